What follows belongs to an exercise in optimizing a design on an open flow for a short achievable clock period and few clock cycles; a production flow would make more cautious choices. RTL that was checked went through simulation tests only; none was proved equivalent to the original. Runs are listed by start time; runs that overlapped did not see each other's results, and the first one shown may already differ from the original design. Not every run is shown, and edits may drop behaviour that the tests do not exercise. No functional check of the RTL was part of runs 2 to 7, 9 to 17, 20, 23 to 27 and 32.

$ cat flow/design.v
module csc16 (
    input  wire        clk,
    input  wire        rst,
    input  wire        cmd_valid,
    output wire        cmd_ready,
    input  wire [39:0] cmd_word,
    output wire        rsp_valid,
    output reg  [2:0]  rsp_status,
    output reg  [31:0] rsp_res,
    output reg         str_valid,
    output reg  [7:0]  str_data,
    output wire        tx_valid,
    output wire [7:0]  tx_data,
    input  wire        tx_ok,
    input  wire        tx_fail,
    output wire        rx_req,
    input  wire        rx_valid,
    input  wire [7:0]  rx_data,
    input  wire        rx_timeout,
    input  wire        rx_err
);
    localparam [2:0] ST_OK       = 3'd0;
    localparam [2:0] ST_SHORT    = 3'd1;
    localparam [2:0] ST_MISMATCH = 3'd2;
    localparam [2:0] ST_TRANSP   = 3'd3;
    localparam [2:0] ST_ILLEGAL  = 3'd4;
    localparam [7:0] OP_CLR    = 8'h00;
    localparam [7:0] OP_UPD    = 8'h01;
    localparam [7:0] OP_VAL    = 8'h02;
    localparam [7:0] OP_ENCU8  = 8'h10;
    localparam [7:0] OP_ENCU16 = 8'h11;
    localparam [7:0] OP_ENCU32 = 8'h12;
    localparam [7:0] OP_ENCS8  = 8'h14;
    localparam [7:0] OP_ENCS16 = 8'h15;
    localparam [7:0] OP_ENCS32 = 8'h16;
    localparam [7:0] OP_DECU8  = 8'h20;
    localparam [7:0] OP_DECU16 = 8'h21;
    localparam [7:0] OP_DECU32 = 8'h22;
    localparam [7:0] OP_DECS8  = 8'h24;
    localparam [7:0] OP_DECS16 = 8'h25;
    localparam [7:0] OP_DECS32 = 8'h26;
    localparam [7:0] OP_DECSTR = 8'h28;
    localparam [7:0] OP_TXCK   = 8'h30;
    localparam [7:0] OP_RXCK   = 8'h31;
    localparam [5:0] MAXSTR = 6'd48;
    localparam [2:0] S_IDLE   = 3'd0;
    localparam [2:0] S_DECODE = 3'd1;
    localparam [2:0] S_TX     = 3'd2;
    localparam [2:0] S_RX     = 3'd3;
    localparam [2:0] S_FIN    = 3'd4;
    localparam [2:0] S_RESP   = 3'd5;
    function [15:0] crc_step;
        input [15:0] s;
        input [7:0]  b;
        integer i;
        reg [15:0] t;
        begin
            t = s ^ {b, 8'h00};
            for (i = 0; i < 8; i = i + 1)
                if (t[15]) t = (t << 1) ^ 16'h1021;
                else       t = t << 1;
            crc_step = t;
        end
    endfunction
    reg [2:0]  state;
    reg [15:0] crc;
    reg [7:0]  op;
    reg [31:0] imm;
    reg [31:0] shreg;      
    reg [5:0]  count;      
    reg [5:0]  nbytes;     
    reg        feed;       
    wire [1:0] w      = op[1:0];
    wire       signd  = op[2];
    wire [5:0] width_bytes = (w == 2'd0) ? 6'd1 : (w == 2'd1) ? 6'd2 : 6'd4;
    assign cmd_ready = (state == S_IDLE);
    assign rsp_valid = (state == S_RESP);
    assign tx_valid  = (state == S_TX);
    assign tx_data   = shreg[31:24];
    assign rx_req    = (state == S_RX);
    reg [31:0] dec_value;
    always @(*) begin
        case (w)
            2'd0:    dec_value = signd ? {{24{shreg[7]}},  shreg[7:0]}  : {24'd0, shreg[7:0]};
            2'd1:    dec_value = signd ? {{16{shreg[15]}}, shreg[15:0]} : {16'd0, shreg[15:0]};
            default: dec_value = shreg;
        endcase
    end
    always @(posedge clk) begin
        if (rst) begin
            state     <= S_IDLE;
            crc       <= 16'h0000;
            str_valid <= 1'b0;
        end else begin
            str_valid <= 1'b0;
            case (state)
                S_IDLE: begin
                    if (cmd_valid) begin
                        op    <= cmd_word[39:32];
                        imm   <= cmd_word[31:0];
                        state <= S_DECODE;
                    end
                end
                S_DECODE: begin
                    rsp_status <= ST_OK;
                    rsp_res    <= 32'd0;
                    count      <= 6'd0;
                    case (op)
                        OP_CLR: begin
                            crc   <= 16'h0000;
                            state <= S_RESP;
                        end
                        OP_UPD: begin
                            crc   <= crc_step(crc, imm[7:0]);
                            state <= S_RESP;
                        end
                        OP_VAL: begin
                            rsp_res <= {16'd0, crc};
                            state   <= S_RESP;
                        end
                        OP_ENCU8, OP_ENCU16, OP_ENCU32,
                        OP_ENCS8, OP_ENCS16, OP_ENCS32: begin
                            case (w)
                                2'd0:    shreg <= {imm[7:0], 24'd0};
                                2'd1:    shreg <= {imm[15:0], 16'd0};
                                default: shreg <= imm;
                            endcase
                            count <= width_bytes;
                            feed  <= 1'b1;
                            state <= S_TX;
                        end
                        OP_TXCK: begin
                            shreg <= {crc, 16'd0};
                            count <= 6'd2;
                            feed  <= 1'b0;
                            state <= S_TX;
                        end
                        OP_DECU8, OP_DECU16, OP_DECU32,
                        OP_DECS8, OP_DECS16, OP_DECS32: begin
                            shreg  <= 32'd0;
                            nbytes <= width_bytes;
                            feed   <= 1'b1;
                            state  <= S_RX;
                        end
                        OP_DECSTR: begin
                            shreg  <= 32'd0;
                            nbytes <= MAXSTR;
                            feed   <= 1'b1;
                            state  <= S_RX;
                        end
                        OP_RXCK: begin
                            shreg  <= 32'd0;
                            nbytes <= 6'd2;
                            feed   <= 1'b0;
                            state  <= S_RX;
                        end
                        default: begin
                            rsp_status <= ST_ILLEGAL;
                            state      <= S_RESP;
                        end
                    endcase
                end
                S_TX: begin
                    if (tx_fail) begin
                        rsp_status <= ST_TRANSP;
                        state      <= S_RESP;
                    end else if (tx_ok) begin
                        if (feed)
                            crc <= crc_step(crc, shreg[31:24]);
                        shreg <= {shreg[23:0], 8'd0};
                        count <= count - 6'd1;
                        if (count == 6'd1)
                            state <= S_RESP;
                    end
                end
                S_RX: begin
                    if (rx_timeout) begin
                        rsp_status <= ST_SHORT;
                        state      <= S_RESP;
                    end else if (rx_err) begin
                        rsp_status <= ST_TRANSP;
                        state      <= S_RESP;
                    end else if (rx_valid) begin
                        if (feed)
                            crc <= crc_step(crc, rx_data);
                        shreg <= {shreg[23:0], rx_data};
                        count <= count + 6'd1;
                        if (op == OP_DECSTR) begin
                            if (rx_data == 8'h00) begin
                                rsp_res <= {26'd0, count};
                                state   <= S_RESP;
                            end else begin
                                str_valid <= 1'b1;
                                str_data  <= rx_data;
                                if (count + 6'd1 == nbytes) begin
                                    rsp_res <= {26'd0, count + 6'd1};
                                    state   <= S_RESP;
                                end
                            end
                        end else if (count + 6'd1 == nbytes) begin
                            state <= S_FIN;
                        end
                    end
                end
                S_FIN: begin
                    if (op == OP_RXCK) begin
                        if (shreg[15:0] == crc) begin
                            rsp_res <= {16'd0, shreg[15:0]};
                        end else begin
                            rsp_status <= ST_MISMATCH;
                        end
                    end else begin
                        rsp_res <= dec_value;
                    end
                    state <= S_RESP;
                end
                S_RESP: begin
                    state <= S_IDLE;
                end
                default: state <= S_IDLE;
            endcase
        end
    end
endmodule
$ cat flow/run.sh
#!/bin/bash
# synth_recipe.tcl (not shown) runs the flow's synth.tcl, then flattens the netlist and writes it again
# the make line also repeats each setting of config.mk as NAME=value (left out here)
make -C /OpenROAD-flow-scripts/flow DESIGN_CONFIG=/design/flow/config.mk WORK_HOME=/design/flow/orfs CLKGATE_MAP_FILE= SYNTH_SCRIPT=/design/flow/synth_recipe.tcl finish
$ cat flow/config.mk
export PLATFORM = sky130hd
export DESIGN_NAME = csc16
export DESIGN_NICKNAME = csc16
export VERILOG_FILES = /design/flow/design.v
export SDC_FILE = /design/flow/constraint.sdc
export NUM_CORES = 4
export LEC_CHECK = 0
export CAP_MARGIN = 20
export CORE_MARGIN = 2
export CORE_UTILIZATION = 40
export SLEW_MARGIN = 20
$ cat flow/constraint.sdc
create_clock -name core_clock -period 4.0 [get_ports {clk}]
set_input_delay 0.8000 -clock core_clock [delete_from_list [all_inputs] [get_ports {clk}]]
set_output_delay 0.8000 -clock core_clock [all_outputs]
set_load 0.01 [all_outputs]
==> results_dict.tcl, run 1 <==
set metrics [dict create \
    maxCapViolations 0 \
    worstSkewPairLatency_ps 430 \
    drive_gt1_share_pct 8.40 \
    ys_ff_latch 146 \
    vias 6002 \
    portBuffers 111 \
    seq_area_frac_synth_pct 54.2 \
    period_needed_ps 3110 \
    fin_nets 833 \
    yosysWarnings 1 \
    antenna_left 0 \
    firstDrtPassIters 5 \
    die_w_microns 143 \
    pin_count 112 \
    r2r-end "rsp_res[19]" \
    synthSimpleGateAreaFrac_pct 10.8 \
    cts_resized 0 \
    grt_max_degree 46 \
    antenna_found_initial 0 \
    end_kind "flop" \
    fin_crit_sh_pct 77.7 \
    async_flop_share_pct 0 \
    clock-root-buffer "clkbuf_16" \
    synth_comb_area_leader "compound AO/OA/AOI/OAI gates" \
    clock_skew_ps 8.53 \
    rsz0062_at_grt "false" \
    syn2layout_area_growth_pct 24.3 \
    synth_top_cell_area_share_pct 49.0 \
    dp_hpwl_mm 17.0 \
    tightestPinTransition_ps 1060 \
    rows 50 \
    antenna_cells 0 \
    max_slew_margin_pct 29.0 \
    yosysMostFrequentCell "edfxtp_1" \
    r2r_slack_ps 890 \
    grt_usage_pct 24.0 \
    hold_class "flop to flop" \
    synth-edff-count 126 \
    finalMaxSlewViolations 0 \
    synth_area_leaders "edfxtp_1 (49%), dfxtp_1 (5.2%), xor2_1 (4.4%), xnor2_1 (4.0%), a21oi_1 (3.5%)" \
    cts_hold_buf 0 \
    fp.dieArea_sq_um 20400 \
    cts-buffers-inserted 17 \
    drt-total-wl_mm 23.7 \
    grt-ovfl-total 0 \
    muxShareOfSynthArea_pct 3.00 \
    path_clk_slew_ps 60 \
    synth_compound_area_share_pct 16.4 \
    synth_commonest_cells "edfxtp_1 (126), a21oi_1 (54), nor2_1 (48)" \
    synth-xor-area-share_pct 9.84 \
    reg2reg_depth 9 \
    setup_viol 0 \
    whs_endpoint "crc[15]" \
    synth_ff_type "edfxtp_1" \
    crit_type "flop to flop" \
    drt-wirelength-per-cell_microns 22.7 \
    core_sq_um 18800 \
    hp-start "crc[7]" \
    fp.dieH_microns 143 \
    post_cts_buffers 0 \
    synth_fa_ha_area_share_pct 0.486 \
    synth_cell_types 67 \
    start_kind "flop" \
    gp_congestion 0.928 \
    critPathMaxFanout 32 \
    grt_pass1_vias 5846 \
    status "finished clean" \
    yosys.area.top_type "edfxtp_1" \
    clock.fmax_mhz 322 \
    cts_tree "done" \
    start_util_pct 41.0 \
    drc_errors 0 \
    setup_tns_ps 0 \
    cp.arrival_ps 3190 \
    hold_depth 2 \
    cts.path.max_buffers 2 \
    drt_iter0_markers 563 \
    syn-cell-area_sq_um 7720 \
    syn_inst 688 \
    cts.sinks 146 \
    syn_avg_cell_area_sq_um 11.2 \
    hold_viol 0 \
    avgViaCountPerCell 5.74 \
    r2r_start "count[0]" \
    cts_max_level 4 \
    cp.required_ps 4080 \
    grt_pass1_wl_mm 36.2 \
]
==> metal layers <==
metal | GRT usage, % | share of wire [%] | up-vias
met3 | 3.86 | 7.0 | 50
met5 | 0 | 0 | -
met4 | 9.28 | 3.0 | 0
met1 | 34.8 | 45 | 2932
li1 | - | - | 2707
met2 | 36.3 | 45 | 313
==> worst max path at each step <==
stage	startpoint	endpoint	slack [ps]
detailed placement	rx_data[6]	rsp_res[16]	690
global route	count[0]	rsp_res[16]	690
global placement	rx_data[6]	rsp_res[16]	750
finish	count[0]	rsp_res[19]	890
CTS	count[0]	rsp_res[10]	920
floorplan	count[0]	rsp_res[0]	300
==> flip-flops by register name, summed over array words and instances (netlist names) <==
| signal | count |
|---|---|
| rsp_res | 32 |
| state | 3 |
| op | 8 |
| str_data | 8 |
| shreg | 32 |
| nbytes | 4 |
| count | 6 |
| str_valid | 1 |
| feed | 1 |
| imm | 32 |
| crc | 16 |
| rsp_status | 3 |
==> final cells by class <==
type	instances	area (sq um)
inverters	27	101
clock buffers	19	433
multi-input cells	454	3150
well taps	260	325
fillers	1642	9240
repair buffers	128	1240
flip-flops and latches	146	4180
clock inverters	12	156
==> layout by cell type (no fill, tap or decap), types with 4 or more instances in the layout <==
cell type | synthesis | routed
nand3_1 | 10 | 10
inv_1 | 25 | 25
o22ai_1 | 10 | 10
a22o_1 | 26 | 26
nor2_1 | 48 | 48
a211oi_1 | 4 | 4
edfxtp_1 | 126 | 126
o21ai_0 | 20 | 20
nand2b_1 | 6 | 6
a221oi_1 | 17 | 17
nand2_1 | 42 | 42
and3_1 | 5 | 4
xor2_1 | 39 | 39
o21ai_1 | 7 | 7
a21oi_1 | 54 | 53
nor3_1 | 11 | 11
nor4_1 | 10 | 10
nand4_1 | 4 | 4
xnor2_1 | 35 | 35
dfxtp_1 | 20 | 20
mux2i_1 | 22 | 22
a22oi_1 | 11 | 11
a21o_1 | 10 | 10
buf_4 | 9 | 17
and2_1 | 4 | 4
nor2b_1 | 4 | 4
clkdlybuf4s50_1 | 0 | 111
inv_6 | 0 | 4
clkbuf_16 | 0 | 17
==> critical path, stage by stage, from the launching register on <==
cell,delay (ps)
edfxtp_1,530
ha_1,400
nor2b_1,170
a22oi_1,100
o22ai_1,170
a21oi_1,110
nor4_2,480
o21ai_0,230
a21oi_4,170
buf_4,380
==> kinds of logic (layout without fill, tap and decap cells) <==
group / count (synthesis) / in the layout
XOR/XNOR: 79 / 79
flip-flops: 146 / 146
multiplexers: 23 / 23
adder cells (fa/ha/maj): 3 / 3
AND/OR/NAND/NOR: 163 / 163
buffers and inverters: 88 / 186
AO/OA/AOI/OAI: 186 / 186
==> through the flow <==
| stage | hold slack (ps) | utilization, % | instance area (sq um) | setup slack [ps] | cells |
|---|---|---|---|---|---|
| 2_1_floorplan | 488 | - | 7720 | 295 | 688 |
| 3_3_place_gp | 537 | 47.8 | 9000 | 751 | 1015 |
| 3_5_place_dp | 541 | 47.8 | 9000 | 687 | 1015 |
| 4_1_cts | 553 | 50.9 | 9590 | 923 | 1046 |
| 5_1_grt | 579 | 50.9 | 9590 | 692 | 1046 |
| 6_report | 554 | 50.9 | 9590 | 891 | 1046 |
Power of run 1 is not shown: the default activity estimate is doubtful for this run.
==> inputs of run 2 (changes only) <==
==> flow/design.v (replaced) <==
module csc16 (
    input  wire        clk,
    input  wire        rst,
    input  wire        cmd_valid,
    output wire        cmd_ready,
    input  wire [39:0] cmd_word,
    output wire        rsp_valid,
    output wire [2:0]  rsp_status,
    output wire [31:0] rsp_res,
    output reg         str_valid,
    output reg  [7:0]  str_data,
    output wire        tx_valid,
    output wire [7:0]  tx_data,
    input  wire        tx_ok,
    input  wire        tx_fail,
    output wire        rx_req,
    input  wire        rx_valid,
    input  wire [7:0]  rx_data,
    input  wire        rx_timeout,
    input  wire        rx_err
);
    localparam [2:0] ST_OK       = 3'd0;
    localparam [2:0] ST_SHORT    = 3'd1;
    localparam [2:0] ST_MISMATCH = 3'd2;
    localparam [2:0] ST_TRANSP   = 3'd3;
    localparam [2:0] ST_ILLEGAL  = 3'd4;
    function [15:0] crc_step;
        input [15:0] s;
        input [7:0]  b;
        integer i;
        reg [15:0] t;
        begin
            t = s ^ {b, 8'h00};
            for (i = 0; i < 8; i = i + 1)
                if (t[15]) t = (t << 1) ^ 16'h1021;
                else       t = t << 1;
            crc_step = t;
        end
    endfunction
    reg [15:0] crc;
    reg        ir;       
    reg        rr;       
    reg        txm;      
    reg        rxm;      
    reg        last;     
    reg        tl;       
    reg        dl;       
    reg        feed;     
    reg        tck;      
    reg        decm;     
    reg        strm;     
    reg        ckm;      
    reg        s8;       
    reg        s16;      
    reg        hm;       
    reg        clrp;     
    reg        updp;     
    reg        valm;     
    reg [2:0]  st;
    reg [31:0] R;        
    reg [31:0] sh;       
    reg [5:0]  cnt;      
    wire tdone = tl & tx_ok;
    wire ddone = dl & rx_valid;
    assign rsp_valid  = rr | tdone | ddone;
    assign cmd_ready  = ir | tdone | ddone;
    assign rsp_status = st;
    assign rsp_res    = R | {16'd0, valm ? crc : 16'd0}
                          | (dl ? {{24{s8 & rx_data[7]}}, rx_data} : 32'd0);
    assign tx_valid   = txm;
    assign rx_req     = rxm;
    assign tx_data    = tck ? (last ? crc[7:0] : crc[15:8]) : sh[31:24];
    wire       take  = cmd_valid & cmd_ready;
    wire [7:0] op    = cmd_word[39:32];
    wire [31:0] imm  = cmd_word[31:0];
    wire [7:0] fbyte   = rxm ? rx_data : sh[31:24];
    wire       feed_en = (txm & feed & tx_ok) | (rxm & feed & rx_valid) | updp;
    always @(posedge clk) begin
        if (rst)
            crc <= 16'h0000;
        else if (clrp)
            crc <= 16'h0000;
        else if (feed_en)
            crc <= crc_step(crc, fbyte);
    end
    always @(posedge clk) begin
        str_valid <= 1'b0;
        str_data  <= rx_data;
        rr   <= 1'b0;
        clrp <= 1'b0;
        updp <= 1'b0;
        valm <= 1'b0;
        if (rst) begin
            ir  <= 1'b1;
            txm <= 1'b0;
            rxm <= 1'b0;
            tl  <= 1'b0;
            dl  <= 1'b0;
            s8  <= 1'b0;
        end else begin
            if (txm) begin
                if (tx_fail) begin
                    txm <= 1'b0;
                    tl  <= 1'b0;
                    ir  <= 1'b1;
                    rr  <= 1'b1;
                    st  <= ST_TRANSP;
                    R   <= 32'd0;
                end else if (tx_ok) begin
                    sh   <= {sh[23:0], 8'd0};
                    cnt  <= cnt - 6'd1;
                    last <= (cnt == 6'd2);
                    tl   <= (cnt == 6'd2);
                    if (last) begin
                        txm <= 1'b0;
                        ir  <= 1'b1;
                    end
                end
            end
            if (rxm) begin
                if (rx_timeout | rx_err) begin
                    rxm <= 1'b0;
                    dl  <= 1'b0;
                    s8  <= 1'b0;
                    ir  <= 1'b1;
                    rr  <= 1'b1;
                    st  <= rx_timeout ? ST_SHORT : ST_TRANSP;
                    R   <= 32'd0;
                end else if (rx_valid) begin
                    if (strm) begin
                        cnt <= cnt + 6'd1;
                        if (rx_data == 8'h00) begin
                            rxm <= 1'b0;
                            ir  <= 1'b1;
                            rr  <= 1'b1;
                            R   <= {26'd0, cnt};
                        end else begin
                            str_valid <= 1'b1;
                            if (cnt == 6'd47) begin
                                rxm <= 1'b0;
                                ir  <= 1'b1;
                                rr  <= 1'b1;
                                R   <= {26'd0, cnt + 6'd1};
                            end
                        end
                    end else if (ckm) begin
                        last <= 1'b1;
                        if (!last) begin
                            hm       <= (rx_data == crc[15:8]);
                            R[15:8]  <= rx_data;
                        end else begin
                            rxm <= 1'b0;
                            ir  <= 1'b1;
                            rr  <= 1'b1;
                            if (hm && rx_data == crc[7:0]) begin
                                R <= {16'd0, R[15:8], rx_data};
                            end else begin
                                R  <= 32'd0;
                                st <= ST_MISMATCH;
                            end
                        end
                    end else begin
                        cnt  <= cnt - 6'd1;
                        last <= (cnt == 6'd2);
                        dl   <= (cnt == 6'd2);
                        R    <= {s16 ? {16{rx_data[7]}} : R[23:8], rx_data, 8'd0};
                        if (last) begin
                            rxm <= 1'b0;
                            dl  <= 1'b0;
                            s8  <= 1'b0;
                            ir  <= 1'b1;
                        end
                    end
                end
            end
            if (take) begin
                st   <= ST_OK;
                R    <= 32'd0;
                txm  <= 1'b0;
                rxm  <= 1'b0;
                tl   <= 1'b0;
                dl   <= 1'b0;
                s8   <= 1'b0;
                s16  <= 1'b0;
                tck  <= 1'b0;
                decm <= 1'b0;
                strm <= 1'b0;
                ckm  <= 1'b0;
                feed <= 1'b0;
                last <= 1'b0;
                ir   <= 1'b1;
                cnt  <= 6'd0;
                sh   <= {imm[7:0], 24'd0};
                case (op)
                    8'h00: begin
                        clrp <= 1'b1;
                        rr   <= 1'b1;
                    end
                    8'h01: begin
                        updp <= 1'b1;
                        rr   <= 1'b1;
                    end
                    8'h02: begin
                        valm <= 1'b1;
                        rr   <= 1'b1;
                    end
                    8'h10, 8'h11, 8'h12, 8'h14, 8'h15, 8'h16: begin
                        txm  <= 1'b1;
                        ir   <= 1'b0;
                        feed <= 1'b1;
                        case (op[1:0])
                            2'd0: begin
                                sh   <= {imm[7:0], 24'd0};
                                cnt  <= 6'd1;
                                last <= 1'b1;
                                tl   <= 1'b1;
                            end
                            2'd1: begin
                                sh  <= {imm[15:0], 16'd0};
                                cnt <= 6'd2;
                            end
                            default: begin
                                sh  <= imm;
                                cnt <= 6'd4;
                            end
                        endcase
                    end
                    8'h30: begin
                        txm <= 1'b1;
                        ir  <= 1'b0;
                        tck <= 1'b1;
                        sh  <= 32'd0;
                        cnt <= 6'd2;
                    end
                    8'h20, 8'h21, 8'h22, 8'h24, 8'h25, 8'h26: begin
                        rxm  <= 1'b1;
                        ir   <= 1'b0;
                        feed <= 1'b1;
                        decm <= 1'b1;
                        case (op[1:0])
                            2'd0: begin
                                cnt  <= 6'd1;
                                last <= 1'b1;
                                dl   <= 1'b1;
                                s8   <= op[2];
                            end
                            2'd1: begin
                                cnt <= 6'd2;
                                s16 <= op[2];
                            end
                            default: cnt <= 6'd4;
                        endcase
                    end
                    8'h28: begin
                        rxm  <= 1'b1;
                        ir   <= 1'b0;
                        feed <= 1'b1;
                        strm <= 1'b1;
                    end
                    8'h31: begin
                        rxm <= 1'b1;
                        ir  <= 1'b0;
                        ckm <= 1'b1;
                        cnt <= 6'd2;
                    end
                    default: begin
                        st <= ST_ILLEGAL;
                        rr <= 1'b1;
                    end
                endcase
            end
        end
    end
endmodule
==> run 2 against run 1 <==
Still clean on timing, DRC and antenna. First-iteration DRC count is 44% higher. Utilization grew 2.3 points. Count of clock-buffer cells in the layout rose by 2. Register-to-register slack improved by 380 ps. Sequential cell count is 31 lower. Routed wire length down 16%. Hold slack got worse by 33 ps. Critical path depth down 4. Clock skew down 1.5 ps. Die area fell by 14%. Critical path type is now input pin to output port. Largest cell class is now multi-input combinational cells. Highest routed layer unchanged.
==> results_dict.tcl, run 2 <==
set metrics [dict create \
    status "finished clean" \
    rsz0062_at_grt "false" \
    setup_viol 0 \
    cp.arrival_ps 2540 \
    r2r-end "R[11]" \
    cts_tree "done" \
    tightestPinTransition_ps 998 \
    synth_compound_area_share_pct 22.3 \
    synthSimpleGateAreaFrac_pct 18.3 \
    fin_crit_sh_pct 83.4 \
    dp_hpwl_mm 14.1 \
    post_cts_buffers 0 \
    synth_fa_ha_area_share_pct 0.568 \
    final_cell_mix "clkdlybuf4s50_1 (111), edfxtp_1 (80), nand2_1 (56), a21oi_1 (56), nor2_1 (48)" \
    synth_ff_type "edfxtp_1" \
    drive_gt1_share_pct 7.92 \
    whs_endpoint "sh[18]" \
    nFillCells 1476 \
    syn_inst 684 \
    hp-start "sh[10]" \
    die_w_microns 132 \
    core_sq_um 16000 \
    grt_max_degree 41 \
    drt-wirelength-per-cell_microns 19.7 \
    synth_comb_area_leader "compound AO/OA/AOI/OAI gates" \
    clock.fmax_mhz 300 \
    synth_cell_types 63 \
    drc_errors 0 \
    maxCapViolations 0 \
    finalMaxSlewViolations 0 \
    reg2reg_depth 5 \
    synth-xor-area-share_pct 5.17 \
    cts-buffers-inserted 17 \
    hold_depth 2 \
    crit_type "input pin to output port" \
    grt-ovfl-total 0 \
    end_kind "output port" \
    firstDrtPassIters 5 \
    grt_pass1_wl_mm 31.5 \
    fp.dieH_microns 132 \
    cts.path.max_buffers 2 \
    clock-root-buffer "clkbuf_16" \
    syn-cell-area_sq_um 6600 \
    syn2layout_area_growth_pct 29.0 \
    cts_resized 0 \
    grt_usage_pct 22.8 \
    antenna_cells 0 \
    yosysWarnings 1 \
    syn_avg_cell_area_sq_um 9.65 \
    rows 46 \
    ys_ff_latch 115 \
    layout_commonest_cell "clkdlybuf4s50_1" \
    path_clk_slew_ps 60 \
    antenna_found_initial 0 \
    seq_area_frac_synth_pct 47.0 \
    hold_class "flop to flop" \
    cp.required_ps 3200 \
    start_util_pct 41.3 \
    avgViaCountPerCell 5.85 \
    synth_top_cell_area_share_pct 36.4 \
    synth-edff-count 80 \
    muxShareOfSynthArea_pct 2.43 \
    yosys.area.top_type "edfxtp_1" \
    fp.dieArea_sq_um 17600 \
    start_kind "input pin" \
    async_flop_share_pct 0 \
    drt-total-wl_mm 19.9 \
    cts_max_level 4 \
    critPathMaxFanout 24 \
    drt_iter0_markers 810 \
    worstSkewPairLatency_ps 420 \
    max_slew_margin_pct 33.1 \
    cts_hold_buf 0 \
    period_needed_ps 3340 \
    synth_area_leaders "edfxtp_1 (36%), dfxtp_1 (11%), a21oi_1 (4.3%), xnor2_1 (3.6%), nand2_1 (3.2%)" \
    r2r_start "strm" \
    yosysMostFrequentCell "edfxtp_1" \
    clock_skew_ps 7.01 \
    grt_pass1_vias 5571 \
    r2r_slack_ps 1270 \
    gp_congestion 0.909 \
    hold_viol 0 \
    cts.sinks 115 \
    vias 5914 \
    antenna_left 0 \
    synth_commonest_cells "edfxtp_1 (80), a21oi_1 (57), nand2_1 (57)" \
    fin_nets 841 \
    setup_tns_ps 0 \
    pin_count 112 \
    portBuffers 111 \
]
-- run 2: changes by cell type in the layout (fill, tap and decap cells not counted), sizes merged, moves of 14 or more --
cell / delta
edfxtp: -46
xor2: -27
o2bb2ai: +16
inv: -16
nor3: +20
dfxtp: +15
a221o: +18
nand2: +14
nand3: +18
-- run 2: worst max-delay path by stage --
stage	start	endpoint	slack (ps)	depth (start not counted)
after global routing	rx_data[7]	rsp_res[17]	530	5
after floorplan	tx_ok	sh[0]	90	6
after global placement	rx_data[7]	R[7]	580	6
after detailed placement	rx_data[7]	R[7]	570	6
final	rx_data[7]	rsp_res[10]	660	5
after CTS	rx_data[7]	rsp_res[23]	650	5
-- run 2: layout make-up --
cell class	count	area, sq um	share of cell area (%)
multi-input combinational	500	3230	37.9
clock buffer	21	450	5.29
sequential	115	3100	36.4
clock inverter	11	136	1.60
tap	216	270	3.17
inverter	15	56.3	0.661
timing repair buffer	133	1270	15.0
-- run 2: logic make-up (layout without fill, tap and decap cells) --
group	after synthesis	count (layout)
and+or+nand+nor	238	238
AOI/OAI and AO/OA	204	204
DFF	115	115
buffers and inverters	69	180
xor gates and xnor gates	39	39
muxes	16	16
adders and majority gates	3	3
-- run 2: per-stage QoR --
step / cell area [sq um] / hold slack (ps) / worst slack, ps / cells / utilization, %
after floorplan: 6600 / 472 / 87.5 / 684 / -
after global placement: 7920 / 503 / 582 / 978 / 49.5
after detailed placement: 7920 / 505 / 573 / 978 / 49.5
after CTS: 8510 / 520 / 648 / 1010 / 53.2
after global routing: 8520 / 555 / 532 / 1011 / 53.2
final: 8520 / 521 / 664 / 1011 / 53.2
-- run 2: worst max-delay path: stages --
cell and delay (ps):
clkdlybuf4s50_1 730, nand3_1 120, buf_4 240, nand2_1 90, clkdlybuf4s50_1 540
-- run 2: per-layer routing --
metal  part of all wire, %  up-vias  GRT usage [%]
li1                      -     2788              -
met5                     0        -              0
met3                   7.3       30           5.59
met1                    46     2821           32.4
met2                    45      275           34.1
met4                   1.7        0           7.65
Power of run 2 is not shown: the default activity estimate is doubtful for this run.
==> inputs of run 3 (changes only) <==
--- a/flow/config.mk
+++ b/flow/config.mk
@@ -7,2 +7,3 @@
 export LEC_CHECK = 0
+export ABC_CLOCK_PERIOD_IN_PS = 1500
 export CAP_MARGIN = 20
@@ -10,2 +11,4 @@
 export CORE_UTILIZATION = 40
+export SETUP_SLACK_MARGIN = 3.0
 export SLEW_MARGIN = 20
+export TNS_END_PERCENT = 100
==> run 3 against run 2 <==
Final area is 41% higher. Sequential share of layout area is 10 points lower. Global-route usage is 6.3 points higher. Still clean on timing, DRC and antenna. Highest routed layer unchanged. Die area stayed put. Via count is 23% higher.
==> results_dict.tcl, run 3 <==
set metrics [dict create \
    gp_congestion 0.863 \
    setup_ws_ps 1640 \
    yosys.area.top_type "edfxtp_1" \
    drt-total-wl_mm 27.6 \
    grt_pass1_wl_mm 39.6 \
    antenna_found_initial 0 \
    hold_class "input pin to flop" \
    syn_inst 684 \
    postLayoutCoreUtil_pct 75.2 \
    critPathMaxFanout 9 \
    fp.dieH_microns 132 \
    drt-wirelength-per-cell_microns 23.4 \
    ys_ff_latch 115 \
    path_clk_slew_ps 60 \
    setup_viol 0 \
    grt_max_degree 19 \
    rsz0062_at_grt "true" \
    synth_ff_type "edfxtp_1" \
    portBuffers 111 \
    drc_errors 0 \
    nFillCells 1029 \
    vias 7278 \
    die_w_microns 132 \
    antenna_cells 0 \
    yosysWarnings 1 \
    dp_hpwl_mm 14.6 \
    status "finished clean" \
    dpl_cell_area_sq_um 8430 \
    cp.required_ps 3200 \
    drive_gt1_share_pct 53.7 \
    fin_nets 1009 \
    syn_avg_cell_area_sq_um 9.65 \
    cts.path.max_buffers 2 \
    clock_skew_ps 8.43 \
    synth-edff-count 80 \
    start_util_pct 41.3 \
    setup_tns_ps 0 \
    grt_pass1_vias 6952 \
    cts_tree "done" \
    syn-cell-area_sq_um 6600 \
    grt_usage_pct 29.1 \
    async_flop_share_pct 0 \
    cp.arrival_ps 1560 \
    finalMaxSlewViolations 0 \
    pin_count 112 \
    rows 46 \
    fin_crit_sh_pct 59.1 \
    fp.dieArea_sq_um 17600 \
    crit_type "flop to output port" \
    max_slew_margin_pct 62.1 \
    dp_slack_ps 659 \
    worstSkewPairLatency_ps 420 \
    synth_area_leaders "edfxtp_1 (36%), dfxtp_1 (11%), a21oi_1 (4.3%), xnor2_1 (3.6%), nand2_1 (3.2%)" \
    synth_cell_types 63 \
    synth_top_cell_area_share_pct 36.4 \
    clock-root-buffer "clkbuf_16" \
    cts_max_level 4 \
    seq_area_frac_synth_pct 47.0 \
    antenna_left 0 \
    core_sq_um 16000 \
    cts-buffers-inserted 17 \
    synth_commonest_cells "edfxtp_1 (80), a21oi_1 (57), nand2_1 (57)" \
    yosysMostFrequentCell "edfxtp_1" \
    period_needed_ps 2360 \
    cts.sinks 115 \
    end_kind "output port" \
    start_kind "flop" \
    maxCapViolations 0 \
    syn2layout_area_growth_pct 82.2 \
    avgViaCountPerCell 6.17 \
    firstDrtPassIters 6 \
    tightestPinTransition_ps 568 \
    final_cell_area_sq_um 12000 \
    layout_commonest_cell "buf_6" \
    grt-ovfl-total 0 \
    clock.fmax_mhz 423 \
    drt_iter0_markers 774 \
    hold_viol 0 \
    final_cell_mix "buf_6 (109), edfxtp_1 (80), buf_4 (78)" \
]
==> run 3: through the flow <==
| step | std cells | hold slack [ps] |
|---|---|---|
| floorplan | 684 | 495 |
| global placement | 983 | 501 |
| detailed placement | 983 | 507 |
| CTS | 1133 | 495 |
| global route | 1179 | 499 |
| finish | 1179 | 511 |
==> run 3: metal layers <==
metal  global-route usage (%)  part of all wire (%)  vias to the layer above
met5                        0                     0                        -
met4                     13.0                   4.0                        0
met3                     6.40                   8.3                       92
met2                     46.8                    48                      454
met1                     37.7                    40                     3572
li1                         -                     -                     3160
==> run 3: cell type report <==
type	instances	area [sq um]	area share [%]
sequential	115	3130	26.0
clock buffer	25	538	4.47
multi-input combinational	503	4610	38.3
clock inverter	7	41.3	0.343
inverter	15	60.1	0.499
tap	216	270	2.25
timing repair buffer	298	3380	28.1
==> run 3: worst paths after layout <==
kind                    from          end  slack [ps]  cells past startpoint
hold reg to reg        sh[8]       sh[16]         520                      2
hold / removal    rx_data[0]  str_data[0]         510                      1
setup reg to reg          dl        R[29]        1900                      9
setup / recovery        last   tx_data[6]        1640                      4
==> run 3: logic make-up after synthesis <==
group,Yosys count,synth area share [%]
flops,115,47.0
fa+ha+maj,3,0.568
simple gates,238,18.3
compound gates,204,22.3
mux,16,2.43
xor+xnor,39,5.17
buf+inv,69,4.26
==> run 3: worst max-delay path, stage by stage (launching register included) <==
cell and delay, ps:
edfxtp_1 410, buf_12 180, mux2i_2 170, a21oi_2 140, clkdlybuf4s15_2 230
==> run 3: what timing repair did <==
action,CTS,global route
setup endpoints to repair,251,243
setup buffers,102,43
pin swaps,95,100
resized for setup,578,128
hold buffers,0,0
gates cloned,16,3
Power of run 3 is not shown: the default activity estimate is doubtful for this run.
==> inputs of run 4 (changes only) <==
--- a/flow/config.mk
+++ b/flow/config.mk
@@ -11,3 +11,3 @@
 export CORE_UTILIZATION = 40
-export SETUP_SLACK_MARGIN = 3.0
+export SETUP_SLACK_MARGIN = 2.0
 export SLEW_MARGIN = 20
==> run 4 against run 3 <==
Still clean on timing, DRC and antenna. Hold slack gained 21 ps. Utilization fell by 12 points. Sequential share of layout area is 5.0 points higher. Critical path depth is 4 higher. Sequential cell count unchanged. Worst setup slack worse by 43 ps. Final area is 16% lower. Area after synthesis unchanged. Routed wire length decreased by 16%.
==> results_dict.tcl, run 4 <==
set metrics [dict create \
    clock-root-buffer "clkbuf_16" \
    period_needed_ps 2410 \
    die_w_microns 132 \
    syn_inst 684 \
    clock_skew_ps 8.13 \
    fin_nets 913 \
    slowest_stage "nor2_1" \
    grt_pass1_vias 6085 \
    cts_max_level 4 \
    hold_class "flop to flop" \
    drt-wirelength-per-cell_microns 21.3 \
    rsz0062_at_grt "true" \
    path_cells "buf_8, buf_6, buf_6, or4_4, nor2_1, a311o_1, o211ai_1, a221oi_1" \
    finalMaxSlewViolations 0 \
    cts-buffers-inserted 17 \
    cts_hold_buf 0 \
    dp_hpwl_mm 14.5 \
    cts_tree "done" \
    crit_type "input pin to flop" \
    drt-total-wl_mm 23.1 \
    hold_viol 0 \
    whs_endpoint "sh[16]" \
    synth_commonest_cells "edfxtp_1 (80), a21oi_1 (57), nand2_1 (57)" \
    path_clk_slew_ps 60 \
    pin_count 112 \
    ys_ff_latch 115 \
    grt_pass1_wl_mm 35.0 \
    end_kind "flop" \
    yosys.area.top_type "edfxtp_1" \
    fp.dieArea_sq_um 17600 \
    start_util_pct 41.3 \
    drc_errors 0 \
    syn_avg_cell_area_sq_um 9.65 \
    antenna_cells 0 \
    reg2reg_depth 6 \
    start_kind "input pin" \
    grt-ovfl-total 0 \
    r2r_slack_ps 1780 \
    crit_path_frequent_cell "buf_6" \
    tightestPinTransition_ps 710 \
    synth_ff_type "edfxtp_1" \
    antenna_left 0 \
    async_flop_share_pct 0 \
    gp_congestion 0.877 \
    cts.path.max_buffers 2 \
    grt_max_degree 35 \
    critPathMaxFanout 5 \
    yosysMostFrequentCell "edfxtp_1" \
    core_sq_um 16000 \
    firstDrtPassIters 6 \
    antenna_found_initial 0 \
    cp.arrival_ps 2630 \
    max_slew_margin_pct 52.6 \
    setup_tns_ps 0 \
    synth_top_cell_area_share_pct 36.4 \
    yosysWarnings 1 \
    maxCapViolations 0 \
    fp.dieH_microns 132 \
    grt_usage_pct 25.5 \
    synth_cell_types 63 \
    vias 6522 \
    setup_viol 0 \
    hold_depth 2 \
    cts.sinks 115 \
    synth-edff-count 80 \
    syn2layout_area_growth_pct 52.3 \
    fin_crit_sh_pct 60.1 \
    worstSkewPairLatency_ps 420 \
    seq_area_frac_synth_pct 47.0 \
    cp_top_family "simple AND/OR/NAND/NOR gates" \
    clock.fmax_mhz 416 \
    cp.required_ps 4230 \
    synth_area_leaders "edfxtp_1 (36%), dfxtp_1 (11%), a21oi_1 (4.3%), xnor2_1 (3.6%), nand2_1 (3.2%)" \
    worst_path_largest_cell_delay_ps 480 \
    hp-start "sh[8]" \
    r2r-end "R[28]" \
    drt_iter0_markers 761 \
    drive_gt1_share_pct 34.5 \
    path_buf_inv 3 \
    syn-cell-area_sq_um 6600 \
    status "finished clean" \
    portBuffers 111 \
    rows 46 \
    final_cell_mix "edfxtp_1 (80), buf_6 (59), a21oi_1 (52)" \
    r2r_start "cnt[1]" \
    layout_commonest_cell "edfxtp_1" \
    avgViaCountPerCell 6.02 \
]
run 4: layout make-up:
cell class	count	area [sq um]
multi-input cells	501	3930
repair buffers	204	2020
fillers	1334	5940
inverters	15	60.1
well taps	216	270
clock inverters	9	175
clock buffers	23	488
flip-flops and latches	115	3120
run 4: per-stage QoR:
| stage | setup WS [ps] | hold slack [ps] | cell area [sq um] | std cells | utilization (%) |
|---|---|---|---|---|---|
| final | 1590 | 531 | 10100 | 1083 | 62.9 |
| after global routing | 1530 | 555 | 10100 | 1083 | 62.9 |
| after CTS | 1640 | 533 | 9710 | 1067 | 60.7 |
| after detailed placement | 678 | 514 | 8220 | 983 | 51.4 |
| after global placement | 712 | 508 | 8220 | 983 | 51.4 |
| after floorplan | 1430 | 493 | 7060 | 684 | - |
run 4: cell families (layout without fill, tap and decap cells):
logic type | after synthesis | count (layout) | synth area share (%)
buf+inv | 69 | 251 | 4.26
mux | 16 | 16 | 2.43
fa+ha+maj | 3 | 3 | 0.568
flops | 115 | 115 | 47.0
compound gates | 204 | 204 | 22.3
simple gates | 238 | 239 | 18.3
xor+xnor | 39 | 39 | 5.17
run 4: worst max-delay path by stage:
stage | startpoint | end | slack [ps] | cells past startpoint
finish | rx_data[7] | R[0] | 1590 | 8
global placement | rx_data[7] | R[31] | 710 | 8
detailed placement | rx_data[7] | R[27] | 680 | 8
global route | rx_data[7] | R[0] | 1530 | 8
floorplan | rx_data[5] | R[17] | 1430 | 7
CTS | rx_data[7] | R[28] | 1640 | 9
run 4: timing repair:
item | CTS | global route
endpoints found under the setup margin | 203 | 130
cloned | 5 | 3
resized for setup | 371 | 68
pin swaps | 40 | 41
endpoints found under the hold margin | 0 | 0
setup buffers | 47 | 13
run 4: metal layers:
metal / vias to the layer above / track usage, % / routed length, microns
met5: - / 0 / 0
met2: 384 / 40.7 / 11000
met4: 0 / 8.54 / 585
li1: 2948 / - / -
met1: 3136 / 34.5 / 9650
met3: 54 / 5.67 / 1830
run 4: worst min-delay path, delay by kind of cell, from the launching register on:
family / cells / cell delay (ps)
simple gates: 1 / 50
compound gates: 1 / 60
flops: 1 / 320
Power of run 4 is not shown: the default activity estimate is doubtful for this run.
==> inputs of run 5 (changes only) <==
--- a/flow/design.v
+++ b/flow/design.v
@@ -48,3 +48,2 @@
     reg        feed;     
-    reg        tck;      
     reg        decm;     
@@ -57,3 +56,2 @@
     reg        updp;     
-    reg        valm;     
     reg [2:0]  st;
@@ -67,7 +65,6 @@
     assign rsp_status = st;
-    assign rsp_res    = R | {16'd0, valm ? crc : 16'd0}
-                          | (dl ? {{24{s8 & rx_data[7]}}, rx_data} : 32'd0);
+    assign rsp_res    = R | (dl ? {{24{s8 & rx_data[7]}}, rx_data} : 32'd0);
     assign tx_valid   = txm;
     assign rx_req     = rxm;
-    assign tx_data    = tck ? (last ? crc[7:0] : crc[15:8]) : sh[31:24];
+    assign tx_data    = sh[31:24];
     wire       take  = cmd_valid & cmd_ready;
@@ -77,2 +74,3 @@
     wire       feed_en = (txm & feed & tx_ok) | (rxm & feed & rx_valid) | updp;
+    wire [15:0] crc_nx = clrp ? 16'h0000 : feed_en ? crc_step(crc, fbyte) : crc;
     always @(posedge clk) begin
@@ -80,6 +78,4 @@
             crc <= 16'h0000;
-        else if (clrp)
-            crc <= 16'h0000;
-        else if (feed_en)
-            crc <= crc_step(crc, fbyte);
+        else
+            crc <= crc_nx;
     end
@@ -91,3 +87,2 @@
         updp <= 1'b0;
-        valm <= 1'b0;
         if (rst) begin
@@ -184,3 +179,2 @@
                 s16  <= 1'b0;
-                tck  <= 1'b0;
                 decm <= 1'b0;
@@ -203,3 +197,3 @@
                     8'h02: begin
-                        valm <= 1'b1;
+                        R    <= {16'd0, crc_nx};
                         rr   <= 1'b1;
@@ -230,4 +224,3 @@
                         ir  <= 1'b0;
-                        tck <= 1'b1;
-                        sh  <= 32'd0;
+                        sh  <= {crc_nx, 16'd0};
                         cnt <= 6'd2;
--- a/flow/config.mk
+++ b/flow/config.mk
@@ -11,3 +11,3 @@
 export CORE_UTILIZATION = 40
-export SETUP_SLACK_MARGIN = 2.0
+export SETUP_SLACK_MARGIN = 3.0
 export SLEW_MARGIN = 20
==> run 5 against run 4 <==
Via count up 20%. Critical path type is now flop to output port. Critical path depth down 2. Area after synthesis up 1.1%. Worst setup slack about the same. Fmax about the same. Register-to-register slack worse by 90 ps. Die area up 1.0%. Count of clock-buffer cells in the layout down 3. Cell count up 17%.
==> results_dict.tcl, run 5 <==
set metrics [dict create \
    hold_class "flop to flop" \
    fp.dieH_microns 133 \
    cts_hold_buf 0 \
    cp.required_ps 3200 \
    end_kind "output port" \
    tightestPinTransition_ps 689 \
    dp_hpwl_mm 15.6 \
    hold_viol 0 \
    maxCapViolations 0 \
    seq_area_frac_synth_pct 45.7 \
    setup_tns_ps 0 \
    r2r-end "R[13]" \
    grt_usage_pct 31.1 \
    setup_viol 0 \
    synth_top_cell_area_share_pct 35.5 \
    final_cell_mix "buf_6 (116), buf_4 (103), edfxtp_1 (79)" \
    path_buf_inv 5 \
    fin_crit_sh_pct 60.1 \
    clock_skew_ps 15.0 \
    drt_iter0_markers 1119 \
    synth_area_leaders "edfxtp_1 (36%), dfxtp_1 (10%), nand2_1 (4.8%), xnor2_1 (4.5%), nor2_1 (4.2%)" \
    vias 7853 \
    antenna_left 0 \
    clock-root-buffer "clkbuf_16" \
    hold_depth 2 \
    grt_pass1_wl_mm 42.4 \
    layout_commonest_cell "buf_6" \
    gp_congestion 0.917 \
    fin_nets 1090 \
    cts.sinks 113 \
    yosysMostFrequentCell "nand2_1" \
    drt-wirelength-per-cell_microns 25.8 \
    firstDrtPassIters 6 \
    antenna_cells 0 \
    status "finished clean" \
    critPathMaxFanout 4 \
    synth-edff-count 79 \
    period_needed_ps 2400 \
    die_w_microns 133 \
    whs_endpoint "sh[8]" \
    crit_type "flop to output port" \
    grt_pass1_vias 7399 \
    yosys.area.top_type "edfxtp_1" \
    grt-ovfl-total 0 \
    drc_errors 0 \
    reg2reg_depth 10 \
    hp-start "sh[0]" \
    avgViaCountPerCell 6.21 \
    postLayoutCoreUtil_pct 79.9 \
    syn_inst 721 \
    yosysWarnings 1 \
    r2r_slack_ps 1690 \
    syn_avg_cell_area_sq_um 9.26 \
    worst_hold_slack_ps 516 \
    worst_path_largest_cell_delay_ps 330 \
    grt_max_degree 23 \
    syn-cell-area_sq_um 6670 \
    portBuffers 111 \
    ys_ff_latch 113 \
    max_slew_margin_pct 54.0 \
    cp.arrival_ps 1600 \
    pin_count 112 \
    start_util_pct 40.5 \
    clock.fmax_mhz 416 \
    place_inst 1007 \
    drt-total-wl_mm 32.6 \
    path_clk_slew_ps 60 \
    cp_top_family "buffers and inverters" \
    final_cells 1264 \
    rsz0062_at_grt "true" \
    cts.path.max_buffers 2 \
    cts_tree "done" \
    rows 47 \
    slowest_stage "dfxtp_2" \
    start_kind "flop" \
    antenna_found_initial 0 \
    core_sq_um 16500 \
    synth_cell_types 69 \
    synth_commonest_cells "nand2_1 (85), edfxtp_1 (79), nor2_1 (75)" \
    cts_max_level 4 \
    cts-buffers-inserted 17 \
    fp.dieArea_sq_um 17700 \
    synth_ff_type "edfxtp_1" \
    syn2layout_area_growth_pct 97.2 \
    drive_gt1_share_pct 58.7 \
    async_flop_share_pct 0 \
    path_cells "buf_6, buf_4, buf_6, buf_4, a21o_1, buf_2" \
    r2r_start "rxm" \
    worstSkewPairLatency_ps 430 \
    finalMaxSlewViolations 0 \
]
## run 5: changes by cell type after synthesis, sizes merged, moves of 9 or more
| cell | delta |
|---|---|
| o2bb2ai | -14 |
| a221o | -16 |
| a21oi | -33 |
| nand2 | +28 |
| buf | +11 |
| nor3 | -17 |
| a221oi | +9 |
| nand2b | +9 |
| nor2 | +25 |
| a22o | -17 |
| a21o | +11 |
| o21ai | +22 |
## run 5: through the flow
stage               worst slack [ps]  cell area, sq um
CTS                             1620             11700
floorplan                       1460              7600
global route                    1580             13200
detailed placement               410              8420
finish                          1600             13200
global placement                 393              8420
## run 5: per-layer routing
metal  wire length [microns]  global-route usage, %  vias up  part of all wire [%]
met2                   15500                   51.5      631                    48
met1                   11800                   39.4     3778                    36
met4                    1940                   13.1        0                   6.0
met5                       0                      0        -                     0
met3                    3330                   7.19      169                    10
li1                        -                      -     3275                     -
## run 5: final cells by class
type / instances / area [sq um]
Clock buffer: 20 / 468
Clock inverter: 12 / 82.6
Fill cell: 858 / 3310
Inverter: 12 / 51.3
Multi-Input combinational cell: 540 / 5170
Sequential cell: 113 / 3080
Tap cell: 220 / 275
Timing Repair Buffer: 347 / 4030
## run 5: timing repair
item / CTS / global route
gates cloned: 17 / 8
gates resized for setup: 637 / 188
setup buffers: 147 / 53
pin swaps: 94 / 99
setup endpoints to repair: 248 / 240
## run 5: worst max-delay path by stage
stage	from	end	slack, ps	depth (start not counted)
3_5_place_dp	rx_valid	sh[25]	410	7
4_1_cts	dl	rsp_res[30]	1620	6
5_1_grt	dl	rsp_res[30]	1580	6
2_1_floorplan	tx_ok	sh[0]	1460	6
6_report	dl	rsp_res[2]	1600	6
3_3_place_gp	rx_valid	sh[25]	390	7
## run 5: cells by family (layout without fill, tap and decap cells)
| family | count (synthesis) | after routing | share of synthesized area (%) |
|---|---|---|---|
| XOR/XNOR | 46 | 46 | 6.15 |
| multiplexers | 15 | 15 | 2.25 |
| AND/OR/NAND/NOR | 292 | 294 | 21.2 |
| buffers and inverters | 72 | 391 | 5.62 |
| adder cells (fa/ha/maj) | 3 | 3 | 0.562 |
| AO/OA/AOI/OAI | 180 | 182 | 18.5 |
| flip-flops | 113 | 113 | 45.7 |
## run 5: worst reg2reg max path, delay by kind of cell, from the launching register on
kind,cells,cell delay (ps)
buffers and inverters,4,540
xor gates and xnor gates,3,510
AOI/OAI and AO/OA,1,140
DFF,1,380
muxes,2,470
Power of run 5 is not shown: the default activity estimate is doubtful for this run.
==> inputs of run 6 (changes only) <==
--- a/flow/config.mk
+++ b/flow/config.mk
@@ -7,6 +7,7 @@
 export LEC_CHECK = 0
-export ABC_CLOCK_PERIOD_IN_PS = 1500
+export ABC_CLOCK_PERIOD_IN_PS = 1000
 export CAP_MARGIN = 20
 export CORE_MARGIN = 2
-export CORE_UTILIZATION = 40
+export CORE_UTILIZATION = 50
+export GPL_TIMING_DRIVEN = 1
 export SETUP_SLACK_MARGIN = 3.0
==> run 6 against run 5 <==
Global-route usage grew 11 points. Synthesized cell count is the same. Clock skew grew 4.3 ps. Routed wire length increased by 20%.
==> results_dict.tcl, run 6 <==
set metrics [dict create \
    setup_ws_ps 1530 \
    vias 8798 \
    cts_max_level 4 \
    async_flop_share_pct 0 \
    crit_type "input pin to flop" \
    layout_commonest_cell "buf_6" \
    setup_viol 0 \
    gp_congestion 0.951 \
    drt-total-wl_mm 39.1 \
    final_cell_area_sq_um 12500 \
    maxCapViolations 0 \
    synth_top_cell_area_share_pct 35.5 \
    synth_ff_type "edfxtp_1" \
    yosysMostFrequentCell "nand2_1" \
    fp.dieH_microns 120 \
    synth_commonest_cells "nand2_1 (85), edfxtp_1 (79), nor2_1 (75)" \
    cts.path.max_buffers 2 \
    tightestPinTransition_ps 799 \
    avgViaCountPerCell 7.42 \
    synth-edff-count 79 \
    drt_iter0_markers 1445 \
    fin_crit_sh_pct 61.7 \
    die_w_microns 120 \
    grt_pass1_vias 7737 \
    hold_viol 0 \
    drive_gt1_share_pct 57.2 \
    critPathMaxFanout 6 \
    antenna_cells 0 \
    cts-buffers-inserted 17 \
    core_sq_um 13100 \
    end_kind "flop" \
    cts.sinks 113 \
    seq_area_frac_synth_pct 45.7 \
    clock_skew_ps 19.3 \
    grt_pass1_wl_mm 45.5 \
    cp.required_ps 4220 \
    firstDrtPassIters 9 \
    start_kind "input pin" \
    yosysWarnings 1 \
    clock.fmax_mhz 405 \
    clock-root-buffer "clkbuf_16" \
    ys_ff_latch 113 \
    place_inst 963 \
    grt_max_degree 19 \
    synth_cell_types 69 \
    drc_errors 0 \
    nFillCells 293 \
    setup_tns_ps 0 \
    fp.dieArea_sq_um 14300 \
    final_cell_mix "buf_6 (105), buf_4 (93), edfxtp_1 (79)" \
    cts_tree "done" \
    fin_nets 1055 \
    antenna_found_initial 1 \
    hold_class "input pin to flop" \
    dp_hpwl_mm 15.1 \
    syn2layout_area_growth_pct 87.2 \
    antenna_left 0 \
    start_util_pct 50.8 \
    path_clk_slew_ps 60 \
    syn-cell-area_sq_um 6670 \
    final_cells 1185 \
    portBuffers 111 \
    dp_slack_ps 509 \
    period_needed_ps 2470 \
    syn_inst 721 \
    rows 42 \
    synth_area_leaders "edfxtp_1 (36%), dfxtp_1 (10%), nand2_1 (4.8%), xnor2_1 (4.5%), nor2_1 (4.2%)" \
    rsz0062_at_grt "true" \
    syn_avg_cell_area_sq_um 9.26 \
    yosys.area.top_type "edfxtp_1" \
    grt_usage_pct 42.6 \
    cp.arrival_ps 2690 \
    finalMaxSlewViolations 0 \
    grt-ovfl-total 0 \
    dpl_cell_area_sq_um 8360 \
    status "finished clean" \
    max_slew_margin_pct 46.8 \
    pin_count 112 \
    drt-wirelength-per-cell_microns 33.0 \
    worstSkewPairLatency_ps 450 \
]
-- run 6: cell types whose count changed in the layout (fill, tap and decap cells not counted), sizes merged --
cell | previous run | this run
buf | 306 | 274
bufinv | 0 | 1
clkdlybuf4s15 | 1 | 0
clkinv | 8 | 5
dlygate4sd2 | 0 | 1
inv | 14 | 12
nand2 | 85 | 86
-- run 6: path summary, 6_finish.rpt --
| check | slack (ps) | to | startpoint | depth (start not counted) |
|---|---|---|---|---|
| setup / recovery | 1530 | R[2] | rx_data[1] | 7 |
| hold / removal | 480 | str_data[0] | rx_data[0] | 1 |
| setup reg to reg | 1560 | R[2] | crc[1] | 6 |
| hold reg to reg | 530 | sh[9] | sh[1] | 2 |
-- run 6: area by class of cell --
type	instances	area, sq um	share of cell area, %
Clock buffer	25	551	4.41
Clock inverter	7	65.1	0.521
Inverter	12	48.8	0.391
Multi-Input combinational cell	541	5030	40.3
Sequential cell	113	3080	24.7
Tap cell	176	220	1.76
Timing Repair Buffer	310	3490	27.9
Timing Repair inverter	1	7.51	0.0601
-- run 6: layer usage --
layer  routed length [microns]  global-route usage (%)
met5                        11                       0
met1                     12400                    49.9
met4                      4050                    27.1
met2                     16900                    68.8
met3                      5780                    11.9
-- run 6: worst max-delay path, cell delays in order --
cell,delay [ps]
buf_8,110
xnor2_2,130
nand4_1,190
or4_4,640
nor2_2,310
a21oi_1,140
o31ai_1,370
-- run 6: timing repair --
item	4_1_cts	5_1_grt
setup buffers	121	45
endpoints found under the setup margin	248	240
pin swaps	93	92
hold buffers	0	0
resized for setup	627	153
gates cloned	23	1
-- run 6: metrics by stage --
stage	hold slack (ps)	util, %
floorplan	484	-
global placement	488	63.6
detailed placement	495	63.6
CTS	485	87.4
global route	473	95.1
finish	481	95.1
-- run 6: logic make-up after synthesis --
| family | synth area share [%] |
|---|---|
| mux | 2.25 |
| compound gates | 18.5 |
| buf+inv | 5.62 |
| xor+xnor | 6.15 |
| fa+ha+maj | 0.562 |
| simple gates | 21.2 |
| flops | 45.7 |
Power of run 6 is not shown: the default activity estimate is doubtful for this run.
==> inputs of run 7 (changes only) <==
--- a/flow/design.v
+++ b/flow/design.v
@@ -65,3 +65,3 @@
     assign rsp_status = st;
-    assign rsp_res    = R | (dl ? {{24{s8 & rx_data[7]}}, rx_data} : 32'd0);
+    assign rsp_res    = {R[31:8], rxm ? rx_data : R[7:0]};
     assign tx_valid   = txm;
@@ -72,5 +72,8 @@
     wire [31:0] imm  = cmd_word[31:0];
-    wire [7:0] fbyte   = rxm ? rx_data : sh[31:24];
-    wire       feed_en = (txm & feed & tx_ok) | (rxm & feed & rx_valid) | updp;
-    wire [15:0] crc_nx = clrp ? 16'h0000 : feed_en ? crc_step(crc, fbyte) : crc;
+    wire [15:0] crc_a  = crc_step(crc, 8'h00);
+    wire [15:0] crc_rx = crc_a ^ crc_step(16'h0000, rx_data);
+    wire [15:0] crc_tx = crc_a ^ crc_step(16'h0000, sh[31:24]);
+    wire        fd_rx  = rxm & feed & rx_valid;
+    wire        fd_tx  = (txm & feed & tx_ok) | updp;
+    wire [15:0] crc_nx = clrp ? 16'h0000 : fd_rx ? crc_rx : fd_tx ? crc_tx : crc;
     always @(posedge clk) begin
@@ -156,2 +159,8 @@
                         end
+                    end else if (s8) begin
+                        rxm <= 1'b0;
+                        s8  <= 1'b0;
+                        ir  <= 1'b1;
+                        rr  <= 1'b1;
+                        R   <= {{24{rx_data[7]}}, rx_data};
                     end else begin
@@ -236,3 +245,3 @@
                                 last <= 1'b1;
-                                dl   <= 1'b1;
+                                dl   <= !op[2];
                                 s8   <= op[2];
--- a/flow/config.mk
+++ b/flow/config.mk
@@ -7,7 +7,6 @@
 export LEC_CHECK = 0
-export ABC_CLOCK_PERIOD_IN_PS = 1000
+export ABC_CLOCK_PERIOD_IN_PS = 1500
 export CAP_MARGIN = 20
 export CORE_MARGIN = 2
-export CORE_UTILIZATION = 50
-export GPL_TIMING_DRIVEN = 1
+export CORE_UTILIZATION = 40
 export SETUP_SLACK_MARGIN = 3.0
==> run 7 against run 6 <==
Still clean. Utilization is 23 points lower. Final area is 16% higher. Critical path depth is 2 higher. Worst setup slack worse by 64 ps. Global-route usage is 11 points lower. Fmax is 2.5% lower. Area after synthesis is 21% higher. Critical path type unchanged. Largest cell class unchanged.
==> results_dict.tcl, run 7 <==
set metrics [dict create \
    syn_inst 907 \
    firstDrtPassIters 8 \
    r2r-end "R[29]" \
    grt-ovfl-total 0 \
    worstSkewPairLatency_ps 430 \
    pin_count 112 \
    rsz0062_at_grt "true" \
    core_sq_um 20000 \
    drt-total-wl_mm 37.6 \
    cts_tree "done" \
    path_clk_slew_ps 60 \
    synth_commonest_cells "edfxtp_1 (79), nand2_1 (77), nor2_1 (75)" \
    dp_hpwl_mm 19.5 \
    synth-edff-count 79 \
    reg2reg_depth 6 \
    start_util_pct 40.4 \
    fp.dieArea_sq_um 21400 \
    maxCapViolations 0 \
    tightestPinTransition_ps 714 \
    r2r_start "cnt[0]" \
    portBuffers 111 \
    drive_gt1_share_pct 53.1 \
    fp.dieH_microns 146 \
    ys_ff_latch 113 \
    critPathMaxFanout 6 \
    yosysMostFrequentCell "edfxtp_1" \
    cts_max_level 4 \
    status "finished clean" \
    startpoint "rx_data[5]" \
    antenna_found_initial 0 \
    vias 9378 \
    clock-root-buffer "clkbuf_16" \
    hold_class "flop to flop" \
    setup_viol 0 \
    seq_area_frac_synth_pct 37.7 \
    die_w_microns 146 \
    synth_top_cell_area_share_pct 29.3 \
    synth_ff_type "edfxtp_1" \
    cts_hold_buf 0 \
    grt_pass1_vias 8776 \
    syn-cell-area_sq_um 8090 \
    gp_congestion 0.954 \
    endpoint "R[1]" \
    cts.sinks 113 \
    setup_ws_ps 1470 \
    antenna_left 0 \
    async_flop_share_pct 0 \
    start_kind "input pin" \
    cp.required_ps 4240 \
    drt_iter0_markers 1240 \
    syn2layout_area_growth_pct 79.1 \
    yosysWarnings 1 \
    worst_hold_slack_ps 519 \
    cp.arrival_ps 2770 \
    drt-wirelength-per-cell_microns 25.1 \
    cts-buffers-inserted 17 \
    hold_viol 0 \
    yosys.area.top_type "edfxtp_1" \
    r2r_slack_ps 1630 \
    avgViaCountPerCell 6.26 \
    grt_pass1_wl_mm 52.4 \
    layout_commonest_cell "buf_4" \
    dp_slack_ps 441 \
    cts.path.max_buffers 2 \
    syn_avg_cell_area_sq_um 8.92 \
    clock_skew_ps 13.6 \
    final_cell_mix "buf_4 (162), buf_6 (107), edfxtp_1 (79)" \
    synth_area_leaders "edfxtp_1 (29%), dfxtp_1 (8.4%), xnor2_1 (4.8%), nand2_1 (3.6%), nor2_1 (3.5%)" \
    period_needed_ps 2530 \
    rows 52 \
    synth_cell_types 78 \
    max_slew_margin_pct 52.4 \
    grt_max_degree 25 \
    end_kind "flop" \
    setup_tns_ps 0 \
    crit_type "input pin to flop" \
    drc_errors 0 \
    fin_crit_sh_pct 63.3 \
    antenna_cells 0 \
    fin_nets 1275 \
    grt_usage_pct 31.7 \
    finalMaxSlewViolations 0 \
    clock.fmax_mhz 395 \
]
[run 7: stage by stage]
| step | area [sq um] | utilization, % | cells |
|---|---|---|---|
| finish | 14500 | 72.3 | 1499 |
| global route | 14500 | 72.3 | 1499 |
| CTS | 13400 | 66.8 | 1432 |
| detailed placement | 9810 | 49.0 | 1210 |
| global placement | 9810 | 49.0 | 1210 |
| floorplan | 9100 | - | 907 |
[run 7: layout make-up]
cell class	instances	area [sq um]
Multi-Input combinational cell	669	6230
Timing Repair Buffer	401	4200
Sequential cell	113	3080
Inverter	14	58.8
Clock buffer	17	425
Tap cell	270	338
Clock inverter	15	159
Fill cell	1357	5540
[run 7: critical path: stages]
cell      delay, ps
buf_8           100
buf_8           110
buf_12          140
xnor2_2         170
nand4_1         340
o311ai_4        480
buf_6           190
o211ai_1        160
o221ai_1        260
[run 7: how the worst min path moves through the flow]
stage | endpoint | cells after the start | startpoint | slack, ps
2_1_floorplan | sh[10] | 2 | sh[2] | 490
3_3_place_gp | sh[11] | 2 | sh[3] | 500
3_5_place_dp | sh[12] | 2 | sh[4] | 500
4_1_cts | sh[15] | 2 | sh[7] | 520
5_1_grt | sh[15] | 2 | sh[7] | 540
6_report | sh[15] | 2 | sh[7] | 520
[run 7: timing repair]
item / 4_1_cts / 5_1_grt
gates cloned: 13 / 3
pin swaps: 125 / 87
gates resized for setup: 658 / 120
setup buffers: 177 / 64
setup endpoints to repair: 248 / 240
[run 7: logic make-up after synthesis]
logic type	Yosys count	share of synthesized area [%]
compound gates	291	25.6
xor+xnor	60	7.56
fa+ha+maj	3	0.464
buf+inv	128	8.02
flops	113	37.7
mux	24	3.18
simple gates	288	17.4
[run 7: per-layer routing]
metal  track usage (%)  part of all wire [%]
met3              7.00                   9.8
met2              51.7                    48
met5                 0                     0
met1              41.0                    37
met4              13.2                   5.4
Power of run 7 is not shown: the default activity estimate is doubtful for this run.
==> inputs of run 8 (changes only) <==
--- a/flow/design.v
+++ b/flow/design.v
@@ -65,3 +65,3 @@
     assign rsp_status = st;
-    assign rsp_res    = {R[31:8], rxm ? rx_data : R[7:0]};
+    assign rsp_res    = {R[31:8] | {24{s8 & rx_data[7]}}, rxm ? rx_data : R[7:0]};
     assign tx_valid   = txm;
@@ -159,8 +159,2 @@
                         end
-                    end else if (s8) begin
-                        rxm <= 1'b0;
-                        s8  <= 1'b0;
-                        ir  <= 1'b1;
-                        rr  <= 1'b1;
-                        R   <= {{24{rx_data[7]}}, rx_data};
                     end else begin
@@ -245,3 +239,3 @@
                                 last <= 1'b1;
-                                dl   <= !op[2];
+                                dl   <= 1'b1;
                                 s8   <= op[2];
==> run 8 against run 7 <==
Clock skew is 2.5 ps lower. Die area is 13% lower. Non-clock buffer count down 63. Hold slack about the same. Cell count shrank 14%. Via count down 15%. Synthesized cell count shrank 17%. Final area is 7.3% lower. Sequential cell count is the same. Worst setup slack improved by 170 ps. Routed wire length is 14% lower. Still clean on timing, DRC and antenna. Count of clock-buffer cells in the layout up 3.
==> results_dict.tcl, run 8 <==
set metrics [dict create \
    start_util_pct 40.7 \
    fin_crit_sh_pct 59.1 \
    yosysMostFrequentCell "nor2_1" \
    cts.sinks 113 \
    clock-root-buffer "clkbuf_16" \
    grt_pass1_wl_mm 44.9 \
    start_kind "input pin" \
    antenna_cells 0 \
    layout_commonest_cell "buf_6" \
    grt_usage_pct 32.4 \
    cp.arrival_ps 2550 \
    finalMaxSlewViolations 0 \
    synth_cell_types 82 \
    synth_ff_type "edfxtp_1" \
    synthSimpleGateAreaFrac_pct 19.6 \
    grt_max_degree 18 \
    vias 7998 \
    cts.path.max_buffers 2 \
    setup_tns_ps 0 \
    avgViaCountPerCell 6.20 \
    clock.fmax_mhz 423 \
    synth-xor-area-share_pct 7.73 \
    grt_pass1_vias 7809 \
    cp.required_ps 4180 \
    hold_class "flop to flop" \
    synth_comb_area_leader "compound AO/OA/AOI/OAI gates" \
    hold_viol 0 \
    crit_type "input pin to flop" \
    drt-total-wl_mm 32.2 \
    end_kind "flop" \
    clock_skew_ps 11.0 \
    synth_compound_area_share_pct 22.0 \
    drc_errors 0 \
    worstSkewPairLatency_ps 430 \
    antenna_left 0 \
    drt-wirelength-per-cell_microns 25.0 \
    antenna_found_initial 0 \
    pin_count 112 \
    syn_inst 755 \
    rsz0062_at_grt "true" \
    dp_hpwl_mm 17.2 \
    tightestPinTransition_ps 702 \
    muxShareOfSynthArea_pct 1.57 \
    synth_area_leaders "edfxtp_1 (34%), dfxtp_1 (9.7%), xnor2_1 (5.4%), nor2_1 (4.4%), nand2_1 (3.3%)" \
    gp_congestion 0.955 \
    max_slew_margin_pct 53.2 \
    firstDrtPassIters 7 \
    fin_nets 1111 \
    rows 48 \
    drt_iter0_markers 924 \
    critPathMaxFanout 8 \
    status "finished clean" \
    path_clk_slew_ps 60 \
    nFillCells 963 \
    cts_max_level 4 \
    die_w_microns 136 \
    fp.dieArea_sq_um 18600 \
    core_sq_um 17200 \
    synth_fa_ha_area_share_pct 0.535 \
    syn_avg_cell_area_sq_um 9.29 \
    maxCapViolations 0 \
    drive_gt1_share_pct 59.5 \
    syn2layout_area_growth_pct 91.6 \
    cts_tree "done" \
    cts-buffers-inserted 17 \
    final_cell_mix "buf_6 (136), buf_4 (98), edfxtp_1 (79)" \
    portBuffers 111 \
    seq_area_frac_synth_pct 43.5 \
    synth-edff-count 79 \
    synth_commonest_cells "nor2_1 (83), edfxtp_1 (79), nand2_1 (61)" \
    setup_viol 0 \
    fp.dieH_microns 136 \
    yosys.area.top_type "edfxtp_1" \
    async_flop_share_pct 0 \
    synth_top_cell_area_share_pct 33.8 \
    grt-ovfl-total 0 \
    ys_ff_latch 113 \
    yosysWarnings 1 \
    period_needed_ps 2360 \
    syn-cell-area_sq_um 7010 \
]
run 8: final timing paths:
| path | startpoint | end | slack, ps | depth (start not counted) |
|---|---|---|---|---|
| hold reg to reg | dl | dl | 520 | 2 |
| setup reg to reg | rxm | last | 1850 | 11 |
| hold / removal | dl | dl | 520 | 2 |
| setup / recovery | cmd_word[39] | sh[26] | 1640 | 7 |
run 8: repair_timing:
| item | 4_1_cts | 5_1_grt |
|---|---|---|
| endpoints found under the hold margin | 0 | 0 |
| hold buffers | 0 | 0 |
| pin swaps | 78 | 101 |
| gates resized for setup | 672 | 184 |
| endpoints found under the setup margin | 248 | 241 |
| gates cloned | 19 | 3 |
| setup buffers | 143 | 48 |
run 8: area by class of cell:
| class | count | area [sq um] | area share, % |
|---|---|---|---|
| Clock buffer | 20 | 437 | 3.25 |
| Tap cell | 225 | 282 | 2.10 |
| Inverter | 12 | 51.3 | 0.382 |
| Multi-Input combinational cell | 570 | 5560 | 41.3 |
| Timing Repair Buffer | 338 | 3860 | 28.7 |
| Clock inverter | 12 | 166 | 1.24 |
| Sequential cell | 113 | 3090 | 23.0 |
run 8: layer usage:
layer | GRT usage (%) | vias to the layer above | share of wire (%)
met4 | 16.0 | 0 | 5.2
met5 | 0 | - | 0
met2 | 55.0 | 523 | 49
met3 | 5.85 | 140 | 9.2
met1 | 39.5 | 3911 | 36
li1 | - | 3424 | -
run 8: cells by family after synthesis:
family,count (synthesis)
muxes,10
DFF,113
and+or+nand+nor,271
adders and majority gates,3
xor gates and xnor gates,56
AOI/OAI and AO/OA,226
buffers and inverters,76
run 8: worst max-delay path, stage by stage:
cell and delay [ps]:
buf_8 90, or4b_4 560, inv_4 80, o311ai_4 180
a222oi_1 510, o211ai_1 180, o21a_1 130
run 8: per-stage QoR:
step	cell area [sq um]	util [%]	cells	setup slack [ps]	hold slack, ps
4_1_cts	12200	70.5	1239	1700	512
2_1_floorplan	8010	-	755	1470	491
3_3_place_gp	8810	51.1	1045	621	508
6_report	13400	78.0	1290	1640	519
5_1_grt	13400	78.0	1290	1600	529
3_5_place_dp	8810	51.1	1045	623	511
Testbench counts for the RTL of run 8, summed over its fixed seeds: cycles 19,303.
Power of run 8 is not shown: the default activity estimate is doubtful for this run.
==> inputs of run 9 (changes only) <==
--- a/flow/design.v
+++ b/flow/design.v
@@ -78,2 +78,6 @@
     wire [15:0] crc_nx = clrp ? 16'h0000 : fd_rx ? crc_rx : fd_tx ? crc_tx : crc;
+    wire [31:0] sh_ld = op[5]           ? {crc_nx, 16'd0}    :
+                        (op[4] & op[1]) ? imm                :
+                        (op[4] & op[0]) ? {imm[15:0], 16'd0} :
+                                          {imm[7:0], 24'd0};
     always @(posedge clk) begin
@@ -189,3 +193,3 @@
                 cnt  <= 6'd0;
-                sh   <= {imm[7:0], 24'd0};
+                sh   <= sh_ld;
                 case (op)
@@ -209,3 +213,2 @@
                             2'd0: begin
-                                sh   <= {imm[7:0], 24'd0};
                                 cnt  <= 6'd1;
@@ -215,3 +218,2 @@
                             2'd1: begin
-                                sh  <= {imm[15:0], 16'd0};
                                 cnt <= 6'd2;
@@ -219,3 +221,2 @@
                             default: begin
-                                sh  <= imm;
                                 cnt <= 6'd4;
@@ -227,3 +228,2 @@
                         ir  <= 1'b0;
-                        sh  <= {crc_nx, 16'd0};
                         cnt <= 6'd2;
==> run 9 against run 8 <==
Still clean. Non-clock buffer count up 11. Count of clock-buffer cells in the layout down 2. Die area down 3.1%. Utilization up 0.21 points. Area after synthesis down 3.2%. Global-route usage up 0.14 points.
==> results_dict.tcl, run 9 <==
set metrics [dict create \
    status "finished clean" \
    drt-total-wl_mm 32.2 \
    syn_avg_cell_area_sq_um 9.31 \
    syn2layout_area_growth_pct 91.0 \
    grt_usage_pct 32.5 \
    syn_inst 729 \
    place_inst 1019 \
    fin_crit_sh_pct 59.7 \
    cp.arrival_ps 2530 \
    synth_compound_area_share_pct 21.6 \
    cts_tree "done" \
    end_kind "flop" \
    hold_class "flop to flop" \
    yosysWarnings 1 \
    grt-ovfl-total 0 \
    ys_ff_latch 113 \
    cts_hold_buf 0 \
    critPathMaxFanout 5 \
    slowest_stage "a221o_2" \
    drc_errors 0 \
    avgViaCountPerCell 6.23 \
    use_met1_pct 43.0 \
    worst_path_largest_cell_delay_ps 400 \
    layout_commonest_cell "buf_6" \
    worst_hold_slack_ps 545 \
    async_flop_share_pct 0 \
    maxCapViolations 0 \
    synth-xor-area-share_pct 8.46 \
    tightestPinTransition_ps 743 \
    max_slew_margin_pct 49.9 \
    yosysMostFrequentCell "nor2_1" \
    crit_type "input pin to flop" \
    start_util_pct 40.9 \
    start_kind "input pin" \
    path_clk_slew_ps 60 \
    clock_skew_ps 10.2 \
    vias 7967 \
    synth_ff_type "edfxtp_1" \
    cts.path.max_buffers 2 \
    grtUsageMet2_pct 52.4 \
    cp.required_ps 4140 \
    synth_area_leaders "edfxtp_1 (35%), dfxtp_1 (10%), xnor2_1 (7.2%), nor2_1 (4.8%), o21ai_0 (3.6%)" \
    path_cells "buf_8, a221o_2, buf_6, nand2_8, buf_8, nor4_4, buf_6, buf_6, a222oi_1, o21ai_1" \
    pin_count 112 \
    grt_max_degree 23 \
    clock-root-buffer "clkbuf_16" \
    top_usage_layer "met2" \
    fp.dieH_microns 134 \
    gp_congestion 0.927 \
    portBuffers 111 \
    cts-buffers-inserted 17 \
    period_needed_ps 2390 \
    drt-wirelength-per-cell_microns 25.2 \
    antenna_cells 0 \
    antenna_left 0 \
    synth_top_cell_area_share_pct 34.9 \
    setup_viol 0 \
    crit_path_frequent_cell "buf_6" \
    antenna_found_initial 1 \
    syn-cell-area_sq_um 6790 \
    hold_viol 0 \
    drt_iter0_markers 1028 \
    die_w_microns 134 \
    cts_max_level 4 \
    synth_cell_types 68 \
    rsz0062_at_grt "true" \
    fin_nets 1105 \
    worstSkewPairLatency_ps 430 \
    synth_fa_ha_area_share_pct 0.553 \
    core_sq_um 16600 \
    synth-edff-count 79 \
    synthSimpleGateAreaFrac_pct 18.5 \
    grt_pass1_vias 7617 \
    nFillCells 1008 \
    yosys.area.top_type "edfxtp_1" \
    fp.dieArea_sq_um 18000 \
    clock.fmax_mhz 418 \
    seq_area_frac_synth_pct 45.0 \
    drive_gt1_share_pct 54.4 \
    finalMaxSlewViolations 0 \
    dp_hpwl_mm 16.9 \
    grt_pass1_wl_mm 44.6 \
    setup_tns_ps 0 \
    synth_comb_area_leader "compound AO/OA/AOI/OAI gates" \
    final_cell_mix "buf_6 (151), buf_4 (104), edfxtp_1 (79)" \
    grt_use_met3_pct 6.99 \
    final_cells 1279 \
    muxShareOfSynthArea_pct 1.33 \
    rows 47 \
    cts.sinks 113 \
    synth_commonest_cells "nor2_1 (86), edfxtp_1 (79), nand2_1 (60)" \
    firstDrtPassIters 6 \
]
run 9: logic make-up after synthesis:
group           after synthesis
compound gates              211
xor+xnor                     64
fa+ha+maj                     3
buf+inv                      71
flops                       113
mux                           8
simple gates                259
run 9: path summary, 6_finish.rpt:
path / from / to / slack [ps] / cells past startpoint
worst min register to register: dl / dl / 540 / 2
worst min-delay path: dl / dl / 540 / 2
worst max register to register: cnt[3] / R[0] / 1690 / 6
worst max-delay path: tx_ok / sh[20] / 1610 / 10
run 9: per-stage QoR:
step                      area, sq um  utilization [%]  setup slack [ps]
after floorplan                  8000                -              1350
after global placement           8820             53.2               595
after detailed placement         8820             53.2               542
after CTS                       11900             71.7              1570
after global routing            13000             78.2              1580
final                           13000             78.2              1610
run 9: final cells by class:
cell class                      instances  area [sq um]  area share (%)
Inverter                               11          61.3           0.473
Timing Repair Buffer                  349          3830            29.5
Clock buffer                           18           429            3.31
Tap cell                              220           275            2.12
Sequential cell                       113          3080            23.8
Multi-Input combinational cell        554          5120            39.5
Clock inverter                         14           165            1.27
run 9: per-layer routing:
metal  up-vias  part of all wire (%)
met2       567                    49
li1       3375                     -
met1      3895                    38
met3       128                   9.1
met5         -                 0.031
met4         2                   4.1
run 9: critical path, delay by kind of cell:
family | cells | cell delay (ps)
compound gates | 3 | 970
buf+inv | 5 | 630
simple gates | 2 | 130
run 9: repair_timing:
item / CTS / global route
gates resized for setup: 596 / 135
setup buffers: 151 / 58
gates cloned: 18 / 1
pin swaps: 65 / 52
setup endpoints to repair: 248 / 240
Power of run 9 is not shown: the default activity estimate is doubtful for this run.
==> inputs of run 10 (changes only) <==
--- a/flow/config.mk
+++ b/flow/config.mk
@@ -11,3 +11,3 @@
 export CORE_UTILIZATION = 40
-export SETUP_SLACK_MARGIN = 3.0
+export SETUP_SLACK_MARGIN = 2.2
 export SLEW_MARGIN = 20
==> run 10 against run 9 <==
Still clean on timing, DRC and antenna. Critical path depth shrank 3. Utilization decreased by 5.2 points. Sequential share of layout area increased by 1.6 points. Final area decreased by 6.6%. Clock skew is essentially flat. Non-clock buffer count fell by 59. Die area did not move. Routed wire length down 12%. Worst setup slack got worse by 52 ps. Cell count shrank 4.8%. Count of clock-buffer cells in the layout rose by 8.
==> results_dict.tcl, run 10 <==
set metrics [dict create \
    portBuffers 111 \
    clock.fmax_mhz 410 \
    max_slew_margin_pct 38.5 \
    grtUsageMet2_pct 50.9 \
    yosysMostFrequentCell "nor2_1" \
    grt_max_degree 23 \
    gp_congestion 0.905 \
    async_flop_share_pct 0 \
    antenna_found_initial 0 \
    cts.path.max_buffers 2 \
    setup_viol 0 \
    grt-ovfl-total 0 \
    fin_crit_sh_pct 61.0 \
    drt-wirelength-per-cell_microns 23.3 \
    grt_pass1_wl_mm 42.6 \
    antenna_cells 0 \
    nFillCells 1126 \
    yosysWarnings 1 \
    top_usage_layer "met2" \
    yosys.area.top_type "edfxtp_1" \
    ys_ff_latch 113 \
    grt_usage_pct 30.8 \
    critPathMaxFanout 5 \
    period_needed_ps 2440 \
    synth_commonest_cells "nor2_1 (86), edfxtp_1 (79), nand2_1 (60)" \
    core_sq_um 16600 \
    cts_hold_buf 0 \
    layout_commonest_cell "buf_6" \
    synth_top_cell_area_share_pct 34.9 \
    seq_area_frac_synth_pct 45.0 \
    final_cell_mix "buf_6 (105), buf_4 (80), edfxtp_1 (79)" \
    cts_tree "done" \
    maxCapViolations 0 \
    synth_area_leaders "edfxtp_1 (35%), dfxtp_1 (10%), xnor2_1 (7.2%), nor2_1 (4.8%), o21ai_0 (3.6%)" \
    antenna_left 0 \
    clock-root-buffer "clkbuf_16" \
    worst_path_largest_cell_delay_ps 530 \
    cts.sinks 113 \
    drc_errors 0 \
    drt_iter0_markers 897 \
    drt-total-wl_mm 28.3 \
    syn_inst 729 \
    die_w_microns 134 \
    rows 47 \
    dp_hpwl_mm 16.8 \
    crit_type "input pin to flop" \
    grt_pass1_vias 7270 \
    tightestPinTransition_ps 912 \
    dp_slack_ps 526 \
    syn_avg_cell_area_sq_um 9.31 \
    use_met1_pct 40.6 \
    hold_viol 0 \
    cts_max_level 4 \
    finalMaxSlewViolations 0 \
    fin_nets 1043 \
    pin_count 112 \
    setup_ws_ps 1560 \
    crit_path_frequent_cell "or3_4" \
    start_kind "input pin" \
    path_cells "buf_8, or3_4, or4_4, or3_4, nand2b_4, buf_4, o22ai_1" \
    clock_skew_ps 10.3 \
    synth_cell_types 68 \
    place_inst 1023 \
    drive_gt1_share_pct 47.9 \
    path_clk_slew_ps 60 \
    synth_ff_type "edfxtp_1" \
    synth-edff-count 79 \
    cp.arrival_ps 2720 \
    vias 7450 \
    syn-cell-area_sq_um 6790 \
    cts-buffers-inserted 17 \
    final_cells 1217 \
    cp.required_ps 4270 \
    worstSkewPairLatency_ps 430 \
    slowest_stage "or4_4" \
    start_util_pct 40.9 \
    end_kind "flop" \
    status "finished clean" \
    fp.dieH_microns 134 \
    fp.dieArea_sq_um 18000 \
    hold_class "flop to flop" \
    setup_tns_ps 0 \
    firstDrtPassIters 6 \
    syn2layout_area_growth_pct 78.3 \
    avgViaCountPerCell 6.12 \
    grt_use_met3_pct 5.18 \
    rsz0062_at_grt "true" \
]
run 10: cell families (layout without fill, tap and decap cells):
kind of cell,after synthesis,count (layout),synth area share [%]
AND/OR/NAND/NOR,259,264,18.5
flip-flops,113,113,45.0
multiplexers,8,8,1.33
buffers and inverters,71,333,4.55
AO/OA/AOI/OAI,211,212,21.6
adder cells (fa/ha/maj),3,3,0.553
XOR/XNOR,64,64,8.46
run 10: cell type report:
class                           count  area (sq um)  share of cell area (%)
Tap cell                          220           275                    2.27
Sequential cell                   113          3070                    25.4
Timing Repair Buffer              290          3230                    26.7
Multi-Input combinational cell    551          4950                    40.9
Inverter                           11          50.0                   0.413
Clock buffer                       26           499                    4.12
Clock inverter                      6          32.5                   0.269
run 10: timing repair:
item                       in CTS  in global routing
setup endpoints to repair     226                185
cloned                         15                  1
pin swaps                      53                 36
gates resized for setup       525                108
setup buffers                 112                 34
run 10: per-stage QoR:
step / hold WS (ps) / cell area [sq um] / utilization (%)
floorplan: 449 / 7820 / -
global placement: 473 / 8750 / 52.7
detailed placement: 481 / 8750 / 52.7
CTS: 489 / 11400 / 68.5
global route: 530 / 12100 / 73.0
finish: 510 / 12100 / 73.0
run 10: path summary, 6_finish.rpt:
check,startpoint,endpoint,slack [ps],depth (start not counted)
min reg2reg,dl,dl,510,2
max,cmd_word[35],R[8],1560,7
max reg2reg,cnt[3],R[3],1650,6
min,dl,dl,510,2
run 10: routing by layer:
metal	share of wire, %	vias to the layer above
met3	7.3	87
met5	0	-
met4	3.4	0
met2	49	431
met1	40	3681
li1	-	3251
run 10: critical path, delay by kind of cell:
kind	cells	cell delay, ps
simple gates	4	1510
buf+inv	2	250
compound gates	1	150
Power of run 10 is not shown: the default activity estimate is doubtful for this run.
==> inputs of run 11 (changes only) <==
--- a/flow/config.mk
+++ b/flow/config.mk
@@ -7,3 +7,3 @@
 export LEC_CHECK = 0
-export ABC_CLOCK_PERIOD_IN_PS = 1500
+export ABC_CLOCK_PERIOD_IN_PS = 500
 export CAP_MARGIN = 20
@@ -11,3 +11,3 @@
 export CORE_UTILIZATION = 40
-export SETUP_SLACK_MARGIN = 2.2
+export SETUP_SLACK_MARGIN = 3.0
 export SLEW_MARGIN = 20
==> run 11 against run 10 <==
Highest routed layer is now met5. Hold slack gained 35 ps. Routed wire length is 14% higher. Largest cell class unchanged. Fmax rose by 2.2%.
==> results_dict.tcl, run 11 <==
set metrics [dict create \
    cts-buffers-inserted 17 \
    setup_viol 0 \
    crit_path_frequent_cell "buf_6" \
    syn_inst 729 \
    grt-ovfl-total 0 \
    clock_skew_ps 10.2 \
    antenna_cells 0 \
    fp.dieArea_sq_um 18000 \
    synth_cell_types 68 \
    max_slew_margin_pct 49.9 \
    dp_hpwl_mm 16.9 \
    nFillCells 1008 \
    drt-wirelength-per-cell_microns 25.2 \
    syn2layout_area_growth_pct 91.0 \
    status "finished clean" \
    drc_errors 0 \
    antenna_left 0 \
    start_kind "input pin" \
    core_sq_um 16600 \
    rows 47 \
    grt_usage_pct 32.5 \
    setup_tns_ps 0 \
    cts.sinks 113 \
    maxCapViolations 0 \
    worstSkewPairLatency_ps 430 \
    pin_count 112 \
    finalMaxSlewViolations 0 \
    vias 7967 \
    ys_ff_latch 113 \
    period_needed_ps 2390 \
    synth_commonest_cells "nor2_1 (86), edfxtp_1 (79), nand2_1 (60)" \
    async_flop_share_pct 0 \
    fp.dieH_microns 134 \
    final_cell_mix "buf_6 (151), buf_4 (104), edfxtp_1 (79)" \
    synth_ff_type "edfxtp_1" \
    fin_crit_sh_pct 59.7 \
    clock-root-buffer "clkbuf_16" \
    antenna_found_initial 1 \
    path_cells "buf_8, a221o_2, buf_6, nand2_8, buf_8, nor4_4, buf_6, buf_6, a222oi_1, o21ai_1" \
    clock.fmax_mhz 418 \
    drive_gt1_share_pct 54.4 \
    grt_pass1_wl_mm 44.6 \
    slowest_stage "a221o_2" \
    cp.required_ps 4140 \
    worst_path_largest_cell_delay_ps 400 \
    portBuffers 111 \
    drt_iter0_markers 1028 \
    seq_area_frac_synth_pct 45.0 \
    grt_pass1_vias 7617 \
    seq_area_sq_um 3080 \
    rsz0062_at_grt "true" \
    die_w_microns 134 \
    crit_type "input pin to flop" \
    hold_class "flop to flop" \
    fin_nets 1105 \
    drt-total-wl_mm 32.2 \
    critPathMaxFanout 5 \
    start_util_pct 40.9 \
    firstDrtPassIters 6 \
    yosys.area.top_type "edfxtp_1" \
    cts.path.max_buffers 2 \
    synth-edff-count 79 \
    hold_viol 0 \
    grt_max_degree 23 \
    layout_commonest_cell "buf_6" \
    gp_congestion 0.927 \
    tightestPinTransition_ps 743 \
    cts_max_level 4 \
    syn_avg_cell_area_sq_um 9.31 \
    avgViaCountPerCell 6.23 \
    yosysWarnings 1 \
    yosysMostFrequentCell "nor2_1" \
    cts_tree "done" \
    multi_input_area_sq_um 5120 \
    cp.arrival_ps 2530 \
    path_clk_slew_ps 60 \
    end_kind "flop" \
    synth_area_leaders "edfxtp_1 (35%), dfxtp_1 (10%), xnor2_1 (7.2%), nor2_1 (4.8%), o21ai_0 (3.6%)" \
    synth_top_cell_area_share_pct 34.9 \
    syn-cell-area_sq_um 6790 \
]
[run 11: worst paths after layout]
check / start / to / slack (ps) / cells past startpoint
worst min register to register: dl / dl / 540 / 2
worst max-delay path: tx_ok / sh[20] / 1610 / 10
worst min-delay path: dl / dl / 540 / 2
worst max register to register: cnt[3] / R[0] / 1690 / 6
[run 11: cell type report]
cell class | count | area share, %
Sequential cell | 113 | 23.8
Inverter | 11 | 0.473
Tap cell | 220 | 2.12
Timing Repair Buffer | 349 | 29.5
Clock inverter | 14 | 1.27
Multi-Input combinational cell | 554 | 39.5
Clock buffer | 18 | 3.31
[run 11: repair_timing]
item                       4_1_cts  5_1_grt
gates resized for setup        596      135
hold buffers                     0        0
setup buffers                  151       58
pin swaps                       65       52
cloned                          18        1
setup endpoints to repair      248      240
[run 11: kinds of logic (layout without fill, tap and decap cells)]
| logic type | Yosys count | after routing | synth area share, % |
|---|---|---|---|
| and+or+nand+nor | 259 | 267 | 18.5 |
| DFF | 113 | 113 | 45.0 |
| buffers and inverters | 71 | 392 | 4.55 |
| xor gates and xnor gates | 64 | 64 | 8.46 |
| muxes | 8 | 8 | 1.33 |
| AOI/OAI and AO/OA | 211 | 212 | 21.6 |
| adders and majority gates | 3 | 3 | 0.553 |
[run 11: per-layer routing]
metal	wire length, microns	global-route usage (%)
met1	12200	43.0
met2	15700	52.4
met3	2940	6.99
met4	1310	12.1
met5	10	0
[run 11: through the flow]
stage	cells	area, sq um	worst slack [ps]	hold slack [ps]	utilization [%]
global placement	1019	8820	595	477	53.2
CTS	1220	11900	1570	505	71.7
finish	1279	13000	1610	545	78.2
detailed placement	1019	8820	542	502	53.2
floorplan	729	8000	1350	449	-
global route	1279	13000	1580	539	78.2
[run 11: worst max-delay path, delay by kind of cell]
family | cells | cell delay (ps)
and+or+nand+nor | 2 | 130
AOI/OAI and AO/OA | 3 | 970
buffers and inverters | 5 | 630
Power of run 11 is not shown: the default activity estimate is doubtful for this run.
==> inputs of run 12 (changes only) <==
--- a/flow/config.mk
+++ b/flow/config.mk
@@ -7,3 +7,3 @@
 export LEC_CHECK = 0
-export ABC_CLOCK_PERIOD_IN_PS = 500
+export ABC_CLOCK_PERIOD_IN_PS = 1500
 export CAP_MARGIN = 20
@@ -11,3 +11,3 @@
 export CORE_UTILIZATION = 40
-export SETUP_SLACK_MARGIN = 3.0
+export SETUP_SLACK_MARGIN = 5.0
 export SLEW_MARGIN = 20
==> run 12 against run 11 <==
Non-clock buffer count is 5 higher. Die area unchanged. Count of clock-buffer cells in the layout is the same. Sequential share of layout area fell by 0.24 points. Utilization grew 0.78 points. Via count is 0.44% lower. Global-route usage is 0.13 points higher. Hold slack lost 40 ps. Largest cell class unchanged. Sequential cell count is the same.
==> results_dict.tcl, run 12 <==
set metrics [dict create \
    status "finished clean" \
    cp.arrival_ps 2670 \
    core_sq_um 16600 \
    drt-wirelength-per-cell_microns 24.8 \
    clock-root-buffer "clkbuf_16" \
    synth_area_leaders "edfxtp_1 (35%), dfxtp_1 (10%), xnor2_1 (7.2%), nor2_1 (4.8%), o21ai_0 (3.6%)" \
    portBuffers 111 \
    fin_nets 1110 \
    async_flop_share_pct 0 \
    ys_ff_latch 113 \
    grt_max_degree 23 \
    antenna_found_initial 0 \
    worst_hold_slack_ps 505 \
    postLayoutCoreUtil_pct 78.9 \
    setup_tns_ps 0 \
    antenna_cells 0 \
    path_cells "buf_8, or3_4, or4_4, or3_4, nand2b_4, or2_1, o211ai_2" \
    cts-buffers-inserted 17 \
    synth-edff-count 79 \
    slowest_stage "or4_4" \
    drc_errors 0 \
    firstDrtPassIters 6 \
    cts.path.max_buffers 2 \
    cts_hold_buf 0 \
    synth_top_cell_area_share_pct 34.9 \
    max_slew_margin_pct 48.8 \
    cts.sinks 113 \
    cp.required_ps 4280 \
    end_kind "flop" \
    crit_path_frequent_cell "or3_4" \
    syn2layout_area_growth_pct 92.9 \
    yosysWarnings 1 \
    layout_commonest_cell "buf_6" \
    yosys.area.top_type "edfxtp_1" \
    final_cell_mix "buf_6 (149), buf_4 (103), edfxtp_1 (79)" \
    drt_iter0_markers 945 \
    worst_path_largest_cell_delay_ps 450 \
    fp.dieH_microns 134 \
    vias 7932 \
    period_needed_ps 2390 \
    avgViaCountPerCell 6.18 \
    setup_viol 0 \
    grt_pass1_vias 7645 \
    clock.fmax_mhz 419 \
    syn-cell-area_sq_um 6790 \
    syn_inst 729 \
    antenna_left 0 \
    worstSkewPairLatency_ps 440 \
    tightestPinTransition_ps 768 \
    rsz0062_at_grt "true" \
    finalMaxSlewViolations 0 \
    drt-total-wl_mm 31.9 \
    hold_class "input pin to flop" \
    crit_type "input pin to flop" \
    cts_tree "done" \
    critPathMaxFanout 5 \
    fp.dieArea_sq_um 18000 \
    grt_usage_pct 32.6 \
    start_kind "input pin" \
    seq_area_frac_synth_pct 45.0 \
    path_clk_slew_ps 60 \
    drive_gt1_share_pct 54.6 \
    grt-ovfl-total 0 \
    cts_max_level 4 \
    fin_crit_sh_pct 59.7 \
    synth_ff_type "edfxtp_1" \
    clock_skew_ps 12.1 \
    start_util_pct 40.9 \
    gp_congestion 0.927 \
    die_w_microns 134 \
    grt_pass1_wl_mm 44.8 \
    maxCapViolations 0 \
    pin_count 112 \
    synth_commonest_cells "nor2_1 (86), edfxtp_1 (79), nand2_1 (60)" \
    synth_cell_types 68 \
    yosysMostFrequentCell "nor2_1" \
    dp_hpwl_mm 16.9 \
    hold_viol 0 \
    syn_avg_cell_area_sq_um 9.31 \
    rows 47 \
]
-- run 12: cell types whose count changed in the layout (fill, tap and decap cells not counted) --
| cell | delta |
|---|---|
| buf_12 | +8 |
| buf_6 | -2 |
| buf_4 | -1 |
-- run 12: per-stage QoR --
stage | cell area (sq um) | std cells | worst slack [ps]
5_1_grt | 13100 | 1284 | 1590
4_1_cts | 12000 | 1221 | 1570
3_5_place_dp | 8820 | 1019 | 542
3_3_place_gp | 8820 | 1019 | 595
6_report | 13100 | 1284 | 1610
2_1_floorplan | 8000 | 729 | 1350
-- run 12: cells by family after synthesis --
logic type	Yosys count	synth area share, %
adder cells (fa/ha/maj)	3	0.553
flip-flops	113	45.0
AO/OA/AOI/OAI	211	21.6
multiplexers	8	1.33
buffers and inverters	71	4.55
AND/OR/NAND/NOR	259	18.5
XOR/XNOR	64	8.46
-- run 12: timing repair --
action / in CTS / in global routing
pin swaps: 65 / 50
cloned: 18 / 1
setup buffers: 152 / 62
gates resized for setup: 615 / 135
setup endpoints to repair: 248 / 248
-- run 12: final timing paths --
path	from	slack, ps	cells after the start	end
hold reg to reg	dl	530	2	dl
setup reg to reg	tl	1780	9	sh[20]
setup / recovery	cmd_word[38]	1610	7	R[5]
hold / removal	rx_data[5]	500	1	str_data[5]
-- run 12: critical path, delay by kind of cell --
kind / cells / cell delay [ps]
simple gates: 5 / 1690
compound gates: 1 / 70
buf+inv: 1 / 90
-- run 12: layout make-up --
cell class	count	area, sq um
clock inverters	14	165
multi-input cells	554	5120
fillers	984	3490
flip-flops and latches	113	3080
repair buffers	354	3960
well taps	220	275
clock buffers	18	429
inverters	11	61.3
-- run 12: per-layer routing --
| metal | vias up | track usage (%) | share of wire (%) |
|---|---|---|---|
| li1 | 3385 | - | - |
| met1 | 3884 | 42.9 | 39 |
| met2 | 531 | 52.8 | 49 |
| met3 | 132 | 7.11 | 8.5 |
| met4 | 0 | 12.3 | 4.2 |
| met5 | - | 0 | 0 |
Power of run 12 is not shown: the default activity estimate is doubtful for this run.
==> inputs of run 13 (changes only) <==
--- a/flow/design.v
+++ b/flow/design.v
@@ -56,2 +56,5 @@
     reg        updp;     
+    reg        pend;     
+    reg        dfr;      
+    reg        dval;     
     reg [2:0]  st;
@@ -72,8 +75,7 @@
     wire [31:0] imm  = cmd_word[31:0];
-    wire [15:0] crc_a  = crc_step(crc, 8'h00);
-    wire [15:0] crc_rx = crc_a ^ crc_step(16'h0000, rx_data);
-    wire [15:0] crc_tx = crc_a ^ crc_step(16'h0000, sh[31:24]);
     wire        fd_rx  = rxm & feed & rx_valid;
     wire        fd_tx  = (txm & feed & tx_ok) | updp;
-    wire [15:0] crc_nx = clrp ? 16'h0000 : fd_rx ? crc_rx : fd_tx ? crc_tx : crc;
+    wire [15:0] crc_ct = pend ? crc_step(crc, str_data) : crc;
+    wire [15:0] crc_tx = crc_step(crc_ct, 8'h00) ^ crc_step(16'h0000, sh[31:24]);
+    wire [15:0] crc_nx = clrp ? 16'h0000 : fd_tx ? crc_tx : crc_ct;
     wire [31:0] sh_ld = op[5]           ? {crc_nx, 16'd0}    :
@@ -83,6 +85,9 @@
     always @(posedge clk) begin
-        if (rst)
-            crc <= 16'h0000;
-        else
-            crc <= crc_nx;
+        if (rst) begin
+            crc  <= 16'h0000;
+            pend <= 1'b0;
+        end else begin
+            crc  <= crc_nx;
+            pend <= fd_rx;
+        end
     end
@@ -101,3 +106,15 @@
             s8  <= 1'b0;
+            dfr <= 1'b0;
         end else begin
+            if (dfr) begin
+                dfr <= 1'b0;
+                if (dval) begin
+                    R  <= {16'd0, crc_nx};
+                    rr <= 1'b1;
+                    ir <= 1'b1;
+                end else begin
+                    sh  <= {crc_nx, 16'd0};
+                    txm <= 1'b1;
+                end
+            end
             if (txm) begin
@@ -150,3 +167,3 @@
                         if (!last) begin
-                            hm       <= (rx_data == crc[15:8]);
+                            hm       <= (rx_data == crc_ct[15:8]);
                             R[15:8]  <= rx_data;
@@ -205,3 +222,9 @@
                         R    <= {16'd0, crc_nx};
-                        rr   <= 1'b1;
+                        if (rxm & feed) begin
+                            dfr  <= 1'b1;
+                            dval <= 1'b1;
+                            ir   <= 1'b0;
+                        end else begin
+                            rr   <= 1'b1;
+                        end
                     end
@@ -226,5 +249,10 @@
                     8'h30: begin
-                        txm <= 1'b1;
                         ir  <= 1'b0;
                         cnt <= 6'd2;
+                        if (rxm & feed) begin
+                            dfr  <= 1'b1;
+                            dval <= 1'b0;
+                        end else begin
+                            txm <= 1'b1;
+                        end
                     end
==> run 13 against run 12 <==
Sequential cell count rose by 3. Still clean on timing, DRC and antenna. Hold slack lost 27 ps. Highest routed layer unchanged. Sequential share of layout area fell by 3.2 points.
==> results_dict.tcl, run 13 <==
set metrics [dict create \
    whs_endpoint "str_data[2]" \
    cts-buffers-inserted 17 \
    synth_top_cell_area_share_pct 29.0 \
    syn-cell-area_sq_um 8270 \
    grt-ovfl-total 0 \
    dp_slack_ps 323 \
    drt-total-wl_mm 41.0 \
    drt_iter0_markers 1389 \
    ys_ff_latch 116 \
    avgViaCountPerCell 6.30 \
    start_util_pct 40.8 \
    antenna_left 0 \
    cts_hold_buf 0 \
    clock_skew_ps 10.2 \
    dp_hpwl_mm 20.9 \
    finalMaxSlewViolations 0 \
    critPathMaxFanout 4 \
    hold_class "input pin to flop" \
    r2r-end "R[8]" \
    synth_cell_types 73 \
    clock.fmax_mhz 384 \
    rsz0062_at_grt "true" \
    syn_inst 959 \
    grt_usage_pct 33.0 \
    syn2layout_area_growth_pct 90.5 \
    maxCapViolations 0 \
    grt_max_degree 33 \
    setup_viol 0 \
    drive_gt1_share_pct 55.2 \
    end_kind "flop" \
    crit_type "input pin to flop" \
    r2r_start "str_data[6]" \
    start_kind "input pin" \
    fp.dieH_microns 148 \
    pin_count 112 \
    seq_area_frac_synth_pct 37.7 \
    cp.arrival_ps 2860 \
    cts_tree "done" \
    synth_area_leaders "edfxtp_1 (29%), dfxtp_1 (8.7%), a21oi_1 (5.5%), xnor2_1 (5.4%), nand2_1 (4.7%)" \
    fin_nets 1390 \
    drt-wirelength-per-cell_microns 25.4 \
    worstSkewPairLatency_ps 440 \
    syn_avg_cell_area_sq_um 8.63 \
    status "finished clean" \
    synth_commonest_cells "nand2_1 (103), nor2_1 (103), a21oi_1 (91)" \
    firstDrtPassIters 8 \
    async_flop_share_pct 0 \
    grt_pass1_vias 9296 \
    gp_congestion 0.907 \
    fin_crit_sh_pct 65.1 \
    cts_max_level 4 \
    drc_errors 0 \
    final_cell_mix "buf_4 (156), buf_6 (148), edfxtp_1 (80)" \
    reg2reg_depth 7 \
    yosys.area.top_type "edfxtp_1" \
    vias 10200 \
    max_slew_margin_pct 50.3 \
    path_clk_slew_ps 60 \
    hold_depth 1 \
    cts.path.max_buffers 2 \
    grt_pass1_wl_mm 55.1 \
    rows 52 \
    r2r_slack_ps 1430 \
    antenna_found_initial 1 \
    cp.required_ps 4260 \
    nFillCells 1162 \
    portBuffers 111 \
    hold_viol 0 \
    tightestPinTransition_ps 743 \
    core_sq_um 20300 \
    synth_ff_type "edfxtp_1" \
    die_w_microns 148 \
    clock-root-buffer "clkbuf_16" \
    synth-edff-count 80 \
    cts.sinks 116 \
    yosysWarnings 1 \
    setup_ws_ps 1400 \
    fp.dieArea_sq_um 21900 \
    hp-start "rx_data[2]" \
    setup_tns_ps 0 \
    layout_commonest_cell "buf_4" \
    period_needed_ps 2600 \
]
run 13: cell count changes in the layout (fill, tap and decap cells not counted), sizes merged, moves of 8 or more:
cell	before	now
o21ai	51	72
xnor3	1	10
o2bb2ai	15	1
a21oi	26	93
nand2	66	108
nor2	86	105
and3	2	21
nor3	11	21
xor2	7	18
a222oi	8	0
buf	312	380
mux2i	0	10
nor4	12	4
run 13: cell families after synthesis:
| logic type | share of synthesized area (%) |
|---|---|
| AOI/OAI and AO/OA | 22.4 |
| xor gates and xnor gates | 11.5 |
| adders and majority gates | 0.454 |
| buffers and inverters | 4.54 |
| DFF | 37.7 |
| muxes | 2.71 |
| and+or+nand+nor | 20.7 |
run 13: per-stage QoR:
| step | instances | cell area [sq um] | hold slack (ps) | util (%) |
|---|---|---|---|---|
| 6_report | 1615 | 15800 | 478 | 77.6 |
| 5_1_grt | 1615 | 15800 | 471 | 77.6 |
| 4_1_cts | 1531 | 14300 | 474 | 70.3 |
| 3_5_place_dp | 1299 | 10400 | 513 | 51.0 |
| 3_3_place_gp | 1299 | 10400 | 507 | 51.0 |
| 2_1_floorplan | 959 | 9400 | 485 | - |
run 13: metal layers:
| metal | wire, microns | global-route usage, % | vias to the layer above |
|---|---|---|---|
| li1 | - | - | 4291 |
| met3 | 4040 | 7.28 | 204 |
| met4 | 2490 | 15.7 | 0 |
| met5 | 0 | 0 | - |
| met1 | 15100 | 42.3 | 4898 |
| met2 | 19400 | 53.1 | 782 |
run 13: worst max-delay path: stages:
cell      delay [ps]
buf_8             90
or3_4            370
or4_4            420
or3_4            410
buf_4            170
buf_6            120
nor2_4           150
a21oi_1          110
a211oi_1         200
run 13: repair_timing:
action | CTS | global route
setup buffers | 179 | 83
cloned | 21 | 0
pin swaps | 111 | 100
endpoints found under the setup margin | 252 | 252
resized for setup | 679 | 193
run 13: worst max-delay path by stage:
stage | depth (start not counted) | slack, ps | startpoint | endpoint
floorplan | 8 | 1120 | cmd_word[35] | R[15]
global placement | 7 | 340 | cmd_word[35] | R[13]
detailed placement | 8 | 320 | cmd_word[35] | R[15]
CTS | 8 | 1440 | cmd_word[35] | R[15]
global route | 7 | 1390 | str_data[6] | R[8]
finish | 9 | 1400 | cmd_word[35] | R[10]
run 13: final cells by class:
cell class / instances / area [sq um] / share of cell area (%)
Sequential cell: 116 / 3210 / 20.3
Multi-Input combinational cell: 765 / 6890 / 43.7
Tap cell: 270 / 338 / 2.14
Inverter: 13 / 65.1 / 0.413
Clock buffer: 20 / 437 / 2.77
Antenna cell: 1 / 2.50 / 0.0159
Timing Repair Buffer: 418 / 4630 / 29.4
Clock inverter: 12 / 185 / 1.18
Power of run 13 is not shown: the default activity estimate is doubtful for this run.
==> inputs of run 14 (changes only) <==
--- a/flow/config.mk
+++ b/flow/config.mk
@@ -11,2 +11,4 @@
 export CORE_UTILIZATION = 40
+export CTS_CLUSTER_DIAMETER = 150
+export CTS_CLUSTER_SIZE = 60
 export SETUP_SLACK_MARGIN = 5.0
==> run 14 against run 13 <==
Still clean. Cell count unchanged. Count of clock-buffer cells in the layout unchanged. Area after synthesis unchanged. Routed wire length unchanged. Via count unchanged. Sequential share of layout area unchanged. Utilization unchanged. Non-clock buffer count unchanged. Highest routed layer unchanged.
==> results_dict.tcl, run 14 <==
set metrics [dict create \
    finalMaxSlewViolations 0 \
    cp.required_ps 4260 \
    setup_ws_ps 1400 \
    start_kind "input pin" \
    cts_tree "done" \
    drt-wirelength-per-cell_microns 25.4 \
    grt_pass1_vias 9296 \
    hold_class "input pin to flop" \
    dp_hpwl_mm 20.9 \
    synth_area_leaders "edfxtp_1 (29%), dfxtp_1 (8.7%), a21oi_1 (5.5%), xnor2_1 (5.4%), nand2_1 (4.7%)" \
    fin_crit_sh_pct 65.1 \
    yosys.area.top_type "edfxtp_1" \
    synth_ff_type "edfxtp_1" \
    cts.path.max_buffers 2 \
    hp-start "rx_data[2]" \
    drc_errors 0 \
    dpl_cell_area_sq_um 10400 \
    die_w_microns 148 \
    multi_input_area_sq_um 6890 \
    grt_usage_pct 33.0 \
    path_clk_slew_ps 60 \
    final_cell_mix "buf_4 (156), buf_6 (148), edfxtp_1 (80)" \
    seq_area_sq_um 3210 \
    drt_iter0_markers 1389 \
    status "finished clean" \
    setup_tns_ps 0 \
    firstDrtPassIters 8 \
    drive_gt1_share_pct 55.2 \
    portBuffers 111 \
    antenna_left 0 \
    syn_inst 959 \
    cts-buffers-inserted 17 \
    synth_commonest_cells "nand2_1 (103), nor2_1 (103), a21oi_1 (91)" \
    setup_viol 0 \
    syn_avg_cell_area_sq_um 8.63 \
    postLayoutCoreUtil_pct 77.6 \
    crit_type "input pin to flop" \
    antenna_found_initial 1 \
    grt-ovfl-total 0 \
    grt_max_degree 33 \
    worstSkewPairLatency_ps 440 \
    core_sq_um 20300 \
    cts_max_level 4 \
    cp.arrival_ps 2860 \
    drt-total-wl_mm 41.0 \
    nFillCells 1162 \
    max_slew_margin_pct 50.3 \
    end_kind "flop" \
    avgViaCountPerCell 6.30 \
    syn-cell-area_sq_um 8270 \
    hold_depth 1 \
    r2r_slack_ps 1430 \
    fp.dieArea_sq_um 21900 \
    cts.sinks 116 \
    fin_nets 1390 \
    synth_cell_types 73 \
    final_cell_area_sq_um 15800 \
    clock.fmax_mhz 384 \
    tightestPinTransition_ps 743 \
    seq_area_frac_synth_pct 37.7 \
    gp_congestion 0.907 \
    period_needed_ps 2600 \
    r2r_start "str_data[6]" \
    vias 10200 \
    whs_endpoint "str_data[2]" \
    fp.dieH_microns 148 \
    r2r-end "R[8]" \
    synth_top_cell_area_share_pct 29.0 \
    synth-edff-count 80 \
    async_flop_share_pct 0 \
    grt_pass1_wl_mm 55.1 \
    hold_viol 0 \
    maxCapViolations 0 \
    layout_commonest_cell "buf_4" \
    yosysWarnings 1 \
    reg2reg_depth 7 \
    dp_slack_ps 323 \
    clock_skew_ps 10.2 \
    rsz0062_at_grt "true" \
    pin_count 112 \
    start_util_pct 40.8 \
    clock-root-buffer "clkbuf_16" \
    critPathMaxFanout 4 \
    rows 52 \
    ys_ff_latch 116 \
    syn2layout_area_growth_pct 90.5 \
]
==> run 14: cell counts after synthesis <==
No cell type changed its count.
==> run 14: stage by stage <==
| step | hold WS [ps] | instances |
|---|---|---|
| floorplan | 485 | 959 |
| global placement | 507 | 1299 |
| detailed placement | 513 | 1299 |
| CTS | 474 | 1531 |
| global route | 471 | 1615 |
| finish | 478 | 1615 |
==> run 14: critical path: stages <==
cell	delay, ps
buf_8	90
or3_4	370
or4_4	420
or3_4	410
buf_4	170
buf_6	120
nor2_4	150
a21oi_1	110
a211oi_1	200
==> run 14: worst max-delay path by stage <==
stage / from / end / slack, ps / cells after the start
floorplan: cmd_word[35] / R[15] / 1120 / 8
global placement: cmd_word[35] / R[13] / 340 / 7
detailed placement: cmd_word[35] / R[15] / 320 / 8
CTS: cmd_word[35] / R[15] / 1440 / 8
global route: str_data[6] / R[8] / 1390 / 7
finish: cmd_word[35] / R[10] / 1400 / 9
==> run 14: layout make-up <==
type | instances | share of cell area [%]
Antenna cell | 1 | 0.0159
Clock buffer | 20 | 2.77
Clock inverter | 12 | 1.18
Inverter | 13 | 0.413
Multi-Input combinational cell | 765 | 43.7
Sequential cell | 116 | 20.3
Tap cell | 270 | 2.14
Timing Repair Buffer | 418 | 29.4
==> run 14: cells by family after synthesis <==
kind of cell               Yosys count  share of synthesized area [%]
AOI/OAI and AO/OA                  294                           22.4
xor gates and xnor gates            84                           11.5
adders and majority gates            3                          0.454
buffers and inverters               84                           4.54
DFF                                116                           37.7
muxes                               21                           2.71
and+or+nand+nor                    357                           20.7
==> run 14: per-layer routing <==
metal	GRT usage [%]	wire length, microns	vias up
met5	0	0	-
met4	15.7	2490	0
met3	7.28	4040	204
met2	53.1	19400	782
met1	42.3	15100	4898
li1	-	-	4291
==> run 14: what timing repair did <==
item,4_1_cts,5_1_grt
hold buffers,0,0
setup buffers,179,83
endpoints found under the setup margin,252,252
gates resized for setup,679,193
gates cloned,21,0
endpoints found under the hold margin,0,0
pin swaps,111,100
Power of run 14 is not shown: the default activity estimate is doubtful for this run.
==> inputs of run 15 (changes only) <==
--- a/flow/config.mk
+++ b/flow/config.mk
@@ -7,3 +7,3 @@
 export LEC_CHECK = 0
-export ABC_CLOCK_PERIOD_IN_PS = 1500
+export ABC_CLOCK_PERIOD_IN_PS = 50
 export CAP_MARGIN = 20
@@ -11,4 +11,2 @@
 export CORE_UTILIZATION = 40
-export CTS_CLUSTER_DIAMETER = 150
-export CTS_CLUSTER_SIZE = 60
 export SETUP_SLACK_MARGIN = 5.0
==> run 15 against run 14 <==
Critical path depth unchanged. Still clean on timing, DRC and antenna. Non-clock buffer count stayed put. First-iteration DRC count is the same.
==> results_dict.tcl, run 15 <==
set metrics [dict create \
    drc_errors 0 \
    hp-start "rx_data[2]" \
    yosysWarnings 1 \
    finalMaxSlewViolations 0 \
    die_w_microns 148 \
    async_flop_share_pct 0 \
    vias 10200 \
    cts_tree "done" \
    dpl_cell_area_sq_um 10400 \
    r2r-end "R[8]" \
    grt_pass1_wl_mm 55.1 \
    grt-ovfl-total 0 \
    syn-cell-area_sq_um 8270 \
    fin_nets 1390 \
    layout_commonest_cell "buf_4" \
    synth-edff-count 80 \
    yosys.area.top_type "edfxtp_1" \
    worst_hold_slack_ps 478 \
    pin_count 112 \
    synth_cell_types 73 \
    portBuffers 111 \
    synth_commonest_cells "nand2_1 (103), nor2_1 (103), a21oi_1 (91)" \
    rows 52 \
    syn_avg_cell_area_sq_um 8.63 \
    max_slew_margin_pct 50.3 \
    cts.path.max_buffers 2 \
    maxCapViolations 0 \
    grt_usage_pct 33.0 \
    syn_inst 959 \
    drt-total-wl_mm 41.0 \
    cp.required_ps 4260 \
    nFillCells 1162 \
    cts.sinks 116 \
    clock.fmax_mhz 384 \
    period_needed_ps 2600 \
    fin_crit_sh_pct 65.1 \
    place_inst 1299 \
    seq_area_frac_synth_pct 37.7 \
    grt_max_degree 33 \
    startpoint "cmd_word[35]" \
    final_cells 1615 \
    dp_hpwl_mm 20.9 \
    r2r_start "str_data[6]" \
    firstDrtPassIters 8 \
    critPathMaxFanout 4 \
    setup_viol 0 \
    whs_endpoint "str_data[2]" \
    hold_class "input pin to flop" \
    drive_gt1_share_pct 55.2 \
    start_kind "input pin" \
    grt_pass1_vias 9296 \
    worstSkewPairLatency_ps 440 \
    fp.dieH_microns 148 \
    cts_hold_buf 0 \
    hold_depth 1 \
    cts_max_level 4 \
    setup_tns_ps 0 \
    drt_iter0_markers 1389 \
    syn2layout_area_growth_pct 90.5 \
    rsz0062_at_grt "true" \
    final_cell_area_sq_um 15800 \
    clock_skew_ps 10.2 \
    core_sq_um 20300 \
    status "finished clean" \
    cts-buffers-inserted 17 \
    end_kind "flop" \
    clock-root-buffer "clkbuf_16" \
    cp.arrival_ps 2860 \
    fp.dieArea_sq_um 21900 \
    tightestPinTransition_ps 743 \
    gp_congestion 0.907 \
    start_util_pct 40.8 \
    synth_ff_type "edfxtp_1" \
    crit_type "input pin to flop" \
    drt-wirelength-per-cell_microns 25.4 \
    hold_viol 0 \
    path_clk_slew_ps 60 \
    avgViaCountPerCell 6.30 \
    synth_top_cell_area_share_pct 29.0 \
    final_cell_mix "buf_4 (156), buf_6 (148), edfxtp_1 (80)" \
    antenna_left 0 \
    ys_ff_latch 116 \
    reg2reg_depth 7 \
    antenna_found_initial 1 \
    r2r_slack_ps 1430 \
    synth_area_leaders "edfxtp_1 (29%), dfxtp_1 (8.7%), a21oi_1 (5.5%), xnor2_1 (5.4%), nand2_1 (4.7%)" \
]
-- run 15: cell counts after synthesis --
No cell type changed its count.
-- run 15: logic make-up (layout without fill, tap and decap cells) --
logic type                 after synthesis  in the layout  synth area share [%]
and+or+nand+nor                        357            362                  20.7
AOI/OAI and AO/OA                      294            295                  22.4
DFF                                    116            116                  37.7
xor gates and xnor gates                84             84                  11.5
buffers and inverters                   84            463                  4.54
muxes                                   21             21                  2.71
adders and majority gates                3              3                 0.454
other                                    0              1                     0
-- run 15: worst max path at each step --
stage / endpoint / slack (ps) / cells after the start
2_1_floorplan: R[15] / 1120 / 8
3_3_place_gp: R[13] / 340 / 7
3_5_place_dp: R[15] / 320 / 8
4_1_cts: R[15] / 1440 / 8
5_1_grt: R[8] / 1390 / 7
6_report: R[10] / 1400 / 9
-- run 15: layout make-up --
type	count	area (sq um)	area share, %
diodes	1	2.50	0.0159
repair buffers	418	4630	29.4
inverters	13	65.1	0.413
well taps	270	338	2.14
clock inverters	12	185	1.18
clock buffers	20	437	2.77
multi-input cells	765	6890	43.7
flip-flops and latches	116	3210	20.3
-- run 15: layer usage --
layer	track usage, %	share of wire, %	routed length, microns
met1	42.3	37	15100
met2	53.1	47	19400
met3	7.28	9.9	4040
met4	15.7	6.1	2490
met5	0	0	0
-- run 15: worst max-delay path, stage by stage --
cell,delay [ps]
buf_8,90
or3_4,370
or4_4,420
or3_4,410
buf_4,170
buf_6,120
nor2_4,150
a21oi_1,110
a211oi_1,200
-- run 15: metrics by stage --
| stage | setup slack (ps) | util (%) |
|---|---|---|
| 6_report | 1400 | 77.6 |
| 3_3_place_gp | 343 | 51.0 |
| 2_1_floorplan | 1120 | - |
| 3_5_place_dp | 323 | 51.0 |
| 5_1_grt | 1390 | 77.6 |
| 4_1_cts | 1440 | 70.3 |
-- run 15: what timing repair did --
| action | in CTS | in global routing |
|---|---|---|
| endpoints found under the setup margin | 252 | 252 |
| setup buffers | 179 | 83 |
| pin swaps | 111 | 100 |
| gates cloned | 21 | 0 |
| resized for setup | 679 | 193 |
Power of run 15 is not shown: the default activity estimate is doubtful for this run.
==> inputs of run 16 (changes only) <==
==> flow/design.v: back to that of run 9 <==
==> run 16 against run 15 <==
Critical path depth fell by 2. Cell count down 20%. Register-to-register slack gained 350 ps. Clock skew up 1.9 ps. Still clean. Sequential cell count down 3. Worst setup slack better by 210 ps. Global-route usage decreased by 0.37 points. Highest routed layer unchanged. Fmax increased by 9.0%. Synthesized cell count shrank 24%. Non-clock buffer count shrank 64. Sequential share of layout area is 3.2 points higher.
==> results_dict.tcl, run 16 <==
set metrics [dict create \
    status "finished clean" \
    cts_tree "done" \
    wl_met2_mm 15.5 \
    path_buf_inv 1 \
    cts.path.max_buffers 2 \
    fp.dieArea_sq_um 18000 \
    slowest_stage "or4_4" \
    critPathMaxFanout 5 \
    synthSimpleGateAreaFrac_pct 18.5 \
    drt_iter0_markers 945 \
    hold_viol 0 \
    synth_fa_ha_area_share_pct 0.553 \
    grt_max_degree 23 \
    fin_crit_sh_pct 59.7 \
    pin_count 112 \
    seq_area_frac_synth_pct 45.0 \
    cp.required_ps 4280 \
    fp.dieH_microns 134 \
    clock-root-buffer "clkbuf_16" \
    synth_cell_types 68 \
    fin_nets 1110 \
    avgViaCountPerCell 6.18 \
    synth-xor-area-share_pct 8.46 \
    yosysWarnings 1 \
    dp_hpwl_mm 16.9 \
    antenna_cells 0 \
    layout_commonest_cell "buf_6" \
    dpl_cell_area_sq_um 8820 \
    period_needed_ps 2390 \
    gp_congestion 0.927 \
    drt-total-wl_mm 31.9 \
    start_util_pct 40.9 \
    synth_compound_area_share_pct 21.6 \
    antenna_found_initial 0 \
    crit_type "input pin to flop" \
    synth_commonest_cells "nor2_1 (86), edfxtp_1 (79), nand2_1 (60)" \
    final_cell_area_sq_um 13100 \
    crit_path_frequent_cell "or3_4" \
    end_kind "flop" \
    portBuffers 111 \
    setup_viol 0 \
    cts-buffers-inserted 17 \
    start_kind "input pin" \
    final_cell_mix "buf_6 (149), buf_4 (103), edfxtp_1 (79)" \
    grt_usage_pct 32.6 \
    vias 7932 \
    synth_area_leaders "edfxtp_1 (35%), dfxtp_1 (10%), xnor2_1 (7.2%), nor2_1 (4.8%), o21ai_0 (3.6%)" \
    cts_max_level 4 \
    syn-cell-area_sq_um 6790 \
    muxShareOfSynthArea_pct 1.33 \
    synth_ff_type "edfxtp_1" \
    yosys.area.top_type "edfxtp_1" \
    async_flop_share_pct 0 \
    synth_comb_area_leader "compound AO/OA/AOI/OAI gates" \
    nFillCells 984 \
    drive_gt1_share_pct 54.6 \
    route.met3.wl_mm 2.70 \
    path_clk_slew_ps 60 \
    yosysMostFrequentCell "nor2_1" \
    grt_pass1_wl_mm 44.8 \
    max_slew_margin_pct 48.8 \
    dp_slack_ps 542 \
    grt-ovfl-total 0 \
    top_layer_used "met4" \
    syn2layout_area_growth_pct 92.9 \
    synth_top_cell_area_share_pct 34.9 \
    clock_skew_ps 12.1 \
    drt-wirelength-per-cell_microns 24.8 \
    setup_ws_ps 1610 \
    core_sq_um 16600 \
    antenna_left 0 \
    rsz0062_at_grt "true" \
    setup_tns_ps 0 \
    path_cells "buf_8, or3_4, or4_4, or3_4, nand2b_4, or2_1, o211ai_2" \
    worst_hold_slack_ps 505 \
    syn_avg_cell_area_sq_um 9.31 \
    wl_met1_mm 12.3 \
    tightestPinTransition_ps 768 \
    die_w_microns 134 \
    ys_ff_latch 113 \
    firstDrtPassIters 6 \
    clock.fmax_mhz 419 \
    worst_path_largest_cell_delay_ps 450 \
    rows 47 \
    finalMaxSlewViolations 0 \
    hold_class "input pin to flop" \
    cp_top_family "simple AND/OR/NAND/NOR gates" \
    synth-edff-count 79 \
    cts_hold_buf 0 \
    cp.arrival_ps 2670 \
    worstSkewPairLatency_ps 440 \
    cts.sinks 113 \
    grt_pass1_vias 7645 \
    maxCapViolations 0 \
    drc_errors 0 \
    syn_inst 729 \
]
-- run 16: changes by cell type in the layout (fill, tap and decap cells not counted), sizes merged, moves of 11 or more --
cell / previous run / this run
o21ai: 72 / 51
o2bb2ai: 1 / 15
a21oi: 93 / 26
buf: 380 / 312
and3: 21 / 2
nand2: 108 / 66
xor2: 18 / 7
nor2: 105 / 86
-- run 16: final timing paths --
check          startpoint           to  slack [ps]  cells after the start
min reg2reg            dl           dl         530                      2
max          cmd_word[38]         R[5]        1610                      7
max reg2reg            tl       sh[20]        1780                      9
min            rx_data[5]  str_data[5]         500                      1
-- run 16: kinds of logic (layout without fill, tap and decap cells) --
kind of cell,after synthesis,after routing
fa+ha+maj,3,3
buf+inv,71,397
compound gates,211,212
mux,8,8
flops,113,113
simple gates,259,267
xor+xnor,64,64
-- run 16: layout make-up --
| cell class | instances | area, sq um | share of cell area [%] |
|---|---|---|---|
| clock buffers | 18 | 429 | 3.28 |
| clock inverters | 14 | 165 | 1.26 |
| inverters | 11 | 61.3 | 0.468 |
| multi-input cells | 554 | 5120 | 39.1 |
| flip-flops and latches | 113 | 3080 | 23.5 |
| well taps | 220 | 275 | 2.10 |
| repair buffers | 354 | 3960 | 30.2 |
-- run 16: per-layer routing --
layer | track usage (%) | vias up
li1 | - | 3385
met1 | 42.9 | 3884
met2 | 52.8 | 531
met3 | 7.11 | 132
met4 | 12.3 | 0
met5 | 0 | -
-- run 16: repair_timing --
item	in CTS	in global routing
setup buffers	152	62
gates resized for setup	615	135
pin swaps	65	50
endpoints found under the setup margin	248	248
gates cloned	18	1
-- run 16: per-stage QoR --
stage | instances | utilization, %
floorplan | 729 | -
global placement | 1019 | 53.2
detailed placement | 1019 | 53.2
CTS | 1221 | 72.2
global route | 1284 | 78.9
finish | 1284 | 78.9
Power of run 16 is not shown: the default activity estimate is doubtful for this run.
==> inputs of run 17 (changes only) <==
==> flow/design.v (replaced) <==
module csc16_sel #(
    parameter W = 1
) (
    input  wire         s,
    input  wire [W-1:0] a,
    input  wire [W-1:0] b,
    output wire [W-1:0] y
);
    assign y = s ? a : b;
endmodule
module csc16 (
    input  wire        clk,
    input  wire        rst,
    input  wire        cmd_valid,
    output wire        cmd_ready,
    input  wire [39:0] cmd_word,
    output wire        rsp_valid,
    output wire [2:0]  rsp_status,
    output wire [31:0] rsp_res,
    output reg         str_valid,
    output reg  [7:0]  str_data,
    output wire        tx_valid,
    output wire [7:0]  tx_data,
    input  wire        tx_ok,
    input  wire        tx_fail,
    output wire        rx_req,
    input  wire        rx_valid,
    input  wire [7:0]  rx_data,
    input  wire        rx_timeout,
    input  wire        rx_err
);
    localparam [2:0] ST_OK       = 3'd0;
    localparam [2:0] ST_SHORT    = 3'd1;
    localparam [2:0] ST_MISMATCH = 3'd2;
    localparam [2:0] ST_TRANSP   = 3'd3;
    localparam [2:0] ST_ILLEGAL  = 3'd4;
    function [15:0] crc_step;
        input [15:0] s;
        input [7:0]  b;
        integer i;
        reg [15:0] t;
        begin
            t = s ^ {b, 8'h00};
            for (i = 0; i < 8; i = i + 1)
                if (t[15]) t = (t << 1) ^ 16'h1021;
                else       t = t << 1;
            crc_step = t;
        end
    endfunction
    reg [15:0] crc;
    reg        pend;     
    reg        ir;       
    reg        rr;       
    reg        txm;      
    reg        rxm;      
    reg        last;     
    reg        tl;       
    reg        dl;       
    reg        feed;     
    reg        strm;     
    reg        ckm;      
    reg        s8;       
    reg        s16;      
    reg        hm;       
    reg        clrp;     
    reg        updp;     
    reg        dfr;      
    reg        dval;     
    reg [2:0]  st;
    reg [31:0] R;        
    reg [31:0] sh;       
    reg [5:0]  cnt;      
    wire tdone = tl & tx_ok;
    wire ddone = dl & rx_valid;
    assign rsp_valid  = rr | tdone | ddone;
    assign cmd_ready  = ir | tdone | ddone;
    assign rsp_status = st;
    assign rsp_res    = {R[31:8] | {24{s8 & rx_data[7]}}, rxm ? rx_data : R[7:0]};
    assign tx_valid   = txm;
    assign rx_req     = rxm;
    assign tx_data    = sh[31:24];
    wire        take = cmd_valid & cmd_ready;
    wire [7:0]  op   = cmd_word[39:32];
    wire [31:0] imm  = cmd_word[31:0];
    wire        fd_rx  = rxm & feed & rx_valid;
    wire        fd_tx  = (txm & feed & tx_ok) | updp;
    wire [15:0] crc_ct = pend ? crc_step(crc, str_data) : crc;
    wire [15:0] crc_tx = crc_step(crc_ct, 8'h00) ^ crc_step(16'h0000, sh[31:24]);
    wire [15:0] crc_nx = clrp ? 16'h0000 : fd_tx ? crc_tx : crc_ct;
    always @(posedge clk) begin
        if (rst) begin
            crc  <= 16'h0000;
            pend <= 1'b0;
        end else begin
            crc  <= crc_nx;
            pend <= fd_rx;
        end
    end
    always @(posedge clk) begin
        str_data  <= rx_data;
        if (rst)
            str_valid <= 1'b0;
        else
            str_valid <= rxm & strm & rx_valid & (rx_data != 8'h00);
    end
    reg        ir_c, rr_c, txm_c, rxm_c, last_c, tl_c, dl_c, feed_c, strm_c, ckm_c;
    reg        s8_c, s16_c, hm_c, clrp_c, updp_c, dfr_c, dval_c;
    reg [2:0]  st_c;
    reg [31:0] R_c, sh_c;
    reg [5:0]  cnt_c;
    always @(*) begin
        ir_c   = ir;
        rr_c   = 1'b0;
        txm_c  = txm;
        rxm_c  = rxm;
        last_c = last;
        tl_c   = tl;
        dl_c   = dl;
        feed_c = feed;
        strm_c = strm;
        ckm_c  = ckm;
        s8_c   = s8;
        s16_c  = s16;
        hm_c   = hm;
        clrp_c = 1'b0;
        updp_c = 1'b0;
        dfr_c  = 1'b0;
        dval_c = dval;
        st_c   = st;
        R_c    = R;
        sh_c   = sh;
        cnt_c  = cnt;
        if (dfr) begin
            if (dval) begin
                R_c  = {16'd0, crc_nx};
                rr_c = 1'b1;
                ir_c = 1'b1;
            end else begin
                sh_c  = {crc_nx, 16'd0};
                txm_c = 1'b1;
            end
        end
        if (txm) begin
            if (tx_fail) begin
                txm_c = 1'b0;
                tl_c  = 1'b0;
                ir_c  = 1'b1;
                rr_c  = 1'b1;
                st_c  = ST_TRANSP;
                R_c   = 32'd0;
            end else if (tx_ok) begin
                sh_c   = {sh[23:0], 8'd0};
                cnt_c  = cnt - 6'd1;
                last_c = (cnt == 6'd2);
                tl_c   = (cnt == 6'd2);
                if (last) begin
                    txm_c = 1'b0;
                    ir_c  = 1'b1;
                end
            end
        end
        if (rxm) begin
            if (rx_timeout | rx_err) begin
                rxm_c = 1'b0;
                dl_c  = 1'b0;
                s8_c  = 1'b0;
                ir_c  = 1'b1;
                rr_c  = 1'b1;
                st_c  = rx_timeout ? ST_SHORT : ST_TRANSP;
                R_c   = 32'd0;
            end else if (rx_valid) begin
                if (strm) begin
                    cnt_c = cnt + 6'd1;
                    if (rx_data == 8'h00) begin
                        rxm_c = 1'b0;
                        ir_c  = 1'b1;
                        rr_c  = 1'b1;
                        R_c   = {26'd0, cnt};
                    end else if (cnt == 6'd47) begin
                        rxm_c = 1'b0;
                        ir_c  = 1'b1;
                        rr_c  = 1'b1;
                        R_c   = {26'd0, cnt + 6'd1};
                    end
                end else if (ckm) begin
                    last_c = 1'b1;
                    if (!last) begin
                        hm_c       = (rx_data == crc_ct[15:8]);
                        R_c[15:8]  = rx_data;
                    end else begin
                        rxm_c = 1'b0;
                        ir_c  = 1'b1;
                        rr_c  = 1'b1;
                        if (hm && rx_data == crc_ct[7:0]) begin
                            R_c = {16'd0, R[15:8], rx_data};
                        end else begin
                            R_c  = 32'd0;
                            st_c = ST_MISMATCH;
                        end
                    end
                end else begin
                    cnt_c  = cnt - 6'd1;
                    last_c = (cnt == 6'd2);
                    dl_c   = (cnt == 6'd2);
                    R_c    = {s16 ? {16{rx_data[7]}} : R[23:8], rx_data, 8'd0};
                    if (last) begin
                        rxm_c = 1'b0;
                        dl_c  = 1'b0;
                        s8_c  = 1'b0;
                        ir_c  = 1'b1;
                    end
                end
            end
        end
    end
    reg        ir_n, rr_n, txm_n, rxm_n, last_n, tl_n, dl_n, feed_n, strm_n, ckm_n;
    reg        s8_n, s16_n, clrp_n, updp_n, dfr_n, dval_n;
    reg [2:0]  st_n;
    reg [31:0] R_n, sh_n;
    reg [5:0]  cnt_n;
    always @(*) begin
        st_n   = ST_OK;
        R_n    = 32'd0;
        rr_n   = 1'b0;
        txm_n  = 1'b0;
        rxm_n  = 1'b0;
        tl_n   = 1'b0;
        dl_n   = 1'b0;
        s8_n   = 1'b0;
        s16_n  = 1'b0;
        strm_n = 1'b0;
        ckm_n  = 1'b0;
        feed_n = 1'b0;
        last_n = 1'b0;
        ir_n   = 1'b1;
        cnt_n  = 6'd0;
        clrp_n = 1'b0;
        updp_n = 1'b0;
        dfr_n  = 1'b0;
        dval_n = 1'b0;
        sh_n   = op[5]           ? {crc_nx, 16'd0}    :
                 (op[4] & op[1]) ? imm                :
                 (op[4] & op[0]) ? {imm[15:0], 16'd0} :
                                   {imm[7:0], 24'd0};
        case (op)
            8'h00: begin
                clrp_n = 1'b1;
                rr_n   = 1'b1;
            end
            8'h01: begin
                updp_n = 1'b1;
                rr_n   = 1'b1;
            end
            8'h02: begin
                R_n = {16'd0, crc_nx};
                if (rxm & feed) begin
                    dfr_n  = 1'b1;
                    dval_n = 1'b1;
                    ir_n   = 1'b0;
                end else begin
                    rr_n   = 1'b1;
                end
            end
            8'h10, 8'h11, 8'h12, 8'h14, 8'h15, 8'h16: begin
                txm_n  = 1'b1;
                ir_n   = 1'b0;
                feed_n = 1'b1;
                case (op[1:0])
                    2'd0: begin
                        cnt_n  = 6'd1;
                        last_n = 1'b1;
                        tl_n   = 1'b1;
                    end
                    2'd1:    cnt_n = 6'd2;
                    default: cnt_n = 6'd4;
                endcase
            end
            8'h30: begin
                ir_n  = 1'b0;
                cnt_n = 6'd2;
                if (rxm & feed)
                    dfr_n = 1'b1;
                else
                    txm_n = 1'b1;
            end
            8'h20, 8'h21, 8'h22, 8'h24, 8'h25, 8'h26: begin
                rxm_n  = 1'b1;
                ir_n   = 1'b0;
                feed_n = 1'b1;
                case (op[1:0])
                    2'd0: begin
                        cnt_n  = 6'd1;
                        last_n = 1'b1;
                        dl_n   = 1'b1;
                        s8_n   = op[2];
                    end
                    2'd1: begin
                        cnt_n = 6'd2;
                        s16_n = op[2];
                    end
                    default: cnt_n = 6'd4;
                endcase
            end
            8'h28: begin
                rxm_n  = 1'b1;
                ir_n   = 1'b0;
                feed_n = 1'b1;
                strm_n = 1'b1;
            end
            8'h31: begin
                rxm_n = 1'b1;
                ir_n  = 1'b0;
                ckm_n = 1'b1;
                cnt_n = 6'd2;
            end
            default: begin
                st_n = ST_ILLEGAL;
                rr_n = 1'b1;
            end
        endcase
    end
    localparam NW = 19 + 3 + 32 + 32 + 6;
    wire [NW-1:0] nx;
    csc16_sel #(.W(NW)) u_take (
        .s (take),
        .a ({ir_n, rr_n, txm_n, rxm_n, last_n, tl_n, dl_n, feed_n, strm_n, ckm_n,
             s8_n, s16_n, hm,   clrp_n, updp_n, dfr_n, dval_n, 2'b00,
             st_n, R_n, sh_n, cnt_n}),
        .b ({ir_c, rr_c, txm_c, rxm_c, last_c, tl_c, dl_c, feed_c, strm_c, ckm_c,
             s8_c, s16_c, hm_c, clrp_c, updp_c, dfr_c, dval_c, 2'b00,
             st_c, R_c, sh_c, cnt_c}),
        .y (nx)
    );
    always @(posedge clk) begin
        {hm, st, R, sh, cnt} <= {nx[NW-13], nx[72:0]};
        {last, feed, strm, ckm, s16, dval} <= {nx[NW-5], nx[NW-8], nx[NW-9], nx[NW-10],
                                              nx[NW-12], nx[NW-17]};
        if (rst) begin
            ir   <= 1'b1;
            rr   <= 1'b0;
            txm  <= 1'b0;
            rxm  <= 1'b0;
            tl   <= 1'b0;
            dl   <= 1'b0;
            s8   <= 1'b0;
            clrp <= 1'b0;
            updp <= 1'b0;
            dfr  <= 1'b0;
        end else begin
            {ir, rr, txm, rxm} <= nx[NW-1:NW-4];
            {tl, dl} <= nx[NW-6:NW-7];
            s8   <= nx[NW-11];
            clrp <= nx[NW-14];
            updp <= nx[NW-15];
            dfr  <= nx[NW-16];
        end
    end
endmodule
--- a/flow/config.mk
+++ b/flow/config.mk
@@ -7,3 +7,3 @@
 export LEC_CHECK = 0
-export ABC_CLOCK_PERIOD_IN_PS = 50
+export ABC_CLOCK_PERIOD_IN_PS = 1500
 export CAP_MARGIN = 20
@@ -13,2 +13,4 @@
 export SLEW_MARGIN = 20
+export SYNTH_HIERARCHICAL = 1
+export SYNTH_MINIMUM_KEEP_SIZE = 0
 export TNS_END_PERCENT = 100
==> run 17 against run 16 <==
Cell count is 31% higher. Via count increased by 20%. Sequential share of layout area fell by 7.6 points. Register-to-register slack got worse by 450 ps. Global-route usage shrank 5.4 points. Final area is 17% higher. Critical endpoint is now R[2]. Routed wire length up 7.7%. Synthesized cell count grew 49%. Largest cell class unchanged. Utilization decreased by 11 points. Worst setup slack got worse by 290 ps. First-iteration DRC count decreased by 34%.
==> results_dict.tcl, run 17 <==
set metrics [dict create \
    status "finished clean" \
    fin_nets 1448 \
    max_slew_margin_pct 49.6 \
    worstSkewPairLatency_ps 420 \
    cts.path.max_buffers 2 \
    fp.dieH_microns 156 \
    grt-ovfl-total 0 \
    vias 9506 \
    drc_errors 0 \
    period_needed_ps 2670 \
    antenna_found_initial 0 \
    final_cell_mix "buf_6 (141), buf_4 (107), nor2_1 (103)" \
    final_cell_area_sq_um 15400 \
    cp.arrival_ps 2990 \
    fin_crit_sh_pct 66.9 \
    portBuffers 111 \
    dpl_cell_area_sq_um 11000 \
    finalMaxSlewViolations 0 \
    rsz0062_at_grt "true" \
    place_inst 1444 \
    drt-total-wl_mm 34.3 \
    cts-buffers-inserted 17 \
    avgViaCountPerCell 5.63 \
    syn2layout_area_growth_pct 66.9 \
    r2r_start "str_data[6]" \
    cp.required_ps 4310 \
    syn-cell-area_sq_um 9200 \
    cts_hold_buf 0 \
    grt_pass1_vias 9196 \
    hold_viol 0 \
    clock_skew_ps 9.47 \
    yosysWarnings 7 \
    grt_max_degree 45 \
    cts_max_level 4 \
    pin_count 112 \
    drt_iter0_markers 621 \
    startpoint "str_data[6]" \
    dp_hpwl_mm 21.1 \
    start_util_pct 40.7 \
    firstDrtPassIters 5 \
    end_kind "flop" \
    final_cells 1687 \
    crit_type "flop to flop" \
    gp_congestion 0.918 \
    clock.fmax_mhz 374 \
    clock-root-buffer "clkbuf_16" \
    hold_class "input pin to flop" \
    worst_hold_slack_ps 504 \
    cts_tree "done" \
    hp-start "rx_data[4]" \
    fp.dieArea_sq_um 24200 \
    die_w_microns 156 \
    drive_gt1_share_pct 53.8 \
    drt-wirelength-per-cell_microns 20.3 \
    maxCapViolations 0 \
    antenna_left 0 \
    critPathMaxFanout 3 \
    layout_commonest_cell "buf_6" \
    cts.sinks 116 \
    syn_avg_cell_area_sq_um 8.48 \
    grt_pass1_wl_mm 51.5 \
    syn_inst 1085 \
    path_clk_slew_ps 60 \
    rows 55 \
    start_kind "flop" \
    setup_tns_ps 0 \
    tightestPinTransition_ps 757 \
    setup_viol 0 \
    antenna_cells 0 \
    grt_usage_pct 27.3 \
    core_sq_um 22600 \
]
-- run 17: routing by layer --
metal	wire length, microns	global-route usage (%)	vias to the layer above
met5	0	0	-
li1	-	-	4448
met3	2080	4.64	100
met4	1640	13.5	0
met1	14400	34.7	4561
met2	16200	44.7	397
-- run 17: final timing paths --
| check | to | slack [ps] | cells after the start |
|---|---|---|---|
| worst max-delay path | R[2] | 1330 | 12 |
| worst min-delay path | str_data[4] | 500 | 1 |
| worst max register to register | R[2] | 1330 | 12 |
| worst min register to register | dval | 550 | 1 |
-- run 17: critical path, cell delays in order, from the launching register on --
cell,delay [ps]
dfxtp_4,350
buf_12,130
xor2_4,150
buf_4,150
xor2_2,270
mux2_2,410
o2111ai_4,140
buf_6,150
nor4_4,50
buf_4,140
a32o_2,220
a21o_1,150
mux2_4,250
-- run 17: layout make-up --
cell class / instances / area [sq um]
sequential: 116 / 2440
clock buffer: 19 / 443
timing repair buffer: 349 / 3800
fill: 1667 / 7280
clock inverter: 13 / 108
tap: 285 / 357
inverter: 23 / 90.1
multi-input combinational: 882 / 8110
-- run 17: stage by stage --
stage / setup WS [ps] / util (%)
CTS: 1400 / 63.5
global placement: 317 / 48.7
global route: 1260 / 67.8
finish: 1330 / 67.8
detailed placement: 322 / 48.7
floorplan: 1340 / -
-- run 17: timing repair --
action / CTS / global route
cloned: 10 / 2
resized for setup: 663 / 166
pin swaps: 126 / 55
endpoints found under the setup margin: 172 / 172
setup buffers: 153 / 46
Power of run 17 is not shown: the default activity estimate is doubtful for this run.
==> inputs of run 18 (changes only) <==
--- a/flow/design.v
+++ b/flow/design.v
@@ -50,3 +50,2 @@
     reg [15:0] crc;
-    reg        pend;     
     reg        ir;       
@@ -66,4 +65,2 @@
     reg        updp;     
-    reg        dfr;      
-    reg        dval;     
     reg [2:0]  st;
@@ -86,13 +83,13 @@
     wire        fd_tx  = (txm & feed & tx_ok) | updp;
-    wire [15:0] crc_ct = pend ? crc_step(crc, str_data) : crc;
-    wire [15:0] crc_tx = crc_step(crc_ct, 8'h00) ^ crc_step(16'h0000, sh[31:24]);
-    wire [15:0] crc_nx = clrp ? 16'h0000 : fd_tx ? crc_tx : crc_ct;
+    wire [15:0] crc_a  = crc_step(crc, 8'h00);
+    wire [15:0] crc_rx = crc_a ^ crc_step(16'h0000, rx_data);
+    wire [15:0] crc_tx = crc_a ^ crc_step(16'h0000, sh[31:24]);
+    wire [15:0] crc_e  = clrp ? 16'h0000 : fd_tx ? crc_tx : crc;
+    wire [15:0] crc_nx;
+    csc16_sel #(.W(16)) u_crc (.s(fd_rx), .a(crc_rx), .b(crc_e), .y(crc_nx));
     always @(posedge clk) begin
-        if (rst) begin
-            crc  <= 16'h0000;
-            pend <= 1'b0;
-        end else begin
-            crc  <= crc_nx;
-            pend <= fd_rx;
-        end
+        if (rst)
+            crc <= 16'h0000;
+        else
+            crc <= crc_nx;
     end
@@ -106,3 +103,3 @@
     reg        ir_c, rr_c, txm_c, rxm_c, last_c, tl_c, dl_c, feed_c, strm_c, ckm_c;
-    reg        s8_c, s16_c, hm_c, clrp_c, updp_c, dfr_c, dval_c;
+    reg        s8_c, s16_c, hm_c, clrp_c, updp_c;
     reg [2:0]  st_c;
@@ -126,4 +123,2 @@
         updp_c = 1'b0;
-        dfr_c  = 1'b0;
-        dval_c = dval;
         st_c   = st;
@@ -132,12 +127,2 @@
         cnt_c  = cnt;
-        if (dfr) begin
-            if (dval) begin
-                R_c  = {16'd0, crc_nx};
-                rr_c = 1'b1;
-                ir_c = 1'b1;
-            end else begin
-                sh_c  = {crc_nx, 16'd0};
-                txm_c = 1'b1;
-            end
-        end
         if (txm) begin
@@ -187,3 +172,3 @@
                     if (!last) begin
-                        hm_c       = (rx_data == crc_ct[15:8]);
+                        hm_c       = (rx_data == crc[15:8]);
                         R_c[15:8]  = rx_data;
@@ -193,3 +178,3 @@
                         rr_c  = 1'b1;
-                        if (hm && rx_data == crc_ct[7:0]) begin
+                        if (hm && rx_data == crc[7:0]) begin
                             R_c = {16'd0, R[15:8], rx_data};
@@ -216,3 +201,3 @@
     reg        ir_n, rr_n, txm_n, rxm_n, last_n, tl_n, dl_n, feed_n, strm_n, ckm_n;
-    reg        s8_n, s16_n, clrp_n, updp_n, dfr_n, dval_n;
+    reg        s8_n, s16_n, clrp_n, updp_n;
     reg [2:0]  st_n;
@@ -238,4 +223,2 @@
         updp_n = 1'b0;
-        dfr_n  = 1'b0;
-        dval_n = 1'b0;
         sh_n   = op[5]           ? {crc_nx, 16'd0}    :
@@ -254,10 +237,4 @@
             8'h02: begin
-                R_n = {16'd0, crc_nx};
-                if (rxm & feed) begin
-                    dfr_n  = 1'b1;
-                    dval_n = 1'b1;
-                    ir_n   = 1'b0;
-                end else begin
-                    rr_n   = 1'b1;
-                end
+                R_n  = {16'd0, crc_nx};
+                rr_n = 1'b1;
             end
@@ -278,8 +255,5 @@
             8'h30: begin
+                txm_n = 1'b1;
                 ir_n  = 1'b0;
                 cnt_n = 6'd2;
-                if (rxm & feed)
-                    dfr_n = 1'b1;
-                else
-                    txm_n = 1'b1;
             end
@@ -326,6 +300,6 @@
         .a ({ir_n, rr_n, txm_n, rxm_n, last_n, tl_n, dl_n, feed_n, strm_n, ckm_n,
-             s8_n, s16_n, hm,   clrp_n, updp_n, dfr_n, dval_n, 2'b00,
+             s8_n, s16_n, hm,   clrp_n, updp_n, 4'b0000,
              st_n, R_n, sh_n, cnt_n}),
         .b ({ir_c, rr_c, txm_c, rxm_c, last_c, tl_c, dl_c, feed_c, strm_c, ckm_c,
-             s8_c, s16_c, hm_c, clrp_c, updp_c, dfr_c, dval_c, 2'b00,
+             s8_c, s16_c, hm_c, clrp_c, updp_c, 4'b0000,
              st_c, R_c, sh_c, cnt_c}),
@@ -335,4 +309,4 @@
         {hm, st, R, sh, cnt} <= {nx[NW-13], nx[72:0]};
-        {last, feed, strm, ckm, s16, dval} <= {nx[NW-5], nx[NW-8], nx[NW-9], nx[NW-10],
-                                              nx[NW-12], nx[NW-17]};
+        {last, feed, strm, ckm, s16} <= {nx[NW-5], nx[NW-8], nx[NW-9], nx[NW-10],
+                                        nx[NW-12]};
         if (rst) begin
@@ -347,3 +321,2 @@
             updp <= 1'b0;
-            dfr  <= 1'b0;
         end else begin
@@ -354,3 +327,2 @@
             updp <= nx[NW-15];
-            dfr  <= nx[NW-16];
         end
--- a/flow/config.mk
+++ b/flow/config.mk
@@ -13,4 +13,2 @@
 export SLEW_MARGIN = 20
-export SYNTH_HIERARCHICAL = 1
-export SYNTH_MINIMUM_KEEP_SIZE = 0
 export TNS_END_PERCENT = 100
==> run 18 against run 17 <==
Still clean on timing, DRC and antenna. Via count fell by 17%. Area after synthesis decreased by 29%. Sequential cell count fell by 3. Critical endpoint is now R[7]. Global-route usage rose by 4.8 points. Register-to-register slack better by 410 ps. Routed wire length down 4.9%. Largest cell class unchanged. Die area decreased by 29%. Count of clock-buffer cells in the layout is the same.
==> results_dict.tcl, run 18 <==
set metrics [dict create \
    worst_hold_slack_ps 467 \
    worstSkewPairLatency_ps 420 \
    maxCapViolations 0 \
    fp.dieArea_sq_um 17300 \
    r2r_start "feed" \
    syn-cell-area_sq_um 6500 \
    synth_commonest_cells "nor2_1 (79), nand2_1 (69), dfxtp_1 (68)" \
    ys_ff_latch 113 \
    layout_commonest_cell "buf_6" \
    core_sq_um 15900 \
    avgViaCountPerCell 6.17 \
    cp.arrival_ps 2670 \
    syn_inst 728 \
    drc_errors 0 \
    setup_viol 0 \
    path_clk_slew_ps 50 \
    critPathMaxFanout 7 \
    finalMaxSlewViolations 0 \
    synth_ff_type "dfxtp_1" \
    antenna_left 0 \
    hold_depth 2 \
    clock-root-buffer "clkbuf_16" \
    tightestPinTransition_ps 648 \
    setup_tns_ps 0 \
    period_needed_ps 2320 \
    final_cell_mix "buf_6 (132), buf_4 (113), nor2_1 (57)" \
    cts_max_level 4 \
    cp.required_ps 4350 \
    grt-ovfl-total 0 \
    vias 7877 \
    cts.path.max_buffers 2 \
    clock.fmax_mhz 432 \
    cts-buffers-inserted 17 \
    synth_area_leaders "dfxtp_1 (21%), edfxtp_1 (21%), xnor2_1 (5.7%), nor2_1 (4.6%), nand2_1 (4.0%)" \
    setup_ws_ps 1680 \
    start_util_pct 40.9 \
    firstDrtPassIters 6 \
    grt_pass1_wl_mm 42.7 \
    drt_iter0_markers 825 \
    die_w_microns 131 \
    gp_congestion 0.904 \
    hold_class "flop to flop" \
    rows 46 \
    reg2reg_depth 7 \
    synth_top_cell_area_share_pct 21.0 \
    yosys.area.top_type "dfxtp_1" \
    rsz0062_at_grt "true" \
    syn_avg_cell_area_sq_um 8.92 \
    syn2layout_area_growth_pct 100 \
    whs_endpoint "R[29]" \
    dp_hpwl_mm 15.8 \
    seq_area_frac_synth_pct 41.8 \
    hold_viol 0 \
    clock_skew_ps 9.04 \
    drt-total-wl_mm 32.7 \
    antenna_found_initial 0 \
    antenna_cells 0 \
    yosysWarnings 1 \
    drive_gt1_share_pct 60.8 \
    start_kind "input pin" \
    grt_pass1_vias 7249 \
    cts_tree "done" \
    drt-wirelength-per-cell_microns 25.6 \
    fin_nets 1107 \
    hp-start "R[29]" \
    grt_usage_pct 32.1 \
    synth-edff-count 45 \
    max_slew_margin_pct 56.8 \
    status "finished clean" \
    pin_count 112 \
    r2r-end "R[8]" \
    fp.dieH_microns 131 \
    portBuffers 111 \
    fin_crit_sh_pct 57.9 \
    nFillCells 852 \
    yosysMostFrequentCell "nor2_1" \
    dp_slack_ps 592 \
    synth_cell_types 72 \
    crit_type "input pin to flop" \
    cts.sinks 113 \
    end_kind "flop" \
    cts_hold_buf 0 \
    r2r_slack_ps 1740 \
    grt_max_degree 27 \
    async_flop_share_pct 0 \
]
==> run 18: what timing repair did <==
| item | CTS | global route |
|---|---|---|
| endpoints found under the setup margin | 214 | 214 |
| resized for setup | 658 | 149 |
| gates cloned | 14 | 3 |
| pin swaps | 109 | 87 |
| setup buffers | 152 | 68 |
==> run 18: final cells by class <==
| type | instances | area (sq um) | share of cell area, % |
|---|---|---|---|
| clock inverters | 12 | 144 | 1.11 |
| repair inverters | 1 | 11.3 | 0.0866 |
| flip-flops and latches | 113 | 2750 | 21.2 |
| well taps | 216 | 270 | 2.08 |
| repair buffers | 345 | 3770 | 29.0 |
| multi-input cells | 559 | 5540 | 42.6 |
| clock buffers | 19 | 433 | 3.33 |
| inverters | 11 | 78.8 | 0.606 |
==> run 18: per-stage QoR <==
stage,util (%),std cells,instance area (sq um)
after floorplan,-,728,7580
after global placement,52.9,1008,8400
after detailed placement,52.9,1008,8400
after CTS,73.7,1205,11700
after global routing,81.8,1276,13000
final,81.8,1276,13000
==> run 18: critical path, cell delays in order <==
cell and delay, ps:
buf_8 110, a221o_1 330, buf_6 140, nand2_8 70, buf_6 100, buf_12 110
buf_12 120, clkinv_16 70, nor2_4 270, o311a_4 340, a22oi_2 90, o21ai_1 100
==> run 18: cells by family after synthesis <==
logic type / synth area share, %
compound gates: 20.7
xor+xnor: 8.38
mux: 2.83
fa+ha+maj: 0.578
buf+inv: 5.18
flops: 41.8
simple gates: 20.6
==> run 18: per-layer routing <==
metal	share of wire (%)	track usage, %	vias to the layer above	wire [microns]
met2	48	51.8	573	15700
met5	0	0	-	0
met1	38	41.3	3832	12500
met3	8.8	7.06	136	2870
met4	5.0	13.9	0	1640
li1	-	-	3336	-
==> run 18: worst max-delay path by stage <==
stage	start	end	slack, ps
global placement	rx_data[5]	R[11]	630
global route	sh[31]	R[8]	1690
finish	tx_ok	R[7]	1680
detailed placement	rx_data[5]	R[15]	590
floorplan	rx_data[0]	R[15]	1500
CTS	rxm	rsp_res[5]	1730
Testbench counts for the RTL of run 18, summed over its fixed seeds: cycles 19,303.
Power of run 18 is not shown: the default activity estimate is doubtful for this run.
==> inputs of run 19 (changes only) <==
--- a/flow/config.mk
+++ b/flow/config.mk
@@ -13,2 +13,4 @@
 export SLEW_MARGIN = 20
+export SYNTH_HIERARCHICAL = 1
+export SYNTH_MINIMUM_KEEP_SIZE = 0
 export TNS_END_PERCENT = 100
==> run 19 against run 18 <==
Hold slack improved by 42 ps. Via count shrank 4.6%. Synthesized cell count rose by 21%. Final area rose by 5.1%. Utilization fell by 12 points. Routed wire length decreased by 12%. Fmax rose by 2.2%. Area after synthesis rose by 23%. Count of clock-buffer cells in the layout is the same. Critical path depth decreased by 8. Cell count rose by 9.6%. Global-route usage is 6.6 points lower. Largest cell class unchanged.
==> results_dict.tcl, run 19 <==
set metrics [dict create \
    gp_congestion 0.887 \
    cp.arrival_ps 1470 \
    layout_commonest_cell "buf_6" \
    slowest_stage "dfxtp_4" \
    syn-cell-area_sq_um 8000 \
    cts.path.max_buffers 2 \
    setup_viol 0 \
    grt_max_degree 46 \
    cp.required_ps 3200 \
    grt_usage_pct 25.4 \
    avgViaCountPerCell 5.37 \
    drive_gt1_share_pct 58.6 \
    reg2reg_depth 9 \
    hold_class "input pin to flop" \
    hp-start "rx_data[6]" \
    cts_tree "done" \
    grt_use_met3_pct 3.86 \
    portBuffers 111 \
    clock_skew_ps 8.32 \
    drt_iter0_markers 452 \
    worst_path_largest_cell_delay_ps 370 \
    syn2layout_area_growth_pct 70.8 \
    hold_depth 1 \
    r2r-end "sh[24]" \
    status "finished clean" \
    top_usage_layer "met2" \
    drc_errors 0 \
    grtUsageMet2_pct 42.2 \
    finalMaxSlewViolations 0 \
    clock-root-buffer "clkbuf_16" \
    grt_pass1_vias 7394 \
    grt-ovfl-total 0 \
    path_cells "buf_6, buf_6, mux2_4, buf_6" \
    cts-buffers-inserted 17 \
    syn_avg_cell_area_sq_um 9.11 \
    drt-total-wl_mm 28.7 \
    antenna_found_initial 0 \
    cp_top_family "flip-flops" \
    clock.fmax_mhz 441 \
    period_needed_ps 2270 \
    setup_tns_ps 0 \
    crit_type "flop to output port" \
    start_kind "flop" \
    r2r_start "crc[11]" \
    maxCapViolations 0 \
    cts.sinks 113 \
    dp_hpwl_mm 16.9 \
    grt_pass1_wl_mm 42.5 \
    cts_max_level 4 \
    crit_path_frequent_cell "buf_6" \
    firstDrtPassIters 5 \
    worstSkewPairLatency_ps 430 \
    die_w_microns 145 \
    max_slew_margin_pct 41.2 \
    cts_hold_buf 0 \
    path_buf_inv 3 \
    rows 51 \
    tightestPinTransition_ps 880 \
    syn_inst 878 \
    pin_count 112 \
    hold_viol 0 \
    fin_nets 1180 \
    start_util_pct 41.0 \
    antenna_left 0 \
    yosysWarnings 7 \
    antenna_cells 0 \
    whs_endpoint "str_data[6]" \
    use_met1_pct 33.8 \
    vias 7515 \
    core_sq_um 19500 \
    fp.dieArea_sq_um 21100 \
    r2r_slack_ps 1860 \
    rsz0062_at_grt "true" \
    fin_crit_sh_pct 56.7 \
    end_kind "output port" \
    path_clk_slew_ps 60 \
    fp.dieH_microns 145 \
    critPathMaxFanout 3 \
    final_cell_mix "buf_6 (119), mux2_4 (114), dfxtp_1 (77)" \
    drt-wirelength-per-cell_microns 20.5 \
]
==> run 19: worst max path at each step <==
stage / start / endpoint / slack [ps] / depth (start not counted)
3_3_place_gp: rx_data[7] / rsp_res[21] / 500 / 4
2_1_floorplan: cmd_word[37] / ir / 1300 / 8
5_1_grt: cmd_word[38] / ir / 1700 / 8
4_1_cts: cmd_word[38] / ir / 1700 / 8
6_report: rxm / rsp_res[2] / 1730 / 4
3_5_place_dp: rx_data[7] / rsp_res[29] / 460 / 4
==> run 19: through the flow <==
step                      cells  worst slack [ps]  util, %  hold slack (ps)  area, sq um
final                      1399              1730     69.9              509        13700
after global routing       1399              1700     69.9              500        13700
after CTS                  1344              1700     63.0              499        12300
after detailed placement   1219               460     51.0              532         9960
after global placement     1219               501     51.0              530         9960
after floorplan             900              1300        -              458         9180
==> run 19: timing repair <==
item,CTS,global route
gates cloned,11,9
resized for setup,555,158
pin swaps,44,52
endpoints found under the setup margin,169,169
hold endpoints to repair,0,0
setup buffers,82,46
==> run 19: routing by layer <==
metal / share of wire [%] / vias up / routed length (microns)
li1: - / 3578 / -
met3: 4.7 / 51 / 1340
met4: 2.6 / 0 / 752
met5: 0 / - / 0
met1: 43 / 3640 / 12400
met2: 49 / 246 / 14200
==> run 19: area by class of cell <==
type / count / area (sq um)
multi-input combinational: 699 / 7070
tap: 265 / 332
sequential: 113 / 2340
inverter: 18 / 67.6
clock buffer: 19 / 443
timing repair buffer: 272 / 3270
fill: 1382 / 5870
clock inverter: 13 / 139
Power of run 19 is not shown: the default activity estimate is doubtful for this run.
==> inputs of run 20 (changes only) <==
--- a/flow/design.v
+++ b/flow/design.v
@@ -10,2 +10,24 @@
 endmodule
+module csc16_dec (
+    input  wire [7:0] op,
+    output wire       clr,
+    output wire       upd,
+    output wire       val,
+    output wire       enc,
+    output wire       txck,
+    output wire       dec,
+    output wire       str,
+    output wire       rxck
+);
+    wire lo  = (op[7:6] == 2'b00);
+    wire wok = ~(op[1] & op[0]);    
+    assign clr  = lo & (op[5:0] == 6'h00);
+    assign upd  = lo & (op[5:0] == 6'h01);
+    assign val  = lo & (op[5:0] == 6'h02);
+    assign enc  = lo & (op[5:3] == 3'b010) & wok;
+    assign dec  = lo & (op[5:3] == 3'b100) & wok;
+    assign str  = lo & (op[5:0] == 6'h28);
+    assign txck = lo & (op[5:0] == 6'h30);
+    assign rxck = lo & (op[5:0] == 6'h31);
+endmodule
 module csc16 (
@@ -60,2 +82,3 @@
     reg        ckm;      
+    reg        rsel;     
     reg        s8;       
@@ -74,3 +97,3 @@
     assign rsp_status = st;
-    assign rsp_res    = {R[31:8] | {24{s8 & rx_data[7]}}, rxm ? rx_data : R[7:0]};
+    assign rsp_res    = {R[31:8], rsel ? rx_data : R[7:0]};
     assign tx_valid   = txm;
@@ -81,2 +104,7 @@
     wire [31:0] imm  = cmd_word[31:0];
+    wire is_clr, is_upd, is_val, is_enc, is_txck, is_dec, is_str, is_rxck;
+    csc16_dec u_dec (
+        .op(op), .clr(is_clr), .upd(is_upd), .val(is_val), .enc(is_enc),
+        .txck(is_txck), .dec(is_dec), .str(is_str), .rxck(is_rxck)
+    );
     wire        fd_rx  = rxm & feed & rx_valid;
@@ -185,2 +213,8 @@
                     end
+                end else if (s8) begin
+                    rxm_c = 1'b0;
+                    s8_c  = 1'b0;
+                    ir_c  = 1'b1;
+                    rr_c  = 1'b1;
+                    R_c   = {{24{rx_data[7]}}, rx_data};
                 end else begin
@@ -202,2 +236,3 @@
     reg        s8_n, s16_n, clrp_n, updp_n;
+    wire       rsel_n = is_dec & ~(op[2] & (op[1:0] == 2'd0));
     reg [2:0]  st_n;
@@ -227,4 +262,4 @@
                                    {imm[7:0], 24'd0};
-        case (op)
-            8'h00: begin
+        case (1'b1)
+            is_clr: begin
                 clrp_n = 1'b1;
@@ -232,3 +267,3 @@
             end
-            8'h01: begin
+            is_upd: begin
                 updp_n = 1'b1;
@@ -236,3 +271,3 @@
             end
-            8'h02: begin
+            is_val: begin
                 R_n  = {16'd0, crc_nx};
@@ -240,3 +275,3 @@
             end
-            8'h10, 8'h11, 8'h12, 8'h14, 8'h15, 8'h16: begin
+            is_enc: begin
                 txm_n  = 1'b1;
@@ -254,3 +289,3 @@
             end
-            8'h30: begin
+            is_txck: begin
                 txm_n = 1'b1;
@@ -259,3 +294,3 @@
             end
-            8'h20, 8'h21, 8'h22, 8'h24, 8'h25, 8'h26: begin
+            is_dec: begin
                 rxm_n  = 1'b1;
@@ -267,3 +302,3 @@
                         last_n = 1'b1;
-                        dl_n   = 1'b1;
+                        dl_n   = !op[2];
                         s8_n   = op[2];
@@ -277,3 +312,3 @@
             end
-            8'h28: begin
+            is_str: begin
                 rxm_n  = 1'b1;
@@ -283,3 +318,3 @@
             end
-            8'h31: begin
+            is_rxck: begin
                 rxm_n = 1'b1;
@@ -300,6 +335,6 @@
         .a ({ir_n, rr_n, txm_n, rxm_n, last_n, tl_n, dl_n, feed_n, strm_n, ckm_n,
-             s8_n, s16_n, hm,   clrp_n, updp_n, 4'b0000,
+             s8_n, s16_n, hm,   clrp_n, updp_n, rsel_n, 3'b000,
              st_n, R_n, sh_n, cnt_n}),
         .b ({ir_c, rr_c, txm_c, rxm_c, last_c, tl_c, dl_c, feed_c, strm_c, ckm_c,
-             s8_c, s16_c, hm_c, clrp_c, updp_c, 4'b0000,
+             s8_c, s16_c, hm_c, clrp_c, updp_c, rxm_c & rsel, 3'b000,
              st_c, R_c, sh_c, cnt_c}),
@@ -321,2 +356,3 @@
             updp <= 1'b0;
+            rsel <= 1'b0;
         end else begin
@@ -327,2 +363,3 @@
             updp <= nx[NW-15];
+            rsel <= nx[NW-16];
         end
==> run 20 against run 19 <==
Area after synthesis up 9.8%. Critical path type is now input pin to flop. Worst setup slack worse by 330 ps. Final area up 3.3%. Sequential share of layout area about the same. Global-route usage up 2.1 points. Critical path depth up 6. Count of clock-buffer cells in the layout down 1. Via count up 26%. Sequential cell count up 1. Clock skew up 5.1 ps.
==> results_dict.tcl, run 20 <==
set metrics [dict create \
    cp.required_ps 4370 \
    drt-wirelength-per-cell_microns 22.1 \
    finalMaxSlewViolations 0 \
    drt-total-wl_mm 35.4 \
    postLayoutCoreUtil_pct 65.1 \
    syn2layout_area_growth_pct 60.7 \
    path_cells "buf_8, buf_8, xnor2_2, nand4_1, buf_4, buf_4, o311ai_1, a32oi_1, a21oi_1, mux2_4" \
    cp.arrival_ps 2960 \
    cts.path.max_buffers 2 \
    antenna_left 0 \
    setup_viol 0 \
    path_clk_slew_ps 60 \
    max_slew_margin_pct 32.4 \
    clock.fmax_mhz 385 \
    clock-root-buffer "clkbuf_16" \
    seq_area_sq_um 2410 \
    start_util_pct 40.5 \
    worstSkewPairLatency_ps 430 \
    hold_class "input pin to flop" \
    die_w_microns 152 \
    pin_count 112 \
    tightestPinTransition_ps 1010 \
    cts-buffers-inserted 17 \
    fp.dieArea_sq_um 23200 \
    dp_hpwl_mm 19.6 \
    end_kind "flop" \
    grt_usage_pct 27.6 \
    cts_hold_buf 0 \
    grt-ovfl-total 0 \
    nFillCells 1652 \
    status "finished clean" \
    cts_max_level 4 \
    syn_avg_cell_area_sq_um 8.38 \
    fin_nets 1364 \
    gp_congestion 0.915 \
    antenna_cells 0 \
    fin_crit_sh_pct 64.9 \
    clock_skew_ps 13.4 \
    grt_pass1_wl_mm 51.0 \
    final_cell_mix "nand2_1 (126), buf_4 (124), buf_6 (109)" \
    cts_tree "done" \
    multi_input_area_sq_um 7260 \
    rsz0062_at_grt "true" \
    layout_commonest_cell "nand2_1" \
    slowest_stage "o311ai_1" \
    fp.dieH_microns 152 \
    core_sq_um 21700 \
    avgViaCountPerCell 5.93 \
    maxCapViolations 0 \
    grt_max_degree 40 \
    drc_errors 0 \
    cts.sinks 114 \
    hold_viol 0 \
    setup_tns_ps 0 \
    syn-cell-area_sq_um 8780 \
    drt_iter0_markers 941 \
    period_needed_ps 2590 \
    grt_pass1_vias 8936 \
    worst_hold_slack_ps 485 \
    worst_path_largest_cell_delay_ps 450 \
    antenna_found_initial 1 \
    rows 54 \
    vias 9473 \
    drive_gt1_share_pct 51.8 \
    crit_type "input pin to flop" \
    firstDrtPassIters 6 \
    r2r_slack_ps 1420 \
    critPathMaxFanout 4 \
    yosysWarnings 7 \
    start_kind "input pin" \
    portBuffers 111 \
    syn_inst 1048 \
]
-- run 20: final timing paths --
check	from	endpoint	cells past startpoint
setup / recovery	rx_data[4]	R[1]	10
hold / removal	rx_data[6]	str_data[6]	1
setup reg to reg	crc[4]	R[1]	8
hold reg to reg	hm	hm	1
-- run 20: worst max-delay path, delay by kind of cell --
kind	cells	cell delay [ps]
AOI/OAI and AO/OA	3	790
buffers and inverters	4	650
and+or+nand+nor	1	400
muxes	1	160
xor gates and xnor gates	1	150
-- run 20: what timing repair did --
| item | CTS | global route |
|---|---|---|
| endpoints found under the setup margin | 170 | 170 |
| resized for setup | 593 | 167 |
| setup buffers | 128 | 41 |
| gates cloned | 13 | 0 |
| pin swaps | 64 | 59 |
-- run 20: cell type report --
class	instances	share of cell area, %
repair buffers	320	23.9
well taps	280	2.48
multi-input cells	825	51.4
inverters	27	0.736
flip-flops and latches	114	17.1
clock inverters	14	1.26
clock buffers	18	3.11
-- run 20: per-layer routing --
layer  global-route usage, %  routed length [microns]  up-vias
li1                        -                        -     4206
met1                    36.2                    14200     4531
met2                    44.4                    16300      589
met3                    5.80                     3060      145
met4                    10.9                     1770        2
met5                       0                       12        -
-- run 20: metrics by stage --
step           setup WS (ps)  cell area, sq um  instances
2_1_floorplan           1260              9490       1070
3_3_place_gp             577             10200       1384
3_5_place_dp             504             10200       1384
4_1_cts                 1650             13000       1557
5_1_grt                 1400             14100       1598
6_report                1410             14100       1598
Power of run 20 is not shown: the default activity estimate is doubtful for this run.
==> inputs of run 21 (changes only) <==
--- a/flow/design.v
+++ b/flow/design.v
@@ -10,24 +10,2 @@
 endmodule
-module csc16_dec (
-    input  wire [7:0] op,
-    output wire       clr,
-    output wire       upd,
-    output wire       val,
-    output wire       enc,
-    output wire       txck,
-    output wire       dec,
-    output wire       str,
-    output wire       rxck
-);
-    wire lo  = (op[7:6] == 2'b00);
-    wire wok = ~(op[1] & op[0]);    
-    assign clr  = lo & (op[5:0] == 6'h00);
-    assign upd  = lo & (op[5:0] == 6'h01);
-    assign val  = lo & (op[5:0] == 6'h02);
-    assign enc  = lo & (op[5:3] == 3'b010) & wok;
-    assign dec  = lo & (op[5:3] == 3'b100) & wok;
-    assign str  = lo & (op[5:0] == 6'h28);
-    assign txck = lo & (op[5:0] == 6'h30);
-    assign rxck = lo & (op[5:0] == 6'h31);
-endmodule
 module csc16 (
@@ -82,3 +60,2 @@
     reg        ckm;      
-    reg        rsel;     
     reg        s8;       
@@ -97,3 +74,3 @@
     assign rsp_status = st;
-    assign rsp_res    = {R[31:8], rsel ? rx_data : R[7:0]};
+    assign rsp_res    = {R[31:8], rxm ? rx_data : R[7:0]};
     assign tx_valid   = txm;
@@ -104,7 +81,2 @@
     wire [31:0] imm  = cmd_word[31:0];
-    wire is_clr, is_upd, is_val, is_enc, is_txck, is_dec, is_str, is_rxck;
-    csc16_dec u_dec (
-        .op(op), .clr(is_clr), .upd(is_upd), .val(is_val), .enc(is_enc),
-        .txck(is_txck), .dec(is_dec), .str(is_str), .rxck(is_rxck)
-    );
     wire        fd_rx  = rxm & feed & rx_valid;
@@ -236,3 +208,2 @@
     reg        s8_n, s16_n, clrp_n, updp_n;
-    wire       rsel_n = is_dec & ~(op[2] & (op[1:0] == 2'd0));
     reg [2:0]  st_n;
@@ -262,4 +233,4 @@
                                    {imm[7:0], 24'd0};
-        case (1'b1)
-            is_clr: begin
+        case (op)
+            8'h00: begin
                 clrp_n = 1'b1;
@@ -267,3 +238,3 @@
             end
-            is_upd: begin
+            8'h01: begin
                 updp_n = 1'b1;
@@ -271,3 +242,3 @@
             end
-            is_val: begin
+            8'h02: begin
                 R_n  = {16'd0, crc_nx};
@@ -275,3 +246,3 @@
             end
-            is_enc: begin
+            8'h10, 8'h11, 8'h12, 8'h14, 8'h15, 8'h16: begin
                 txm_n  = 1'b1;
@@ -289,3 +260,3 @@
             end
-            is_txck: begin
+            8'h30: begin
                 txm_n = 1'b1;
@@ -294,3 +265,3 @@
             end
-            is_dec: begin
+            8'h20, 8'h21, 8'h22, 8'h24, 8'h25, 8'h26: begin
                 rxm_n  = 1'b1;
@@ -312,3 +283,3 @@
             end
-            is_str: begin
+            8'h28: begin
                 rxm_n  = 1'b1;
@@ -318,3 +289,3 @@
             end
-            is_rxck: begin
+            8'h31: begin
                 rxm_n = 1'b1;
@@ -335,6 +306,6 @@
         .a ({ir_n, rr_n, txm_n, rxm_n, last_n, tl_n, dl_n, feed_n, strm_n, ckm_n,
-             s8_n, s16_n, hm,   clrp_n, updp_n, rsel_n, 3'b000,
+             s8_n, s16_n, hm,   clrp_n, updp_n, 4'b0000,
              st_n, R_n, sh_n, cnt_n}),
         .b ({ir_c, rr_c, txm_c, rxm_c, last_c, tl_c, dl_c, feed_c, strm_c, ckm_c,
-             s8_c, s16_c, hm_c, clrp_c, updp_c, rxm_c & rsel, 3'b000,
+             s8_c, s16_c, hm_c, clrp_c, updp_c, 4'b0000,
              st_c, R_c, sh_c, cnt_c}),
@@ -356,3 +327,2 @@
             updp <= 1'b0;
-            rsel <= 1'b0;
         end else begin
@@ -363,3 +333,2 @@
             updp <= nx[NW-15];
-            rsel <= nx[NW-16];
         end
--- a/flow/config.mk
+++ b/flow/config.mk
@@ -11,3 +11,3 @@
 export CORE_UTILIZATION = 40
-export SETUP_SLACK_MARGIN = 5.0
+export SETUP_SLACK_MARGIN = 2.5
 export SLEW_MARGIN = 20
==> run 21 against run 20 <==
Count of clock-buffer cells in the layout is 1 higher. Synthesized cell count fell by 6.3%. Critical path depth down 7. Non-clock buffer count decreased by 46. Register-to-register slack gained 370 ps. Final area is 10% lower. Cell count decreased by 7.8%. Clock skew about the same. Utilization decreased by 2.8 points. Worst setup slack gained 350 ps. Fmax grew 16%. Hold slack better by 67 ps. Critical endpoint is now cmd_ready. Largest cell class unchanged.
==> results_dict.tcl, run 21 <==
set metrics [dict create \
    antenna_found_initial 0 \
    setup_tns_ps 0 \
    drt-wirelength-per-cell_microns 19.9 \
    slowest_stage "a221o_1" \
    clock.fmax_mhz 446 \
    hold_class "input pin to flop" \
    rsz0062_at_grt "true" \
    r2r_start "cnt[0]" \
    syn_inst 982 \
    maxCapViolations 0 \
    hp-start "rx_data[2]" \
    max_slew_margin_pct 47.8 \
    rows 52 \
    cp.required_ps 3200 \
    cts.path.max_buffers 2 \
    drive_gt1_share_pct 49.0 \
    critPathMaxFanout 7 \
    period_needed_ps 2240 \
    grt_max_degree 42 \
    antenna_cells 0 \
    start_util_pct 41.1 \
    postLayoutCoreUtil_pct 62.3 \
    clock_skew_ps 13.3 \
    hold_depth 1 \
    vias 8203 \
    final_cell_mix "nand2_1 (123), buf_4 (110), mux2_4 (103)" \
    grt_usage_pct 24.2 \
    grt_pass1_wl_mm 41.6 \
    core_sq_um 20400 \
    start_kind "input pin" \
    startpoint "rx_valid" \
    grt-ovfl-total 0 \
    path_clk_slew_ps 50 \
    fin_nets 1251 \
    cp_top_family "compound AO/OA/AOI/OAI gates" \
    hold_viol 0 \
    cts_tree "done" \
    path_buf_inv 2 \
    layout_commonest_cell "nand2_1" \
    drc_errors 0 \
    avgViaCountPerCell 5.57 \
    syn-cell-area_sq_um 8380 \
    die_w_microns 149 \
    yosysWarnings 7 \
    antenna_left 0 \
    clock-root-buffer "clkbuf_16" \
    worst_path_largest_cell_delay_ps 360 \
    end_kind "output port" \
    nFillCells 1640 \
    gp_congestion 0.876 \
    reg2reg_depth 8 \
    worstSkewPairLatency_ps 420 \
    syn_avg_cell_area_sq_um 8.53 \
    tightestPinTransition_ps 783 \
    crit_type "input pin to output port" \
    status "finished clean" \
    grt_pass1_vias 7409 \
    drt_iter0_markers 673 \
    drt-total-wl_mm 29.4 \
    fin_crit_sh_pct 56.1 \
    fp.dieArea_sq_um 22100 \
    cts_max_level 4 \
    portBuffers 111 \
    syn2layout_area_growth_pct 51.4 \
    fp.dieH_microns 149 \
    dp_hpwl_mm 17.6 \
    path_cells "buf_12, a221o_1, buf_2" \
    cts-buffers-inserted 17 \
    cts.sinks 113 \
    finalMaxSlewViolations 0 \
    cp.arrival_ps 1440 \
    setup_viol 0 \
    firstDrtPassIters 6 \
    pin_count 112 \
    cp.depth 3 \
]
[run 21: cell count changes in the layout (fill, tap and decap cells not counted), sizes merged, moves of 11 or more]
cell and delta:
buf -47, a21oi -31, o21ai +21, xor2 -13
a22o -12, nand2 -11, nor3 -11
[run 21: routing by layer]
layer | track usage (%) | routed length (microns) | vias up
met5 | 0 | 0 | -
li1 | - | - | 3790
met4 | 12.2 | 1410 | 0
met1 | 32.3 | 12300 | 3901
met3 | 4.08 | 2010 | 100
met2 | 37.9 | 13600 | 412
[run 21: final timing paths]
path | endpoint | slack [ps]
setup reg to reg | R[26] | 1790
hold / removal | str_data[2] | 550
hold reg to reg | hm | 560
setup / recovery | cmd_ready | 1760
[run 21: final cells by class]
cell class / instances / area [sq um] / area share [%]
clock inverters: 11 / 116 / 0.917
flip-flops and latches: 113 / 2390 / 18.9
clock buffers: 19 / 443 / 3.49
repair buffers: 274 / 2760 / 21.7
inverters: 37 / 144 / 1.13
multi-input cells: 749 / 6490 / 51.2
well taps: 270 / 338 / 2.66
[run 21: stage by stage]
stage | hold WS (ps) | setup WS (ps) | instance area, sq um | std cells
CTS | 524 | 1760 | 11400 | 1410
floorplan | 482 | 1510 | 8900 | 1004
global placement | 503 | 636 | 9590 | 1296
finish | 552 | 1760 | 12700 | 1473
global route | 545 | 1740 | 12700 | 1473
detailed placement | 503 | 615 | 9590 | 1296
[run 21: what timing repair did]
item                                    in CTS  in global routing
endpoints found under the setup margin     161                161
setup buffers                               78                 57
hold buffers                                 0                  0
pin swaps                                   29                 51
cloned                                       6                  6
resized for setup                          521                201
hold endpoints to repair                     0                  0
Testbench counts for the RTL of run 21, summed over its fixed seeds: cycles 19,498.
Power of run 21 is not shown: the default activity estimate is doubtful for this run.
==> inputs of run 22 (changes only) <==
--- a/flow/config.mk
+++ b/flow/config.mk
@@ -11,3 +11,3 @@
 export CORE_UTILIZATION = 40
-export SETUP_SLACK_MARGIN = 2.5
+export SETUP_SLACK_MARGIN = 5.0
 export SLEW_MARGIN = 20
==> run 22 against run 21 <==
Die area is the same. Global-route usage grew 2.2 points. Fmax grew 1.0%. Worst setup slack gained 23 ps. Cell count grew 0.54%. Area after synthesis is the same. Via count shrank 0.21%. Final area grew 3.9%. Routed wire length grew 4.3%. Register-to-register slack is essentially flat. First-iteration DRC count shrank 8.5%.
==> results_dict.tcl, run 22 <==
set metrics [dict create \
    status "finished clean" \
    cts-buffers-inserted 17 \
    start_kind "input pin" \
    tightestPinTransition_ps 975 \
    avgViaCountPerCell 5.53 \
    hold_depth 1 \
    vias 8186 \
    drt_iter0_markers 616 \
    worstSkewPairLatency_ps 430 \
    whs_endpoint "str_data[7]" \
    nFillCells 1555 \
    syn2layout_area_growth_pct 57.3 \
    die_w_microns 149 \
    layout_commonest_cell "nand2_1" \
    final_cell_mix "nand2_1 (108), mux2_4 (102), buf_4 (98)" \
    drive_gt1_share_pct 53.9 \
    finalMaxSlewViolations 0 \
    setup_tns_ps 0 \
    setup_viol 0 \
    dp_hpwl_mm 17.6 \
    reg2reg_depth 7 \
    start_util_pct 41.1 \
    portBuffers 111 \
    end_kind "output port" \
    clock-root-buffer "clkbuf_16" \
    syn_avg_cell_area_sq_um 8.53 \
    drt-total-wl_mm 30.6 \
    worst_path_largest_cell_delay_ps 350 \
    hp-start "rx_data[7]" \
    maxCapViolations 0 \
    slowest_stage "a221o_1" \
    rsz0062_at_grt "true" \
    core_sq_um 20400 \
    path_buf_inv 2 \
    path_cells "buf_12, a221o_1, buf_2" \
    cts.sinks 113 \
    drc_errors 0 \
    cts.path.max_buffers 2 \
    grt_pass1_vias 7814 \
    cp_top_family "compound AO/OA/AOI/OAI gates" \
    cp.arrival_ps 1420 \
    firstDrtPassIters 5 \
    hold_viol 0 \
    crit_type "input pin to output port" \
    fp.dieArea_sq_um 22100 \
    syn-cell-area_sq_um 8380 \
    hold_class "input pin to flop" \
    fin_crit_sh_pct 55.5 \
    antenna_left 0 \
    grt_pass1_wl_mm 44.8 \
    gp_congestion 0.871 \
    grt_usage_pct 26.4 \
    cp.required_ps 3200 \
    max_slew_margin_pct 34.9 \
    yosysWarnings 7 \
    clock.fmax_mhz 450 \
    drt-wirelength-per-cell_microns 20.7 \
    clock_skew_ps 6.98 \
    cts_max_level 4 \
    r2r_start "last" \
    rows 52 \
    period_needed_ps 2220 \
    fp.dieH_microns 149 \
    cts_tree "done" \
    grt-ovfl-total 0 \
    pin_count 112 \
    syn_inst 982 \
    path_clk_slew_ps 60 \
    grt_max_degree 27 \
    fin_nets 1259 \
    antenna_cells 0 \
    r2r_slack_ps 1800 \
    r2r-end "R[29]" \
    critPathMaxFanout 4 \
    antenna_found_initial 0 \
]
## run 22: final cells by class
type,count,area (sq um),area share (%)
Sequential cell,113,2400,18.2
Tap cell,270,338,2.56
Clock inverter,10,90.1,0.684
Multi-Input combinational cell,750,6680,50.7
Clock buffer,20,447,3.39
Inverter,37,144,1.09
Timing Repair Buffer,281,3080,23.4
## run 22: worst max-delay path by stage
stage                from         to  slack (ps)  depth (start not counted)
4_1_cts          rx_valid  cmd_ready        1790                          3
3_3_place_gp   rx_data[7]       R[2]         620                          7
2_1_floorplan  rx_data[7]      R[25]        1510                          8
6_report            tx_ok  cmd_ready        1780                          3
3_5_place_dp   rx_data[6]       R[2]         560                          7
5_1_grt              last      R[29]        1730                          7
## run 22: routing by layer
layer	GRT usage [%]	part of all wire (%)	vias to the layer above
met5	0	0	-
met4	11.6	3.8	0
met3	5.43	6.2	84
met2	41.2	46	369
met1	35.4	44	3920
li1	-	-	3813
## run 22: what timing repair did
action / CTS / global route
gates resized for setup: 606 / 160
setup endpoints to repair: 169 / 169
setup buffers: 119 / 22
endpoints found under the hold margin: 0 / 0
hold buffers: 0 / 0
pin swaps: 63 / 75
gates cloned: 17 / 1
## run 22: worst reg2reg max path, cell delays in order, from the launching register on
cell and delay [ps]:
dfxtp_1 610, nand2b_2 350, nor2_1 130, a311oi_4 250, buf_4 190, nor2_4 60
a22o_1 230, mux2_4 260
## run 22: stage by stage
stage / instances / cell area (sq um) / util, % / hold slack (ps) / worst slack (ps)
after floorplan: 1004 / 9030 / - / 482 / 1510
after global placement: 1292 / 9610 / 47.2 / 505 / 622
after detailed placement: 1292 / 9610 / 47.2 / 508 / 556
after CTS: 1458 / 12300 / 60.4 / 504 / 1790
after global routing: 1481 / 13200 / 64.7 / 492 / 1730
final: 1481 / 13200 / 64.7 / 502 / 1780
Power of run 22 is not shown: the default activity estimate is doubtful for this run.
==> inputs of run 23 (changes only) <==
--- a/flow/design.v
+++ b/flow/design.v
@@ -10,2 +10,24 @@
 endmodule
+module csc16_dec (
+    input  wire [7:0] op,
+    output wire       clr,
+    output wire       upd,
+    output wire       val,
+    output wire       enc,
+    output wire       txck,
+    output wire       dec,
+    output wire       str,
+    output wire       rxck
+);
+    wire lo  = (op[7:6] == 2'b00);
+    wire wok = ~(op[1] & op[0]);    
+    assign clr  = lo & (op[5:0] == 6'h00);
+    assign upd  = lo & (op[5:0] == 6'h01);
+    assign val  = lo & (op[5:0] == 6'h02);
+    assign enc  = lo & (op[5:3] == 3'b010) & wok;
+    assign dec  = lo & (op[5:3] == 3'b100) & wok;
+    assign str  = lo & (op[5:0] == 6'h28);
+    assign txck = lo & (op[5:0] == 6'h30);
+    assign rxck = lo & (op[5:0] == 6'h31);
+endmodule
 module csc16 (
@@ -81,2 +103,7 @@
     wire [31:0] imm  = cmd_word[31:0];
+    wire is_clr, is_upd, is_val, is_enc, is_txck, is_dec, is_str, is_rxck;
+    csc16_dec u_dec (
+        .op(op), .clr(is_clr), .upd(is_upd), .val(is_val), .enc(is_enc),
+        .txck(is_txck), .dec(is_dec), .str(is_str), .rxck(is_rxck)
+    );
     wire        fd_rx  = rxm & feed & rx_valid;
@@ -233,4 +260,4 @@
                                    {imm[7:0], 24'd0};
-        case (op)
-            8'h00: begin
+        case (1'b1)
+            is_clr: begin
                 clrp_n = 1'b1;
@@ -238,3 +265,3 @@
             end
-            8'h01: begin
+            is_upd: begin
                 updp_n = 1'b1;
@@ -242,3 +269,3 @@
             end
-            8'h02: begin
+            is_val: begin
                 R_n  = {16'd0, crc_nx};
@@ -246,3 +273,3 @@
             end
-            8'h10, 8'h11, 8'h12, 8'h14, 8'h15, 8'h16: begin
+            is_enc: begin
                 txm_n  = 1'b1;
@@ -260,3 +287,3 @@
             end
-            8'h30: begin
+            is_txck: begin
                 txm_n = 1'b1;
@@ -265,3 +292,3 @@
             end
-            8'h20, 8'h21, 8'h22, 8'h24, 8'h25, 8'h26: begin
+            is_dec: begin
                 rxm_n  = 1'b1;
@@ -283,3 +310,3 @@
             end
-            8'h28: begin
+            is_str: begin
                 rxm_n  = 1'b1;
@@ -289,3 +316,3 @@
             end
-            8'h31: begin
+            is_rxck: begin
                 rxm_n = 1'b1;
==> run 23 against run 22 <==
Still clean. Non-clock buffer count grew 38. Final area grew 5.2%. Die area grew 3.9%. Fmax shrank 6.9%. Hold slack lost 15 ps. Register-to-register slack lost 140 ps. Routed wire length grew 8.2%. Worst setup slack lost 160 ps. Critical path type is now input pin to flop. Highest routed layer unchanged.
==> results_dict.tcl, run 23 <==
set metrics [dict create \
    hold_viol 0 \
    worstSkewPairLatency_ps 430 \
    worst_hold_slack_ps 487 \
    final_cell_mix "buf_6 (122), buf_4 (111), mux2_4 (101)" \
    die_w_microns 152 \
    start_kind "input pin" \
    drt_iter0_markers 964 \
    cp.arrival_ps 2700 \
    nFillCells 1649 \
    cp.required_ps 4310 \
    syn-cell-area_sq_um 8710 \
    layout_commonest_cell "buf_6" \
    drt-wirelength-per-cell_microns 21.4 \
    dp_hpwl_mm 19.3 \
    pin_count 112 \
    antenna_cells 0 \
    drt-total-wl_mm 33.2 \
    fin_nets 1320 \
    maxCapViolations 0 \
    status "finished clean" \
    cts-buffers-inserted 17 \
    clock_skew_ps 9.07 \
    gp_congestion 0.928 \
    drive_gt1_share_pct 53.6 \
    clock-root-buffer "clkbuf_16" \
    syn_avg_cell_area_sq_um 8.69 \
    portBuffers 111 \
    cts.path.max_buffers 2 \
    syn_inst 1003 \
    seq_area_sq_um 2380 \
    finalMaxSlewViolations 0 \
    cts.sinks 113 \
    cts_tree "done" \
    cts_hold_buf 0 \
    cts_max_level 4 \
    rsz0062_at_grt "true" \
    crit_type "input pin to flop" \
    tightestPinTransition_ps 679 \
    start_util_pct 41.1 \
    antenna_left 0 \
    critPathMaxFanout 3 \
    final_cells 1548 \
    syn2layout_area_growth_pct 59.2 \
    avgViaCountPerCell 5.84 \
    place_inst 1337 \
    firstDrtPassIters 6 \
    path_clk_slew_ps 50 \
    grt_pass1_vias 8384 \
    grt_usage_pct 26.9 \
    grt_pass1_wl_mm 47.1 \
    postLayoutCoreUtil_pct 65.3 \
    yosysWarnings 7 \
    hold_class "input pin to flop" \
    grt_max_degree 40 \
    vias 9036 \
    fp.dieH_microns 152 \
    end_kind "flop" \
    setup_tns_ps 0 \
    grt-ovfl-total 0 \
    antenna_found_initial 0 \
    clock.fmax_mhz 419 \
    multi_input_area_sq_um 6940 \
    period_needed_ps 2390 \
    fin_crit_sh_pct 59.6 \
    max_slew_margin_pct 54.7 \
    setup_viol 0 \
    rows 53 \
    fp.dieArea_sq_um 23000 \
    core_sq_um 21200 \
    drc_errors 0 \
]
run 23: layout make-up:
type / count / area share [%]
multi-input combinational: 775 / 50.1
inverter: 35 / 0.947
clock buffer: 22 / 3.49
clock inverter: 9 / 1.28
tap: 275 / 2.48
timing repair buffer: 319 / 24.6
sequential: 113 / 17.1
run 23: path summary, 6_finish.rpt:
path	slack [ps]	cells past startpoint	startpoint	end
max reg2reg	1660	8	cnt[1]	R[8]
max	1610	8	rx_data[6]	R[14]
min reg2reg	580	1	hm	hm
min	490	1	rx_data[1]	str_data[1]
run 23: per-stage QoR:
stage               cell area, sq um  setup slack [ps]
global placement               10100               624
detailed placement             10100               627
finish                         13900              1610
CTS                            12900              1680
floorplan                       9390              1350
global route                   13900              1580
run 23: repair_timing:
item | 4_1_cts | 5_1_grt
endpoints found under the setup margin | 169 | 169
pin swaps | 82 | 56
setup buffers | 130 | 40
gates cloned | 8 | 2
gates resized for setup | 609 | 137
run 23: worst max-delay path: stages:
cell,delay (ps)
buf_8,100
or4_4,570
buf_6,150
o221ai_4,200
nand3_2,130
o21bai_1,200
a211o_1,280
mux2_4,260
run 23: routing by layer:
metal	up-vias	share of wire, %	GRT usage (%)
met2	544	46	42.9
li1	4053	-	-
met5	-	0	0
met4	0	3.9	10.5
met1	4341	41	35.5
met3	98	9.0	5.84
Power of run 23 is not shown: the default activity estimate is doubtful for this run.
==> inputs of run 24 (changes only) <==
--- a/flow/design.v
+++ b/flow/design.v
@@ -82,2 +82,3 @@
     reg        ckm;      
+    reg        rsel;     
     reg        s8;       
@@ -96,3 +97,3 @@
     assign rsp_status = st;
-    assign rsp_res    = {R[31:8], rxm ? rx_data : R[7:0]};
+    assign rsp_res    = {R[31:8], rsel ? rx_data : R[7:0]};
     assign tx_valid   = txm;
@@ -235,2 +236,3 @@
     reg        s8_n, s16_n, clrp_n, updp_n;
+    wire       rsel_n = is_dec & ~(op[2] & (op[1:0] == 2'd0));
     reg [2:0]  st_n;
@@ -333,6 +335,6 @@
         .a ({ir_n, rr_n, txm_n, rxm_n, last_n, tl_n, dl_n, feed_n, strm_n, ckm_n,
-             s8_n, s16_n, hm,   clrp_n, updp_n, 4'b0000,
+             s8_n, s16_n, hm,   clrp_n, updp_n, rsel_n, 3'b000,
              st_n, R_n, sh_n, cnt_n}),
         .b ({ir_c, rr_c, txm_c, rxm_c, last_c, tl_c, dl_c, feed_c, strm_c, ckm_c,
-             s8_c, s16_c, hm_c, clrp_c, updp_c, 4'b0000,
+             s8_c, s16_c, hm_c, clrp_c, updp_c, rxm_c & rsel, 3'b000,
              st_c, R_c, sh_c, cnt_c}),
@@ -354,2 +356,3 @@
             updp <= 1'b0;
+            rsel <= 1'b0;
         end else begin
@@ -360,2 +363,3 @@
             updp <= nx[NW-15];
+            rsel <= nx[NW-16];
         end
--- a/flow/config.mk
+++ b/flow/config.mk
@@ -11,3 +11,3 @@
 export CORE_UTILIZATION = 40
-export SETUP_SLACK_MARGIN = 5.0
+export SETUP_SLACK_MARGIN = 2.5
 export SLEW_MARGIN = 20
==> run 24 against run 23 <==
Still clean on timing, DRC and antenna. Count of clock-buffer cells in the layout is 1 lower. Sequential cell count grew 1. Via count increased by 1.8%. Routed wire length increased by 1.4%. Final area is 0.28% higher. Critical path depth rose by 3. Clock skew grew 4.2 ps. Highest routed layer unchanged.
==> results_dict.tcl, run 24 <==
set metrics [dict create \
    die_w_microns 152 \
    cp_top_family "simple AND/OR/NAND/NOR gates" \
    clock_skew_ps 13.2 \
    status "finished clean" \
    start_kind "input pin" \
    drive_gt1_share_pct 50.4 \
    drt-total-wl_mm 33.6 \
    antenna_cells 0 \
    worstSkewPairLatency_ps 430 \
    antenna_found_initial 0 \
    r2r-end "R[0]" \
    start_util_pct 40.5 \
    final_cell_mix "nand2_1 (126), buf_4 (111), mux2_4 (106), buf_6 (106), dfxtp_1 (60)" \
    syn2layout_area_growth_pct 58.4 \
    drt-wirelength-per-cell_microns 21.2 \
    vias 9200 \
    slowest_stage "nor4_2" \
    r2r_slack_ps 1650 \
    critPathMaxFanout 8 \
    firstDrtPassIters 8 \
    dp_hpwl_mm 19.3 \
    crit_path_frequent_cell "buf_6" \
    final_cells 1586 \
    hp-start "rx_data[2]" \
    cp.arrival_ps 2840 \
    cp.required_ps 4380 \
    antenna_left 0 \
    core_sq_um 21700 \
    layout_commonest_cell "nand2_1" \
    cts_max_level 4 \
    place_inst 1383 \
    r2r_start "crc[4]" \
    cts.path.max_buffers 2 \
    hold_viol 0 \
    clock-root-buffer "clkbuf_16" \
    syn-cell-area_sq_um 8780 \
    rsz0062_at_grt "true" \
    drc_errors 0 \
    fin_nets 1352 \
    avgViaCountPerCell 5.80 \
    syn_inst 1048 \
    setup_tns_ps 0 \
    fp.dieH_microns 152 \
    worst_path_largest_cell_delay_ps 370 \
    drt_iter0_markers 1010 \
    reg2reg_depth 8 \
    grt_pass1_vias 8879 \
    path_buf_inv 5 \
    cts.sinks 114 \
    pin_count 112 \
    maxCapViolations 0 \
    grt-ovfl-total 0 \
    grt_usage_pct 26.6 \
    path_cells "buf_6, buf_6, buf_6, xnor2_2, nand4_1, buf_6, nor3_1, buf_4, a211oi_2, nor4_2, mux2_4" \
    nFillCells 1677 \
    grt_max_degree 40 \
    fp.dieArea_sq_um 23200 \
    max_slew_margin_pct 32.1 \
    finalMaxSlewViolations 0 \
    setup_ws_ps 1540 \
    syn_avg_cell_area_sq_um 8.38 \
    hold_class "input pin to flop" \
    whs_endpoint "str_data[2]" \
    crit_type "input pin to flop" \
    end_kind "flop" \
    cts_tree "done" \
    gp_congestion 0.898 \
    cts-buffers-inserted 17 \
    grt_pass1_wl_mm 49.6 \
    cts_hold_buf 0 \
    dp_slack_ps 579 \
    clock.fmax_mhz 406 \
    period_needed_ps 2460 \
    portBuffers 111 \
    tightestPinTransition_ps 1020 \
    rows 54 \
    hold_depth 1 \
    fin_crit_sh_pct 61.6 \
    yosysWarnings 7 \
    path_clk_slew_ps 60 \
    setup_viol 0 \
]
## run 24: layout make-up
cell class	count	area (sq um)	area share [%]
multi-input combinational	826	7160	51.5
timing repair buffer	307	3270	23.5
sequential	114	2400	17.3
tap	280	350	2.52
clock inverter	11	151	1.09
inverter	27	101	0.729
clock buffer	21	460	3.31
## run 24: what timing repair did
item                       4_1_cts  5_1_grt
setup buffers                  124       32
pin swaps                       73       47
gates cloned                    11        4
setup endpoints to repair      162      162
gates resized for setup        641      141
## run 24: through the flow
stage               hold WS [ps]  util [%]  instance area, sq um
finish                       492      64.1                 13900
floorplan                    474         -                  9320
global route                 484      64.1                 13900
detailed placement           506      46.7                 10100
CTS                          491      59.8                 13000
global placement             496      46.7                 10100
## run 24: worst max path at each step
stage / startpoint / endpoint / slack, ps / cells past startpoint
2_1_floorplan: rx_data[1] / R[15] / 1260 / 8
3_3_place_gp: rx_valid / sh[19] / 610 / 6
3_5_place_dp: rx_data[2] / R[30] / 580 / 7
4_1_cts: rx_data[3] / R[30] / 1660 / 9
5_1_grt: rx_data[7] / R[8] / 1580 / 12
6_report: rx_data[7] / R[0] / 1540 / 11
## run 24: per-layer routing
metal	up-vias	part of all wire [%]	GRT usage (%)
met5	-	0	0
met4	0	3.7	10.5
met3	98	7.3	3.95
met2	466	48	43.6
met1	4453	41	35.5
li1	4183	-	-
Power of run 24 is not shown: the default activity estimate is doubtful for this run.
==> inputs of run 25 (changes only) <==
--- a/flow/design.v
+++ b/flow/design.v
@@ -10,2 +10,12 @@
 endmodule
+module csc16_ans (
+    input  wire r,
+    input  wire t,
+    input  wire tx_ok,
+    input  wire d,
+    input  wire rx_valid,
+    output wire y
+);
+    assign y = r | (t & tx_ok) | (d & rx_valid);
+endmodule
 module csc16_dec (
@@ -94,4 +104,4 @@
     wire ddone = dl & rx_valid;
-    assign rsp_valid  = rr | tdone | ddone;
-    assign cmd_ready  = ir | tdone | ddone;
+    csc16_ans u_rsp (.r(rr), .t(tl), .tx_ok(tx_ok), .d(dl), .rx_valid(rx_valid), .y(rsp_valid));
+    csc16_ans u_rdy (.r(ir), .t(tl), .tx_ok(tx_ok), .d(dl), .rx_valid(rx_valid), .y(cmd_ready));
     assign rsp_status = st;
@@ -101,3 +111,3 @@
     assign tx_data    = sh[31:24];
-    wire        take = cmd_valid & cmd_ready;
+    wire        take = cmd_valid & (ir | tdone | ddone);
     wire [7:0]  op   = cmd_word[39:32];
--- a/flow/config.mk
+++ b/flow/config.mk
@@ -11,3 +11,3 @@
 export CORE_UTILIZATION = 40
-export SETUP_SLACK_MARGIN = 2.5
+export SETUP_SLACK_MARGIN = 5.0
 export SLEW_MARGIN = 20
==> run 25 against run 24 <==
Sequential share of layout area increased by 0.12 points. Fmax increased by 6.4%. Cell count decreased by 1.8%. Area after synthesis decreased by 0.98%. Final area about the same. Die area decreased by 0.96%. Largest cell class unchanged.
==> results_dict.tcl, run 25 <==
set metrics [dict create \
    firstDrtPassIters 5 \
    tightestPinTransition_ps 792 \
    dp_slack_ps 538 \
    dp_hpwl_mm 19.2 \
    grt_pass1_wl_mm 47.2 \
    end_kind "flop" \
    yosysWarnings 7 \
    syn2layout_area_growth_pct 59.8 \
    antenna_left 0 \
    grt_max_degree 40 \
    cts_max_level 4 \
    fp.dieArea_sq_um 22900 \
    worst_path_largest_cell_delay_ps 600 \
    grt-ovfl-total 0 \
    grt_pass1_vias 8294 \
    final_cell_mix "nand2_1 (116), mux2_4 (104), buf_6 (104)" \
    portBuffers 111 \
    seq_area_sq_um 2420 \
    hold_viol 0 \
    syn_inst 1033 \
    rsz0062_at_grt "true" \
    die_w_microns 151 \
    max_slew_margin_pct 47.0 \
    clock-root-buffer "clkbuf_16" \
    syn_avg_cell_area_sq_um 8.42 \
    setup_viol 0 \
    avgViaCountPerCell 5.68 \
    cts.sinks 114 \
    start_util_pct 41.1 \
    vias 8847 \
    hold_class "input pin to flop" \
    pin_count 112 \
    setup_ws_ps 1680 \
    drt-wirelength-per-cell_microns 20.8 \
    syn-cell-area_sq_um 8690 \
    cts_tree "done" \
    nFillCells 1577 \
    slowest_stage "a2111oi_0" \
    fp.dieH_microns 151 \
    maxCapViolations 0 \
    drive_gt1_share_pct 50.7 \
    place_inst 1358 \
    gp_congestion 0.898 \
    layout_commonest_cell "nand2_1" \
    period_needed_ps 2320 \
    cp.required_ps 4320 \
    core_sq_um 21200 \
    antenna_found_initial 0 \
    finalMaxSlewViolations 0 \
    cp.arrival_ps 2640 \
    drt-total-wl_mm 32.5 \
    fin_nets 1329 \
    path_cells "buf_12, buf_6, buf_8, xnor2_2, nand3_2, nor4_1, a2111oi_0, o32ai_2, mux2_4" \
    critPathMaxFanout 5 \
    path_clk_slew_ps 60 \
    drt_iter0_markers 905 \
    cts-buffers-inserted 17 \
    antenna_cells 0 \
    status "finished clean" \
    clock.fmax_mhz 432 \
    setup_tns_ps 0 \
    cts.path.max_buffers 2 \
    drc_errors 0 \
    clock_skew_ps 8.63 \
    multi_input_area_sq_um 7010 \
    rows 53 \
    grt_usage_pct 27.0 \
    start_kind "input pin" \
    crit_type "input pin to flop" \
    final_cells 1558 \
    worstSkewPairLatency_ps 430 \
    fin_crit_sh_pct 57.9 \
]
## run 25: final timing paths
path / startpoint / cells past startpoint / slack [ps] / to
max: rx_data[7] / 9 / 1680 / R[3]
min: rx_data[3] / 1 / 490 / str_data[3]
max reg2reg: last / 6 / 1750 / R[3]
min reg2reg: sh[0] / 3 / 560 / sh[8]
## run 25: per-stage QoR
step | instance area, sq um | hold slack, ps | util, %
after floorplan | 9510 | 458 | -
after global placement | 10200 | 512 | 48.1
after detailed placement | 10200 | 513 | 48.1
after CTS | 13100 | 482 | 61.8
after global routing | 13900 | 484 | 65.7
final | 13900 | 493 | 65.7
## run 25: worst max-delay path: cells and delay by family
kind | cells | cell delay, ps
AOI/OAI and AO/OA | 2 | 790
muxes | 1 | 290
and+or+nand+nor | 2 | 250
xor gates and xnor gates | 1 | 130
buffers and inverters | 3 | 360
## run 25: layout make-up
class	instances	share of cell area [%]
multi-input cells	811	50.4
well taps	275	2.48
inverters	28	0.757
clock inverters	12	1.47
clock buffers	20	3.29
flip-flops and latches	114	17.4
repair buffers	298	24.1
## run 25: what timing repair did
action | in CTS | in global routing
cloned | 15 | 0
hold buffers | 0 | 0
resized for setup | 653 | 111
setup buffers | 115 | 38
endpoints found under the setup margin | 170 | 170
pin swaps | 68 | 47
## run 25: layer usage
metal  global-route usage, %  routed length, microns  share of wire (%)
met5                       0                       0                  0
met4                    11.1                    1250                3.9
met3                    4.58                    2360                7.3
met2                    44.4                   15400                 47
met1                    35.0                   13500                 42
Power of run 25 is not shown: the default activity estimate is doubtful for this run.
==> inputs of run 26 (changes only) <==
--- a/flow/design.v
+++ b/flow/design.v
@@ -20,23 +20,12 @@
 endmodule
-module csc16_dec (
-    input  wire [7:0] op,
-    output wire       clr,
-    output wire       upd,
-    output wire       val,
-    output wire       enc,
-    output wire       txck,
-    output wire       dec,
-    output wire       str,
-    output wire       rxck
+module csc16_cmp (
+    input  wire [7:0]  b,
+    input  wire [15:0] c,
+    output wire        zero,
+    output wire        eq_hi,
+    output wire        eq_lo
 );
-    wire lo  = (op[7:6] == 2'b00);
-    wire wok = ~(op[1] & op[0]);    
-    assign clr  = lo & (op[5:0] == 6'h00);
-    assign upd  = lo & (op[5:0] == 6'h01);
-    assign val  = lo & (op[5:0] == 6'h02);
-    assign enc  = lo & (op[5:3] == 3'b010) & wok;
-    assign dec  = lo & (op[5:3] == 3'b100) & wok;
-    assign str  = lo & (op[5:0] == 6'h28);
-    assign txck = lo & (op[5:0] == 6'h30);
-    assign rxck = lo & (op[5:0] == 6'h31);
+    assign zero  = (b == 8'h00);
+    assign eq_hi = (b == c[15:8]);
+    assign eq_lo = (b == c[7:0]);
 endmodule
@@ -92,3 +81,2 @@
     reg        ckm;      
-    reg        rsel;     
     reg        s8;       
@@ -107,3 +95,3 @@
     assign rsp_status = st;
-    assign rsp_res    = {R[31:8], rsel ? rx_data : R[7:0]};
+    assign rsp_res    = {R[31:8], rxm ? rx_data : R[7:0]};
     assign tx_valid   = txm;
@@ -112,9 +100,6 @@
     wire        take = cmd_valid & (ir | tdone | ddone);
+    wire rx_zero, rx_eq_hi, rx_eq_lo;
+    csc16_cmp u_cmp (.b(rx_data), .c(crc), .zero(rx_zero), .eq_hi(rx_eq_hi), .eq_lo(rx_eq_lo));
     wire [7:0]  op   = cmd_word[39:32];
     wire [31:0] imm  = cmd_word[31:0];
-    wire is_clr, is_upd, is_val, is_enc, is_txck, is_dec, is_str, is_rxck;
-    csc16_dec u_dec (
-        .op(op), .clr(is_clr), .upd(is_upd), .val(is_val), .enc(is_enc),
-        .txck(is_txck), .dec(is_dec), .str(is_str), .rxck(is_rxck)
-    );
     wire        fd_rx  = rxm & feed & rx_valid;
@@ -138,3 +123,3 @@
         else
-            str_valid <= rxm & strm & rx_valid & (rx_data != 8'h00);
+            str_valid <= rxm & strm & rx_valid & ~rx_zero;
     end
@@ -196,8 +181,4 @@
                     cnt_c = cnt + 6'd1;
-                    if (rx_data == 8'h00) begin
-                        rxm_c = 1'b0;
-                        ir_c  = 1'b1;
-                        rr_c  = 1'b1;
-                        R_c   = {26'd0, cnt};
-                    end else if (cnt == 6'd47) begin
+                    R_c   = {26'd0, rx_zero ? cnt : cnt + 6'd1};
+                    if (rx_zero || cnt == 6'd47) begin
                         rxm_c = 1'b0;
@@ -205,3 +186,2 @@
                         rr_c  = 1'b1;
-                        R_c   = {26'd0, cnt + 6'd1};
                     end
@@ -210,3 +190,3 @@
                     if (!last) begin
-                        hm_c       = (rx_data == crc[15:8]);
+                        hm_c       = rx_eq_hi;
                         R_c[15:8]  = rx_data;
@@ -216,3 +196,3 @@
                         rr_c  = 1'b1;
-                        if (hm && rx_data == crc[7:0]) begin
+                        if (hm && rx_eq_lo) begin
                             R_c = {16'd0, R[15:8], rx_data};
@@ -246,3 +226,2 @@
     reg        s8_n, s16_n, clrp_n, updp_n;
-    wire       rsel_n = is_dec & ~(op[2] & (op[1:0] == 2'd0));
     reg [2:0]  st_n;
@@ -272,4 +251,4 @@
                                    {imm[7:0], 24'd0};
-        case (1'b1)
-            is_clr: begin
+        case (op)
+            8'h00: begin
                 clrp_n = 1'b1;
@@ -277,3 +256,3 @@
             end
-            is_upd: begin
+            8'h01: begin
                 updp_n = 1'b1;
@@ -281,3 +260,3 @@
             end
-            is_val: begin
+            8'h02: begin
                 R_n  = {16'd0, crc_nx};
@@ -285,3 +264,3 @@
             end
-            is_enc: begin
+            8'h10, 8'h11, 8'h12, 8'h14, 8'h15, 8'h16: begin
                 txm_n  = 1'b1;
@@ -299,3 +278,3 @@
             end
-            is_txck: begin
+            8'h30: begin
                 txm_n = 1'b1;
@@ -304,3 +283,3 @@
             end
-            is_dec: begin
+            8'h20, 8'h21, 8'h22, 8'h24, 8'h25, 8'h26: begin
                 rxm_n  = 1'b1;
@@ -322,3 +301,3 @@
             end
-            is_str: begin
+            8'h28: begin
                 rxm_n  = 1'b1;
@@ -328,3 +307,3 @@
             end
-            is_rxck: begin
+            8'h31: begin
                 rxm_n = 1'b1;
@@ -345,6 +324,6 @@
         .a ({ir_n, rr_n, txm_n, rxm_n, last_n, tl_n, dl_n, feed_n, strm_n, ckm_n,
-             s8_n, s16_n, hm,   clrp_n, updp_n, rsel_n, 3'b000,
+             s8_n, s16_n, hm,   clrp_n, updp_n, 4'b0000,
              st_n, R_n, sh_n, cnt_n}),
         .b ({ir_c, rr_c, txm_c, rxm_c, last_c, tl_c, dl_c, feed_c, strm_c, ckm_c,
-             s8_c, s16_c, hm_c, clrp_c, updp_c, rxm_c & rsel, 3'b000,
+             s8_c, s16_c, hm_c, clrp_c, updp_c, 4'b0000,
              st_c, R_c, sh_c, cnt_c}),
@@ -366,3 +345,2 @@
             updp <= 1'b0;
-            rsel <= 1'b0;
         end else begin
@@ -373,3 +351,2 @@
             updp <= nx[NW-15];
-            rsel <= nx[NW-16];
         end
==> run 26 against run 25 <==
Clock skew grew 4.5 ps. Non-clock buffer count is 7 lower. Count of clock-buffer cells in the layout grew 1. Synthesized cell count down 2.5%. Hold slack improved by 22 ps. Final area down 3.5%. Critical endpoint is now R[5].
==> results_dict.tcl, run 26 <==
set metrics [dict create \
    status "finished clean" \
    fp.dieH_microns 150 \
    portBuffers 111 \
    grt_pass1_vias 7847 \
    avgViaCountPerCell 5.60 \
    rsz0062_at_grt "true" \
    cp_top_family "simple AND/OR/NAND/NOR gates" \
    drive_gt1_share_pct 52.8 \
    worst_path_largest_cell_delay_ps 540 \
    fin_crit_sh_pct 57.7 \
    drc_errors 0 \
    grt_max_degree 41 \
    firstDrtPassIters 8 \
    cp.required_ps 4310 \
    maxCapViolations 0 \
    fin_nets 1299 \
    crit_type "input pin to flop" \
    worstSkewPairLatency_ps 430 \
    path_cells "buf_12, or4_4, nor2_4, buf_8, buf_6, nor3_2, xnor2_1, a221o_1, o211ai_1, mux2_4" \
    max_slew_margin_pct 56.9 \
    syn_avg_cell_area_sq_um 8.42 \
    grt_pass1_wl_mm 44.6 \
    layout_commonest_cell "nand2_1" \
    grt_usage_pct 25.7 \
    cts.path.max_buffers 2 \
    finalMaxSlewViolations 0 \
    dp_hpwl_mm 18.0 \
    grt-ovfl-total 0 \
    setup_viol 0 \
    clock.fmax_mhz 433 \
    antenna_left 0 \
    syn_inst 1007 \
    core_sq_um 20900 \
    die_w_microns 150 \
    start_util_pct 40.6 \
    tightestPinTransition_ps 646 \
    final_cell_mix "nand2_1 (120), mux2_4 (103), buf_6 (102)" \
    yosysWarnings 7 \
    path_buf_inv 3 \
    cts.sinks 113 \
    critPathMaxFanout 7 \
    period_needed_ps 2310 \
    vias 8555 \
    cp.arrival_ps 2620 \
    start_kind "input pin" \
    hold_class "input pin to flop" \
    rows 53 \
    drt_iter0_markers 685 \
    syn-cell-area_sq_um 8480 \
    fp.dieArea_sq_um 22400 \
    gp_congestion 0.905 \
    antenna_cells 0 \
    slowest_stage "or4_4" \
    end_kind "flop" \
    cts_max_level 4 \
    pin_count 112 \
    cts-buffers-inserted 17 \
    path_clk_slew_ps 60 \
    hold_viol 0 \
    antenna_found_initial 0 \
    drt-wirelength-per-cell_microns 20.2 \
    setup_tns_ps 0 \
    syn2layout_area_growth_pct 58.1 \
    drt-total-wl_mm 30.9 \
    clock-root-buffer "clkbuf_16" \
    cts_tree "done" \
    clock_skew_ps 13.1 \
]
run 26: cell types whose count changed in the layout (fill, tap and decap cells not counted), moves of 9 or more:
cell	change
a21oi_1	+25
a21oi_2	+18
a222oi_1	-9
and2_1	-27
inv_1	-12
nor2_1	-13
nor2b_1	-10
o2bb2ai_1	-13
xnor2_1	+14
run 26: timing repair:
item                       4_1_cts  5_1_grt
setup endpoints to repair      169      169
resized for setup              584      191
hold buffers                     0        0
setup buffers                   97       52
cloned                           8        4
pin swaps                       49       69
run 26: path summary, 6_finish.rpt:
| kind | startpoint | endpoint | slack, ps | cells after the start |
|---|---|---|---|---|
| max | rx_data[1] | R[5] | 1690 | 10 |
| min reg2reg | sh[6] | sh[14] | 570 | 3 |
| max reg2reg | rxm | st[2] | 1880 | 10 |
| min | rx_data[5] | str_data[5] | 510 | 1 |
run 26: metrics by stage:
stage / util, % / setup WS [ps] / instance area, sq um / hold WS [ps] / cells
after CTS: 58.3 / 1730 / 12200 / 508 / 1471
after global routing: 64.2 / 1700 / 13400 / 511 / 1527
after detailed placement: 46.5 / 651 / 9720 / 548 / 1335
after floorplan: - / 1640 / 9010 / 454 / 1029
after global placement: 46.5 / 711 / 9720 / 532 / 1335
final: 64.2 / 1690 / 13400 / 514 / 1527
run 26: layout make-up:
class,count,area [sq um]
flip-flops and latches,113,2390
clock buffers,21,460
multi-input cells,797,6830
repair buffers,291,3200
well taps,275,344
clock inverters,10,87.6
fillers,1625,7490
inverters,20,90.1
run 26: metal layers:
layer  vias up  track usage, %  part of all wire, %
li1       3926               -                    -
met1      4107            35.3                   43
met2       426            40.2                   47
met3        96            3.96                  6.9
met4         0            10.5                  3.6
met5         -               0                    0
run 26: worst register-to-register path, delay by kind of cell, from the launching register on:
| kind | cells | cell delay, ps |
|---|---|---|
| buf+inv | 5 | 570 |
| simple gates | 4 | 790 |
| flops | 1 | 390 |
| mux | 1 | 260 |
Power of run 26 is not shown: the default activity estimate is doubtful for this run.
==> inputs of run 27 (changes only) <==
--- a/flow/design.v
+++ b/flow/design.v
@@ -81,2 +81,3 @@
     reg        ckm;      
+    reg        rsel;     
     reg        s8;       
@@ -95,3 +96,3 @@
     assign rsp_status = st;
-    assign rsp_res    = {R[31:8], rxm ? rx_data : R[7:0]};
+    assign rsp_res    = {R[31:8], rsel ? rx_data : R[7:0]};
     assign tx_valid   = txm;
@@ -225,3 +226,3 @@
     reg        ir_n, rr_n, txm_n, rxm_n, last_n, tl_n, dl_n, feed_n, strm_n, ckm_n;
-    reg        s8_n, s16_n, clrp_n, updp_n;
+    reg        s8_n, s16_n, clrp_n, updp_n, rsel_n;
     reg [2:0]  st_n;
@@ -247,2 +248,3 @@
         updp_n = 1'b0;
+        rsel_n = 1'b0;
         sh_n   = op[5]           ? {crc_nx, 16'd0}    :
@@ -287,2 +289,3 @@
                 feed_n = 1'b1;
+                rsel_n = ~(op[2] & (op[1:0] == 2'd0));
                 case (op[1:0])
@@ -324,6 +327,6 @@
         .a ({ir_n, rr_n, txm_n, rxm_n, last_n, tl_n, dl_n, feed_n, strm_n, ckm_n,
-             s8_n, s16_n, hm,   clrp_n, updp_n, 4'b0000,
+             s8_n, s16_n, hm,   clrp_n, updp_n, rsel_n, 3'b000,
              st_n, R_n, sh_n, cnt_n}),
         .b ({ir_c, rr_c, txm_c, rxm_c, last_c, tl_c, dl_c, feed_c, strm_c, ckm_c,
-             s8_c, s16_c, hm_c, clrp_c, updp_c, 4'b0000,
+             s8_c, s16_c, hm_c, clrp_c, updp_c, rxm_c & rsel, 3'b000,
              st_c, R_c, sh_c, cnt_c}),
@@ -345,2 +348,3 @@
             updp <= 1'b0;
+            rsel <= 1'b0;
         end else begin
@@ -351,2 +355,3 @@
             updp <= nx[NW-15];
+            rsel <= nx[NW-16];
         end
==> run 27 against run 26 <==
Via count increased by 1.4%. Fmax decreased by 1.3%. Still clean. Hold slack got worse by 23 ps.
==> results_dict.tcl, run 27 <==
set metrics [dict create \
    drive_gt1_share_pct 53.9 \
    dp_hpwl_mm 19.4 \
    reg2reg_depth 9 \
    grt_max_degree 41 \
    whs_endpoint "str_data[5]" \
    drt-total-wl_mm 32.6 \
    use_met1_pct 36.3 \
    antenna_cells 0 \
    drt_iter0_markers 744 \
    grt_usage_pct 27.5 \
    fp.dieH_microns 152 \
    vias 8677 \
    yosysWarnings 7 \
    startpoint "rx_data[0]" \
    pin_count 112 \
    start_util_pct 40.4 \
    period_needed_ps 2340 \
    core_sq_um 21600 \
    finalMaxSlewViolations 0 \
    antenna_left 0 \
    rsz0062_at_grt "true" \
    end_kind "flop" \
    nFillCells 1685 \
    clock.fmax_mhz 427 \
    r2r-end "R[1]" \
    drc_errors 0 \
    worstSkewPairLatency_ps 440 \
    hold_depth 1 \
    r2r_slack_ps 1850 \
    portBuffers 111 \
    start_kind "input pin" \
    grt_use_met3_pct 5.39 \
    grt-ovfl-total 0 \
    die_w_microns 152 \
    cts.path.max_buffers 2 \
    setup_viol 0 \
    syn_avg_cell_area_sq_um 8.66 \
    hp-start "rx_data[5]" \
    cts.sinks 114 \
    cts-buffers-inserted 17 \
    path_clk_slew_ps 60 \
    avgViaCountPerCell 5.67 \
    gp_congestion 0.897 \
    hold_viol 0 \
    grt_pass1_vias 8250 \
    layout_commonest_cell "mux2_4" \
    cp.required_ps 4320 \
    critPathMaxFanout 6 \
    cts_hold_buf 0 \
    clock-root-buffer "clkbuf_16" \
    syn_inst 1008 \
    hold_class "input pin to flop" \
    multi_input_area_sq_um 7100 \
    top_usage_layer "met2" \
    grt_pass1_wl_mm 48.0 \
    fp.dieArea_sq_um 23000 \
    fin_nets 1296 \
    firstDrtPassIters 6 \
    maxCapViolations 0 \
    fin_crit_sh_pct 58.5 \
    setup_tns_ps 0 \
    antenna_found_initial 1 \
    status "finished clean" \
    r2r_start "crc[2]" \
    final_cell_mix "mux2_4 (106), nand2_1 (100), buf_6 (100)" \
    cts_tree "done" \
    cp.arrival_ps 2660 \
    postLayoutCoreUtil_pct 64.7 \
    grtUsageMet2_pct 44.9 \
    clock_skew_ps 10.6 \
    cts_max_level 4 \
    tightestPinTransition_ps 964 \
    rows 54 \
    seq_area_sq_um 2420 \
    crit_type "input pin to flop" \
    syn2layout_area_growth_pct 60.3 \
    max_slew_margin_pct 35.7 \
    worst_hold_slack_ps 491 \
    syn-cell-area_sq_um 8730 \
    drt-wirelength-per-cell_microns 21.3 \
]
-- run 27: layout make-up --
| type | count | share of cell area, % |
|---|---|---|
| clock inverter | 15 | 1.40 |
| multi-input combinational | 789 | 50.8 |
| sequential | 114 | 17.3 |
| clock buffer | 17 | 3.04 |
| tap | 280 | 2.51 |
| inverter | 22 | 0.635 |
| timing repair buffer | 293 | 24.4 |
-- run 27: metrics by stage --
step           setup slack [ps]  cells  cell area (sq um)
2_1_floorplan              1530   1030               9330
4_1_cts                    1680   1490              12900
6_report                   1660   1530              14000
5_1_grt                    1590   1530              14000
3_5_place_dp                623   1343              10100
3_3_place_gp                596   1343              10100
-- run 27: how the worst max path moves through the flow --
stage	cells after the start	end	slack (ps)
5_1_grt	9	R[1]	1590
4_1_cts	10	R[1]	1680
6_report	9	R[1]	1660
2_1_floorplan	9	rsel	1530
3_5_place_dp	10	st[1]	620
3_3_place_gp	10	st[1]	600
-- run 27: critical path: stages --
cell      delay (ps)
buf_8            100
or4_4            540
nor2_4           150
buf_6            160
mux2i_1          230
a21oi_1          110
o211ai_1         190
a22oi_1          100
mux2_4           270
-- run 27: what timing repair did --
item / 4_1_cts / 5_1_grt
pin swaps: 66 / 88
setup buffers: 104 / 37
cloned: 11 / 3
setup endpoints to repair: 170 / 170
gates resized for setup: 611 / 157
-- run 27: per-layer routing --
metal / wire [microns] / share of wire, %
met1: 14000 / 43
met2: 15600 / 48
met3: 2150 / 6.6
met4: 917 / 2.8
met5: 0 / 0
Power of run 27 is not shown: the default activity estimate is doubtful for this run.
==> inputs of run 28 (changes only) <==
==> flow/design.v: back to that of run 21 <==
--- a/flow/config.mk
+++ b/flow/config.mk
@@ -10,3 +10,3 @@
 export CORE_MARGIN = 2
-export CORE_UTILIZATION = 40
+export CORE_UTILIZATION = 45
 export SETUP_SLACK_MARGIN = 5.0
==> run 28 against run 27 <==
Critical path depth unchanged. Utilization up 6.4 points. Non-clock buffer count down 8. Count of clock-buffer cells in the layout up 1. Die area down 14%. First-iteration DRC count up 17%. Critical endpoint is now R[0]. Synthesized cell count down 2.6%. Cell count down 5.6%. Still clean on timing, DRC and antenna.
==> results_dict.tcl, run 28 <==
set metrics [dict create \
    r2r_start "cnt[1]" \
    syn_inst 982 \
    cts_max_level 4 \
    grt_max_degree 42 \
    firstDrtPassIters 6 \
    final_cells 1445 \
    dpl_cell_area_sq_um 9540 \
    worst_path_largest_cell_delay_ps 440 \
    yosysWarnings 7 \
    setup_ws_ps 1770 \
    path_clk_slew_ps 60 \
    drt_iter0_markers 870 \
    portBuffers 111 \
    cts.sinks 113 \
    cts.path.max_buffers 2 \
    tightestPinTransition_ps 754 \
    dp_hpwl_mm 17.4 \
    die_w_microns 140 \
    path_cells "ha_4, nand3_4, or3b_4, buf_4, buf_6, o211ai_1, a31oi_1, o32ai_2, mux2_4" \
    nFillCells 1303 \
    rsz0062_at_grt "true" \
    slowest_stage "or3b_4" \
    cp.arrival_ps 2590 \
    drc_errors 0 \
    crit_type "flop to flop" \
    grt_pass1_wl_mm 44.3 \
    avgViaCountPerCell 5.67 \
    place_inst 1248 \
    antenna_found_initial 0 \
    grt_usage_pct 29.0 \
    syn2layout_area_growth_pct 53.4 \
    clock.fmax_mhz 449 \
    fp.dieArea_sq_um 19700 \
    final_cell_area_sq_um 12800 \
    hp-start "rx_data[3]" \
    fin_crit_sh_pct 55.6 \
    end_kind "flop" \
    syn_avg_cell_area_sq_um 8.53 \
    cts-buffers-inserted 17 \
    start_kind "flop" \
    gp_congestion 0.936 \
    clock-root-buffer "clkbuf_16" \
    cp.required_ps 4370 \
    startpoint "cnt[1]" \
    path_buf_inv 2 \
    status "finished clean" \
    setup_tns_ps 0 \
    layout_commonest_cell "nand2_1" \
    drive_gt1_share_pct 50.2 \
    dp_slack_ps 533 \
    rows 49 \
    syn-cell-area_sq_um 8380 \
    antenna_left 0 \
    antenna_cells 0 \
    finalMaxSlewViolations 0 \
    final_cell_mix "nand2_1 (116), buf_4 (115), mux2_4 (102)" \
    cp_top_family "compound AO/OA/AOI/OAI gates" \
    pin_count 112 \
    hold_class "input pin to flop" \
    start_util_pct 46.3 \
    worstSkewPairLatency_ps 430 \
    vias 8193 \
    period_needed_ps 2230 \
    maxCapViolations 0 \
    core_sq_um 18100 \
    grt_pass1_vias 7810 \
    critPathMaxFanout 4 \
    hold_viol 0 \
    setup_viol 0 \
    cts_tree "done" \
    drt-wirelength-per-cell_microns 20.6 \
    drt-total-wl_mm 29.8 \
    grt-ovfl-total 0 \
    clock_skew_ps 8.51 \
    fin_nets 1262 \
    max_slew_margin_pct 49.7 \
    fp.dieH_microns 140 \
]
run 28: worst paths after layout:
path,to,slack (ps),cells past startpoint
worst max-delay path,R[0],1770,9
worst min-delay path,str_data[3],490,1
worst max register to register,R[0],1770,9
worst min register to register,hm,540,1
run 28: worst reg2reg max path, cell delays in order (launching register included):
cell and delay [ps]:
dfxtp_4 380, ha_4 160, nand3_4 90, or3b_4 440, buf_4 170, buf_6 130, o211ai_1 200, a31oi_1 140
o32ai_2 270, mux2_4 200
run 28: per-layer routing:
metal | vias up | global-route usage, % | share of wire, %
met5 | - | 0 | 0
met1 | 3917 | 38.3 | 43
met4 | 0 | 11.2 | 2.9
met3 | 64 | 6.32 | 7.0
li1 | 3828 | - | -
met2 | 384 | 46.2 | 47
run 28: layout make-up:
cell class	count	area, sq um	area share, %
Clock inverter	14	153	1.19
Inverter	37	143	1.11
Timing Repair Buffer	285	3030	23.6
Clock buffer	18	450	3.51
Sequential cell	113	2400	18.7
Tap cell	229	287	2.23
Multi-Input combinational cell	749	6380	49.7
run 28: what timing repair did:
action | in CTS | in global routing
resized for setup | 575 | 107
setup buffers | 121 | 30
gates cloned | 14 | 0
pin swaps | 29 | 45
setup endpoints to repair | 169 | 169
hold buffers | 0 | 0
run 28: metrics by stage:
| step | hold WS (ps) | utilization, % |
|---|---|---|
| after CTS | 483 | 67.3 |
| after global placement | 509 | 52.7 |
| final | 490 | 71.0 |
| after detailed placement | 505 | 52.7 |
| after global routing | 478 | 71.0 |
| after floorplan | 482 | - |
Testbench counts for the RTL of run 28, summed over its fixed seeds: cycles 19,498.
Power of run 28 is not shown: the default activity estimate is doubtful for this run.
==> inputs of run 29 (changes only) <==
--- a/flow/config.mk
+++ b/flow/config.mk
@@ -10,4 +10,4 @@
 export CORE_MARGIN = 2
-export CORE_UTILIZATION = 45
-export SETUP_SLACK_MARGIN = 5.0
+export CORE_UTILIZATION = 40
+export SETUP_SLACK_MARGIN = 4.0
 export SLEW_MARGIN = 20
==> run 29 against run 28 <==
Still clean on timing, DRC and antenna. Synthesized cell count stayed put. Worst setup slack better by 3.9 ps. Count of clock-buffer cells in the layout is 2 higher. Utilization is 6.4 points lower. Critical endpoint is now cmd_ready.
==> results_dict.tcl, run 29 <==
set metrics [dict create \
    top_layer_used "met4" \
    cts_hold_buf 0 \
    worstSkewPairLatency_ps 430 \
    firstDrtPassIters 5 \
    vias 8186 \
    status "finished clean" \
    worst_path_largest_cell_delay_ps 350 \
    startpoint "tx_ok" \
    clock.fmax_mhz 450 \
    cts_max_level 4 \
    end_kind "output port" \
    rows 52 \
    layout_commonest_cell "nand2_1" \
    start_kind "input pin" \
    antenna_left 0 \
    core_sq_um 20400 \
    hold_viol 0 \
    wl_met1_mm 13.4 \
    rsz0062_at_grt "true" \
    clock-root-buffer "clkbuf_16" \
    slowest_stage "a221o_1" \
    pin_count 112 \
    r2r_slack_ps 1800 \
    crit_type "input pin to output port" \
    gp_congestion 0.871 \
    grt_max_degree 27 \
    nFillCells 1555 \
    r2r_start "last" \
    grt_pass1_vias 7814 \
    dp_hpwl_mm 17.6 \
    route.met3.wl_mm 1.90 \
    setup_viol 0 \
    cp.required_ps 3200 \
    yosysWarnings 7 \
    hp-start "rx_data[7]" \
    hold_class "input pin to flop" \
    reg2reg_depth 7 \
    cts_tree "done" \
    grt_usage_pct 26.4 \
    die_w_microns 149 \
    fp.dieArea_sq_um 22100 \
    syn_avg_cell_area_sq_um 8.53 \
    syn2layout_area_growth_pct 57.3 \
    syn_inst 982 \
    multi_input_area_sq_um 6680 \
    drt-total-wl_mm 30.6 \
    cts.path.max_buffers 2 \
    final_cell_mix "nand2_1 (108), mux2_4 (102), buf_4 (98)" \
    fp.dieH_microns 149 \
    worst_hold_slack_ps 502 \
    start_util_pct 41.1 \
    path_buf_inv 2 \
    cp_top_family "compound AO/OA/AOI/OAI gates" \
    syn-cell-area_sq_um 8380 \
    cp.arrival_ps 1420 \
    antenna_found_initial 0 \
    critPathMaxFanout 4 \
    drive_gt1_share_pct 53.9 \
    fin_crit_sh_pct 55.5 \
    wl_met2_mm 14.1 \
    r2r-end "R[29]" \
    drt-wirelength-per-cell_microns 20.7 \
    drc_errors 0 \
    hold_depth 1 \
    grt-ovfl-total 0 \
    fin_nets 1259 \
    portBuffers 111 \
    cts-buffers-inserted 17 \
    tightestPinTransition_ps 975 \
    cts.sinks 113 \
    whs_endpoint "str_data[7]" \
    finalMaxSlewViolations 0 \
    path_clk_slew_ps 60 \
    maxCapViolations 0 \
    avgViaCountPerCell 5.53 \
    path_cells "buf_12, a221o_1, buf_2" \
    setup_tns_ps 0 \
    drt_iter0_markers 616 \
    period_needed_ps 2220 \
    antenna_cells 0 \
    clock_skew_ps 6.98 \
    max_slew_margin_pct 34.9 \
    grt_pass1_wl_mm 44.8 \
    seq_area_sq_um 2400 \
]
## run 29: worst max-delay path by stage
stage,slack (ps),endpoint,cells after the start
after global routing,1730,R[29],7
after global placement,620,R[2],7
final,1780,cmd_ready,3
after CTS,1790,cmd_ready,3
after floorplan,1510,R[25],8
after detailed placement,560,R[2],7
## run 29: repair_timing
action	in CTS	in global routing
resized for setup	606	160
setup buffers	119	22
pin swaps	63	75
cloned	17	1
setup endpoints to repair	169	169
hold endpoints to repair	0	0
## run 29: through the flow
stage | util [%] | instances | cell area (sq um) | setup slack [ps]
floorplan | - | 1004 | 9030 | 1510
global placement | 47.2 | 1292 | 9610 | 622
detailed placement | 47.2 | 1292 | 9610 | 556
CTS | 60.4 | 1458 | 12300 | 1790
global route | 64.7 | 1481 | 13200 | 1730
finish | 64.7 | 1481 | 13200 | 1780
## run 29: worst register-to-register path: stages (launching register included)
cell      delay [ps]
dfxtp_1          610
nand2b_2         350
nor2_1           130
a311oi_4         250
buf_4            190
nor2_4            60
a22o_1           230
mux2_4           260
## run 29: cell type report
cell class | instances | share of cell area [%]
Clock inverter | 10 | 0.684
Tap cell | 270 | 2.56
Timing Repair Buffer | 281 | 23.4
Sequential cell | 113 | 18.2
Multi-Input combinational cell | 750 | 50.7
Clock buffer | 20 | 3.39
Inverter | 37 | 1.09
## run 29: metal layers
layer,global-route usage [%],up-vias
met4,11.6,0
met5,0,-
met1,35.4,3920
li1,-,3813
met2,41.2,369
met3,5.43,84
Power of run 29 is not shown: the default activity estimate is doubtful for this run.
==> inputs of run 30 (changes only) <==
--- a/flow/config.mk
+++ b/flow/config.mk
@@ -11,3 +11,3 @@
 export CORE_UTILIZATION = 40
-export SETUP_SLACK_MARGIN = 4.0
+export SETUP_SLACK_MARGIN = 3.0
 export SLEW_MARGIN = 20
==> run 30 against run 29 <==
Critical endpoint is now rsp_res[3]. Routed wire length is 0.77% lower. Sequential share of layout area grew 0.31 points. First-iteration DRC count is 1.8% higher. Cell count shrank 0.88%.
==> results_dict.tcl, run 30 <==
set metrics [dict create \
    grt_pass1_vias 7780 \
    fp.dieH_microns 149 \
    cp.required_ps 3200 \
    hold_class "flop to flop" \
    yosysWarnings 7 \
    fin_crit_sh_pct 55.3 \
    whs_endpoint "hm" \
    fin_nets 1246 \
    critPathMaxFanout 5 \
    cts.sinks 113 \
    r2r-end "R[29]" \
    worstSkewPairLatency_ps 430 \
    cp.arrival_ps 1410 \
    drt-wirelength-per-cell_microns 20.7 \
    start_util_pct 41.1 \
    fp.dieArea_sq_um 22100 \
    grt_max_degree 27 \
    setup_viol 0 \
    syn-cell-area_sq_um 8380 \
    place_inst 1292 \
    reg2reg_depth 7 \
    drive_gt1_share_pct 53.4 \
    nFillCells 1587 \
    cts_hold_buf 0 \
    gp_congestion 0.871 \
    syn_avg_cell_area_sq_um 8.53 \
    syn_inst 982 \
    hold_depth 1 \
    clock-root-buffer "clkbuf_16" \
    antenna_left 0 \
    seq_area_sq_um 2400 \
    rows 52 \
    path_clk_slew_ps 60 \
    final_cells 1468 \
    core_sq_um 20400 \
    end_kind "output port" \
    syn2layout_area_growth_pct 54.7 \
    setup_tns_ps 0 \
    worst_hold_slack_ps 528 \
    layout_commonest_cell "nand2_1" \
    firstDrtPassIters 5 \
    rsz0062_at_grt "true" \
    status "finished clean" \
    cts.path.max_buffers 2 \
    cts_max_level 4 \
    drt_iter0_markers 627 \
    cts-buffers-inserted 17 \
    portBuffers 111 \
    hold_viol 0 \
    multi_input_area_sq_um 6690 \
    grt_pass1_wl_mm 44.8 \
    grt-ovfl-total 0 \
    max_slew_margin_pct 35.8 \
    tightestPinTransition_ps 961 \
    period_needed_ps 2210 \
    finalMaxSlewViolations 0 \
    clock_skew_ps 8.81 \
    maxCapViolations 0 \
    final_cell_mix "nand2_1 (106), mux2_4 (102), buf_4 (99)" \
    drt-total-wl_mm 30.4 \
    r2r_start "last" \
    avgViaCountPerCell 5.52 \
    antenna_found_initial 0 \
    vias 8107 \
    cts_tree "done" \
    dp_hpwl_mm 17.6 \
    start_kind "flop" \
    r2r_slack_ps 1820 \
    clock.fmax_mhz 452 \
    pin_count 112 \
    grt_usage_pct 26.4 \
    crit_type "flop to output port" \
    antenna_cells 0 \
    hp-start "hm" \
    drc_errors 0 \
    die_w_microns 149 \
]
==> run 30: metal layers <==
metal,global-route usage (%),vias to the layer above,wire length (microns)
met1,35.3,3873,13200
li1,-,3796,-
met4,11.2,0,1130
met3,5.58,75,2040
met5,0,-,0
met2,41.2,363,14100
==> run 30: worst max path at each step <==
| stage | end | depth (start not counted) | slack (ps) | from |
|---|---|---|---|---|
| floorplan | R[25] | 8 | 1510 | rx_data[7] |
| CTS | cmd_ready | 3 | 1790 | rx_valid |
| detailed placement | R[2] | 7 | 560 | rx_data[6] |
| finish | rsp_res[3] | 3 | 1790 | rxm |
| global route | rsp_res[3] | 3 | 1770 | rxm |
| global placement | R[2] | 7 | 620 | rx_data[7] |
==> run 30: critical path, cell delays in order (launching register included) <==
cell and delay [ps]:
dfxtp_4 390, buf_6 160, mux2_4 310, buf_6 120
==> run 30: layout make-up <==
type,count,area share [%]
multi-input combinational,750,51.6
timing repair buffer,268,22.0
sequential,113,18.5
clock buffer,20,3.45
tap,270,2.61
inverter,37,1.11
clock inverter,10,0.695
==> run 30: stage by stage <==
step	utilization, %	area [sq um]	setup WS [ps]
6_report	63.6	13000	1790
5_1_grt	63.6	13000	1770
4_1_cts	60.0	12200	1790
3_5_place_dp	47.2	9610	556
3_3_place_gp	47.2	9610	622
2_1_floorplan	-	9030	1510
==> run 30: repair_timing <==
| action | 4_1_cts | 5_1_grt |
|---|---|---|
| pin swaps | 63 | 74 |
| gates resized for setup | 591 | 157 |
| setup buffers | 116 | 12 |
| cloned | 17 | 1 |
| endpoints found under the hold margin | 0 | 0 |
| endpoints found under the setup margin | 169 | 161 |
Power of run 30 is not shown: the default activity estimate is doubtful for this run.
==> inputs of run 31 (changes only) <==
--- a/flow/config.mk
+++ b/flow/config.mk
@@ -10,3 +10,3 @@
 export CORE_MARGIN = 2
-export CORE_UTILIZATION = 40
+export CORE_UTILIZATION = 35
 export SETUP_SLACK_MARGIN = 3.0
==> run 31 against run 30 <==
Synthesized cell count unchanged. Worst setup slack worse by 62 ps. Sequential cell count unchanged. Routed wire length rose by 1.1%. Global-route usage down 2.2 points. First-iteration DRC count is 15% higher. Critical path depth grew 5. Count of clock-buffer cells in the layout fell by 2. Fmax decreased by 2.7%. Via count up 0.49%. Final area is 1.5% higher. Largest cell class unchanged. Highest routed layer unchanged.
==> results_dict.tcl, run 31 <==
set metrics [dict create \
    status "finished clean" \
    rows 56 \
    clock_skew_ps 12.2 \
    cp.arrival_ps 2580 \
    gp_congestion 0.899 \
    setup_tns_ps 0 \
    clock-root-buffer "clkbuf_16" \
    finalMaxSlewViolations 0 \
    grt_pass1_vias 7868 \
    grt_max_degree 27 \
    fp.dieArea_sq_um 25200 \
    pin_count 112 \
    drc_errors 0 \
    tightestPinTransition_ps 887 \
    dpl_cell_area_sq_um 9670 \
    antenna_found_initial 0 \
    setup_ws_ps 1730 \
    cts.sinks 113 \
    core_sq_um 23500 \
    cp.required_ps 4310 \
    critPathMaxFanout 8 \
    dp_slack_ps 584 \
    die_w_microns 159 \
    dp_hpwl_mm 17.9 \
    crit_type "flop to flop" \
    grt_pass1_wl_mm 46.2 \
    layout_commonest_cell "nand2_1" \
    rsz0062_at_grt "true" \
    final_cell_mix "nand2_1 (123), mux2_4 (101), buf_4 (99)" \
    drt-total-wl_mm 30.7 \
    clock.fmax_mhz 440 \
    final_cell_area_sq_um 13100 \
    start_kind "flop" \
    period_needed_ps 2270 \
    antenna_left 0 \
    drive_gt1_share_pct 51.2 \
    worstSkewPairLatency_ps 430 \
    firstDrtPassIters 5 \
    syn_inst 982 \
    grt-ovfl-total 0 \
    end_kind "flop" \
    nFillCells 1944 \
    fin_crit_sh_pct 56.8 \
    hold_viol 0 \
    drt_iter0_markers 722 \
    cts.path.max_buffers 2 \
    grt_usage_pct 24.2 \
    antenna_cells 0 \
    portBuffers 111 \
    path_clk_slew_ps 60 \
    max_slew_margin_pct 40.9 \
    syn-cell-area_sq_um 8380 \
    drt-wirelength-per-cell_microns 20.1 \
    syn_avg_cell_area_sq_um 8.53 \
    maxCapViolations 0 \
    vias 8147 \
    setup_viol 0 \
    cts_tree "done" \
    yosysWarnings 7 \
    fin_nets 1252 \
    cts_max_level 4 \
    avgViaCountPerCell 5.34 \
    cts-buffers-inserted 17 \
    fp.dieH_microns 159 \
    hold_class "input pin to flop" \
    syn2layout_area_growth_pct 57.0 \
    start_util_pct 35.7 \
]
-- run 31: final timing paths --
| check | start | to | slack (ps) | cells past startpoint |
|---|---|---|---|---|
| worst min-delay path | rx_data[6] | str_data[6] | 550 | 1 |
| worst max register to register | cnt[0] | R[30] | 1730 | 8 |
| worst min register to register | hm | hm | 560 | 1 |
| worst max-delay path | cnt[0] | R[30] | 1730 | 8 |
-- run 31: what timing repair did --
| action | in CTS | in global routing |
|---|---|---|
| setup buffers | 121 | 16 |
| hold buffers | 0 | 0 |
| resized for setup | 596 | 124 |
| pin swaps | 58 | 43 |
| gates cloned | 15 | 0 |
| setup endpoints to repair | 169 | 161 |
-- run 31: cell type report --
cell class	instances	area [sq um]	area share (%)
multi-input combinational	748	6650	50.6
timing repair buffer	276	2980	22.7
tap	319	399	3.04
clock inverter	14	130	0.990
inverter	37	143	1.08
clock buffer	18	439	3.34
sequential	113	2410	18.3
-- run 31: metal layers --
metal,wire length [microns],vias to the layer above,GRT usage (%),share of wire [%]
met4,699,0,7.29,2.3
met3,1880,57,3.48,6.1
met5,0,-,0,0
li1,-,3794,-,-
met1,13200,3928,32.3,43
met2,14900,368,40.4,49
-- run 31: worst max-delay path: stages, from the launching register on --
cell and delay (ps):
dfxtp_4 400, ha_4 160, nand3_4 100, or3b_4 430, a311oi_4 310, buf_4 190, nor2_4 60, a22o_1 250
mux2_4 260
-- run 31: metrics by stage --
step	cells	hold slack (ps)	utilization, %
6_report	1525	550	56.0
4_1_cts	1509	524	53.1
3_3_place_gp	1341	508	41.2
2_1_floorplan	1004	482	-
3_5_place_dp	1341	502	41.2
5_1_grt	1525	540	56.0
Power of run 31 is not shown: the default activity estimate is doubtful for this run.
==> inputs of run 32 (changes only) <==
--- a/flow/design.v
+++ b/flow/design.v
@@ -74,3 +74,3 @@
     assign rsp_status = st;
-    assign rsp_res    = {R[31:8], rxm ? rx_data : R[7:0]};
+    assign rsp_res    = {R[31:8], R[7:0] | (rx_data & {8{rxm}})};
     assign tx_valid   = txm;
--- a/flow/config.mk
+++ b/flow/config.mk
@@ -10,3 +10,3 @@
 export CORE_MARGIN = 2
-export CORE_UTILIZATION = 35
+export CORE_UTILIZATION = 40
 export SETUP_SLACK_MARGIN = 3.0
==> run 32 against run 31 <==
Die area fell by 13%. Cell count rose by 3.3%. Sequential share of layout area fell by 0.77 points. Fmax fell by 2.4%. Count of clock-buffer cells in the layout rose by 1. Via count rose by 7.8%. Worst setup slack got worse by 56 ps. First-iteration DRC count rose by 18%. Clock skew fell by 4.5 ps. Area after synthesis fell by 0.63%. Global-route usage rose by 2.8 points. Highest routed layer unchanged.
==> results_dict.tcl, run 32 <==
set metrics [dict create \
    status "finished clean" \
    end_kind "flop" \
    final_cell_mix "buf_4 (133), nand2_1 (119), buf_6 (117)" \
    worst_path_largest_cell_delay_ps 430 \
    layout_commonest_cell "buf_4" \
    cp.arrival_ps 2640 \
    gp_congestion 0.924 \
    dp_slack_ps 484 \
    tightestPinTransition_ps 679 \
    path_clk_slew_ps 50 \
    setup_viol 0 \
    finalMaxSlewViolations 0 \
    cts-buffers-inserted 17 \
    syn_inst 1022 \
    fp.dieH_microns 148 \
    dp_hpwl_mm 17.9 \
    setup_tns_ps 0 \
    worst_hold_slack_ps 537 \
    path_cells "ha_4, nand3_4, or3b_4, buf_4, buf_12, a21oi_4, a41oi_2, a32oi_1, a21oi_1, mux2_4" \
    fp.dieArea_sq_um 22000 \
    slowest_stage "or3b_4" \
    grt-ovfl-total 0 \
    critPathMaxFanout 4 \
    fin_nets 1352 \
    start_util_pct 41.0 \
    vias 8779 \
    cts_max_level 4 \
    cts_tree "done" \
    multi_input_area_sq_um 6810 \
    seq_area_sq_um 2390 \
    pin_count 112 \
    cp.required_ps 4310 \
    antenna_left 0 \
    drt_iter0_markers 850 \
    start_kind "flop" \
    grt_max_degree 33 \
    drt-total-wl_mm 32.6 \
    drive_gt1_share_pct 53.9 \
    syn2layout_area_growth_pct 63.9 \
    grt_usage_pct 27.0 \
    cp_top_family "compound AO/OA/AOI/OAI gates" \
    grt_pass1_wl_mm 46.0 \
    max_slew_margin_pct 54.7 \
    avgViaCountPerCell 5.57 \
    cts_hold_buf 0 \
    drt-wirelength-per-cell_microns 20.7 \
    grt_pass1_vias 8217 \
    core_sq_um 20300 \
    hold_class "flop to flop" \
    clock-root-buffer "clkbuf_16" \
    setup_ws_ps 1670 \
    clock.fmax_mhz 429 \
    crit_type "flop to flop" \
    syn-cell-area_sq_um 8320 \
    clock_skew_ps 7.68 \
    cts.path.max_buffers 2 \
    firstDrtPassIters 9 \
    drc_errors 0 \
    die_w_microns 148 \
    cts.sinks 113 \
    maxCapViolations 0 \
    hold_viol 0 \
    fin_crit_sh_pct 58.3 \
    rows 52 \
    antenna_cells 0 \
    rsz0062_at_grt "true" \
    antenna_found_initial 0 \
    nFillCells 1499 \
    syn_avg_cell_area_sq_um 8.14 \
    period_needed_ps 2330 \
    yosysWarnings 7 \
    worstSkewPairLatency_ps 430 \
    portBuffers 111 \
    path_buf_inv 2 \
]
run 32: worst paths after layout:
kind / startpoint / end / slack [ps] / cells past startpoint
setup / recovery: cnt[0] / R[0] / 1670 / 10
hold / removal: hm / hm / 540 / 1
setup reg to reg: cnt[0] / R[0] / 1670 / 10
hold reg to reg: hm / hm / 540 / 1
run 32: layout make-up:
class / count / share of cell area (%)
inverter: 25 / 0.734
clock inverter: 13 / 1.17
timing repair buffer: 333 / 24.8
multi-input combinational: 803 / 49.9
sequential: 113 / 17.6
clock buffer: 19 / 3.32
tap: 270 / 2.48
run 32: stage by stage:
step	instances	utilization, %	area [sq um]
CTS	1509	60.1	12200
detailed placement	1348	47.2	9580
global route	1576	67.2	13600
finish	1576	67.2	13600
floorplan	1044	-	8840
global placement	1348	47.2	9580
run 32: metal layers:
metal	wire length, microns	global-route usage [%]	vias up
met5	0	0	-
met4	1610	13.4	0
met3	2430	6.53	133
met2	15500	42.9	483
met1	13100	34.2	4152
li1	-	-	4011
run 32: what timing repair did:
action	4_1_cts	5_1_grt
endpoints found under the setup margin	169	162
gates resized for setup	585	213
setup buffers	122	60
pin swaps	82	94
gates cloned	7	7
Power of run 32 is not shown: the default activity estimate is doubtful for this run.

port drivers added, routing unchanged:
How much do the figures lean on ideal ports? The routed layouts below were timed once more, with nothing changed but the port constraints.
Step 1 assumes that a clkbuf_16 drives the clock port and a buf_2 every other input.
Step 2 adds t to the input delays and takes it off the output delays; t is the mean of the earliest and latest rising clock arrival at the registers after step 1. Input paths then give back, and output paths get back, about the clock's delay inside the block.
Three values: ideal, step 1, step 2; two values: the first two.
run	t, ns	setup slack, ns	worst setup path after step 2
run 1	0.462	0.891 / 0.891 / 0.672	input to register
run 2	0.463	0.664 / 0.636 / 0.535	input to register
run 3	0.462	1.637 / 1.593 / 1.246	input to register
run 4	0.460	1.595 / 1.594 / 1.137	input to register
run 5	0.467	1.595 / 1.548 / 1.241	input to register
run 6	0.489	1.533 / 1.536 / 1.047	input to register
run 7	0.473	1.469 / 1.478 / 1.005	input to register
run 8	0.471	1.635 / 1.642 / 1.172	input to register
run 9	0.470	1.610 / 1.583 / 1.134	input to register
run 10	0.464	1.558 / 1.563 / 1.099	input to register
run 11	0.470	1.610 / 1.583 / 1.134	input to register
run 12	0.476	1.611 / 1.571 / 1.137	input to register
run 13	0.477	1.396 / 1.404 / 0.927	input to register
run 14	0.477	1.396 / 1.404 / 0.927	input to register
run 15	0.477	1.396 / 1.404 / 0.927	input to register
run 16	0.476	1.611 / 1.571 / 1.137	input to register
run 17	0.468	1.326 / 1.326 / 1.017	input to register
run 18	0.464	1.683 / 1.684 / 1.223	input to register
run 19	0.471	1.733 / 1.687 / 1.270	input to register
run 20	0.473	1.405 / 1.413 / 0.940	input to register
run 21	0.463	1.756 / 1.708 / 1.360	input to register
run 22	0.469	1.779 / 1.732 / 1.330	input to register
run 23	0.473	1.614 / 1.605 / 1.148	input to register
run 24	0.472	1.537 / 1.546 / 1.074	input to register
run 25	0.473	1.684 / 1.685 / 1.212	input to register
run 26	0.471	1.690 / 1.676 / 1.220	input to register
run 27	0.479	1.659 / 1.624 / 1.182	input to register
run 28	0.466	1.775 / 1.755 / 1.349	input to register
run 29	0.469	1.779 / 1.732 / 1.330	input to register
run 30	0.467	1.789 / 1.744 / 1.354	input to register
run 31	0.469	1.726 / 1.682 / 1.331	input to register
run 32	0.469	1.670 / 1.639 / 1.274	input to register
After both steps every run listed still meets setup and hold. The setup slack of run 6, which loses most, moves by +0.003 ns with the drivers and by -0.486 ns with both steps.
